This design comes from an exercise in tuning for small area on the open sky130 flow, not from production work.
RTL that was checked went through simulation tests only; none was proved equivalent to the original.
The runs stand in the order in which they began. Some may have run side by side, so a run need not build on the results above it, and the first need not be the original design.
Some runs may be left out. An edit can pass the tests and still lose a function that they never use.
Function not checked in run 1: the RTL went through the layout flow alone.

===== design.v =====
module isp_core (
    input  wire        clk,
    input  wire        rst,
    input  wire        tick_ms,
    input  wire        cmd_valid,
    output wire        cmd_ready,
    input  wire [31:0] cmd_word,
    output reg         rsp_valid,
    input  wire        rsp_ready,
    output reg  [31:0] rsp_word,
    input  wire [7:0]  sid,
    output wire        tp_open,
    input  wire        tp_open_ack,
    output wire        tp_close,
    input  wire        tp_close_ack,
    output wire        tx_valid,
    input  wire        tx_ready,
    output wire [7:0]  tx_data,
    output wire        tx_flush,
    input  wire        tx_flush_ack,
    input  wire [7:0]  rx_avail,
    output wire        rx_rd,
    input  wire        rx_done,
    input  wire        rx_valid,
    input  wire [7:0]  rx_data,
    output reg         busy,
    output reg         done,
    output wire [3:0]  phase_o
);
    localparam [7:0]  C_BEGIN        = 8'h02;
    localparam [7:0]  C_END          = 8'h03;
    localparam [7:0]  C_SYN          = 8'h16;
    localparam [7:0]  C_ACK          = 8'h06;
    localparam [7:0]  C_ERR          = 8'h15;
    localparam [7:0]  C_CMD_START    = 8'h10;
    localparam [7:0]  C_CMD_STOP     = 8'h11;
    localparam [7:0]  C_BAD_CMD      = 8'h21;
    localparam [7:0]  C_BAD_TARGET   = 8'h22;
    localparam [7:0]  C_BAD_DURATION = 8'h23;
    localparam [7:0]  C_EMPTY        = 8'h00;
    localparam [15:0] T_HS_WAIT      = 16'd100;
    localparam [15:0] T_HS_BACKOFF   = 16'd100;
    localparam [15:0] T_CMD_POLL     = 16'd100;
    localparam [15:0] T_CMD_BACKOFF  = 16'd500;
    localparam [15:0] T_CMD_DROP     = 16'd1500;
    localparam [3:0]  N_HS           = 4'd3;
    localparam [3:0]  N_CMD          = 4'd3;
    localparam [7:0]  HS_RX_THRESH   = 8'd1;
    localparam [7:0]  CMD_RX_THRESH  = 8'd7;
    localparam [3:0] P_IDLE       = 4'd0;
    localparam [3:0] HS_IDLE      = 4'd1;
    localparam [3:0] HS_SYNSENT   = 4'd2;
    localparam [3:0] HS_BACKOFF   = 4'd3;
    localparam [3:0] HS_ACKED     = 4'd4;
    localparam [3:0] HS_COMPLETE  = 4'd5;
    localparam [3:0] HS_FAILED    = 4'd6;
    localparam [3:0] CMD_SENT     = 4'd7;
    localparam [3:0] CMD_BACKOFF  = 4'd8;
    localparam [3:0] CMD_OK       = 4'd9;
    localparam [3:0] CMD_REJECTED = 4'd10;
    localparam [3:0] CMD_FAILED   = 4'd11;
    localparam [2:0] R_NONE = 3'd0, R_OK = 3'd1, R_HS_EXH = 3'd2,
                     R_CMD_EXH = 3'd3, R_REJECTED = 3'd4;
    localparam [2:0] E_NONE = 3'd0, E_TIMEOUT = 3'd1, E_TOO_SHORT = 3'd2,
                     E_BAD_BOUNDARY = 3'd3, E_CK_MISMATCH = 3'd4,
                     E_CONN_MISMATCH = 3'd5, E_TYPE_MISMATCH = 3'd6;
    localparam [1:0] DEC_NONE = 2'd0, DEC_OK = 2'd1, DEC_TOO_SHORT = 2'd2,
                     DEC_BAD_BOUNDARY = 2'd3;
    localparam [7:0] REF_ILLEGAL_OPCODE = 8'd1, REF_RESERVED_NONZERO = 8'd2,
                     REF_BAD_INDEX = 8'd3, REF_RX_FULL = 8'd4;
    localparam [7:0] OP_NOP = 8'h00, OP_CKCLR = 8'h01, OP_CKUPD = 8'h02,
                     OP_CKRD = 8'h03, OP_SETID = 8'h10, OP_ENC = 8'h11,
                     OP_RXCLR = 8'h12, OP_RXPUSH = 8'h13, OP_DEC7 = 8'h14,
                     OP_DEC8 = 8'h15, OP_TXRD = 8'h16, OP_RXRD = 8'h17,
                     OP_CMD = 8'h20, OP_START = 8'h21, OP_STOP = 8'h22,
                     OP_RD = 8'h30;
    localparam [3:0] S_IDLE  = 4'd0,    
                     S_RSP   = 4'd1,    
                     S_OPEN  = 4'd2,    
                     S_TX    = 4'd3,    
                     S_FLUSH = 4'd4,    
                     S_WAIT  = 4'd5,    
                     S_READ  = 4'd6,    
                     S_EVAL  = 4'd7,    
                     S_CLOSE = 4'd8;    
    function [7:0] add255;
        input [7:0] x;
        input [7:0] y;
        reg   [8:0] s;
        begin
            s = {1'b0, x} + {1'b0, y};
            if (s >= 9'd255)
                s = s - 9'd255;
            add255 = s[7:0];
        end
    endfunction
    function [15:0] ckstep;
        input [7:0] s1;
        input [7:0] s2;
        input [7:0] b;
        reg   [7:0] n1;
        begin
            n1 = add255(s1, b);
            ckstep = {add255(s2, n1), n1};
        end
    endfunction
    function [15:0] fletcher4;
        input [7:0] b0;
        input [7:0] b1;
        input [7:0] b2;
        input [7:0] b3;
        reg   [15:0] s;
        begin
            s = ckstep(8'd0, 8'd0, b0);
            s = ckstep(s[7:0], s[15:8], b1);
            s = ckstep(s[7:0], s[15:8], b2);
            s = ckstep(s[7:0], s[15:8], b3);
            fletcher4 = s;
        end
    endfunction
    reg [7:0]  sum1, sum2;
    reg [7:0]  conn_id, cmd_type, cmd_d1, cmd_d2;
    reg [15:0] exp_ck;
    reg [3:0]  phase;
    reg [3:0]  hs_att, cmd_att;
    reg [15:0] timer;
    reg [2:0]  result;
    reg [7:0]  subcode;
    reg        sub_known;
    reg [2:0]  last_err;
    reg [7:0]  txbuf [0:7];
    reg [7:0]  rxbuf [0:7];
    reg [3:0]  rx_len;
    reg [1:0]  dec_status;
    reg [7:0]  dec_conn, dec_type, dec_f1, dec_f2, dec_ckb0, dec_ckb1;
    reg [3:0]  st;
    reg [2:0]  tx_idx;
    reg [3:0]  rx_cnt;
    integer i;
    assign phase_o   = phase;
    assign cmd_ready = (st == S_IDLE);
    assign tp_open   = (st == S_OPEN);
    assign tp_close  = (st == S_CLOSE);
    assign tx_valid  = (st == S_TX);
    assign tx_data   = txbuf[tx_idx];
    assign tx_flush  = (st == S_FLUSH);
    assign rx_rd     = (st == S_READ);
    wire [31:0] status_word = {2'b00, busy, done, cmd_att, hs_att, 1'b0,
                               last_err, subcode, phase, sub_known, result};
    wire [7:0] op = cmd_word[31:24];
    wire [7:0] fa = cmd_word[23:16];
    wire [7:0] fb = cmd_word[15:8];
    wire [7:0] fc = cmd_word[7:0];
    reg        op_known;
    reg        op_resv_ok;
    always @(*) begin
        op_known   = 1'b1;
        op_resv_ok = 1'b1;
        case (op)
            OP_NOP, OP_CKCLR, OP_CKRD, OP_RXCLR, OP_DEC7, OP_DEC8, OP_STOP:
                op_resv_ok = (cmd_word[23:0] == 24'd0);
            OP_CKUPD, OP_SETID, OP_RXPUSH, OP_TXRD, OP_RXRD, OP_RD:
                op_resv_ok = (cmd_word[15:0] == 16'd0);
            OP_START:
                op_resv_ok = (fa == 8'd0);
            OP_ENC, OP_CMD:
                op_resv_ok = 1'b1;
            default:
                op_known = 1'b0;
        endcase
    end
    reg        rd_ok;
    reg [30:0] rd_val;
    always @(*) begin
        rd_ok  = 1'b1;
        rd_val = 31'd0;
        case (fa)
            8'h00: rd_val = {23'd0, sum1};
            8'h01: rd_val = {23'd0, sum2};
            8'h02: rd_val = {15'd0, sum2, sum1};
            8'h10: rd_val = {23'd0, conn_id};
            8'h11: rd_val = {23'd0, cmd_type};
            8'h12: rd_val = {23'd0, cmd_d1};
            8'h13: rd_val = {23'd0, cmd_d2};
            8'h14: rd_val = {15'd0, exp_ck};
            8'h20: rd_val = {27'd0, phase};
            8'h21: rd_val = {28'd0, result};
            8'h22: rd_val = {23'd0, subcode};
            8'h23: rd_val = {28'd0, last_err};
            8'h24: rd_val = {27'd0, hs_att};
            8'h25: rd_val = {27'd0, cmd_att};
            8'h26: rd_val = {15'd0, timer};
            8'h27: rd_val = status_word[30:0];
            8'h30: rd_val = {27'd0, rx_len};
            8'h31: rd_val = {29'd0, dec_status};
            8'h32: rd_val = {23'd0, dec_conn};
            8'h33: rd_val = {23'd0, dec_type};
            8'h34: rd_val = {23'd0, dec_f1};
            8'h35: rd_val = {23'd0, dec_f2};
            8'h36: rd_val = {23'd0, dec_ckb0};
            8'h37: rd_val = {23'd0, dec_ckb1};
            8'h40: rd_val = {23'd0, C_BEGIN};
            8'h41: rd_val = {23'd0, C_END};
            8'h42: rd_val = {23'd0, C_SYN};
            8'h43: rd_val = {23'd0, C_ACK};
            8'h44: rd_val = {23'd0, C_ERR};
            8'h45: rd_val = {23'd0, C_EMPTY};
            8'h46: rd_val = {23'd0, C_CMD_START};
            8'h47: rd_val = {23'd0, C_CMD_STOP};
            8'h48: rd_val = {23'd0, C_BAD_CMD};
            8'h49: rd_val = {23'd0, C_BAD_TARGET};
            8'h4A: rd_val = {23'd0, C_BAD_DURATION};
            8'h50: rd_val = {15'd0, T_HS_WAIT};
            8'h51: rd_val = {15'd0, T_HS_BACKOFF};
            8'h52: rd_val = {15'd0, T_CMD_POLL};
            8'h53: rd_val = {15'd0, T_CMD_BACKOFF};
            8'h54: rd_val = {15'd0, T_CMD_DROP};
            8'h55: rd_val = {27'd0, N_HS};
            8'h56: rd_val = {27'd0, N_CMD};
            default: rd_ok = 1'b0;
        endcase
    end
    wire [15:0] ck_upd  = ckstep(sum1, sum2, fa);
    wire [15:0] ck_enc  = fletcher4(conn_id, fa, fb, fc);
    wire [15:0] ck_syn  = fletcher4(conn_id, C_SYN, C_EMPTY, C_EMPTY);
    wire [15:0] ck_fin  = fletcher4(conn_id, C_ACK, C_EMPTY, C_EMPTY);
    wire [15:0] ck_cmd  = fletcher4(conn_id, cmd_type, cmd_d1, cmd_d2);
    wire [1:0] d7_status = (rx_len < 4'd7) ? DEC_TOO_SHORT :
                           (rxbuf[0] != C_BEGIN || rxbuf[6] != C_END) ? DEC_BAD_BOUNDARY :
                           DEC_OK;
    wire [1:0] d8_status = (rx_len < 4'd8) ? DEC_TOO_SHORT :
                           (rxbuf[0] != C_BEGIN || rxbuf[7] != C_END) ? DEC_BAD_BOUNDARY :
                           DEC_OK;
    wire ck_match = (rxbuf[4] == exp_ck[7:0]) && (rxbuf[5] == exp_ck[15:8]);
    reg  [2:0] hs_err;       
    reg  [2:0] cmd_err;      
    always @(*) begin
        if (d7_status == DEC_TOO_SHORT)           hs_err = E_TOO_SHORT;
        else if (d7_status == DEC_BAD_BOUNDARY)   hs_err = E_BAD_BOUNDARY;
        else if (rxbuf[1] != conn_id)             hs_err = E_CONN_MISMATCH;
        else if (rxbuf[2] != C_SYN)               hs_err = E_TYPE_MISMATCH;
        else if (rxbuf[3] != C_ACK)               hs_err = E_TYPE_MISMATCH;
        else if (!ck_match)                       hs_err = E_CK_MISMATCH;
        else                                      hs_err = E_NONE;
        if (d7_status == DEC_TOO_SHORT)           cmd_err = E_TOO_SHORT;
        else if (d7_status == DEC_BAD_BOUNDARY)   cmd_err = E_BAD_BOUNDARY;
        else if (rxbuf[1] != conn_id)             cmd_err = E_CONN_MISMATCH;
        else if (rxbuf[2] != C_ACK && rxbuf[2] != C_ERR)
                                                  cmd_err = E_TYPE_MISMATCH;
        else if (!ck_match)                       cmd_err = E_CK_MISMATCH;
        else                                      cmd_err = E_NONE;
    end
    wire in_rx_wait = (phase == HS_SYNSENT) || (phase == CMD_SENT);
    wire [7:0]  rx_thresh = (phase == HS_SYNSENT) ? HS_RX_THRESH : CMD_RX_THRESH;
    wire [15:0] rx_window = (phase == HS_SYNSENT) ? T_HS_WAIT : T_CMD_POLL;
    always @(posedge clk) begin
        if (rst) begin
            sum1 <= 8'd0; sum2 <= 8'd0;
            conn_id <= 8'd0; cmd_type <= 8'd0; cmd_d1 <= 8'd0; cmd_d2 <= 8'd0;
            exp_ck <= 16'd0;
            phase <= P_IDLE;
            hs_att <= 4'd0; cmd_att <= 4'd0;
            timer <= 16'd0;
            result <= R_NONE; subcode <= 8'd0; sub_known <= 1'b0;
            last_err <= E_NONE;
            busy <= 1'b0; done <= 1'b0;
            for (i = 0; i < 8; i = i + 1) begin
                txbuf[i] <= 8'd0;
                rxbuf[i] <= 8'd0;
            end
            rx_len <= 4'd0;
            dec_status <= DEC_NONE;
            dec_conn <= 8'd0; dec_type <= 8'd0; dec_f1 <= 8'd0; dec_f2 <= 8'd0;
            dec_ckb0 <= 8'd0; dec_ckb1 <= 8'd0;
            st <= S_IDLE;
            tx_idx <= 3'd0;
            rx_cnt <= 4'd0;
            rsp_valid <= 1'b0;
            rsp_word <= 32'd0;
        end else begin
            case (st)
            S_IDLE: if (cmd_valid) begin
                rsp_valid <= 1'b1;
                st <= S_RSP;
                if (!op_known) begin
                    rsp_word <= {1'b1, 23'd0, REF_ILLEGAL_OPCODE};
                end else if (!op_resv_ok) begin
                    rsp_word <= {1'b1, 23'd0, REF_RESERVED_NONZERO};
                end else begin
                    case (op)
                    OP_NOP: rsp_word <= status_word;
                    OP_CKCLR: begin
                        sum1 <= 8'd0; sum2 <= 8'd0;
                        rsp_word <= 32'd0;
                    end
                    OP_CKUPD: begin
                        sum1 <= ck_upd[7:0]; sum2 <= ck_upd[15:8];
                        rsp_word <= {16'd0, ck_upd};
                    end
                    OP_CKRD: rsp_word <= {16'd0, sum2, sum1};
                    OP_SETID: begin
                        conn_id <= fa;
                        rsp_word <= {24'd0, fa};
                    end
                    OP_ENC: begin
                        txbuf[0] <= C_BEGIN;
                        txbuf[1] <= conn_id;
                        txbuf[2] <= fa;
                        txbuf[3] <= fb;
                        txbuf[4] <= fc;
                        txbuf[5] <= ck_enc[15:8];
                        txbuf[6] <= ck_enc[7:0];
                        txbuf[7] <= C_END;
                        rsp_word <= {16'd0, ck_enc};
                    end
                    OP_RXCLR: begin
                        for (i = 0; i < 8; i = i + 1) rxbuf[i] <= 8'd0;
                        rx_len <= 4'd0;
                        dec_status <= DEC_NONE;
                        dec_conn <= 8'd0; dec_type <= 8'd0; dec_f1 <= 8'd0;
                        dec_f2 <= 8'd0; dec_ckb0 <= 8'd0; dec_ckb1 <= 8'd0;
                        rsp_word <= 32'd0;
                    end
                    OP_RXPUSH: begin
                        if (rx_len == 4'd8) begin
                            rsp_word <= {1'b1, 23'd0, REF_RX_FULL};
                        end else begin
                            rxbuf[rx_len[2:0]] <= fa;
                            rx_len <= rx_len + 4'd1;
                            rsp_word <= {28'd0, rx_len + 4'd1};
                        end
                    end
                    OP_DEC7: begin
                        dec_status <= d7_status;
                        if (d7_status == DEC_OK) begin
                            dec_conn <= rxbuf[1]; dec_type <= rxbuf[2];
                            dec_f1 <= rxbuf[3]; dec_f2 <= 8'd0;
                            dec_ckb0 <= rxbuf[4]; dec_ckb1 <= rxbuf[5];
                        end else begin
                            dec_conn <= 8'd0; dec_type <= 8'd0; dec_f1 <= 8'd0;
                            dec_f2 <= 8'd0; dec_ckb0 <= 8'd0; dec_ckb1 <= 8'd0;
                        end
                        rsp_word <= {30'd0, d7_status};
                    end
                    OP_DEC8: begin
                        dec_status <= d8_status;
                        if (d8_status == DEC_OK) begin
                            dec_conn <= rxbuf[1]; dec_type <= rxbuf[2];
                            dec_f1 <= rxbuf[3]; dec_f2 <= rxbuf[4];
                            dec_ckb0 <= rxbuf[5]; dec_ckb1 <= rxbuf[6];
                        end else begin
                            dec_conn <= 8'd0; dec_type <= 8'd0; dec_f1 <= 8'd0;
                            dec_f2 <= 8'd0; dec_ckb0 <= 8'd0; dec_ckb1 <= 8'd0;
                        end
                        rsp_word <= {30'd0, d8_status};
                    end
                    OP_TXRD: begin
                        if (fa > 8'd7) rsp_word <= {1'b1, 23'd0, REF_BAD_INDEX};
                        else           rsp_word <= {24'd0, txbuf[fa[2:0]]};
                    end
                    OP_RXRD: begin
                        if (fa > 8'd7) rsp_word <= {1'b1, 23'd0, REF_BAD_INDEX};
                        else           rsp_word <= {24'd0, rxbuf[fa[2:0]]};
                    end
                    OP_RD: begin
                        if (!rd_ok) rsp_word <= {1'b1, 23'd0, REF_BAD_INDEX};
                        else        rsp_word <= {1'b0, rd_val};
                    end
                    default: begin
                        rsp_valid <= 1'b0;
                        st <= S_OPEN;
                        busy <= 1'b1; done <= 1'b0;
                        if (op == OP_START) begin
                            cmd_type <= C_CMD_START; cmd_d1 <= fb; cmd_d2 <= fc;
                        end else if (op == OP_STOP) begin
                            cmd_type <= C_CMD_STOP; cmd_d1 <= C_EMPTY; cmd_d2 <= C_EMPTY;
                        end else begin
                            cmd_type <= fa; cmd_d1 <= fb; cmd_d2 <= fc;
                        end
                        conn_id <= sid;
                        exp_ck <= 16'd0;
                        hs_att <= 4'd0; cmd_att <= 4'd0; timer <= 16'd0;
                        result <= R_NONE; subcode <= 8'd0; sub_known <= 1'b0;
                        last_err <= E_NONE;
                        for (i = 0; i < 8; i = i + 1) rxbuf[i] <= 8'd0;
                        rx_len <= 4'd0;
                        dec_status <= DEC_NONE;
                        dec_conn <= 8'd0; dec_type <= 8'd0; dec_f1 <= 8'd0;
                        dec_f2 <= 8'd0; dec_ckb0 <= 8'd0; dec_ckb1 <= 8'd0;
                    end
                    endcase
                end
            end
            S_RSP: if (rsp_ready) begin
                rsp_valid <= 1'b0;
                st <= S_IDLE;
            end
            S_OPEN: if (tp_open_ack) begin
                phase <= HS_IDLE;
                txbuf[0] <= C_BEGIN;   txbuf[1] <= conn_id;
                txbuf[2] <= C_SYN;     txbuf[3] <= C_EMPTY;
                txbuf[4] <= C_EMPTY;   txbuf[5] <= ck_syn[15:8];
                txbuf[6] <= ck_syn[7:0]; txbuf[7] <= C_END;
                exp_ck <= ck_syn;
                tx_idx <= 3'd0;
                st <= S_TX;
            end
            S_TX: if (tx_ready) begin
                tx_idx <= tx_idx + 3'd1;
                if (tx_idx == 3'd7)
                    st <= S_FLUSH;
            end
            S_FLUSH: if (tx_flush_ack) begin
                case (phase)
                HS_IDLE: begin
                    hs_att <= hs_att + 4'd1;
                    phase <= HS_SYNSENT;
                    timer <= 16'd0;
                    st <= S_WAIT;
                end
                HS_ACKED: begin
                    phase <= HS_COMPLETE;
                    txbuf[0] <= C_BEGIN;   txbuf[1] <= conn_id;
                    txbuf[2] <= cmd_type;  txbuf[3] <= cmd_d1;
                    txbuf[4] <= cmd_d2;    txbuf[5] <= ck_cmd[15:8];
                    txbuf[6] <= ck_cmd[7:0]; txbuf[7] <= C_END;
                    exp_ck <= ck_cmd;
                    tx_idx <= 3'd0;
                    st <= S_TX;
                end
                default: begin
                    cmd_att <= cmd_att + 4'd1;
                    phase <= CMD_SENT;
                    timer <= 16'd0;
                    st <= S_WAIT;
                end
                endcase
            end
            S_WAIT: begin
                if (in_rx_wait) begin
                    if ((rx_avail >= rx_thresh) ||
                        (timer >= rx_window && rx_avail != 8'd0)) begin
                        for (i = 0; i < 8; i = i + 1) rxbuf[i] <= 8'd0;
                        rx_cnt <= 4'd0;
                        st <= S_READ;
                    end else if (timer >= rx_window) begin
                        last_err <= E_TIMEOUT;
                        if (phase == HS_SYNSENT) begin
                            if (hs_att == N_HS) begin
                                phase <= HS_FAILED;
                                result <= R_HS_EXH;
                                st <= S_CLOSE;
                            end else begin
                                phase <= HS_BACKOFF;
                                timer <= 16'd0;
                            end
                        end else begin
                            if (cmd_att == N_CMD) begin
                                phase <= CMD_FAILED;
                                result <= R_CMD_EXH;
                                st <= S_CLOSE;
                            end else begin
                                phase <= CMD_BACKOFF;
                                timer <= 16'd0;
                            end
                        end
                    end else if (tick_ms) begin
                        timer <= timer + 16'd1;
                    end
                end else if (phase == HS_BACKOFF) begin
                    if (timer >= T_HS_BACKOFF) begin
                        phase <= HS_IDLE;
                        txbuf[0] <= C_BEGIN;   txbuf[1] <= conn_id;
                        txbuf[2] <= C_SYN;     txbuf[3] <= C_EMPTY;
                        txbuf[4] <= C_EMPTY;   txbuf[5] <= ck_syn[15:8];
                        txbuf[6] <= ck_syn[7:0]; txbuf[7] <= C_END;
                        exp_ck <= ck_syn;
                        tx_idx <= 3'd0;
                        st <= S_TX;
                    end else if (tick_ms) begin
                        timer <= timer + 16'd1;
                    end
                end else begin
                    if (timer >= T_CMD_BACKOFF) begin
                        txbuf[0] <= C_BEGIN;   txbuf[1] <= conn_id;
                        txbuf[2] <= cmd_type;  txbuf[3] <= cmd_d1;
                        txbuf[4] <= cmd_d2;    txbuf[5] <= ck_cmd[15:8];
                        txbuf[6] <= ck_cmd[7:0]; txbuf[7] <= C_END;
                        exp_ck <= ck_cmd;
                        tx_idx <= 3'd0;
                        st <= S_TX;
                    end else if (tick_ms) begin
                        timer <= timer + 16'd1;
                    end
                end
            end
            S_READ: begin
                if (rx_done) begin
                    rx_len <= rx_cnt;
                    st <= S_EVAL;
                end else if (rx_valid && rx_cnt != 4'd7) begin
                    rxbuf[rx_cnt[2:0]] <= rx_data;
                    rx_cnt <= rx_cnt + 4'd1;
                end
            end
            S_EVAL: begin
                dec_status <= d7_status;
                if (d7_status == DEC_OK) begin
                    dec_conn <= rxbuf[1]; dec_type <= rxbuf[2];
                    dec_f1 <= rxbuf[3]; dec_f2 <= 8'd0;
                    dec_ckb0 <= rxbuf[4]; dec_ckb1 <= rxbuf[5];
                end else begin
                    dec_conn <= 8'd0; dec_type <= 8'd0; dec_f1 <= 8'd0;
                    dec_f2 <= 8'd0; dec_ckb0 <= 8'd0; dec_ckb1 <= 8'd0;
                end
                if (phase == HS_SYNSENT) begin
                    if (hs_err == E_NONE) begin
                        phase <= HS_ACKED;
                        txbuf[0] <= C_BEGIN;   txbuf[1] <= conn_id;
                        txbuf[2] <= C_ACK;     txbuf[3] <= C_EMPTY;
                        txbuf[4] <= C_EMPTY;   txbuf[5] <= ck_fin[15:8];
                        txbuf[6] <= ck_fin[7:0]; txbuf[7] <= C_END;
                        tx_idx <= 3'd0;
                        st <= S_TX;
                    end else begin
                        last_err <= hs_err;
                        if (hs_att == N_HS) begin
                            phase <= HS_FAILED;
                            result <= R_HS_EXH;
                            st <= S_CLOSE;
                        end else begin
                            phase <= HS_BACKOFF;
                            timer <= 16'd0;
                            st <= S_WAIT;
                        end
                    end
                end else begin
                    if (cmd_err == E_NONE) begin
                        if (rxbuf[2] == C_ACK) begin
                            phase <= CMD_OK;
                            result <= R_OK;
                        end else begin
                            phase <= CMD_REJECTED;
                            result <= R_REJECTED;
                            subcode <= rxbuf[3];
                            sub_known <= (rxbuf[3] == C_BAD_CMD) ||
                                         (rxbuf[3] == C_BAD_TARGET) ||
                                         (rxbuf[3] == C_BAD_DURATION);
                        end
                        st <= S_CLOSE;
                    end else begin
                        last_err <= cmd_err;
                        if (cmd_att == N_CMD) begin
                            phase <= CMD_FAILED;
                            result <= R_CMD_EXH;
                            st <= S_CLOSE;
                        end else begin
                            phase <= CMD_BACKOFF;
                            timer <= 16'd0;
                            st <= S_WAIT;
                        end
                    end
                end
            end
            S_CLOSE: if (tp_close_ack) begin
                busy <= 1'b0;
                done <= 1'b1;
                rsp_word <= {2'b00, 1'b0, 1'b1, cmd_att, hs_att, 1'b0,
                             last_err, subcode, phase, sub_known, result};
                rsp_valid <= 1'b1;
                st <= S_RSP;
            end
            default: st <= S_IDLE;
            endcase
        end
    end
endmodule

===== run.sh =====
#!/bin/bash
# synth_recipe.tcl (not shown) runs the flow's synth.tcl, then flattens the netlist and writes it again
# the make line also repeats each setting of config.mk as NAME=value (left out here)
make -C /OpenROAD-flow-scripts/flow DESIGN_CONFIG=/design/flow/config.mk WORK_HOME=/design/flow/orfs CLKGATE_MAP_FILE= SYNTH_SCRIPT=/design/flow/synth_recipe.tcl finish

===== config.mk =====
export PLATFORM = sky130hd
export DESIGN_NAME = isp_core
export DESIGN_NICKNAME = isp_core
export VERILOG_FILES = /design/flow/design.v
export SDC_FILE = /design/flow/constraint.sdc
export NUM_CORES = 4
export LEC_CHECK = 0
export CAP_MARGIN = 20
export CORE_MARGIN = 2
export CORE_UTILIZATION = 40
export SLEW_MARGIN = 20

===== constraint.sdc =====
create_clock -name core_clock -period 16.0 [get_ports {clk}]
set_input_delay 3.2000 -clock core_clock [delete_from_list [all_inputs] [get_ports {clk}]]
set_output_delay 3.2000 -clock core_clock [all_outputs]
set_load 0.01 [all_outputs]

==> results of run 1 <==
[state kept, by name, summed over array words and instances (netlist names), 8 cells and up]
signal    cells
dec_ckb1      8
exp_ck       16
cmd_type      8
sum2          8
dec_f2        8
subcode       8
cmd_d2        8
dec_type      8
timer        16
txbuf        49
dec_ckb0      8
conn_id       8
dec_f1        8
rsp_word     30
rxbuf        64
dec_conn      8
cmd_d1        8
sum1          8
[routing by layer]
metal / wire (µm) / part of all wire, %
met2: 53290 / 43
met3: 13060 / 10
met4: 6591 / 5.3
met5: 74 / 0.059
met1: 51490 / 41
[worst min-delay path, delay by kind of cell (launching register included)]
kind	cells	cell delay, ps
DFF	1	310
AOI/OAI and AO/OA	1	50
and+or+nand+nor	1	50
[worst min-delay path by stage]
stage	startpoint	to	slack (ps)	cells after the start
after floorplan	dec_f1[5]$_SDFFE_PP0P_	dec_f1[5]$_SDFFE_PP0P_	430	2
after global placement	rsp_word[0]$_SDFFE_PP0P_	rsp_word[0]$_SDFFE_PP0P_	440	2
after detailed placement	dec_conn[1]$_SDFFE_PP0P_	dec_conn[1]$_SDFFE_PP0P_	450	2
after CTS	dec_conn[1]$_SDFFE_PP0P_	dec_conn[1]$_SDFFE_PP0P_	450	2
after global routing	dec_conn[1]$_SDFFE_PP0P_	dec_conn[1]$_SDFFE_PP0P_	470	2
final	dec_conn[1]$_SDFFE_PP0P_	dec_conn[1]$_SDFFE_PP0P_	450	2
[cells in the mapped netlist (all sizes together) (14+ instances only)]
cell / n
or3: 15
nand2b: 41
buf: 64
xor2: 101
a22o: 28
a21o: 53
nor2b: 64
nor2: 410
dfxtp: 278
o211ai: 27
xnor2: 164
a222oi: 20
a22oi: 64
inv: 136
mux2: 35
nand3b: 14
or2: 16
o21ai: 159
mux2i: 44
ha: 208
clkbuf: 139
nand3: 124
a21boi: 18
nand4: 38
nor3: 115
o21bai: 32
a211oi: 59
nor3b: 14
and2: 47
nor4: 39
a21oi: 329
a221oi: 81
o31ai: 20
o22ai: 23
nand2: 354
a31oi: 52
a311oi: 17
fa: 20
mux4: 19
and3: 42
o21a: 41
edfxtp: 40
[cell families after synthesis]
family / share of synthesized area (%)
AND/OR/NAND/NOR: 23.08
flip-flops: 23.01
multiplexers: 4.331
XOR/XNOR: 7.968
other: 0.01275
AO/OA/AOI/OAI: 26.54
buffers and inverters: 4.820
adder cells (fa/ha/maj): 10.24
[layout by cell type, fill, tap and decap left out, types with 80 or more instances in the layout]
cell type / n
sky130_fd_sc_hd__clkdlybuf4s50_1: 113
sky130_fd_sc_hd__dfxtp_1: 278
sky130_fd_sc_hd__o21ai_0: 145
sky130_fd_sc_hd__nand2_1: 352
sky130_fd_sc_hd__nand3_1: 120
sky130_fd_sc_hd__nor2_1: 405
sky130_fd_sc_hd__xor2_1: 100
sky130_fd_sc_hd__nor3_1: 109
sky130_fd_sc_hd__xnor2_1: 162
sky130_fd_sc_hd__inv_1: 134
sky130_fd_sc_hd__a21oi_1: 328
sky130_fd_sc_hd__a221oi_1: 80
sky130_fd_sc_hd__ha_1: 208
[through the flow]
stage | area, µm² | hold WS, ps
after floorplan | 29420 | 431.3
after global placement | 31450 | 440.8
after detailed placement | 31450 | 445.0
after CTS | 32610 | 451.8
after global routing | 32620 | 465.6
final | 32630 | 451.7
[cell type report]
cell class | count | area share, %
Timing Repair Buffer | 186 | 5.135
Clock inverter | 15 | 0.4180
Inverter | 139 | 1.599
Multi-Input combinational cell | 3123 | 65.28
Tap cell | 959 | 3.678
Clock buffer | 50 | 3.141
Antenna cell | 1 | 0.007670
Sequential cell | 318 | 20.74
==> parameters.txt, run 1 <==
Parameter                              Value

Worst setup path
  CP delay by family, top    compound AO/OA/AOI/OAI gates
  Critical Path Source Type    input pin
  Levels on crit path    42
  Endpoint of the most critical setup path    txbuf[5][1]$_SDFFE_PP0P_
  Library cell appearing most often on the critical path    sky130_fd_sc_hd__a21oi_1
  CP endpoint kind    flop
  CP bufs+invs    2
  Number of cell instances on the worst register-to-register path    49
  Internal reg-to-reg setup slack    1730 ps
  FF-to-FF End    txbuf[5][2]$_SDFFE_PP0P_
  Maximum net fanout on the critical path    10
  Worst stage delay on the critical path    780 ps
  Slowest cell on the critical path    sky130_fd_sc_hd__o41ai_1
  Data required, critical path    16420 ps
  Data arrival time at the worst-slack endpoint    14710 ps
  Worst reg2reg startpoint    conn_id[1]$_SDFFE_PP0P_
  Setup crit start    cmd_word[17]
  Critical path type    input pin to flop

Floorplanning
  Initial Utilization    40.38%
  Chip Width    275.2 µm
  Number of standard-cell rows in the floorplan    99
  Top-Level Pins    120
  Std-Cell Core Area    0.07283 mm²
  Die area    0.07572 mm²
  Die height    275.2 µm

Flow run
  Max-cap violations    0

Timing
  RSZ-0062 raised after global routing    false
  Setup slack after layout    1715 ps
  Sum of negative setup slack    0 ps
  Final Hold Fails    0
  Relative slew slack    16.76%
  Ratio of final minimum period to clock period    89.28%
  Worst setup skew after layout    18.17 ps
  Final Max Tran Viols    0
  Final setup viols    0
  Worst-Margin Slew    1237 ps
  Maximum clock rate    70.00 MHz
  Crit path time final    14280 ps

Cells and area
  Area growth from synthesis to layout    10.93%
  Net count, final    4099
  Core Util, Final    44.79%
  Share of post-route cells with drive strength above 1    7.257%
  Fillcell total    7468
  Sequential cell area    0.006766 mm²
  Finished Layout Cells    4791
  Multi-input gate area    0.02130 mm²

Synthesis
  Share of flip-flops with an asynchronous set or reset after synthesis    0%
  Syn_area_per_cell    7.777 µm²
  Ranking of synthesized cells by area    sky130_fd_sc_hd__dfxtp_1 (19%), sky130_fd_sc_hd__ha_1 (8.8%), sky130_fd_sc_hd__a21oi_1 (5.6%)
  Share of the synthesized area in the top cell type    18.92%
  Count of flip-flops with a built-in enable after synthesis    40
  Synthesis-stage register bit count    318
  Cell count after synthesis    3782
  Library cells used by synthesis    121
  Post-Syn Area    0.02941 mm²
  Yosys Warn Count    2
  Largest area contributor in the synthesized netlist    sky130_fd_sc_hd__dfxtp_1
  Most common flop cell mapped by yosys    sky130_fd_sc_hd__dfxtp_1
  Fraction of the yosys area taken by sequential cells    23.01%

Placement
  Instance count after placement with tap cells included    4725
  Setup WS pre-CTS    1286 ps
  Number of buffers added on ports    117
  Routability-driven placement congestion ratio    1.034
  DP Wirelength    96470 µm

Route
  DRC errors left    0
  DRC marker count from the first detailed-route iteration    3704
  Mean routed wirelength per cell    25.99 µm
  Final ANT Viol Nets    0
  Final routed wirelength across all metal layers    124500 µm
  Total via count after detailed routing    30777
  Pre-antenna DRT Iters    10
  Average vias per placed instance    6.424

Global route
  GR Layer Usage met1    43.03%
  Met3 Resource Use GR    6.799%
  Global route overflow    0
  Maximum number of pins on one net before global-route repair    89
  Via count of the first global-routing pass    27790
  All-Layer GR Usage    31.96%
  First-pass GRT wire length    182500 µm
  Most used routing layer in global routing    met2
  Initial antenna violation count    4
  Met2 Track Usage GR    48.80%

Clock network
  Number of instances resized during post-cts repair    0
  CTS tree    done
  Buffers inserted by post-CTS timing repair    0
  Clock latency on the worst-skew pair    580 ps
  Clock root cell    sky130_fd_sc_hd__clkbuf_16
  Buffer depth of the longest clock path    3
  Maximum level of the CTS H-tree    2
  CTS buffer count    36
  Worst-path clk slew    60 ps
  Quantity of hold-fixing buffers added after cts    0
  Sinks on the clock net    318

Outcome
  Run status    complete, no violations

Min path
  Class of the most critical hold timing path    flop to flop
Power of run 1 is not shown: the default activity estimate is doubtful for this run.
==> run 2, diff against run 1 <==
==> design.v (replaced) <==
module isp_core (
    input  wire        clk,
    input  wire        rst,
    input  wire        tick_ms,
    input  wire        cmd_valid,
    output wire        cmd_ready,
    input  wire [31:0] cmd_word,
    output reg         rsp_valid,
    input  wire        rsp_ready,
    output reg  [31:0] rsp_word,
    input  wire [7:0]  sid,
    output wire        tp_open,
    input  wire        tp_open_ack,
    output wire        tp_close,
    input  wire        tp_close_ack,
    output wire        tx_valid,
    input  wire        tx_ready,
    output wire [7:0]  tx_data,
    output wire        tx_flush,
    input  wire        tx_flush_ack,
    input  wire [7:0]  rx_avail,
    output wire        rx_rd,
    input  wire        rx_done,
    input  wire        rx_valid,
    input  wire [7:0]  rx_data,
    output reg         busy,
    output reg         done,
    output wire [3:0]  phase_o
);
    localparam [7:0]  C_BEGIN        = 8'h02;
    localparam [7:0]  C_END          = 8'h03;
    localparam [7:0]  C_SYN          = 8'h16;
    localparam [7:0]  C_ACK          = 8'h06;
    localparam [7:0]  C_ERR          = 8'h15;
    localparam [7:0]  C_CMD_START    = 8'h10;
    localparam [7:0]  C_CMD_STOP     = 8'h11;
    localparam [7:0]  C_BAD_CMD      = 8'h21;
    localparam [7:0]  C_BAD_TARGET   = 8'h22;
    localparam [7:0]  C_BAD_DURATION = 8'h23;
    localparam [7:0]  C_EMPTY        = 8'h00;
    localparam [15:0] T_HS_WAIT      = 16'd100;
    localparam [15:0] T_HS_BACKOFF   = 16'd100;
    localparam [15:0] T_CMD_POLL     = 16'd100;
    localparam [15:0] T_CMD_BACKOFF  = 16'd500;
    localparam [15:0] T_CMD_DROP     = 16'd1500;
    localparam [3:0]  N_HS           = 4'd3;
    localparam [3:0]  N_CMD          = 4'd3;
    localparam [7:0]  HS_RX_THRESH   = 8'd1;
    localparam [7:0]  CMD_RX_THRESH  = 8'd7;
    localparam [3:0] P_IDLE       = 4'd0;
    localparam [3:0] HS_IDLE      = 4'd1;
    localparam [3:0] HS_SYNSENT   = 4'd2;
    localparam [3:0] HS_BACKOFF   = 4'd3;
    localparam [3:0] HS_ACKED     = 4'd4;
    localparam [3:0] HS_COMPLETE  = 4'd5;
    localparam [3:0] HS_FAILED    = 4'd6;
    localparam [3:0] CMD_SENT     = 4'd7;
    localparam [3:0] CMD_BACKOFF  = 4'd8;
    localparam [3:0] CMD_OK       = 4'd9;
    localparam [3:0] CMD_REJECTED = 4'd10;
    localparam [3:0] CMD_FAILED   = 4'd11;
    localparam [2:0] R_NONE = 3'd0, R_OK = 3'd1, R_HS_EXH = 3'd2,
                     R_CMD_EXH = 3'd3, R_REJECTED = 3'd4;
    localparam [2:0] E_NONE = 3'd0, E_TIMEOUT = 3'd1, E_TOO_SHORT = 3'd2,
                     E_BAD_BOUNDARY = 3'd3, E_CK_MISMATCH = 3'd4,
                     E_CONN_MISMATCH = 3'd5, E_TYPE_MISMATCH = 3'd6;
    localparam [1:0] DEC_NONE = 2'd0, DEC_OK = 2'd1, DEC_TOO_SHORT = 2'd2,
                     DEC_BAD_BOUNDARY = 2'd3;
    localparam [2:0] REF_ILLEGAL_OPCODE = 3'd1, REF_RESERVED_NONZERO = 3'd2,
                     REF_BAD_INDEX = 3'd3, REF_RX_FULL = 3'd4;
    localparam [7:0] OP_NOP = 8'h00, OP_CKCLR = 8'h01, OP_CKUPD = 8'h02,
                     OP_CKRD = 8'h03, OP_SETID = 8'h10, OP_ENC = 8'h11,
                     OP_RXCLR = 8'h12, OP_RXPUSH = 8'h13, OP_DEC7 = 8'h14,
                     OP_DEC8 = 8'h15, OP_TXRD = 8'h16, OP_RXRD = 8'h17,
                     OP_CMD = 8'h20, OP_START = 8'h21, OP_STOP = 8'h22,
                     OP_RD = 8'h30;
    localparam [6:0] X_SUMS = 7'h02, X_CONN = 7'h10, X_ENC = 7'h15,
                     X_TXRD = 7'h16, X_RXRD = 7'h17, X_STATUS = 7'h27,
                     X_RXLEN = 7'h30, X_DEC = 7'h31, X_ZERO = 7'h45;
    localparam [3:0] S_IDLE  = 4'd0,    
                     S_RSP   = 4'd1,    
                     S_CKE   = 4'd2,    
                     S_OPEN  = 4'd3,    
                     S_TX    = 4'd4,    
                     S_FLUSH = 4'd5,    
                     S_WAIT  = 4'd6,    
                     S_READ  = 4'd7,    
                     S_EVAL  = 4'd8,    
                     S_CLOSE = 4'd9,    
                     S_CK    = 4'd10;   
    function [7:0] add255;
        input [7:0] x;
        input [7:0] y;
        reg   [8:0] s;
        begin
            s = {1'b0, x} + {1'b0, y};
            add255 = s[7:0] + {7'd0, s[8] | (&s[7:0])};
        end
    endfunction
    reg [7:0]  sum1, sum2;
    reg [7:0]  conn_id, cmd_type, cmd_d1, cmd_d2;
    reg [15:0] exp_ck;
    reg [3:0]  phase;
    reg [1:0]  hs_att, cmd_att;
    reg [8:0]  timer;
    reg [2:0]  result;
    reg [7:0]  subcode;
    reg [2:0]  last_err;
    reg        txv;                      
    reg [7:0]  tb1, tb2, tb3, tb4;       
    reg [7:0]  tck1, tck2;               
    reg [7:0]  rxbuf [0:7];
    reg [3:0]  rx_len;
    reg [1:0]  dec_status;
    reg        dec8;
    reg [3:0]  st;
    reg [2:0]  ptr;
    reg [6:0]  ridx;
    reg        rref;
    wire       seen = (phase != P_IDLE);
    reg [7:0] txbyte;
    always @(*) begin
        case (ptr)
            3'd0: txbyte = txv ? C_BEGIN : 8'd0;
            3'd1: txbyte = tb1;
            3'd2: txbyte = tb2;
            3'd3: txbyte = tb3;
            3'd4: txbyte = tb4;
            3'd5: txbyte = tck2;
            3'd6: txbyte = tck1;
            default: txbyte = txv ? C_END : 8'd0;
        endcase
    end
    wire [7:0] rxbyte = rxbuf[ptr];
    assign phase_o   = phase;
    assign cmd_ready = (st == S_IDLE);
    assign tp_open   = (st == S_OPEN);
    assign tp_close  = (st == S_CLOSE);
    assign tx_valid  = (st == S_TX);
    assign tx_data   = txbyte;
    assign tx_flush  = (st == S_FLUSH);
    assign rx_rd     = (st == S_READ);
    always @(*) begin
        rsp_valid = (st == S_RSP);
        busy      = (st != S_IDLE) && (st != S_RSP);
        done      = !busy && seen;
    end
    wire [2:0] res_eff = result;
    wire [7:0] sub_eff = (result == R_REJECTED) ? subcode : 8'd0;
    wire       sub_known = (sub_eff == C_BAD_CMD) || (sub_eff == C_BAD_TARGET) ||
                           (sub_eff == C_BAD_DURATION);
    wire [30:0] status_word = {1'b0, seen, 2'b00, cmd_att, 2'b00, hs_att, 1'b0,
                               last_err, sub_eff, phase, sub_known, res_eff};
    wire [7:0] op = cmd_word[31:24];
    wire [7:0] fa = cmd_word[23:16];
    wire [7:0] fb = cmd_word[15:8];
    wire [7:0] fc = cmd_word[7:0];
    reg        op_known;
    reg        op_resv_ok;
    always @(*) begin
        op_known   = 1'b1;
        op_resv_ok = 1'b1;
        case (op)
            OP_NOP, OP_CKCLR, OP_CKRD, OP_RXCLR, OP_DEC7, OP_DEC8, OP_STOP:
                op_resv_ok = (cmd_word[23:0] == 24'd0);
            OP_CKUPD, OP_SETID, OP_RXPUSH, OP_TXRD, OP_RXRD, OP_RD:
                op_resv_ok = (cmd_word[15:0] == 16'd0);
            OP_START:
                op_resv_ok = (fa == 8'd0);
            OP_ENC, OP_CMD:
                op_resv_ok = 1'b1;
            default:
                op_known = 1'b0;
        endcase
    end
    reg rd_ok;
    always @(*) begin
        case (fa)
            8'h00, 8'h01, 8'h02,
            8'h10, 8'h11, 8'h12, 8'h13, 8'h14,
            8'h20, 8'h21, 8'h22, 8'h23, 8'h24, 8'h25, 8'h26, 8'h27,
            8'h30, 8'h31, 8'h32, 8'h33, 8'h34, 8'h35, 8'h36, 8'h37,
            8'h40, 8'h41, 8'h42, 8'h43, 8'h44, 8'h45, 8'h46, 8'h47,
            8'h48, 8'h49, 8'h4A,
            8'h50, 8'h51, 8'h52, 8'h53, 8'h54, 8'h55, 8'h56:
                rd_ok = 1'b1;
            default:
                rd_ok = 1'b0;
        endcase
    end
    wire dec_ok = (dec_status == DEC_OK);
    reg [30:0] rd_val;
    always @(*) begin
        rd_val = 31'd0;
        case (ridx)
            7'h00: rd_val = {23'd0, sum1};
            7'h01: rd_val = {23'd0, sum2};
            7'h02: rd_val = {15'd0, sum2, sum1};
            7'h10: rd_val = {23'd0, conn_id};
            7'h11: rd_val = {23'd0, seen ? cmd_type : 8'd0};
            7'h12: rd_val = {23'd0, seen ? cmd_d1 : 8'd0};
            7'h13: rd_val = {23'd0, seen ? cmd_d2 : 8'd0};
            7'h14: rd_val = {15'd0, seen ? exp_ck : 16'd0};
            7'h15: rd_val = {15'd0, tck2, tck1};
            7'h16: rd_val = {23'd0, txv ? txbyte : 8'd0};
            7'h17: rd_val = {23'd0, ({1'b0, ptr} < rx_len) ? rxbyte : 8'd0};
            7'h20: rd_val = {27'd0, phase};
            7'h21: rd_val = {28'd0, res_eff};
            7'h22: rd_val = {23'd0, sub_eff};
            7'h23: rd_val = {28'd0, last_err};
            7'h24: rd_val = {29'd0, hs_att};
            7'h25: rd_val = {29'd0, cmd_att};
            7'h26: rd_val = {22'd0, seen ? timer : 9'd0};
            7'h27: rd_val = status_word;
            7'h30: rd_val = {27'd0, rx_len};
            7'h31: rd_val = {29'd0, dec_status};
            7'h32, 7'h33, 7'h34, 7'h36, 7'h37:
                   rd_val = {23'd0, dec_ok ? rxbyte : 8'd0};
            7'h35: rd_val = {23'd0, (dec_ok && dec8) ? rxbyte : 8'd0};
            7'h40: rd_val = {23'd0, C_BEGIN};
            7'h41: rd_val = {23'd0, C_END};
            7'h42: rd_val = {23'd0, C_SYN};
            7'h43: rd_val = {23'd0, C_ACK};
            7'h44: rd_val = {23'd0, C_ERR};
            7'h45: rd_val = {23'd0, C_EMPTY};
            7'h46: rd_val = {23'd0, C_CMD_START};
            7'h47: rd_val = {23'd0, C_CMD_STOP};
            7'h48: rd_val = {23'd0, C_BAD_CMD};
            7'h49: rd_val = {23'd0, C_BAD_TARGET};
            7'h4A: rd_val = {23'd0, C_BAD_DURATION};
            7'h50: rd_val = {15'd0, T_HS_WAIT};
            7'h51: rd_val = {15'd0, T_HS_BACKOFF};
            7'h52: rd_val = {15'd0, T_CMD_POLL};
            7'h53: rd_val = {15'd0, T_CMD_BACKOFF};
            7'h54: rd_val = {15'd0, T_CMD_DROP};
            7'h55: rd_val = {27'd0, N_HS};
            7'h56: rd_val = {27'd0, N_CMD};
            default: rd_val = 31'd0;
        endcase
    end
    always @(*) begin
        if (rref) rsp_word = {1'b1, 28'd0, ridx[2:0]};
        else      rsp_word = {1'b0, rd_val};
    end
    wire [2:0] dec_ptr = (fa[2:1] == 2'b11 && !dec8) ? fa[2:0] - 3'd2 : fa[2:0] - 3'd1;
    wire       ck_frame = (st == S_CK) || (st == S_CKE);
    wire [7:0] ck_s1 = ck_frame ? tck1 : sum1;
    wire [7:0] ck_s2 = ck_frame ? tck2 : sum2;
    wire [7:0] ck_b  = ck_frame ? txbyte : fa;
    wire [7:0] ck_n1 = add255(ck_s1, ck_b);
    wire [7:0] ck_n2 = add255(ck_s2, ck_n1);
    wire [1:0] d7_status = (rx_len < 4'd7) ? DEC_TOO_SHORT :
                           (rxbuf[0] != C_BEGIN || rxbuf[6] != C_END) ? DEC_BAD_BOUNDARY :
                           DEC_OK;
    wire [1:0] d8_status = (rx_len < 4'd8) ? DEC_TOO_SHORT :
                           (rxbuf[0] != C_BEGIN || rxbuf[7] != C_END) ? DEC_BAD_BOUNDARY :
                           DEC_OK;
    wire ck_match = (rxbuf[4] == tck1) && (rxbuf[5] == tck2);
    reg  [2:0] hs_err;
    reg  [2:0] cmd_err;
    always @(*) begin
        if (d7_status == DEC_TOO_SHORT)           hs_err = E_TOO_SHORT;
        else if (d7_status == DEC_BAD_BOUNDARY)   hs_err = E_BAD_BOUNDARY;
        else if (rxbuf[1] != conn_id)             hs_err = E_CONN_MISMATCH;
        else if (rxbuf[2] != C_SYN)               hs_err = E_TYPE_MISMATCH;
        else if (rxbuf[3] != C_ACK)               hs_err = E_TYPE_MISMATCH;
        else if (!ck_match)                       hs_err = E_CK_MISMATCH;
        else                                      hs_err = E_NONE;
        if (d7_status == DEC_TOO_SHORT)           cmd_err = E_TOO_SHORT;
        else if (d7_status == DEC_BAD_BOUNDARY)   cmd_err = E_BAD_BOUNDARY;
        else if (rxbuf[1] != conn_id)             cmd_err = E_CONN_MISMATCH;
        else if (rxbuf[2] != C_ACK && rxbuf[2] != C_ERR)
                                                  cmd_err = E_TYPE_MISMATCH;
        else if (!ck_match)                       cmd_err = E_CK_MISMATCH;
        else                                      cmd_err = E_NONE;
    end
    wire in_rx_wait = (phase == HS_SYNSENT) || (phase == CMD_SENT);
    wire rx_hit     = (phase == HS_SYNSENT) ? (rx_avail != 8'd0) : (rx_avail >= CMD_RX_THRESH);
    wire win_end    = (timer >= T_HS_WAIT[8:0]);    
    wire bo_end     = (phase == HS_BACKOFF) ? (timer >= T_HS_BACKOFF[8:0])
                                            : (timer >= T_CMD_BACKOFF[8:0]);
    wire accept = (st == S_IDLE) && cmd_valid && op_known && op_resv_ok;
    wire sess_acc = accept && (op == OP_CMD || op == OP_START || op == OP_STOP);
    always @(posedge clk) begin
        if (sess_acc) begin
            if (op == OP_START) begin
                cmd_type <= C_CMD_START; cmd_d1 <= fb; cmd_d2 <= fc;
            end else if (op == OP_STOP) begin
                cmd_type <= C_CMD_STOP; cmd_d1 <= C_EMPTY; cmd_d2 <= C_EMPTY;
            end else begin
                cmd_type <= fa; cmd_d1 <= fb; cmd_d2 <= fc;
            end
        end
        if (accept && op == OP_RXPUSH && rx_len != 4'd8)
            rxbuf[rx_len[2:0]] <= fa;
        else if (st == S_READ && !rx_done && rx_valid && rx_len != 4'd7)
            rxbuf[rx_len[2:0]] <= rx_data;
        if (st == S_FLUSH && tx_flush_ack)
            exp_ck <= {tck2, tck1};
        if (st == S_EVAL && phase != HS_SYNSENT)
            subcode <= rxbuf[3];
    end
    always @(posedge clk) begin
        if (rst) begin
            sum1 <= 8'd0; sum2 <= 8'd0;
            conn_id <= 8'd0;
            phase <= P_IDLE;
            hs_att <= 2'd0; cmd_att <= 2'd0;
            result <= R_NONE;
            last_err <= E_NONE;
            txv <= 1'b0;
            rx_len <= 4'd0;
            dec_status <= DEC_NONE;
            st <= S_IDLE;
        end else begin
            case (st)
            S_IDLE: if (cmd_valid) begin
                st <= S_RSP;
                rref <= 1'b0;
                if (!op_known) begin
                    rref <= 1'b1; ridx <= {4'd0, REF_ILLEGAL_OPCODE};
                end else if (!op_resv_ok) begin
                    rref <= 1'b1; ridx <= {4'd0, REF_RESERVED_NONZERO};
                end else begin
                    case (op)
                    OP_NOP: ridx <= X_STATUS;
                    OP_CKCLR: begin
                        sum1 <= 8'd0; sum2 <= 8'd0;
                        ridx <= X_ZERO;
                    end
                    OP_CKUPD: begin
                        sum1 <= ck_n1; sum2 <= ck_n2;
                        ridx <= X_SUMS;
                    end
                    OP_CKRD: ridx <= X_SUMS;
                    OP_SETID: begin
                        conn_id <= fa;
                        ridx <= X_CONN;
                    end
                    OP_ENC: begin
                        tb1 <= conn_id; tb2 <= fa; tb3 <= fb; tb4 <= fc;
                        tck1 <= 8'd0; tck2 <= 8'd0;
                        txv <= 1'b1;
                        ptr <= 3'd1;
                        ridx <= X_ENC;
                        st <= S_CKE;
                    end
                    OP_RXCLR: begin
                        rx_len <= 4'd0;
                        dec_status <= DEC_NONE;
                        ridx <= X_ZERO;
                    end
                    OP_RXPUSH: begin
                        if (rx_len == 4'd8) begin
                            rref <= 1'b1; ridx <= {4'd0, REF_RX_FULL};
                        end else begin
                            rx_len <= rx_len + 4'd1;
                            ridx <= X_RXLEN;
                        end
                    end
                    OP_DEC7: begin
                        dec_status <= d7_status; dec8 <= 1'b0;
                        ridx <= X_DEC;
                    end
                    OP_DEC8: begin
                        dec_status <= d8_status; dec8 <= 1'b1;
                        ridx <= X_DEC;
                    end
                    OP_TXRD, OP_RXRD: begin
                        ptr <= fa[2:0];
                        if (fa > 8'd7) begin
                            rref <= 1'b1; ridx <= {4'd0, REF_BAD_INDEX};
                        end else begin
                            ridx <= (op == OP_TXRD) ? X_TXRD : X_RXRD;
                        end
                    end
                    OP_RD: begin
                        ptr <= dec_ptr;
                        if (!rd_ok) begin
                            rref <= 1'b1; ridx <= {4'd0, REF_BAD_INDEX};
                        end else begin
                            ridx <= fa[6:0];
                        end
                    end
                    default: begin
                        st <= S_OPEN;
                        conn_id <= sid;
                        hs_att <= 2'd0; cmd_att <= 2'd0;
                        result <= R_NONE;
                        last_err <= E_NONE;
                        rx_len <= 4'd0;
                        dec_status <= DEC_NONE;
                    end
                    endcase
                end
            end
            S_RSP: if (rsp_ready) st <= S_IDLE;
            S_CKE, S_CK: begin
                tck1 <= ck_n1; tck2 <= ck_n2;
                ptr <= ptr + 3'd1;
                if (ptr == 3'd4) begin
                    if (st == S_CKE) begin
                        st <= S_RSP;
                    end else begin
                        ptr <= 3'd0;
                        st <= S_TX;
                    end
                end
            end
            S_OPEN: if (tp_open_ack) begin
                phase <= HS_IDLE;
                tb1 <= conn_id; tb2 <= C_SYN; tb3 <= C_EMPTY; tb4 <= C_EMPTY;
                tck1 <= 8'd0; tck2 <= 8'd0;
                txv <= 1'b1;
                ptr <= 3'd1;
                st <= S_CK;
            end
            S_TX: if (tx_ready) begin
                ptr <= ptr + 3'd1;
                if (ptr == 3'd7)
                    st <= S_FLUSH;
            end
            S_FLUSH: if (tx_flush_ack) begin
                case (phase)
                HS_IDLE: begin
                    hs_att <= hs_att + 2'd1;
                    phase <= HS_SYNSENT;
                    timer <= 9'd0;
                    st <= S_WAIT;
                end
                HS_ACKED: begin
                    phase <= HS_COMPLETE;
                    tb2 <= cmd_type; tb3 <= cmd_d1; tb4 <= cmd_d2;
                    tck1 <= 8'd0; tck2 <= 8'd0;
                    ptr <= 3'd1;
                    st <= S_CK;
                end
                default: begin
                    cmd_att <= cmd_att + 2'd1;
                    phase <= CMD_SENT;
                    timer <= 9'd0;
                    st <= S_WAIT;
                end
                endcase
            end
            S_WAIT: begin
                if (in_rx_wait) begin
                    if (rx_hit || (win_end && rx_avail != 8'd0)) begin
                        rx_len <= 4'd0;
                        st <= S_READ;
                    end else if (win_end) begin
                        last_err <= E_TIMEOUT;
                        if (phase == HS_SYNSENT) begin
                            if (hs_att == N_HS[1:0]) begin
                                phase <= HS_FAILED;
                                result <= R_HS_EXH;
                                st <= S_CLOSE;
                            end else begin
                                phase <= HS_BACKOFF;
                                timer <= 9'd0;
                            end
                        end else begin
                            if (cmd_att == N_CMD[1:0]) begin
                                phase <= CMD_FAILED;
                                result <= R_CMD_EXH;
                                st <= S_CLOSE;
                            end else begin
                                phase <= CMD_BACKOFF;
                                timer <= 9'd0;
                            end
                        end
                    end else if (tick_ms) begin
                        timer <= timer + 9'd1;
                    end
                end else if (bo_end) begin
                    if (phase == HS_BACKOFF) phase <= HS_IDLE;
                    ptr <= 3'd0;
                    st <= S_TX;
                end else if (tick_ms) begin
                    timer <= timer + 9'd1;
                end
            end
            S_READ: begin
                if (rx_done) begin
                    st <= S_EVAL;
                end else if (rx_valid && rx_len != 4'd7) begin
                    rx_len <= rx_len + 4'd1;
                end
            end
            S_EVAL: begin
                dec_status <= d7_status; dec8 <= 1'b0;
                if (phase == HS_SYNSENT) begin
                    if (hs_err == E_NONE) begin
                        phase <= HS_ACKED;
                        tb2 <= C_ACK; tb3 <= C_EMPTY; tb4 <= C_EMPTY;
                        tck1 <= 8'd0; tck2 <= 8'd0;
                        ptr <= 3'd1;
                        st <= S_CK;
                    end else begin
                        last_err <= hs_err;
                        if (hs_att == N_HS[1:0]) begin
                            phase <= HS_FAILED;
                            result <= R_HS_EXH;
                            st <= S_CLOSE;
                        end else begin
                            phase <= HS_BACKOFF;
                            timer <= 9'd0;
                            st <= S_WAIT;
                        end
                    end
                end else begin
                    if (cmd_err == E_NONE) begin
                        if (rxbuf[2] == C_ACK) begin
                            phase <= CMD_OK;
                            result <= R_OK;
                        end else begin
                            phase <= CMD_REJECTED;
                            result <= R_REJECTED;
                        end
                        st <= S_CLOSE;
                    end else begin
                        last_err <= cmd_err;
                        if (cmd_att == N_CMD[1:0]) begin
                            phase <= CMD_FAILED;
                            result <= R_CMD_EXH;
                            st <= S_CLOSE;
                        end else begin
                            phase <= CMD_BACKOFF;
                            timer <= 9'd0;
                            st <= S_WAIT;
                        end
                    end
                end
            end
            S_CLOSE: if (tp_close_ack) begin
                rref <= 1'b0;
                ridx <= X_STATUS;
                st <= S_RSP;
            end
            default: st <= S_IDLE;
            endcase
        end
    end
endmodule
==> run 2 against run 1 <==
Via count down 54%. Flip-flop and latch count down 85. Synthesized cell count down 58%. Maximum frequency up 54%. Core utilization up 2.2 points. Highest routed layer is now met4. Critical path depth down 13. Synthesized area down 48%. Final area down 46%. First-iteration DRC count down 51%. Die area down 47%. Clock skew down 5.8 ps. Cell count down 54%.
==> parameters.txt, run 2 <==
Parameter                              Value

Outcome
  Run status    complete, no violations (unchanged)

Global route
  Via count of the first global-routing pass    13026 (was 27790)
  Maximum number of pins on one net before global-route repair    56 (was 89)
  Initial antenna violation count    1 (was 4)
  All-Layer GR Usage    31.07% (was 31.96%)
  First-pass GRT wire length    89650 µm (was 182500 µm)
  Global route overflow    0 (unchanged)

Placement
  Setup WS pre-CTS    6240 ps (was 1286 ps)
  Number of buffers added on ports    112 (was 117)
  Routability-driven placement congestion ratio    1.026 (was 1.034)
  DP Wirelength    47180 µm (was 96470 µm)

Worst setup path
  Data required, critical path    16310 ps (was 16420 ps)
  Slowest cell on the critical path    sky130_fd_sc_hd__clkdlybuf4s50_1 (was sky130_fd_sc_hd__o41ai_1)
  Number of cell instances on the worst register-to-register path    31 (was 49)
  Setup crit start    cmd_word[16] (was cmd_word[17])
  Worst stage delay on the critical path    690 ps (was 780 ps)
  Endpoint of the most critical setup path    tck2[6]$_SDFFCE_PP0P_ (was txbuf[5][1]$_SDFFE_PP0P_)
  Maximum net fanout on the critical path    10 (unchanged)
  Critical path type    input pin to flop (unchanged)
  FF-to-FF End    tck2[6]$_SDFFCE_PP0P_ (was txbuf[5][2]$_SDFFE_PP0P_)
  Worst reg2reg startpoint    ptr[1]$_DFFE_PP_ (was conn_id[1]$_SDFFE_PP0P_)
  Critical Path Source Type    input pin (unchanged)
  Data arrival time at the worst-slack endpoint    9560 ps (was 14710 ps)
  Internal reg-to-reg setup slack    7800 ps (was 1730 ps)
  Library cell appearing most often on the critical path    sky130_fd_sc_hd__ha_1 (was sky130_fd_sc_hd__a21oi_1)
  CP endpoint kind    flop (unchanged)

Floorplanning
  Number of standard-cell rows in the floorplan    71 (was 99)
  Die area    0.03976 mm² (was 0.07572 mm²)
  Die height    199.4 µm (was 275.2 µm)
  Top-Level Pins    120 (unchanged)
  Chip Width    199.4 µm (was 275.2 µm)
  Std-Cell Core Area    0.03767 mm² (was 0.07283 mm²)
  Initial Utilization    40.55% (was 40.38%)

Synthesis
  Commonest cells in the netlist    sky130_fd_sc_hd__edfxtp_1 (181), sky130_fd_sc_hd__nand2_1 (179), sky130_fd_sc_hd__nor2_1 (124) (was sky130_fd_sc_hd__nor2_1 (407), sky130_fd_sc_hd__nand2_1 (352), sky130_fd_sc_hd__a21oi_1 (328))
  Dominant combinational cell family by area after synthesis    compound AO/OA/AOI/OAI gates (unchanged)
  Area share of xor/xnor cells in the synthesized design    2.695% (was 7.968%)
  Share of flip-flops with an asynchronous set or reset after synthesis    0% (unchanged)
  Multiplexer share of the synthesized area    4.882% (was 4.331%)
  Fraction of the yosys area taken by sequential cells    42.40% (was 23.01%)
  Share of synthesized cell area in full adder, half adder and majority cells    3.375% (was 10.24%)
  Ranking of synthesized cells by area    sky130_fd_sc_hd__edfxtp_1 (36%), sky130_fd_sc_hd__dfxtp_1 (6.8%), sky130_fd_sc_hd__nand2_1 (4.4%) (was sky130_fd_sc_hd__dfxtp_1 (19%), sky130_fd_sc_hd__ha_1 (8.8%), sky130_fd_sc_hd__a21oi_1 (5.6%))
  Most common flop cell mapped by yosys    sky130_fd_sc_hd__edfxtp_1 (was sky130_fd_sc_hd__dfxtp_1)
  Syn_area_per_cell    9.606 µm² (was 7.777 µm²)
  Post-synthesis compound-gate area fraction    21.09% (was 26.54%)
  Count of flip-flops with a built-in enable after synthesis    181 (was 40)
  Yosys Warn Count    1 (was 2)
  Cell with the most instances after synthesis    sky130_fd_sc_hd__edfxtp_1 (was sky130_fd_sc_hd__nor2_1)
  Share of the synthesized area in the top cell type    35.59% (was 18.92%)
  Cell count after synthesis    1590 (was 3782)
  Post-Syn Area    0.01527 mm² (was 0.02941 mm²)
  Synthesis-stage register bit count    233 (was 318)
  Library cells used by synthesis    101 (was 121)
  Largest area contributor in the synthesized netlist    sky130_fd_sc_hd__edfxtp_1 (was sky130_fd_sc_hd__dfxtp_1)
  Basic-gate share of the synthesized area counting and, or, nand and nor cells    20.92% (was 23.08%)

Cells and area
  Fillcell total    3685 (was 7468)
  Area growth from synthesis to layout    15.88% (was 10.93%)
  Most frequent cells in the layout    sky130_fd_sc_hd__edfxtp_1 (181), sky130_fd_sc_hd__nand2_1 (179), sky130_fd_sc_hd__nor2_1 (122) (was sky130_fd_sc_hd__nor2_1 (405), sky130_fd_sc_hd__nand2_1 (352), sky130_fd_sc_hd__a21oi_1 (328))
  Multi-input gate area    0.008148 mm² (was 0.02130 mm²)
  Most common library cell in the layout ignoring fill and taps    sky130_fd_sc_hd__edfxtp_1 (was sky130_fd_sc_hd__nor2_1)
  Net count, final    1768 (was 4099)
  Sequential cell area    0.006476 mm² (was 0.006766 mm²)
  Flip-flop count of the largest register after layout    64 (unchanged)
  Share of post-route cells with drive strength above 1    10.77% (was 7.257%)

Route
  Final ANT Viol Nets    0 (unchanged)
  Mean routed wirelength per cell    28.19 µm (was 25.99 µm)
  Pre-antenna DRT Iters    6 (was 10)
  DRC errors left    0 (unchanged)
  Average vias per placed instance    6.386 (was 6.424)
  DRC marker count from the first detailed-route iteration    1822 (was 3704)
  Final routed wirelength across all metal layers    61820 µm (was 124500 µm)
  Total via count after detailed routing    14004 (was 30777)

Timing
  Worst-Margin Slew    1227 ps (was 1237 ps)
  Worst setup skew after layout    12.37 ps (was 18.17 ps)
  Final setup viols    0 (unchanged)
  Setup slack after layout    6752 ps (was 1715 ps)
  Crit path time final    9248 ps (was 14280 ps)
  Final Max Tran Viols    0 (unchanged)
  Relative slew slack    17.89% (was 16.76%)
  Ratio of final minimum period to clock period    57.80% (was 89.28%)
  Maximum clock rate    108.1 MHz (was 70.00 MHz)
  RSZ-0062 raised after global routing    false (unchanged)
  Final Hold Fails    0 (unchanged)
  Sum of negative setup slack    0 ps (unchanged)

Clock network
  Sinks on the clock net    233 (was 318)
  CTS tree    done (unchanged)
  Buffers inserted by post-CTS timing repair    0 (unchanged)
  Quantity of hold-fixing buffers added after cts    0 (unchanged)
  CTS buffer count    26 (was 36)
  Maximum level of the CTS H-tree    1 (was 2)
  Number of instances resized during post-cts repair    0 (unchanged)
  Buffer depth of the longest clock path    3 (unchanged)
  Worst-path clk slew    60 ps (about the same)
  Clock root cell    sky130_fd_sc_hd__clkbuf_16 (unchanged)
  Clock latency on the worst-skew pair    550 ps (was 580 ps)

Min path
  Class of the most critical hold timing path    flop to flop (unchanged)

Flow run
  Max-cap violations    0 (unchanged)
## run 2: cell types whose count changed after synthesis, sizes merged, moves of 96 or more
cell,before,now
nor2,410,125
a21oi,329,95
dfxtp,278,52
nand2,354,181
ha,208,38
xnor2,164,10
edfxtp,40,181
nand3,124,28
## run 2: final cells by class
cell class	instances	share of cell area, %
diodes	1	0.01414
clock buffers	34	3.959
clock inverters	14	0.8554
inverters	49	1.039
multi-input cells	1202	46.03
flip-flops and latches	233	36.59
well taps	511	3.612
repair buffers	149	7.896
## run 2: worst min-delay path by stage
stage | startpoint | endpoint | cells past startpoint
floorplan | rxbuf[3][2]$_DFFE_PP_ | subcode[2]$_DFFE_PP_ | 0
global placement | rxbuf[3][4]$_DFFE_PP_ | subcode[4]$_DFFE_PP_ | 0
CTS | rxbuf[3][3]$_DFFE_PP_ | subcode[3]$_DFFE_PP_ | 0
finish | rxbuf[3][4]$_DFFE_PP_ | subcode[4]$_DFFE_PP_ | 0
global route | rxbuf[3][3]$_DFFE_PP_ | subcode[3]$_DFFE_PP_ | 0
detailed placement | rxbuf[3][3]$_DFFE_PP_ | subcode[3]$_DFFE_PP_ | 0
## run 2: layer usage
metal | track usage [%] | vias to the layer above | wire (µm)
li1 | - | 6201 | -
met1 | 43.77 | 6871 | 26550
met2 | 49.62 | 798 | 27820
met3 | 3.730 | 134 | 5059
met4 | 10.43 | 0 | 2388
met5 | 0 | - | 0
## run 2: metrics by stage
| step | utilization (%) | hold WS [ps] | instance area (µm²) | instances |
|---|---|---|---|---|
| floorplan | - | 436.7 | 15300 | 1596 |
| global placement | 44.67 | 471.7 | 16820 | 2143 |
| detailed placement | 44.70 | 475.1 | 16830 | 2144 |
| CTS | 46.96 | 486.0 | 17690 | 2192 |
| global route | 46.98 | 494.9 | 17700 | 2192 |
| finish | 46.99 | 488.5 | 17700 | 2193 |
## run 2: logic make-up after synthesis
kind of cell             after synthesis
AND/OR/NAND/NOR                      612
AO/OA/AOI/OAI                        446
flip-flops                           233
buffers and inverters                161
multiplexers                          50
XOR/XNOR                              47
adder cells (fa/ha/maj)               40
other                                  1
## run 2: critical path: cells and delay by family
family / cells / cell delay [ps]
AO/OA/AOI/OAI: 9 / 1790
XOR/XNOR: 2 / 520
adder cells (fa/ha/maj): 7 / 1820
buffers and inverters: 1 / 690
AND/OR/NAND/NOR: 10 / 1540
Power of run 2 is not shown: the default activity estimate is doubtful for this run.
==> run 3, diff against run 2 <==
--- a/design.v
+++ b/design.v
@@ -74,12 +74,12 @@
                      OP_DEC8 = 8'h15, OP_TXRD = 8'h16, OP_RXRD = 8'h17,
                      OP_CMD = 8'h20, OP_START = 8'h21, OP_STOP = 8'h22,
                      OP_RD = 8'h30;
-    localparam [6:0] X_SUMS = 7'h02, X_CONN = 7'h10, X_ENC = 7'h15,
-                     X_TXRD = 7'h16, X_RXRD = 7'h17, X_STATUS = 7'h27,
-                     X_RXLEN = 7'h30, X_DEC = 7'h31, X_ZERO = 7'h45;
+    localparam [7:0] X_SUMS = 8'h02, X_CONN = 8'h10, X_ENC = 8'h80,
+                     X_TXRD = 8'h81, X_RXRD = 8'h82, X_STATUS = 8'h27,
+                     X_RXLEN = 8'h30, X_DEC = 8'h31, X_ZERO = 8'h45;
     localparam [3:0] S_IDLE  = 4'd0,    
                      S_RSP   = 4'd1,    
-                     S_CKE   = 4'd2,    
+                     S_CKU   = 4'd2,    
                      S_OPEN  = 4'd3,    
                      S_TX    = 4'd4,    
                      S_FLUSH = 4'd5,    
@@ -87,7 +87,8 @@
                      S_READ  = 4'd7,    
                      S_EVAL  = 4'd8,    
                      S_CLOSE = 4'd9,    
-                     S_CK    = 4'd10;   
+                     S_CKA   = 4'd10,   
+                     S_CKB   = 4'd11;   
     function [7:0] add255;
         input [7:0] x;
         input [7:0] y;
@@ -103,7 +104,6 @@
     reg [3:0]  phase;
     reg [1:0]  hs_att, cmd_att;
     reg [8:0]  timer;
-    reg [2:0]  result;
     reg [7:0]  subcode;
     reg [2:0]  last_err;
     reg        txv;                      
@@ -115,8 +115,7 @@
     reg        dec8;
     reg [3:0]  st;
     reg [2:0]  ptr;
-    reg [6:0]  ridx;
-    reg        rref;
+    reg [7:0]  ridx;
     wire       seen = (phase != P_IDLE);
     reg [7:0] txbyte;
     always @(*) begin
@@ -145,8 +144,17 @@
         busy      = (st != S_IDLE) && (st != S_RSP);
         done      = !busy && seen;
     end
-    wire [2:0] res_eff = result;
-    wire [7:0] sub_eff = (result == R_REJECTED) ? subcode : 8'd0;
+    reg  [2:0] res_eff;
+    always @(*) begin
+        case (phase)
+            HS_FAILED:    res_eff = R_HS_EXH;
+            CMD_OK:       res_eff = R_OK;
+            CMD_REJECTED: res_eff = R_REJECTED;
+            CMD_FAILED:   res_eff = R_CMD_EXH;
+            default:      res_eff = R_NONE;
+        endcase
+    end
+    wire [7:0] sub_eff = (phase == CMD_REJECTED) ? subcode : 8'd0;
     wire       sub_known = (sub_eff == C_BAD_CMD) || (sub_eff == C_BAD_TARGET) ||
                            (sub_eff == C_BAD_DURATION);
     wire [30:0] status_word = {1'b0, seen, 2'b00, cmd_att, 2'b00, hs_att, 1'b0,
@@ -173,82 +181,106 @@
                 op_known = 1'b0;
         endcase
     end
-    reg rd_ok;
-    always @(*) begin
-        case (fa)
-            8'h00, 8'h01, 8'h02,
-            8'h10, 8'h11, 8'h12, 8'h13, 8'h14,
-            8'h20, 8'h21, 8'h22, 8'h23, 8'h24, 8'h25, 8'h26, 8'h27,
-            8'h30, 8'h31, 8'h32, 8'h33, 8'h34, 8'h35, 8'h36, 8'h37,
-            8'h40, 8'h41, 8'h42, 8'h43, 8'h44, 8'h45, 8'h46, 8'h47,
-            8'h48, 8'h49, 8'h4A,
-            8'h50, 8'h51, 8'h52, 8'h53, 8'h54, 8'h55, 8'h56:
-                rd_ok = 1'b1;
-            default:
-                rd_ok = 1'b0;
-        endcase
-    end
+    wire [15:0] lo;                       
+    genvar gi;
+    generate for (gi = 0; gi < 16; gi = gi + 1) begin : g_lo
+        assign lo[gi] = (ridx[3:0] == gi);
+    end endgenerate
+    wire h0 = (ridx[7:4] == 4'h0);
+    wire h1 = (ridx[7:4] == 4'h1);
+    wire h2 = (ridx[7:4] == 4'h2);
+    wire h3 = (ridx[7:4] == 4'h3);
+    wire h4 = (ridx[7:4] == 4'h4);
+    wire h5 = (ridx[7:4] == 4'h5);
+    wire h8 = (ridx[7:4] == 4'h8);
+    wire hf = (ridx[7:4] == 4'hF);
+    wire rd_ok = (h0 & (lo[0] | lo[1] | lo[2])) |
+                 (h1 & (lo[0] | lo[1] | lo[2] | lo[3] | lo[4])) |
+                 h2 & !ridx[3] | h3 & !ridx[3] |
+                 (h4 & (!ridx[3] | lo[8] | lo[9] | lo[10])) |
+                 (h5 & !ridx[3] & !lo[7]) |
+                 (h8 & (lo[0] | lo[1] | lo[2]));
     wire dec_ok = (dec_status == DEC_OK);
+    wire rx_in  = ({1'b0, ptr} < rx_len);
+    wire s_sum1 = h0 & (lo[0] | lo[2]);
+    wire s_sum2 = h0 & lo[1];
+    wire s_sumh = h0 & lo[2];
+    wire s_conn = h1 & lo[0];
+    wire s_ctyp = h1 & lo[1] & seen;
+    wire s_cd1  = h1 & lo[2] & seen;
+    wire s_cd2  = h1 & lo[3] & seen;
+    wire s_exp  = h1 & lo[4] & seen;
+    wire s_tck  = h8 & lo[0];
+    wire s_txb  = h8 & lo[1] & txv;
+    wire s_rxb  = (h8 & lo[2] & rx_in) |
+                  (h3 & dec_ok & (lo[2] | lo[3] | lo[4] | lo[6] | lo[7] | (lo[5] & dec8)));
+    wire s_ph   = h2 & lo[0];
+    wire s_res  = h2 & (lo[1] | lo[7]);
+    wire s_sub  = h2 & lo[2];
+    wire s_lerr = h2 & lo[3];
+    wire s_hsa  = h2 & lo[4];
+    wire s_cma  = h2 & lo[5];
+    wire s_tim  = h2 & lo[6] & seen;
+    wire s_st   = h2 & lo[7];
+    wire s_rxl  = h3 & lo[0];
+    wire s_decs = h3 & lo[1];
     reg [30:0] rd_val;
     always @(*) begin
         rd_val = 31'd0;
-        case (ridx)
-            7'h00: rd_val = {23'd0, sum1};
-            7'h01: rd_val = {23'd0, sum2};
-            7'h02: rd_val = {15'd0, sum2, sum1};
-            7'h10: rd_val = {23'd0, conn_id};
-            7'h11: rd_val = {23'd0, seen ? cmd_type : 8'd0};
-            7'h12: rd_val = {23'd0, seen ? cmd_d1 : 8'd0};
-            7'h13: rd_val = {23'd0, seen ? cmd_d2 : 8'd0};
-            7'h14: rd_val = {15'd0, seen ? exp_ck : 16'd0};
-            7'h15: rd_val = {15'd0, tck2, tck1};
-            7'h16: rd_val = {23'd0, txv ? txbyte : 8'd0};
-            7'h17: rd_val = {23'd0, ({1'b0, ptr} < rx_len) ? rxbyte : 8'd0};
-            7'h20: rd_val = {27'd0, phase};
-            7'h21: rd_val = {28'd0, res_eff};
-            7'h22: rd_val = {23'd0, sub_eff};
-            7'h23: rd_val = {28'd0, last_err};
-            7'h24: rd_val = {29'd0, hs_att};
-            7'h25: rd_val = {29'd0, cmd_att};
-            7'h26: rd_val = {22'd0, seen ? timer : 9'd0};
-            7'h27: rd_val = status_word;
-            7'h30: rd_val = {27'd0, rx_len};
-            7'h31: rd_val = {29'd0, dec_status};
-            7'h32, 7'h33, 7'h34, 7'h36, 7'h37:
-                   rd_val = {23'd0, dec_ok ? rxbyte : 8'd0};
-            7'h35: rd_val = {23'd0, (dec_ok && dec8) ? rxbyte : 8'd0};
-            7'h40: rd_val = {23'd0, C_BEGIN};
-            7'h41: rd_val = {23'd0, C_END};
-            7'h42: rd_val = {23'd0, C_SYN};
-            7'h43: rd_val = {23'd0, C_ACK};
-            7'h44: rd_val = {23'd0, C_ERR};
-            7'h45: rd_val = {23'd0, C_EMPTY};
-            7'h46: rd_val = {23'd0, C_CMD_START};
-            7'h47: rd_val = {23'd0, C_CMD_STOP};
-            7'h48: rd_val = {23'd0, C_BAD_CMD};
-            7'h49: rd_val = {23'd0, C_BAD_TARGET};
-            7'h4A: rd_val = {23'd0, C_BAD_DURATION};
-            7'h50: rd_val = {15'd0, T_HS_WAIT};
-            7'h51: rd_val = {15'd0, T_HS_BACKOFF};
-            7'h52: rd_val = {15'd0, T_CMD_POLL};
-            7'h53: rd_val = {15'd0, T_CMD_BACKOFF};
-            7'h54: rd_val = {15'd0, T_CMD_DROP};
-            7'h55: rd_val = {27'd0, N_HS};
-            7'h56: rd_val = {27'd0, N_CMD};
-            default: rd_val = 31'd0;
+        rd_val[7:0] = ({8{s_sum1}} & sum1) | ({8{s_sum2}} & sum2) |
+                      ({8{s_conn}} & conn_id) | ({8{s_ctyp}} & cmd_type) |
+                      ({8{s_cd1}} & cmd_d1) | ({8{s_cd2}} & cmd_d2) |
+                      ({8{s_exp}} & exp_ck[7:0]) | ({8{s_tck}} & tck1) |
+                      ({8{s_txb}} & txbyte) | ({8{s_rxb}} & rxbyte) |
+                      ({8{s_sub}} & sub_eff) | ({8{s_tim}} & timer[7:0]) |
+                      {4'd0, {4{s_ph}} & phase} | {5'd0, {3{s_res}} & res_eff} |
+                      {5'd0, {3{s_lerr}} & last_err} | {6'd0, {2{s_hsa}} & hs_att} |
+                      {6'd0, {2{s_cma}} & cmd_att} | {4'd0, {4{s_rxl}} & rx_len} |
+                      {6'd0, {2{s_decs}} & dec_status} |
+                      {{4{s_st}} & phase, s_st & sub_known, 3'd0};
+        rd_val[15:8] = ({8{s_sumh}} & sum2) | ({8{s_exp}} & exp_ck[15:8]) |
+                       ({8{s_tck}} & tck2) | {7'd0, s_tim & timer[8]} |
+                       ({8{s_st}} & sub_eff);
+        rd_val[18:16] = {3{s_st}} & last_err;
+        rd_val[21:20] = {2{s_st}} & hs_att;
+        rd_val[25:24] = {2{s_st}} & cmd_att;
+        rd_val[28]    = s_st & seen;
+        if (h4) case (ridx[3:0])
+            4'h0: rd_val[7:0] = C_BEGIN;
+            4'h1: rd_val[7:0] = C_END;
+            4'h2: rd_val[7:0] = C_SYN;
+            4'h3: rd_val[7:0] = C_ACK;
+            4'h4: rd_val[7:0] = C_ERR;
+            4'h5: rd_val[7:0] = C_EMPTY;
+            4'h6: rd_val[7:0] = C_CMD_START;
+            4'h7: rd_val[7:0] = C_CMD_STOP;
+            4'h8: rd_val[7:0] = C_BAD_CMD;
+            4'h9: rd_val[7:0] = C_BAD_TARGET;
+            4'hA: rd_val[7:0] = C_BAD_DURATION;
+            default: ;
+        endcase
+        if (h5) case (ridx[3:0])
+            4'h0: rd_val[15:0] = T_HS_WAIT;
+            4'h1: rd_val[15:0] = T_HS_BACKOFF;
+            4'h2: rd_val[15:0] = T_CMD_POLL;
+            4'h3: rd_val[15:0] = T_CMD_BACKOFF;
+            4'h4: rd_val[15:0] = T_CMD_DROP;
+            4'h5: rd_val[3:0] = N_HS;
+            4'h6: rd_val[3:0] = N_CMD;
+            default: ;
         endcase
     end
     always @(*) begin
-        if (rref) rsp_word = {1'b1, 28'd0, ridx[2:0]};
-        else      rsp_word = {1'b0, rd_val};
+        rsp_word = {!rd_ok, rd_val};
+        if (!rd_ok) rsp_word[2:0] = hf ? ridx[2:0] : REF_BAD_INDEX;
     end
     wire [2:0] dec_ptr = (fa[2:1] == 2'b11 && !dec8) ? fa[2:0] - 3'd2 : fa[2:0] - 3'd1;
-    wire       ck_frame = (st == S_CK) || (st == S_CKE);
+    wire       ck_frame = (st == S_CKA) || (st == S_CKB);
+    wire       ck_half2 = (st == S_CKB) || (st == S_CKU);
     wire [7:0] ck_s1 = ck_frame ? tck1 : sum1;
-    wire [7:0] ck_s2 = ck_frame ? tck2 : sum2;
-    wire [7:0] ck_b  = ck_frame ? txbyte : fa;
-    wire [7:0] ck_n1 = add255(ck_s1, ck_b);
-    wire [7:0] ck_n2 = add255(ck_s2, ck_n1);
+    wire [7:0] ck_y  = ck_half2 ? (ck_frame ? tck2 : sum2) : (ck_frame ? txbyte : fa);
+    wire [7:0] ck_n  = add255(ck_s1, ck_y);
+    wire       ck_sess = (phase == HS_IDLE) || (phase == HS_ACKED) || (phase == HS_COMPLETE);
     wire [1:0] d7_status = (rx_len < 4'd7) ? DEC_TOO_SHORT :
                            (rxbuf[0] != C_BEGIN || rxbuf[6] != C_END) ? DEC_BAD_BOUNDARY :
                            DEC_OK;
@@ -276,9 +308,10 @@
     end
     wire in_rx_wait = (phase == HS_SYNSENT) || (phase == CMD_SENT);
     wire rx_hit     = (phase == HS_SYNSENT) ? (rx_avail != 8'd0) : (rx_avail >= CMD_RX_THRESH);
-    wire win_end    = (timer >= T_HS_WAIT[8:0]);    
-    wire bo_end     = (phase == HS_BACKOFF) ? (timer >= T_HS_BACKOFF[8:0])
-                                            : (timer >= T_CMD_BACKOFF[8:0]);
+    wire t100       = timer[6] & timer[5] & timer[2];
+    wire t500       = timer[8] & timer[7] & timer[6] & timer[5] & timer[4] & timer[2];
+    wire win_end    = t100;
+    wire bo_end     = (phase == HS_BACKOFF) ? t100 : t500;
     wire accept = (st == S_IDLE) && cmd_valid && op_known && op_resv_ok;
     wire sess_acc = accept && (op == OP_CMD || op == OP_START || op == OP_STOP);
     always @(posedge clk) begin
@@ -306,7 +339,6 @@
             conn_id <= 8'd0;
             phase <= P_IDLE;
             hs_att <= 2'd0; cmd_att <= 2'd0;
-            result <= R_NONE;
             last_err <= E_NONE;
             txv <= 1'b0;
             rx_len <= 4'd0;
@@ -316,11 +348,10 @@
             case (st)
             S_IDLE: if (cmd_valid) begin
                 st <= S_RSP;
-                rref <= 1'b0;
                 if (!op_known) begin
-                    rref <= 1'b1; ridx <= {4'd0, REF_ILLEGAL_OPCODE};
+                    ridx <= {5'h1E, REF_ILLEGAL_OPCODE};
                 end else if (!op_resv_ok) begin
-                    rref <= 1'b1; ridx <= {4'd0, REF_RESERVED_NONZERO};
+                    ridx <= {5'h1E, REF_RESERVED_NONZERO};
                 end else begin
                     case (op)
                     OP_NOP: ridx <= X_STATUS;
@@ -329,8 +360,9 @@
                         ridx <= X_ZERO;
                     end
                     OP_CKUPD: begin
-                        sum1 <= ck_n1; sum2 <= ck_n2;
+                        sum1 <= ck_n;
                         ridx <= X_SUMS;
+                        st <= S_CKU;
                     end
                     OP_CKRD: ridx <= X_SUMS;
                     OP_SETID: begin
@@ -343,7 +375,7 @@
                         txv <= 1'b1;
                         ptr <= 3'd1;
                         ridx <= X_ENC;
-                        st <= S_CKE;
+                        st <= S_CKA;
                     end
                     OP_RXCLR: begin
                         rx_len <= 4'd0;
@@ -352,7 +384,7 @@
                     end
                     OP_RXPUSH: begin
                         if (rx_len == 4'd8) begin
-                            rref <= 1'b1; ridx <= {4'd0, REF_RX_FULL};
+                            ridx <= {5'h1E, REF_RX_FULL};
                         end else begin
                             rx_len <= rx_len + 4'd1;
                             ridx <= X_RXLEN;
@@ -369,24 +401,23 @@
                     OP_TXRD, OP_RXRD: begin
                         ptr <= fa[2:0];
                         if (fa > 8'd7) begin
-                            rref <= 1'b1; ridx <= {4'd0, REF_BAD_INDEX};
+                            ridx <= {5'h1E, REF_BAD_INDEX};
                         end else begin
                             ridx <= (op == OP_TXRD) ? X_TXRD : X_RXRD;
                         end
                     end
                     OP_RD: begin
                         ptr <= dec_ptr;
-                        if (!rd_ok) begin
-                            rref <= 1'b1; ridx <= {4'd0, REF_BAD_INDEX};
+                        if (fa[7]) begin
+                            ridx <= {5'h1E, REF_BAD_INDEX};
                         end else begin
-                            ridx <= fa[6:0];
+                            ridx <= {1'b0, fa[6:0]};
                         end
                     end
                     default: begin
                         st <= S_OPEN;
                         conn_id <= sid;
                         hs_att <= 2'd0; cmd_att <= 2'd0;
-                        result <= R_NONE;
                         last_err <= E_NONE;
                         rx_len <= 4'd0;
                         dec_status <= DEC_NONE;
@@ -395,11 +426,20 @@
                 end
             end
             S_RSP: if (rsp_ready) st <= S_IDLE;
-            S_CKE, S_CK: begin
-                tck1 <= ck_n1; tck2 <= ck_n2;
+            S_CKU: begin
+                sum2 <= ck_n;
+                st <= S_RSP;
+            end
+            S_CKA: begin
+                tck1 <= ck_n;
+                st <= S_CKB;
+            end
+            S_CKB: begin
+                tck2 <= ck_n;
                 ptr <= ptr + 3'd1;
+                st <= S_CKA;
                 if (ptr == 3'd4) begin
-                    if (st == S_CKE) begin
+                    if (!ck_sess) begin
                         st <= S_RSP;
                     end else begin
                         ptr <= 3'd0;
@@ -413,7 +453,7 @@
                 tck1 <= 8'd0; tck2 <= 8'd0;
                 txv <= 1'b1;
                 ptr <= 3'd1;
-                st <= S_CK;
+                st <= S_CKA;
             end
             S_TX: if (tx_ready) begin
                 ptr <= ptr + 3'd1;
@@ -433,7 +473,7 @@
                     tb2 <= cmd_type; tb3 <= cmd_d1; tb4 <= cmd_d2;
                     tck1 <= 8'd0; tck2 <= 8'd0;
                     ptr <= 3'd1;
-                    st <= S_CK;
+                    st <= S_CKA;
                 end
                 default: begin
                     cmd_att <= cmd_att + 2'd1;
@@ -453,7 +493,6 @@
                         if (phase == HS_SYNSENT) begin
                             if (hs_att == N_HS[1:0]) begin
                                 phase <= HS_FAILED;
-                                result <= R_HS_EXH;
                                 st <= S_CLOSE;
                             end else begin
                                 phase <= HS_BACKOFF;
@@ -462,7 +501,6 @@
                         end else begin
                             if (cmd_att == N_CMD[1:0]) begin
                                 phase <= CMD_FAILED;
-                                result <= R_CMD_EXH;
                                 st <= S_CLOSE;
                             end else begin
                                 phase <= CMD_BACKOFF;
@@ -495,12 +533,11 @@
                         tb2 <= C_ACK; tb3 <= C_EMPTY; tb4 <= C_EMPTY;
                         tck1 <= 8'd0; tck2 <= 8'd0;
                         ptr <= 3'd1;
-                        st <= S_CK;
+                        st <= S_CKA;
                     end else begin
                         last_err <= hs_err;
                         if (hs_att == N_HS[1:0]) begin
                             phase <= HS_FAILED;
-                            result <= R_HS_EXH;
                             st <= S_CLOSE;
                         end else begin
                             phase <= HS_BACKOFF;
@@ -512,17 +549,14 @@
                     if (cmd_err == E_NONE) begin
                         if (rxbuf[2] == C_ACK) begin
                             phase <= CMD_OK;
-                            result <= R_OK;
                         end else begin
                             phase <= CMD_REJECTED;
-                            result <= R_REJECTED;
                         end
                         st <= S_CLOSE;
                     end else begin
                         last_err <= cmd_err;
                         if (cmd_att == N_CMD[1:0]) begin
                             phase <= CMD_FAILED;
-                            result <= R_CMD_EXH;
                             st <= S_CLOSE;
                         end else begin
                             phase <= CMD_BACKOFF;
@@ -533,7 +567,6 @@
                 end
             end
             S_CLOSE: if (tp_close_ack) begin
-                rref <= 1'b0;
                 ridx <= X_STATUS;
                 st <= S_RSP;
             end
--- a/config.mk
+++ b/config.mk
@@ -8,4 +8,5 @@
 export CAP_MARGIN = 20
 export CORE_MARGIN = 2
 export CORE_UTILIZATION = 40
+export CTS_BUF_LIST = sky130_fd_sc_hd__clkbuf_4
 export SLEW_MARGIN = 20
==> run 3 against run 2 <==
Via count is 6.4% lower. Still clean. Final area down 6.4%. Cell count decreased by 6.5%. Clock-buffer cell count increased by 62. Setup slack improved by 1300 ps. Highest routed layer unchanged. Critical endpoint is now rsp_word[3]. Largest cell class unchanged. Clock skew increased by 40 ps. Synthesized cell count decreased by 11%.
==> parameters.txt, run 3 <==
Parameter                              Value

Placement
  Post-detailed-placement cell area    0.01570 mm² (was 0.01683 mm²)
  DP Wirelength    42780 µm (was 47180 µm)
  Routability-driven placement congestion ratio    0.9984 (was 1.026)
  Number of buffers added on ports    112 (unchanged)

Cells and area
  Share of post-route cells with drive strength above 1    13.44% (was 10.77%)
  Most common library cell in the layout ignoring fill and taps    sky130_fd_sc_hd__edfxtp_1 (unchanged)
  Area growth from synthesis to layout    17.47% (was 15.88%)
  Layout Cell Area excl Fill    0.01656 mm² (was 0.01770 mm²)
  Most frequent cells in the layout    sky130_fd_sc_hd__edfxtp_1 (181), sky130_fd_sc_hd__nand2_1 (142), sky130_fd_sc_hd__nor2_1 (135) (was sky130_fd_sc_hd__edfxtp_1 (181), sky130_fd_sc_hd__nand2_1 (179), sky130_fd_sc_hd__nor2_1 (122))
  Flip-flop count of the largest register after layout    64 (unchanged)
  Net count, final    1639 (was 1768)

Route
  Met2 routed WL    25580 µm (was 27820 µm)
  DRC marker count from the first detailed-route iteration    1761 (was 1822)
  Met1 wire length    23090 µm (was 26550 µm)
  DRC errors left    0 (unchanged)
  Mean routed wirelength per cell    27.69 µm (was 28.19 µm)
  Final routed wirelength across all metal layers    56760 µm (was 61820 µm)
  Final ANT Viol Nets    0 (unchanged)
  Met3 routed WL    5809 µm (was 5059 µm)
  Pre-antenna DRT Iters    10 (was 6)
  Total via count after detailed routing    13110 (was 14004)
  Top sig layer    met4 (unchanged)
  Average vias per placed instance    6.395 (was 6.386)

Clock network
  CTS buffer count    66 (was 26)
  CTS tree    done (unchanged)
  Clock latency on the worst-skew pair    760 ps (was 550 ps)
  Maximum level of the CTS H-tree    3 (was 1)
  Buffers inserted by post-CTS timing repair    0 (unchanged)
  Worst-path clk slew    70 ps (was 60 ps)
  Sinks on the clock net    230 (was 233)
  Quantity of hold-fixing buffers added after cts    0 (unchanged)
  Number of instances resized during post-cts repair    0 (unchanged)
  Buffer depth of the longest clock path    3 (unchanged)
  Clock root cell    sky130_fd_sc_hd__clkbuf_4 (was sky130_fd_sc_hd__clkbuf_16)

Timing
  Final setup viols    0 (unchanged)
  Sum of negative setup slack    0 ps (unchanged)
  Crit path time final    7909 ps (was 9248 ps)
  Relative slew slack    22.55% (was 17.89%)
  Worst-Margin Slew    1162 ps (was 1227 ps)
  Final Max Tran Viols    0 (unchanged)
  Maximum clock rate    126.4 MHz (was 108.1 MHz)
  Worst setup skew after layout    52.38 ps (was 12.37 ps)
  RSZ-0062 raised after global routing    false (unchanged)
  Ratio of final minimum period to clock period    49.43% (was 57.80%)
  Final Hold Fails    0 (unchanged)

Synthesis
  Syn_area_per_cell    9.930 µm² (was 9.606 µm²)
  Commonest cells in the netlist    sky130_fd_sc_hd__edfxtp_1 (181), sky130_fd_sc_hd__nand2_1 (142), sky130_fd_sc_hd__nor2_1 (135) (was sky130_fd_sc_hd__edfxtp_1 (181), sky130_fd_sc_hd__nand2_1 (179), sky130_fd_sc_hd__nor2_1 (124))
  Count of flip-flops with a built-in enable after synthesis    181 (unchanged)
  Ranking of synthesized cells by area    sky130_fd_sc_hd__edfxtp_1 (39%), sky130_fd_sc_hd__dfxtp_1 (7.0%), sky130_fd_sc_hd__mux4_2 (3.8%) (was sky130_fd_sc_hd__edfxtp_1 (36%), sky130_fd_sc_hd__dfxtp_1 (6.8%), sky130_fd_sc_hd__nand2_1 (4.4%))
  Yosys Warn Count    1 (unchanged)
  Post-Syn Area    0.01410 mm² (was 0.01527 mm²)
  Most common flop cell mapped by yosys    sky130_fd_sc_hd__edfxtp_1 (unchanged)
  Share of the synthesized area in the top cell type    38.54% (was 35.59%)
  Share of flip-flops with an asynchronous set or reset after synthesis    0% (unchanged)
  Cell count after synthesis    1420 (was 1590)
  Largest area contributor in the synthesized netlist    sky130_fd_sc_hd__edfxtp_1 (unchanged)
  Synthesis-stage register bit count    230 (was 233)
  Fraction of the yosys area taken by sequential cells    45.50% (was 42.40%)
  Cell with the most instances after synthesis    sky130_fd_sc_hd__edfxtp_1 (unchanged)
  Library cells used by synthesis    83 (was 101)

Global route
  Initial antenna violation count    3 (was 1)
  All-Layer GR Usage    30.79% (was 31.07%)
  Maximum number of pins on one net before global-route repair    45 (was 56)
  Via count of the first global-routing pass    12195 (was 13026)
  First-pass GRT wire length    81740 µm (was 89650 µm)
  Global route overflow    0 (unchanged)

Floorplanning
  Chip Width    191.8 µm (was 199.4 µm)
  Top-Level Pins    120 (unchanged)
  Std-Cell Core Area    0.03463 mm² (was 0.03767 mm²)
  Die area    0.03677 mm² (was 0.03976 mm²)
  Number of standard-cell rows in the floorplan    68 (was 71)
  Initial Utilization    40.72% (was 40.55%)
  Die height    191.8 µm (was 199.4 µm)

Worst setup path
  Number of cell instances on the worst register-to-register path    21 (was 31)
  Maximum net fanout on the critical path    14 (was 10)
  Data required, critical path    12800 ps (was 16310 ps)
  Critical Path Source Type    flop (was input pin)
  CP endpoint kind    primary output (was flop)
  Critical path type    flop to primary output (was input pin to flop)
  Data arrival time at the worst-slack endpoint    4710 ps (was 9560 ps)

Flow run
  Max-cap violations    0 (unchanged)

Outcome
  Run status    complete, no violations (unchanged)

Min path
  Class of the most critical hold timing path    flop to flop (unchanged)
  Min-Delay Path Depth    0 (unchanged)
run 3: changes by cell type after synthesis, sizes merged, moves of 14 or more:
cell	before	now
mux2i	7	22
nand2	181	142
xor2	37	8
xnor2	10	33
buf	43	14
a211oi	28	13
nor3	63	26
inv	49	32
a21oi	95	81
run 3: cells by family after synthesis:
group / share of synthesized area [%]
mux: 7.631
other cells: 0.02659
fa+ha+maj: 2.449
xor+xnor: 2.547
flops: 45.50
buf+inv: 3.629
simple gates: 19.74
compound gates: 18.47
run 3: area by class of cell:
type,instances,area (µm²)
Timing Repair Buffer,146,1371
Inverter,33,123.9
Sequential cell,230,6416
Clock inverter,19,131.4
Clock buffer,96,720.7
Fill cell,3303,18060
Multi-Input combinational cell,1068,7224
Tap cell,455,569.3
Antenna cell,3,7.507
run 3: critical path, cell delays in order, from the launching register on:
cell	delay (ps)
sky130_fd_sc_hd__edfxtp_1	600
sky130_fd_sc_hd__or4b_1	750
sky130_fd_sc_hd__nor2_1	260
sky130_fd_sc_hd__nand2_1	140
sky130_fd_sc_hd__nor2_1	550
sky130_fd_sc_hd__nand2_1	290
sky130_fd_sc_hd__nor4_1	360
sky130_fd_sc_hd__a2111oi_1	190
sky130_fd_sc_hd__o211ai_1	240
sky130_fd_sc_hd__clkdlybuf4s50_1	590
run 3: per-layer routing:
| metal | track usage (%) | vias to the layer above |
|---|---|---|
| met4 | 12.84 | 0 |
| met2 | 47.89 | 878 |
| met5 | 0 | - |
| li1 | - | 5744 |
| met1 | 41.43 | 6341 |
| met3 | 6.870 | 147 |
run 3: through the flow:
step	worst slack [ps]	cells	hold WS, ps	utilization [%]
6_report	8091	2050	460.3	47.84
5_1_grt	7915	2050	491.4	47.84
4_1_cts	8117	2047	461.0	47.80
3_5_place_dp	7986	1932	465.5	45.34
3_3_place_gp	8062	1932	479.1	45.34
2_1_floorplan	9169	1426	435.8	-
run 3: worst paths after layout:
check / to / slack [ps] / from
worst max-delay path: rsp_word[3] / 8090 / ridx[4]$_SDFFCE_PP0P_
worst min-delay path: subcode[2]$_DFFE_PP_ / 460 / rxbuf[3][2]$_DFFE_PP_
worst max register to register: sum1[4]$_SDFFE_PP0P_ / 9720 / ptr[0]$_DFFE_PP_
worst min register to register: subcode[2]$_DFFE_PP_ / 460 / rxbuf[3][2]$_DFFE_PP_
Power of run 3 is not shown: the default activity estimate is doubtful for this run.
==> run 4, diff against run 3 <==
--- a/config.mk
+++ b/config.mk
@@ -8,5 +8,5 @@
 export CAP_MARGIN = 20
 export CORE_MARGIN = 2
 export CORE_UTILIZATION = 40
-export CTS_BUF_LIST = sky130_fd_sc_hd__clkbuf_4
+export CTS_BUF_LIST = sky130_fd_sc_hd__clkbuf_2 sky130_fd_sc_hd__clkbuf_4 sky130_fd_sc_hd__clkbuf_8
 export SLEW_MARGIN = 20
==> run 4 against run 3 <==
Synthesized cell count stayed put. Die area stayed put. First-iteration DRC count is 8.3% lower. Critical endpoint unchanged. Register-to-register slack better by 50 ps. Still clean. Wire length is 0.88% lower. Clock-buffer cell count is 38 lower. Non-clock buffer count stayed put. Final area is 0.26% lower. Flip-flop and latch count stayed put.
==> parameters.txt, run 4 <==
Parameter                              Value

Floorplanning
  Die height    191.8 µm (unchanged)
  Top-Level Pins    120 (unchanged)
  Chip Width    191.8 µm (unchanged)
  Die area    0.03677 mm² (unchanged)
  Number of standard-cell rows in the floorplan    68 (unchanged)
  Initial Utilization    40.72% (unchanged)
  Std-Cell Core Area    0.03463 mm² (unchanged)

Route
  Met1 wire length    23210 µm (was 23090 µm)
  Mean routed wirelength per cell    28.06 µm (was 27.69 µm)
  Final routed wirelength across all metal layers    56260 µm (was 56760 µm)
  Final ANT Viol Nets    0 (unchanged)
  DRC errors left    0 (unchanged)
  Pre-antenna DRT Iters    8 (was 10)
  DRC marker count from the first detailed-route iteration    1614 (was 1761)
  Average vias per placed instance    6.390 (was 6.395)
  Top sig layer    met4 (unchanged)
  Total via count after detailed routing    12811 (was 13110)
  Met2 routed WL    25100 µm (was 25580 µm)
  Met3 routed WL    5431 µm (was 5809 µm)

Global route
  Via count of the first global-routing pass    11943 (was 12195)
  Global route overflow    0 (unchanged)
  Maximum number of pins on one net before global-route repair    45 (unchanged)
  Initial antenna violation count    2 (was 3)
  All-Layer GR Usage    30.26% (was 30.79%)
  First-pass GRT wire length    80870 µm (was 81740 µm)

Timing
  Final Hold Fails    0 (unchanged)
  Worst-Margin Slew    1170 ps (was 1162 ps)
  Final Max Tran Viols    0 (unchanged)
  Final setup viols    0 (unchanged)
  Relative slew slack    22.03% (was 22.55%)
  Crit path time final    7762 ps (was 7909 ps)
  Maximum clock rate    128.8 MHz (was 126.4 MHz)
  Sum of negative setup slack    0 ps (unchanged)
  Worst setup skew after layout    25.80 ps (was 52.38 ps)
  Ratio of final minimum period to clock period    48.51% (was 49.43%)
  RSZ-0062 raised after global routing    false (unchanged)

Clock network
  Number of instances resized during post-cts repair    0 (unchanged)
  Buffer depth of the longest clock path    3 (unchanged)
  Sinks on the clock net    230 (unchanged)
  CTS buffer count    41 (was 66)
  Maximum level of the CTS H-tree    2 (was 3)
  Buffers inserted by post-CTS timing repair    0 (unchanged)
  Worst-path clk slew    60 ps (was 70 ps)
  Clock latency on the worst-skew pair    580 ps (was 760 ps)
  Clock root cell    sky130_fd_sc_hd__clkbuf_8 (was sky130_fd_sc_hd__clkbuf_4)
  Quantity of hold-fixing buffers added after cts    0 (unchanged)
  CTS tree    done (unchanged)

Worst setup path
  Maximum net fanout on the critical path    14 (unchanged)
  Critical path type    flop to primary output (unchanged)
  Data required, critical path    12800 ps (about the same)
  Worst reg2reg startpoint    ptr[0]$_DFFE_PP_ (unchanged)
  Cell Chain, Critical Path    or4b_1 -> nor2_1 -> nand2_1 -> nor2_1 -> nand2_1 -> nor4_1 -> a2111oi_0 -> o211ai_1 -> clkdlybuf4s50_1 (was or4b_1 -> nor2_1 -> nand2_1 -> nor2_1 -> nand2_1 -> nor4_1 -> a2111oi_1 -> o211ai_1 -> clkdlybuf4s50_1)
  Slowest cell on the critical path    sky130_fd_sc_hd__or4b_1 (unchanged)
  CP endpoint kind    primary output (unchanged)
  Data arrival time at the worst-slack endpoint    4560 ps (was 4710 ps)
  Worst stage delay on the critical path    750 ps (about the same)
  Critical Path Source Type    flop (unchanged)
  Setup crit start    ridx[4]$_SDFFCE_PP0P_ (unchanged)

Placement
  DP Wirelength    42780 µm (unchanged)
  Routability-driven placement congestion ratio    0.9984 (unchanged)
  Number of buffers added on ports    112 (unchanged)
  Instance count after placement with tap cells included    1932 (unchanged)
  Post-detailed-placement cell area    0.01570 mm² (unchanged)

Cells and area
  Share of post-route cells with drive strength above 1    11.36% (was 13.44%)
  Finished Layout Cells    2005 (was 2050)
  Net count, final    1614 (was 1639)
  Fillcell total    3293 (was 3303)
  Area growth from synthesis to layout    17.16% (was 17.47%)
  Most frequent cells in the layout    sky130_fd_sc_hd__edfxtp_1 (181), sky130_fd_sc_hd__nand2_1 (142), sky130_fd_sc_hd__nor2_1 (135) (unchanged)
  Flip-flop count of the largest register after layout    64 (unchanged)
  Layout Cell Area excl Fill    0.01652 mm² (was 0.01656 mm²)
  Most common library cell in the layout ignoring fill and taps    sky130_fd_sc_hd__edfxtp_1 (unchanged)

Flow run
  Max-cap violations    0 (unchanged)

Synthesis
  Share of the synthesized area in the top cell type    38.54% (unchanged)
  Post-Syn Area    0.01410 mm² (unchanged)
  Commonest cells in the netlist    sky130_fd_sc_hd__edfxtp_1 (181), sky130_fd_sc_hd__nand2_1 (142), sky130_fd_sc_hd__nor2_1 (135) (unchanged)
  Synthesis-stage register bit count    230 (unchanged)
  Syn_area_per_cell    9.930 µm² (unchanged)
  Cell count after synthesis    1420 (unchanged)
  Count of flip-flops with a built-in enable after synthesis    181 (unchanged)
  Largest area contributor in the synthesized netlist    sky130_fd_sc_hd__edfxtp_1 (unchanged)
  Yosys Warn Count    1 (unchanged)
  Library cells used by synthesis    83 (unchanged)
  Most common flop cell mapped by yosys    sky130_fd_sc_hd__edfxtp_1 (unchanged)
  Share of flip-flops with an asynchronous set or reset after synthesis    0% (unchanged)
  Cell with the most instances after synthesis    sky130_fd_sc_hd__edfxtp_1 (unchanged)
  Fraction of the yosys area taken by sequential cells    45.50% (unchanged)
  Ranking of synthesized cells by area    sky130_fd_sc_hd__edfxtp_1 (39%), sky130_fd_sc_hd__dfxtp_1 (7.0%), sky130_fd_sc_hd__mux4_2 (3.8%) (unchanged)

Outcome
  Run status    complete, no violations (unchanged)

Min path
  Min-delay src    rxbuf[3][2]$_DFFE_PP_ (unchanged)
  Class of the most critical hold timing path    flop to flop (unchanged)
[run 4: changes by cell type in the layout (fill, tap and decap cells not counted), sizes merged]
cell	delta
diode	-2
clkbuf	-38
clkinv	-4
inv	-1
clkinvlp	+1
bufinv	-1
[run 4: layout make-up]
class	count	area, µm²	share of cell area (%)
diodes	1	2.502	0.01515
clock buffers	58	704.4	4.264
clock inverters	14	115.1	0.6968
inverters	33	123.9	0.7498
multi-input cells	1068	7218	43.69
flip-flops and latches	230	6416	38.84
well taps	455	569.3	3.446
repair buffers	146	1371	8.301
[run 4: per-layer routing]
| metal | global-route usage (%) | vias to the layer above |
|---|---|---|
| li1 | - | 5657 |
| met1 | 41.33 | 6217 |
| met2 | 47.51 | 797 |
| met3 | 5.481 | 140 |
| met4 | 12.16 | 0 |
| met5 | 0 | - |
[run 4: worst paths after layout]
kind / to / slack, ps / depth (start not counted)
hold reg to reg: subcode[2]$_DFFE_PP_ / 480 / 0
hold / removal: subcode[2]$_DFFE_PP_ / 480 / 0
setup / recovery: rsp_word[3] / 8240 / 9
setup reg to reg: sum1[4]$_SDFFE_PP0P_ / 9770 / 21
[run 4: stage by stage]
stage,util (%),hold slack [ps],setup WS [ps]
after floorplan,-,435.8,9169
after global placement,45.34,479.1,8062
after detailed placement,45.34,465.5,7986
after CTS,47.70,478.1,8298
after global routing,47.71,505.2,8106
final,47.71,475.3,8238
[run 4: worst max-delay path, delay by kind of cell (launching register included)]
family / cells / cell delay (ps)
AND/OR/NAND/NOR: 6 / 2340
flip-flops: 1 / 610
AO/OA/AOI/OAI: 2 / 450
buffers and inverters: 1 / 590
[run 4: logic make-up after synthesis]
group	count (synthesis)	share of synthesized area, %
DFF	230	45.50
muxes	73	7.631
AOI/OAI and AO/OA	374	18.47
adders and majority gates	27	2.449
and+or+nand+nor	546	19.74
buffers and inverters	128	3.629
other	1	0.02659
xor gates and xnor gates	41	2.547
Power of run 4 is not shown: the default activity estimate is doubtful for this run.
==> run 5, diff against run 4 <==
==> flow/run.sh (new file) <==
#!/bin/bash
# Layout flow: the standard synthesis, an area re-mapping of its
# combinational logic (registers untouched), then the standard layout with
# small port buffers and a leaner clock tree.
set -euo pipefail
W=$(pwd)
R=$W/orfs/results/$FLOW_PLATFORM/isp_core/base
LIB=$FLOW_HOME/platforms/$FLOW_PLATFORM/lib/sky130_fd_sc_hd__tt_025C_1v80.lib

# 1. standard synthesis
bash standard.sh synth > $W/flow_synth.log 2>&1

# 2. area re-mapping of the combinational cells: a few ABC scripts in
#    parallel, keeping the smallest result
cp $R/1_2_yosys.v $W/standard_1_2_yosys.v
S[1]="+strash;&get,-n;&deepsyn,-T,60;&put;&get,-n;&dch,-f;&nf,-R,1000;&put"
S[2]="+strash;dc2;&get,-n;&deepsyn,-T,60;&put;&get,-n;&dch,-f;&nf,-R,1000;&put"
S[3]="+strash;&get,-n;&deepsyn,-T,60;&put;&get,-n;&dch;&nf,-R,1000;&put"
S[4]="+strash;dch,-f;amap;topo"
for i in 1 2 3 4; do
  RESYN_LIB=$LIB RESYN_TOP=$FLOW_TOP RESYN_IN=$W/standard_1_2_yosys.v RESYN_OUT=$W/resyn_$i.v \
  RESYN_DONT_USE="sky130_fd_sc_hd__probe_p_8 sky130_fd_sc_hd__probec_p_8 sky130_fd_sc_hd__lpflow_*" \
  RESYN_SCRIPT="${S[$i]}" \
    yosys -c $W/flow/resyn.tcl > $W/flow_resyn_$i.log 2>&1 &
done
wait
best=""; besta=""
for i in 1 2 3 4; do
  [[ -s $W/resyn_$i.v ]] || continue
  a=$(grep "Chip area for module" $W/flow_resyn_$i.log | tail -1 | awk '{print $NF}')
  [[ -n "$a" ]] || continue
  if [[ -z "$best" ]] || awk -v x=$a -v y=$besta 'BEGIN{exit !(x<y)}'; then best=$i; besta=$a; fi
done
echo "resyn areas:" $(grep -h "Chip area for module" $W/flow_resyn_*.log | awk '{print $NF}') "chosen $best ($besta)" > $W/flow_resyn_choice.log
if [[ -n "$best" ]]; then
  cp $W/resyn_$best.v $R/1_2_yosys.v
  touch $R/1_2_yosys.v
fi

# 3. the rest of the standard layout
bash standard.sh \
  BUFFER_PORTS_ARGS="-buffer_cell sky130_fd_sc_hd__buf_1" \
  CTS_ARGS="-sink_clustering_enable -repair_clock_nets -buf_list sky130_fd_sc_hd__clkbuf_8 -sink_clustering_size 12 -sink_clustering_max_diameter 60 -dont_use_dummy_load" \
  finish > $W/flow_layout.log 2>&1
==> flow/resyn.tcl (new file) <==
# Area re-mapping of the standard synthesis netlist: the registers (and
# their instance names and cell types) are kept as they are; only the
# combinational cells between them are re-optimised by ABC for area.
yosys -import
proc get_seq_mods {} {
    set r {}
    foreach m [tee -q -s result.string select -list-mod sky130_fd_sc_hd__*] {
        if {[regexp {^sky130_fd_sc_hd__(s?e?df|dl[xr]|sdl)} $m]} { lappend r $m }
    }
    return $r
}
set lib  $::env(RESYN_LIB)
set top  $::env(RESYN_TOP)
set in   $::env(RESYN_IN)
set out  $::env(RESYN_OUT)

read_liberty -ignore_miss_func $lib
read_verilog $in
hierarchy -check -top $top

# sequential cells (and their instance names) stay as they are: make
# them black boxes, then flatten the combinational cells into logic
foreach m [get_seq_mods] { blackbox $m }
flatten
opt_clean -purge
check
stat -liberty $lib

set dont {}
foreach c $::env(RESYN_DONT_USE) { lappend dont -dont_use $c }
abc -liberty $lib {*}$dont -script $::env(RESYN_SCRIPT)
setundef -zero
opt_clean -purge
hilomap -singleton -hicell sky130_fd_sc_hd__conb_1 HI -locell sky130_fd_sc_hd__conb_1 LO
splitnets
opt_clean -purge
yosys rename -hide w:*.*
insbuf -buf sky130_fd_sc_hd__buf_1 A X
stat -liberty $lib
check
blackbox sky130_fd_sc_hd__*
write_verilog -noattr -nohex -nodec $out
==> standard.sh (new file) <==
#!/bin/bash
# synth_recipe.tcl (not shown) runs the flow's synth.tcl, then flattens the netlist and writes it again
# the make line also repeats each setting of config.mk as NAME=value (left out here)
make -C /OpenROAD-flow-scripts/flow DESIGN_CONFIG=/design/flow/config.mk WORK_HOME=/design/flow/orfs CLKGATE_MAP_FILE= SYNTH_SCRIPT=/design/flow/synth_recipe.tcl "${@:-finish}"
--- a/config.mk
+++ b/config.mk
@@ -8,5 +8,5 @@
 export CAP_MARGIN = 20
 export CORE_MARGIN = 2
 export CORE_UTILIZATION = 40
-export CTS_BUF_LIST = sky130_fd_sc_hd__clkbuf_2 sky130_fd_sc_hd__clkbuf_4 sky130_fd_sc_hd__clkbuf_8
+export GPL_TIMING_DRIVEN = 0
 export SLEW_MARGIN = 20
removed: run.sh
==> run 5 against run 4 <==
Setup slack improved by 230 ps. Largest cell class is now sequential cells. Final area fell by 17%. Highest routed layer unchanged. Still clean on timing, DRC and antenna. Via count fell by 8.8%. Hold slack gained 1.3 ps. Global-route usage up 0.92 points.
==> parameters.txt, run 5 <==
Parameter                              Value

Outcome
  Run status    complete, no violations (unchanged)

Global route
  Initial antenna violation count    0 (was 2)
  All-Layer GR Usage    31.17% (was 30.26%)
  Maximum number of pins on one net before global-route repair    28 (was 45)
  Via count of the first global-routing pass    10833 (was 11943)
  Global route overflow    0 (unchanged)
  First-pass GRT wire length    72390 µm (was 80870 µm)

Cells and area
  Most frequent cells in the layout    sky130_fd_sc_hd__edfxtp_1 (181), sky130_fd_sc_hd__nand2_1 (164), sky130_fd_sc_hd__nor2_1 (128) (was sky130_fd_sc_hd__edfxtp_1 (181), sky130_fd_sc_hd__nand2_1 (142), sky130_fd_sc_hd__nor2_1 (135))
  Diodes inserted    0 (was 1)
  Most common library cell in the layout ignoring fill and taps    sky130_fd_sc_hd__edfxtp_1 (unchanged)
  Flip-flop count of the largest register after layout    64 (unchanged)
  Net count, final    1449 (was 1614)
  Core Util, Final    45.79% (was 47.71%)
  Share of post-route cells with drive strength above 1    3.913% (was 11.36%)
  Area growth from synthesis to layout    11.85% (was 17.16%)

Clock network
  Maximum level of the CTS H-tree    1 (was 2)
  Clock latency on the worst-skew pair    590 ps (was 580 ps)
  Quantity of hold-fixing buffers added after cts    0 (unchanged)
  CTS tree    done (unchanged)
  CTS buffer count    28 (was 41)
  Buffers inserted by post-CTS timing repair    0 (unchanged)
  Number of instances resized during post-cts repair    0 (unchanged)
  Sinks on the clock net    230 (unchanged)
  Clock root cell    sky130_fd_sc_hd__clkbuf_8 (unchanged)
  Buffer depth of the longest clock path    3 (unchanged)
  Worst-path clk slew    50 ps (was 60 ps)

Worst setup path
  Worst stage delay on the critical path    860 ps (was 750 ps)
  Library cell appearing most often on the critical path    sky130_fd_sc_hd__nand2_1
  Critical Path Source Type    flop (unchanged)
  Maximum net fanout on the critical path    19 (was 14)
  Slowest cell on the critical path    sky130_fd_sc_hd__edfxtp_1 (was sky130_fd_sc_hd__or4b_1)
  Data required, critical path    12800 ps (about the same)
  CP endpoint kind    primary output (unchanged)
  Critical path type    flop to primary output (unchanged)
  Cell Chain, Critical Path    nand2_1 -> xor2_1 -> and3_1 -> a311oi_1 -> nand3_1 -> a221oi_1 -> nand2_1 -> nor3_1 -> a221o_1 -> o21ai_0 -> buf_1 (was or4b_1 -> nor2_1 -> nand2_1 -> nor2_1 -> nand2_1 -> nor4_1 -> a2111oi_0 -> o211ai_1 -> clkdlybuf4s50_1)
  Data arrival time at the worst-slack endpoint    4330 ps (was 4560 ps)

Timing
  Relative slew slack    23.54% (was 22.03%)
  Maximum clock rate    132.8 MHz (was 128.8 MHz)
  Worst-Margin Slew    1147 ps (was 1170 ps)
  Sum of negative setup slack    0 ps (unchanged)
  Final Hold Fails    0 (unchanged)
  RSZ-0062 raised after global routing    false (unchanged)
  Ratio of final minimum period to clock period    47.06% (was 48.51%)
  Final setup viols    0 (unchanged)
  Crit path time final    7529 ps (was 7762 ps)
  Final Max Tran Viols    0 (unchanged)
  Worst setup skew after layout    54.71 ps (was 25.80 ps)

Synthesis
  Yosys Warn Count    1 (unchanged)
  Syn_area_per_cell    9.933 µm² (was 9.930 µm²)
  Cell count after synthesis    1228 (was 1420)
  Post-Syn Area    0.01220 mm² (was 0.01410 mm²)

Floorplanning
  Number of standard-cell rows in the floorplan    63 (was 68)
  Std-Cell Core Area    0.02980 mm² (was 0.03463 mm²)
  Die area    0.03191 mm² (was 0.03677 mm²)
  Chip Width    178.6 µm (was 191.8 µm)
  Die height    178.6 µm (was 191.8 µm)
  Top-Level Pins    120 (unchanged)
  Initial Utilization    40.94% (was 40.72%)

Flow run
  Max-cap violations    0 (unchanged)

Route
  Final ANT Viol Nets    0 (unchanged)
  Total via count after detailed routing    11678 (was 12811)
  Pre-antenna DRT Iters    10 (was 8)
  Mean routed wirelength per cell    28.03 µm (was 28.06 µm)
  Final routed wirelength across all metal layers    49610 µm (was 56260 µm)
  DRC errors left    0 (unchanged)
  DRC marker count from the first detailed-route iteration    1794 (was 1614)
  Average vias per placed instance    6.598 (was 6.390)

Placement
  Number of buffers added on ports    112 (unchanged)
  Routability-driven placement congestion ratio    1.032 (was 0.9984)
  DP Wirelength    37590 µm (was 42780 µm)

Min path
  Class of the most critical hold timing path    flop to flop (unchanged)
-- run 5: final cells by class --
| type | instances | area (µm²) |
|---|---|---|
| fill | 2882 | 16150 |
| sequential | 230 | 6416 |
| multi-input combinational | 957 | 5715 |
| tap | 390 | 488.0 |
| timing repair buffer | 118 | 461.7 |
| clock buffer | 28 | 385.4 |
| inverter | 37 | 138.9 |
| buffer | 10 | 37.54 |
-- run 5: worst max-delay path, delay by kind of cell (launching register included) --
family,cells,cell delay (ps)
simple gates,5,1350
compound gates,4,1050
flops,1,860
xor+xnor,1,310
buf+inv,1,180
-- run 5: metal layers --
layer / vias up / track usage, % / part of all wire [%]
met5: - / 0 / 0
met4: 0 / 10.26 / 3.9
met3: 126 / 5.136 / 12
met2: 845 / 46.75 / 43
met1: 5599 / 45.71 / 42
li1: 5108 / - / -
-- run 5: final timing paths --
| path | from | end | slack [ps] | depth (start not counted) |
|---|---|---|---|---|
| setup / recovery | ptr[0]$_DFFE_PP_ | rsp_word[1] | 8470 | 11 |
| hold / removal | dec_status[0]$_SDFFE_PP0P_ | dec_status[0]$_SDFFE_PP0P_ | 480 | 2 |
| setup reg to reg | st[1]$_SDFFE_PP0P_ | tck2[5]$_SDFFCE_PN0P_ | 9230 | 21 |
| hold reg to reg | dec_status[0]$_SDFFE_PP0P_ | dec_status[0]$_SDFFE_PP0P_ | 480 | 2 |
-- run 5: through the flow --
stage                     area [µm²]  hold WS, ps  std cells  worst slack [ps]
final                          13640        476.6       1770              8471
after global routing           13640        512.3       1770              8183
after CTS                      13590        471.9       1770              8459
after detailed placement       13210        463.2       1742              8074
after global placement         13130        458.5       1736              7096
after floorplan                12220        424.4       1234              9120
Power of run 5 is not shown: the default activity estimate is doubtful for this run.
==> run 6, diff against run 5 <==
--- a/flow/run.sh
+++ b/flow/run.sh
@@ -40,5 +40,5 @@
 # 3. the rest of the standard layout
 bash standard.sh \
   BUFFER_PORTS_ARGS="-buffer_cell sky130_fd_sc_hd__buf_1" \
-  CTS_ARGS="-sink_clustering_enable -repair_clock_nets -buf_list sky130_fd_sc_hd__clkbuf_8 -sink_clustering_size 12 -sink_clustering_max_diameter 60 -dont_use_dummy_load" \
+  CTS_ARGS="-sink_clustering_enable -repair_clock_nets -buf_list sky130_fd_sc_hd__clkbuf_4 -sink_clustering_size 10 -sink_clustering_max_diameter 50 -dont_use_dummy_load" \
   finish > $W/flow_layout.log 2>&1
==> run 6 against run 5 <==
Non-clock buffer count did not move. Wire length grew 0.14%. Maximum frequency fell by 0.35%. Still clean. Cell count rose by 0.45%.
==> parameters.txt, run 6 <==
Parameter                              Value

Floorplanning
  Initial Utilization    40.94% (unchanged)
  Number of standard-cell rows in the floorplan    63 (unchanged)
  Chip Width    178.6 µm (unchanged)
  Std-Cell Core Area    0.02980 mm² (unchanged)
  Die height    178.6 µm (unchanged)
  Top-Level Pins    120 (unchanged)
  Die area    0.03191 mm² (unchanged)

Worst setup path
  Slowest cell on the critical path    sky130_fd_sc_hd__edfxtp_1 (unchanged)
  Maximum net fanout on the critical path    17 (was 19)
  Library cell appearing most often on the critical path    sky130_fd_sc_hd__nand2_1 (unchanged)
  Worst stage delay on the critical path    860 ps (about the same)
  CP delay by family, top    simple AND/OR/NAND/NOR gates (unchanged)
  CP bufs+invs    1 (unchanged)
  Cell Chain, Critical Path    nand2_1 -> xor2_1 -> and3_1 -> a311oi_1 -> nand3_1 -> a221oi_1 -> nand2_1 -> nor3_1 -> a221o_1 -> o21ai_0 -> buf_1 (unchanged)
  Critical path type    flop to primary output (unchanged)
  CP endpoint kind    primary output (unchanged)
  Data arrival time at the worst-slack endpoint    4360 ps (was 4330 ps)
  Data required, critical path    12800 ps (about the same)
  Critical Path Source Type    flop (unchanged)

Clock network
  Worst-path clk slew    110 ps (was 50 ps)
  Buffers inserted by post-CTS timing repair    0 (unchanged)
  CTS buffer count    35 (was 28)
  Clock root cell    sky130_fd_sc_hd__clkbuf_4 (was sky130_fd_sc_hd__clkbuf_8)
  Sinks on the clock net    230 (unchanged)
  Number of instances resized during post-cts repair    0 (unchanged)
  Buffer depth of the longest clock path    3 (unchanged)
  Quantity of hold-fixing buffers added after cts    0 (unchanged)
  Clock latency on the worst-skew pair    670 ps (was 590 ps)
  CTS tree    done (unchanged)
  Maximum level of the CTS H-tree    2 (was 1)

Min path
  Class of the most critical hold timing path    flop to flop (unchanged)

Timing
  Setup slack after layout    8445 ps (was 8471 ps)
  Relative slew slack    20.37% (was 23.54%)
  RSZ-0062 raised after global routing    false (unchanged)
  Ratio of final minimum period to clock period    47.22% (was 47.06%)
  Final Max Tran Viols    0 (unchanged)
  Worst-Margin Slew    1194 ps (was 1147 ps)
  Crit path time final    7556 ps (was 7529 ps)
  Worst setup skew after layout    116.4 ps (was 54.71 ps)
  Maximum clock rate    132.4 MHz (was 132.8 MHz)
  Sum of negative setup slack    0 ps (unchanged)
  Final setup viols    0 (unchanged)
  Final Hold Fails    0 (unchanged)

Route
  Total via count after detailed routing    11724 (was 11678)
  Average vias per placed instance    6.594 (was 6.598)
  DRC errors left    0 (unchanged)
  DRC marker count from the first detailed-route iteration    1902 (was 1794)
  Final routed wirelength across all metal layers    49680 µm (was 49610 µm)
  Mean routed wirelength per cell    27.94 µm (was 28.03 µm)
  Pre-antenna DRT Iters    8 (was 10)
  Final ANT Viol Nets    0 (unchanged)

Outcome
  Run status    complete, no violations (unchanged)

Cells and area
  Most frequent cells in the layout    sky130_fd_sc_hd__edfxtp_1 (181), sky130_fd_sc_hd__nand2_1 (164), sky130_fd_sc_hd__nor2_1 (128) (unchanged)
  Layout Cell Area excl Fill    0.01352 mm² (was 0.01364 mm²)
  Net count, final    1456 (was 1449)
  Share of post-route cells with drive strength above 1    4.398% (was 3.913%)
  Multi-input gate area    0.005715 mm² (unchanged)
  Most common library cell in the layout ignoring fill and taps    sky130_fd_sc_hd__edfxtp_1 (unchanged)
  Sequential cell area    0.006416 mm² (unchanged)
  Area growth from synthesis to layout    10.86% (was 11.85%)
  Flip-flop count of the largest register after layout    64 (unchanged)
  Finished Layout Cells    1778 (was 1770)
  Fillcell total    2900 (was 2882)

Synthesis
  Yosys Warn Count    1 (unchanged)
  Syn_area_per_cell    9.933 µm² (unchanged)
  Post-Syn Area    0.01220 mm² (unchanged)
  Cell count after synthesis    1228 (unchanged)

Placement
  Routability-driven placement congestion ratio    1.032 (unchanged)
  Setup WS pre-CTS    8074 ps (unchanged)
  Instance count after placement with tap cells included    1742 (unchanged)
  DP Wirelength    37590 µm (unchanged)
  Number of buffers added on ports    112 (unchanged)
  Post-detailed-placement cell area    0.01321 mm² (unchanged)

Global route
  Via count of the first global-routing pass    10899 (was 10833)
  Global route overflow    0 (unchanged)
  All-Layer GR Usage    31.42% (was 31.17%)
  Maximum number of pins on one net before global-route repair    28 (unchanged)
  First-pass GRT wire length    72640 µm (was 72390 µm)
  Initial antenna violation count    1 (was 0)

Flow run
  Max-cap violations    0 (unchanged)
[run 6: final cells by class]
cell class	instances	share of cell area [%]
Multi-Input combinational cell	957	42.26
Inverter	37	1.027
Sequential cell	230	47.45
Antenna cell	1	0.01850
Timing Repair Buffer	118	3.414
Buffer	10	0.2776
Tap cell	390	3.608
Clock buffer	35	1.943
[run 6: worst paths after layout]
| path | startpoint | to | slack (ps) | cells after the start |
|---|---|---|---|---|
| hold reg to reg | dec_status[0]$_SDFFE_PP0P_ | dec_status[0]$_SDFFE_PP0P_ | 480 | 2 |
| setup / recovery | ptr[1]$_DFFE_PP_ | rsp_word[1] | 8440 | 11 |
| setup reg to reg | st[1]$_SDFFE_PP0P_ | tck2[5]$_SDFFCE_PN0P_ | 9150 | 21 |
| hold / removal | dec_status[0]$_SDFFE_PP0P_ | dec_status[0]$_SDFFE_PP0P_ | 480 | 2 |
[run 6: metal layers]
layer,vias to the layer above,part of all wire (%),track usage [%]
met5,-,0,0
met4,0,4.3,12.40
met3,130,12,6.373
met2,863,43,46.64
met1,5592,40,44.91
li1,5139,-,-
[run 6: worst register-to-register path, delay by kind of cell (launching register included)]
kind | cells | cell delay (ps)
simple gates | 11 | 3020
compound gates | 5 | 1260
fa+ha+maj | 2 | 810
flops | 1 | 540
buf+inv | 1 | 500
xor+xnor | 2 | 450
[run 6: metrics by stage]
step	hold slack, ps	utilization (%)
2_1_floorplan	424.4	-
6_report	484.0	45.39
4_1_cts	476.6	45.21
5_1_grt	519.8	45.39
3_5_place_dp	463.2	44.33
3_3_place_gp	458.5	44.06
Power of run 6 is not shown: the default activity estimate is doubtful for this run.
==> run 7, diff against run 6 <==
--- a/flow/run.sh
+++ b/flow/run.sh
@@ -40,5 +40,5 @@
 # 3. the rest of the standard layout
 bash standard.sh \
   BUFFER_PORTS_ARGS="-buffer_cell sky130_fd_sc_hd__buf_1" \
-  CTS_ARGS="-sink_clustering_enable -repair_clock_nets -buf_list sky130_fd_sc_hd__clkbuf_4 -sink_clustering_size 10 -sink_clustering_max_diameter 50 -dont_use_dummy_load" \
+  CTS_ARGS="-sink_clustering_enable -repair_clock_nets -buf_list sky130_fd_sc_hd__clkbuf_4 -sink_clustering_size 8 -sink_clustering_max_diameter 50 -dont_use_dummy_load" \
   finish > $W/flow_layout.log 2>&1
--- a/config.mk
+++ b/config.mk
@@ -5,8 +5,8 @@
 export SDC_FILE = /design/flow/constraint.sdc
 export NUM_CORES = 4
 export LEC_CHECK = 0
-export CAP_MARGIN = 20
+export CAP_MARGIN = 0
 export CORE_MARGIN = 2
 export CORE_UTILIZATION = 40
 export GPL_TIMING_DRIVEN = 0
-export SLEW_MARGIN = 20
+export SLEW_MARGIN = 0
==> run 7 against run 6 <==
Die area did not move. Flip-flop and latch count unchanged. Wire length grew 0.48%. First-iteration DRC count is 1.0% lower. Critical path type unchanged.
==> parameters.txt, run 7 <==
Parameter                              Value

Outcome
  Run status    complete, no violations (unchanged)

Timing
  RSZ-0062 raised after global routing    false (unchanged)
  Worst-Margin Slew    1345 ps (was 1194 ps)
  Maximum clock rate    127.5 MHz (was 132.4 MHz)
  Setup slack after layout    8156 ps (was 8445 ps)
  Worst setup skew after layout    105.4 ps (was 116.4 ps)
  Relative slew slack    10.32% (was 20.37%)
  Crit path time final    7844 ps (was 7556 ps)
  Final setup viols    0 (unchanged)
  Final Max Tran Viols    0 (unchanged)
  Sum of negative setup slack    0 ps (unchanged)
  Ratio of final minimum period to clock period    49.03% (was 47.22%)
  Final Hold Fails    0 (unchanged)

Route
  Mean routed wirelength per cell    28.03 µm (was 27.94 µm)
  Final ANT Viol Nets    0 (unchanged)
  Final routed wirelength across all metal layers    49920 µm (was 49680 µm)
  Average vias per placed instance    6.611 (was 6.594)
  DRC marker count from the first detailed-route iteration    1883 (was 1902)
  Total via count after detailed routing    11774 (was 11724)
  DRC errors left    0 (unchanged)
  Pre-antenna DRT Iters    14 (was 8)

Worst setup path
  CP endpoint kind    primary output (unchanged)
  Worst stage delay on the critical path    1070 ps (was 860 ps)
  Data arrival time at the worst-slack endpoint    4640 ps (was 4360 ps)
  Internal reg-to-reg setup slack    9110 ps (was 9150 ps)
  Endpoint of the most critical setup path    rsp_word[2] (was rsp_word[1])
  Data required, critical path    12800 ps (about the same)
  Cell Chain, Critical Path    clkinv_1 -> nor3_1 -> nor3b_1 -> a221oi_1 -> nand3_1 -> nor3_1 -> o21a_1 -> o21ai_0 -> buf_1 (was nand2_1 -> xor2_1 -> and3_1 -> a311oi_1 -> nand3_1 -> a221oi_1 -> nand2_1 -> nor3_1 -> a221o_1 -> o21ai_0 -> buf_1)
  Critical Path Source Type    flop (unchanged)
  Worst reg2reg startpoint    st[1]$_SDFFE_PP0P_ (unchanged)
  Number of cell instances on the worst register-to-register path    21 (unchanged)
  Critical path type    flop to primary output (unchanged)
  Setup crit start    ridx[2]$_SDFFCE_PP1P_ (was ptr[1]$_DFFE_PP_)
  Levels on crit path    9 (was 11)
  Library cell appearing most often on the critical path    sky130_fd_sc_hd__nor3_1 (was sky130_fd_sc_hd__nand2_1)
  FF-to-FF End    tck2[5]$_SDFFCE_PN0P_ (unchanged)
  CP delay by family, top    simple AND/OR/NAND/NOR gates (unchanged)
  Maximum net fanout on the critical path    16 (was 17)
  CP bufs+invs    2 (was 1)
  Slowest cell on the critical path    sky130_fd_sc_hd__nor3b_1 (was sky130_fd_sc_hd__edfxtp_1)

Placement
  Number of buffers added on ports    112 (unchanged)
  Routability-driven placement congestion ratio    1.032 (unchanged)
  Setup WS pre-CTS    8058 ps (was 8074 ps)
  DP Wirelength    37720 µm (was 37590 µm)

Global route
  Via count of the first global-routing pass    10865 (was 10899)
  Most used routing layer in global routing    met2 (unchanged)
  All-Layer GR Usage    31.44% (was 31.42%)
  Met2 Track Usage GR    47.31% (was 46.64%)
  Global route overflow    0 (unchanged)
  GR Layer Usage met1    45.06% (was 44.91%)
  Maximum number of pins on one net before global-route repair    28 (unchanged)
  Initial antenna violation count    2 (was 1)
  First-pass GRT wire length    72500 µm (was 72640 µm)
  Met3 Resource Use GR    5.925% (was 6.373%)

Floorplanning
  Chip Width    178.6 µm (unchanged)
  Number of standard-cell rows in the floorplan    63 (unchanged)
  Initial Utilization    40.94% (unchanged)
  Top-Level Pins    120 (unchanged)
  Die area    0.03191 mm² (unchanged)
  Die height    178.6 µm (unchanged)
  Std-Cell Core Area    0.02980 mm² (unchanged)

Clock network
  Quantity of hold-fixing buffers added after cts    0 (unchanged)
  Clock root cell    sky130_fd_sc_hd__clkbuf_4 (unchanged)
  Buffers inserted by post-CTS timing repair    0 (unchanged)
  Sinks on the clock net    230 (unchanged)
  Number of instances resized during post-cts repair    0 (unchanged)
  Maximum level of the CTS H-tree    2 (unchanged)
  Worst-path clk slew    90 ps (was 110 ps)
  CTS tree    done (unchanged)
  Clock latency on the worst-skew pair    690 ps (was 670 ps)
  CTS buffer count    38 (was 35)
  Buffer depth of the longest clock path    3 (unchanged)

Flow run
  Max-cap violations    0 (unchanged)

Cells and area
  Net count, final    1459 (was 1456)
  Multi-input gate area    0.005657 mm² (was 0.005715 mm²)
  Share of post-route cells with drive strength above 1    3.597% (was 4.398%)
  Sequential cell area    0.006416 mm² (unchanged)
  Area growth from synthesis to layout    10.92% (was 10.86%)
  Most common library cell in the layout ignoring fill and taps    sky130_fd_sc_hd__edfxtp_1 (unchanged)
  Most frequent cells in the layout    sky130_fd_sc_hd__edfxtp_1 (181), sky130_fd_sc_hd__nand2_1 (164), sky130_fd_sc_hd__nor2_1 (129) (was sky130_fd_sc_hd__edfxtp_1 (181), sky130_fd_sc_hd__nand2_1 (164), sky130_fd_sc_hd__nor2_1 (128))
  Fillcell total    2921 (was 2900)
  Flip-flop count of the largest register after layout    64 (unchanged)

Synthesis
  Syn_area_per_cell    9.933 µm² (unchanged)
  Cell count after synthesis    1228 (unchanged)
  Post-Syn Area    0.01220 mm² (unchanged)
  Yosys Warn Count    1 (unchanged)

Min path
  Class of the most critical hold timing path    flop to flop (unchanged)
  Min-delay src    rxbuf[3][1]$_DFFE_PP_ (was dec_status[0]$_SDFFE_PP0P_)
## run 7: cell count changes in the layout (fill, tap and decap cells not counted), moves of 3 or more
cell | before | now
sky130_fd_sc_hd__buf_4 | 4 | 1
sky130_fd_sc_hd__buf_6 | 0 | 3
sky130_fd_sc_hd__clkbuf_4 | 35 | 38
sky130_fd_sc_hd__buf_2 | 3 | 0
sky130_fd_sc_hd__nor3_1 | 49 | 55
sky130_fd_sc_hd__nor3_2 | 8 | 2
## run 7: per-layer routing
metal | part of all wire [%] | routed length, µm | up-vias
met5 | 0 | 0 | -
met2 | 43 | 21630 | 855
li1 | - | - | 5143
met1 | 41 | 20500 | 5642
met4 | 4.0 | 2005 | 0
met3 | 12 | 5773 | 134
## run 7: worst min-delay path by stage
stage	to	slack [ps]	cells past startpoint
final	subcode[1]$_DFFE_PP_	460	0
after global routing	subcode[1]$_DFFE_PP_	470	0
after CTS	subcode[1]$_DFFE_PP_	450	0
after detailed placement	txv$_SDFFE_PP0P_	460	2
after global placement	txv$_SDFFE_PP0P_	460	2
after floorplan	txv$_SDFFE_PP0P_	420	2
## run 7: through the flow
| stage | cells | area, µm² | hold slack (ps) | util [%] |
|---|---|---|---|---|
| 3_5_place_dp | 1742 | 13240 | 462.5 | 44.44 |
| 3_3_place_gp | 1736 | 13130 | 458.5 | 44.06 |
| 4_1_cts | 1780 | 13530 | 453.8 | 45.40 |
| 2_1_floorplan | 1234 | 12220 | 424.4 | - |
| 5_1_grt | 1781 | 13530 | 471.2 | 45.41 |
| 6_report | 1781 | 13530 | 464.3 | 45.41 |
## run 7: layout make-up
type	count	area share (%)
sequential	230	47.42
multi-input combinational	957	41.81
timing repair buffer	118	3.736
tap	390	3.606
clock buffer	38	2.108
inverter	37	1.026
buffer	10	0.2774
antenna	1	0.01849
## run 7: worst register-to-register path, cell delays in order (launching register included)
cell,delay [ps]
sky130_fd_sc_hd__dfxtp_1,540
sky130_fd_sc_hd__clkinv_1,490
sky130_fd_sc_hd__nor2_1,320
sky130_fd_sc_hd__nand2_1,430
sky130_fd_sc_hd__nor2_1,870
sky130_fd_sc_hd__nand2_1,260
sky130_fd_sc_hd__o211ai_1,210
sky130_fd_sc_hd__nor2b_1,220
sky130_fd_sc_hd__o21a_1,190
sky130_fd_sc_hd__a21o_1,160
sky130_fd_sc_hd__a21oi_1,120
sky130_fd_sc_hd__maj3_1,420
sky130_fd_sc_hd__maj3_1,400
sky130_fd_sc_hd__xnor2_1,180
sky130_fd_sc_hd__nor2_1,90
sky130_fd_sc_hd__or3_1,340
sky130_fd_sc_hd__o21ai_0,590
sky130_fd_sc_hd__nand2b_1,250
sky130_fd_sc_hd__nor2_1,80
sky130_fd_sc_hd__nand2_1,90
sky130_fd_sc_hd__xor2_1,270
sky130_fd_sc_hd__nor2_1,70
Power of run 7 is not shown: the default activity estimate is doubtful for this run.
==> run 8, diff against run 7 <==
--- a/config.mk
+++ b/config.mk
@@ -5,8 +5,8 @@
 export SDC_FILE = /design/flow/constraint.sdc
 export NUM_CORES = 4
 export LEC_CHECK = 0
-export CAP_MARGIN = 0
+export CAP_MARGIN = 20
 export CORE_MARGIN = 2
 export CORE_UTILIZATION = 40
 export GPL_TIMING_DRIVEN = 0
-export SLEW_MARGIN = 0
+export SLEW_MARGIN = 20
==> run 8 against run 7 <==
Non-clock buffer count unchanged. Cell count about the same. Via count down 0.15%. Clock skew down 0.74 ps. Largest cell class unchanged. Core utilization about the same. First-iteration DRC count up 0.48%. Wire length up 0.17%. Critical endpoint is now rsp_word[1].
==> parameters.txt, run 8 <==
Parameter                              Value

Outcome
  Run status    complete, no violations (unchanged)

Timing
  Relative slew slack    20.95% (was 10.32%)
  Worst setup skew after layout    104.6 ps (was 105.4 ps)
  Final setup viols    0 (unchanged)
  Final Max Tran Viols    0 (unchanged)
  RSZ-0062 raised after global routing    false (unchanged)
  Worst-Margin Slew    1186 ps (was 1345 ps)
  Crit path time final    7628 ps (was 7844 ps)
  Ratio of final minimum period to clock period    47.67% (was 49.03%)
  Maximum clock rate    131.1 MHz (was 127.5 MHz)
  Sum of negative setup slack    0 ps (unchanged)
  Final Hold Fails    0 (unchanged)
  Setup slack after layout    8372 ps (was 8156 ps)

Floorplanning
  Std-Cell Core Area    0.02980 mm² (unchanged)
  Die area    0.03191 mm² (unchanged)
  Number of standard-cell rows in the floorplan    63 (unchanged)
  Chip Width    178.6 µm (unchanged)
  Die height    178.6 µm (unchanged)
  Top-Level Pins    120 (unchanged)
  Initial Utilization    40.94% (unchanged)

Global route
  Met2 Track Usage GR    47.46% (was 47.31%)
  All-Layer GR Usage    31.53% (was 31.44%)
  Met3 Resource Use GR    6.202% (was 5.925%)
  Via count of the first global-routing pass    10907 (was 10865)
  Initial antenna violation count    1 (was 2)
  First-pass GRT wire length    72900 µm (was 72500 µm)
  Maximum number of pins on one net before global-route repair    28 (unchanged)
  Most used routing layer in global routing    met2 (unchanged)
  GR Layer Usage met1    45.24% (was 45.06%)
  Global route overflow    0 (unchanged)

Route
  Final routed wirelength across all metal layers    50000 µm (was 49920 µm)
  Mean routed wirelength per cell    28.09 µm (was 28.03 µm)
  DRC marker count from the first detailed-route iteration    1892 (was 1883)
  Average vias per placed instance    6.604 (was 6.611)
  DRC errors left    0 (unchanged)
  Pre-antenna DRT Iters    10 (was 14)
  Final ANT Viol Nets    0 (unchanged)
  Total via count after detailed routing    11756 (was 11774)

Cells and area
  Fillcell total    2911 (was 2921)
  Core Util, Final    45.44% (was 45.41%)
  Flip-flop count of the largest register after layout    64 (unchanged)
  Area growth from synthesis to layout    10.99% (was 10.92%)
  Most common library cell in the layout ignoring fill and taps    sky130_fd_sc_hd__edfxtp_1 (unchanged)
  Net count, final    1458 (was 1459)
  Share of post-route cells with drive strength above 1    4.536% (was 3.597%)
  Most frequent cells in the layout    sky130_fd_sc_hd__edfxtp_1 (181), sky130_fd_sc_hd__nand2_1 (164), sky130_fd_sc_hd__nor2_1 (128) (was sky130_fd_sc_hd__edfxtp_1 (181), sky130_fd_sc_hd__nand2_1 (164), sky130_fd_sc_hd__nor2_1 (129))
  Finished Layout Cells    1780 (was 1781)

Clock network
  Buffers inserted by post-CTS timing repair    0 (unchanged)
  Maximum level of the CTS H-tree    2 (unchanged)
  Clock root cell    sky130_fd_sc_hd__clkbuf_4 (unchanged)
  CTS tree    done (unchanged)
  CTS buffer count    37 (was 38)
  Number of instances resized during post-cts repair    0 (unchanged)
  Sinks on the clock net    230 (unchanged)
  Clock latency on the worst-skew pair    700 ps (was 690 ps)
  Buffer depth of the longest clock path    3 (unchanged)
  Worst-path clk slew    90 ps (about the same)
  Quantity of hold-fixing buffers added after cts    0 (unchanged)

Synthesis
  Cell count after synthesis    1228 (unchanged)
  Syn_area_per_cell    9.933 µm² (unchanged)
  Yosys Warn Count    1 (unchanged)
  Post-Syn Area    0.01220 mm² (unchanged)

Placement
  Instance count after placement with tap cells included    1742 (unchanged)
  Setup WS pre-CTS    8074 ps (was 8058 ps)
  Routability-driven placement congestion ratio    1.032 (unchanged)
  DP Wirelength    37590 µm (was 37720 µm)
  Number of buffers added on ports    112 (unchanged)

Worst setup path
  Worst stage delay on the critical path    880 ps (was 1070 ps)
  Critical path type    flop to primary output (unchanged)
  Cell Chain, Critical Path    nand2_1 -> xor2_1 -> and3_1 -> a311oi_1 -> nand3_1 -> a221oi_1 -> nand2_1 -> nor3_1 -> a221o_1 -> o21ai_0 -> buf_1 (was clkinv_1 -> nor3_1 -> nor3b_1 -> a221oi_1 -> nand3_1 -> nor3_1 -> o21a_1 -> o21ai_0 -> buf_1)
  CP endpoint kind    primary output (unchanged)
  Slowest cell on the critical path    sky130_fd_sc_hd__edfxtp_1 (was sky130_fd_sc_hd__nor3b_1)
  Library cell appearing most often on the critical path    sky130_fd_sc_hd__nand2_1 (was sky130_fd_sc_hd__nor3_1)
  Data required, critical path    12800 ps (about the same)
  Maximum net fanout on the critical path    17 (was 16)
  Critical Path Source Type    flop (unchanged)
  Data arrival time at the worst-slack endpoint    4430 ps (was 4640 ps)

Min path
  Class of the most critical hold timing path    flop to flop (unchanged)

Flow run
  Max-cap violations    0 (unchanged)
-- run 8: area by class of cell --
type / count / area [µm²] / area share, %
sequential: 230 / 6416 / 47.39
multi-input combinational: 957 / 5715 / 42.22
tap: 390 / 488.0 / 3.604
timing repair buffer: 118 / 461.7 / 3.410
clock buffer: 37 / 277.8 / 2.052
inverter: 37 / 138.9 / 1.026
buffer: 10 / 37.54 / 0.2773
antenna: 1 / 2.502 / 0.01848
-- run 8: per-stage QoR --
stage	hold WS, ps	area (µm²)
global placement	458.5	13130
floorplan	424.4	12220
CTS	435.2	13490
detailed placement	463.2	13210
global route	474.5	13540
finish	452.7	13540
-- run 8: worst paths after layout --
path                         start                     to  slack [ps]  cells after the start
min          rxbuf[3][1]$_DFFE_PP_   subcode[1]$_DFFE_PP_         450                      0
max reg2reg     st[1]$_SDFFE_PP0P_  tck2[5]$_SDFFCE_PN0P_        9180                     21
max               ptr[1]$_DFFE_PP_            rsp_word[1]        8370                     11
min reg2reg  rxbuf[3][1]$_DFFE_PP_   subcode[1]$_DFFE_PP_         450                      0
-- run 8: routing by layer --
metal / vias up / part of all wire (%)
met5: - / 0
met4: 0 / 3.9
met3: 135 / 12
met2: 862 / 43
met1: 5623 / 41
li1: 5136 / -
-- run 8: worst max-delay path, delay by kind of cell (launching register included) --
family / cells / cell delay [ps]
AOI/OAI and AO/OA: 4 / 1080
xor gates and xnor gates: 1 / 300
buffers and inverters: 1 / 180
DFF: 1 / 880
and+or+nand+nor: 5 / 1350
Power of run 8 is not shown: the default activity estimate is doubtful for this run.

-- afterwards: timing with drivers on the ports --
The flow's constraints put no driver on any port. The routed layouts listed below were extracted and timed again, unchanged, in two steps.
Step 1 (the two cells are an assumption about what drives the block):
set clk [get_ports {clk}]
set_driving_cell -lib_cell sky130_fd_sc_hd__clkbuf_16 $clk
set_driving_cell -lib_cell sky130_fd_sc_hd__buf_2 [delete_from_list [all_inputs] $clk]
Step 2, shift: input delay + t, output delay - t, t = (earliest + latest rising clock arrival at the registers) / 2. This alone moves slack from input paths to output paths.
Three values: ideal ports, drivers, drivers and shift; two values: the first two.
| run | shift t [ns] | slack for setup (ns) | pins driven straight from the clock port |
|---|---|---|---|
| run 1 | 0.625 | 1.715 / 1.724 / 1.099 | 1 |
| run 2 | 0.603 | 6.752 / 6.785 / 6.182 | 1 |
| run 3 | 0.778 | 8.091 / 8.042 / 7.906 | 1 |
| run 4 | 0.611 | 8.238 / 8.191 / 7.920 | 1 |
| run 5 | 0.612 | 8.471 / 8.424 / 7.968 | 1 |
| run 6 | 0.654 | 8.444 / 8.400 / 7.894 | 1 |
| run 7 | 0.682 | 8.156 / 8.109 / 7.943 | 1 |
| run 8 | 0.693 | 8.372 / 8.326 / 7.982 | 1 |
After both steps setup and hold are still met in every run listed. For run 1, which loses most, drivers alone change the setup slack by +0.009 ns; drivers and shift together by -0.616 ns.
